Source: an optimization exercise on an open RTL-to-GDS flow (aim: small area). Production flows keep margins and buffers that such runs may drop.
RTL that was checked went through simulation tests only; none was proved equivalent to the original.
The runs stand in the order in which they began. Some may have run side by side, so a run need not build on the results above it, and the first need not be the original design.
Not every run is shown, and edits may drop behaviour that the tests do not exercise.
Only the layout flow was run in run 3; the RTL was not checked for function there.
Power and IR drop assume default switching activity.

==> design/flow/constraint.sdc <==
create_clock -name core_clock -period 10.0 [get_ports {clk}]
set_input_delay 2.0000 -clock core_clock [delete_from_list [all_inputs] [get_ports {clk}]]
set_output_delay 2.0000 -clock core_clock [all_outputs]
set_load 0.01 [all_outputs]
==> design/flow/design.v <==
module umps_chardev (
    input  wire        clk,
    input  wire        rst,           
    input  wire [7:0]  clock_rate,    
    input  wire        tick,          
    input  wire        req_valid,
    input  wire        req_write,
    input  wire [7:0]  req_addr,      
    input  wire [31:0] req_wdata,
    output reg         rvalid,
    output reg  [31:0] rdata,
    input  wire [15:0] working,       
    input  wire [7:0]  rx_valid,      
    input  wire [63:0] rx_data,
    output wire [7:0]  rx_ready,
    output reg  [7:0]  prn_valid,     
    output reg  [63:0] prn_data,
    output reg  [7:0]  tx_valid,      
    output reg  [63:0] tx_data,
    output wire [4:0]  ip             
);
    localparam [31:0] ST_READY   = 32'd1;
    localparam [31:0] ST_ILLEGAL = 32'd2;
    localparam [31:0] ST_BUSY    = 32'd3;
    localparam [31:0] ST_ERR     = 32'd4;
    localparam [7:0]  ST_DONE    = 8'd5;    
    localparam [1:0] OP_NONE  = 2'd0;
    localparam [1:0] OP_RESET = 2'd1;
    localparam [1:0] OP_CHAR  = 2'd2;
    localparam [7:0] A_PRN   = 8'd96;     
    localparam [7:0] A_TERM  = 8'd128;    
    localparam [7:0] A_TODLO = 8'd160;
    localparam [7:0] A_TODHI = 8'd161;
    localparam [7:0] A_BMAP  = 8'd162;    
    wire [16:0] cr     = {9'd0, clock_rate};
    wire [16:0] lat8   = cr * 17'd8;
    wire [16:0] lat40  = cr * 17'd40;
    wire [16:0] lat80  = cr * 17'd80;
    wire [16:0] lat400 = cr * 17'd400;
    reg [63:0] tod;
    reg [31:0] p_status [0:7];
    reg [31:0] p_cmd    [0:7];
    reg [31:0] p_data0  [0:7];
    reg [1:0]  p_op     [0:7];
    reg [16:0] p_cnt    [0:7];
    reg [7:0]  p_pend;
    reg [31:0] t_rstatus [0:7];
    reg [31:0] t_rcmd    [0:7];
    reg [31:0] t_tstatus [0:7];
    reg [31:0] t_tcmd    [0:7];
    reg [1:0]  t_rop     [0:7];
    reg [1:0]  t_top     [0:7];
    reg [16:0] t_rcnt    [0:7];
    reg [16:0] t_tcnt    [0:7];
    reg [7:0]  t_rpend;
    reg [7:0]  t_tpend;
    reg [7:0]  t_rxfull;
    reg [7:0]  t_rxbyte  [0:7];
    wire [7:0] pend6 = p_pend;
    wire [7:0] pend7 = t_rpend | t_tpend;
    assign ip       = {|pend7, |pend6, 3'b000};
    assign rx_ready = ~t_rxfull;
    wire       do_write  = req_valid & req_write;
    wire       do_read   = req_valid & ~req_write;
    wire       hit_prn   = (req_addr >= A_PRN)  && (req_addr < A_TERM);
    wire       hit_term  = (req_addr >= A_TERM) && (req_addr < A_TODLO);
    wire [2:0] dev       = req_addr[4:2];
    wire [1:0] idx       = req_addr[1:0];
    wire [7:0] opcode    = req_wdata[7:0];
    reg [31:0] rd_mux;
    always @(*) begin
        rd_mux = 32'd0;
        if (hit_prn) begin
            case (idx)
                2'd0: rd_mux = p_status[dev];
                2'd1: rd_mux = p_cmd[dev];
                2'd2: rd_mux = p_data0[dev];
                default: rd_mux = 32'd0;
            endcase
        end else if (hit_term) begin
            case (idx)
                2'd0: rd_mux = t_rstatus[dev];
                2'd1: rd_mux = t_rcmd[dev];
                2'd2: rd_mux = t_tstatus[dev];
                default: rd_mux = t_tcmd[dev];
            endcase
        end else if (req_addr == A_TODLO) begin
            rd_mux = tod[31:0];
        end else if (req_addr == A_TODHI) begin
            rd_mux = tod[63:32];
        end else if (req_addr == A_BMAP + 8'd3) begin
            rd_mux = {24'd0, pend6};
        end else if (req_addr == A_BMAP + 8'd4) begin
            rd_mux = {24'd0, pend7};
        end
    end
    always @(posedge clk) begin
        if (rst) begin
            rvalid <= 1'b0;
            rdata  <= 32'd0;
        end else begin
            rvalid <= do_read;
            if (do_read)
                rdata <= rd_mux;
        end
    end
    integer i;
    always @(posedge clk) begin
        if (rst) begin
            for (i = 0; i < 8; i = i + 1) begin
                p_status[i] <= ST_READY;
                p_cmd[i]    <= 32'd0;
                p_data0[i]  <= 32'd0;
                p_op[i]     <= OP_NONE;
                p_cnt[i]    <= 17'd0;
            end
            p_pend    <= 8'd0;
            prn_valid <= 8'd0;
            prn_data  <= 64'd0;
        end else begin
            prn_valid <= 8'd0;
            for (i = 0; i < 8; i = i + 1) begin
                if (do_write && hit_prn && dev == i && p_status[i][7:0] != 8'd3) begin
                    if (idx == 2'd1) begin
                        p_cmd[i] <= req_wdata;
                        case (opcode)
                            8'd0: begin
                                p_pend[i]   <= 1'b0;
                                p_status[i] <= ST_BUSY;
                                p_op[i]     <= OP_RESET;
                                p_cnt[i]    <= tick ? lat40 - 17'd1 : lat40;
                            end
                            8'd1: begin
                                p_pend[i]   <= 1'b0;
                                p_status[i] <= ST_READY;
                            end
                            8'd2: begin
                                p_pend[i]   <= 1'b0;
                                p_status[i] <= ST_BUSY;
                                p_op[i]     <= OP_CHAR;
                                p_cnt[i]    <= tick ? lat8 - 17'd1 : lat8;
                            end
                            default: begin
                                p_pend[i]   <= 1'b1;
                                p_status[i] <= ST_ILLEGAL;
                            end
                        endcase
                    end else if (idx == 2'd2) begin
                        p_data0[i] <= req_wdata;
                    end
                end
                if (tick && p_op[i] != OP_NONE) begin
                    if (p_cnt[i] == 17'd1) begin
                        p_op[i]   <= OP_NONE;
                        p_pend[i] <= 1'b1;
                        if (p_op[i] == OP_RESET) begin
                            p_status[i] <= ST_READY;
                        end else if (working[i]) begin
                            p_status[i]        <= ST_READY;
                            prn_valid[i]       <= 1'b1;
                            prn_data[8*i +: 8] <= p_data0[i][7:0];
                        end else begin
                            p_status[i] <= ST_ERR;
                        end
                    end else begin
                        p_cnt[i] <= p_cnt[i] - 17'd1;
                    end
                end
            end
        end
    end
    always @(posedge clk) begin
        if (rst) begin
            for (i = 0; i < 8; i = i + 1) begin
                t_rstatus[i] <= ST_READY;
                t_rcmd[i]    <= 32'd0;
                t_tstatus[i] <= ST_READY;
                t_tcmd[i]    <= 32'd0;
                t_rop[i]     <= OP_NONE;
                t_top[i]     <= OP_NONE;
                t_rcnt[i]    <= 17'd0;
                t_tcnt[i]    <= 17'd0;
                t_rxbyte[i]  <= 8'd0;
            end
            t_rpend  <= 8'd0;
            t_tpend  <= 8'd0;
            t_rxfull <= 8'd0;
            tx_valid <= 8'd0;
            tx_data  <= 64'd0;
        end else begin
            tx_valid <= 8'd0;
            for (i = 0; i < 8; i = i + 1) begin
                if (do_write && hit_term && dev == i && idx == 2'd1 &&
                    t_rstatus[i][7:0] != 8'd3) begin
                    t_rcmd[i] <= req_wdata;
                    case (opcode)
                        8'd0: begin
                            t_rpend[i]   <= 1'b0;
                            t_rstatus[i] <= ST_BUSY;
                            t_rop[i]     <= OP_RESET;
                            t_rcnt[i]    <= tick ? lat400 - 17'd1 : lat400;
                        end
                        8'd1: begin
                            t_rpend[i]   <= 1'b0;
                            t_rstatus[i] <= ST_READY;
                        end
                        8'd2: begin
                            t_rpend[i]   <= 1'b0;
                            t_rstatus[i] <= ST_BUSY;
                            t_rop[i]     <= OP_CHAR;
                            t_rcnt[i]    <= tick ? lat80 - 17'd1 : lat80;
                        end
                        default: begin
                            t_rpend[i]   <= 1'b1;
                            t_rstatus[i] <= ST_ILLEGAL;
                        end
                    endcase
                end
                if (do_write && hit_term && dev == i && idx == 2'd3 &&
                    t_tstatus[i][7:0] != 8'd3) begin
                    t_tcmd[i] <= req_wdata;
                    case (opcode)
                        8'd0: begin
                            t_tpend[i]   <= 1'b0;
                            t_tstatus[i] <= ST_BUSY;
                            t_top[i]     <= OP_RESET;
                            t_tcnt[i]    <= tick ? lat400 - 17'd1 : lat400;
                        end
                        8'd1: begin
                            t_tpend[i]   <= 1'b0;
                            t_tstatus[i] <= ST_READY;
                        end
                        8'd2: begin
                            t_tpend[i]   <= 1'b0;
                            t_tstatus[i] <= ST_BUSY;
                            t_top[i]     <= OP_CHAR;
                            t_tcnt[i]    <= tick ? lat80 - 17'd1 : lat80;
                        end
                        default: begin
                            t_tpend[i]   <= 1'b1;
                            t_tstatus[i] <= ST_ILLEGAL;
                        end
                    endcase
                end
                if (tick && t_rop[i] != OP_NONE) begin
                    if (t_rcnt[i] == 17'd1) begin
                        if (t_rop[i] == OP_RESET) begin
                            t_rop[i]     <= OP_NONE;
                            t_rstatus[i] <= ST_READY;
                            t_rpend[i]   <= 1'b1;
                        end else if (!t_rxfull[i]) begin
                            t_rcnt[i] <= lat80;
                        end else if (working[8+i]) begin
                            t_rop[i]     <= OP_NONE;
                            t_rstatus[i] <= {16'd0, t_rxbyte[i], ST_DONE};
                            t_rpend[i]   <= 1'b1;
                            t_rxfull[i]  <= 1'b0;
                        end else begin
                            t_rop[i]     <= OP_NONE;
                            t_rstatus[i] <= ST_ERR;
                            t_rpend[i]   <= 1'b1;
                        end
                    end else begin
                        t_rcnt[i] <= t_rcnt[i] - 17'd1;
                    end
                end
                if (tick && t_top[i] != OP_NONE) begin
                    if (t_tcnt[i] == 17'd1) begin
                        t_top[i]   <= OP_NONE;
                        t_tpend[i] <= 1'b1;
                        if (t_top[i] == OP_RESET) begin
                            t_tstatus[i] <= ST_READY;
                        end else if (working[8+i]) begin
                            t_tstatus[i]      <= {16'd0, t_tcmd[i][15:8], ST_DONE};
                            tx_valid[i]       <= 1'b1;
                            tx_data[8*i +: 8] <= t_tcmd[i][15:8];
                        end else begin
                            t_tstatus[i] <= {16'd0, t_tcmd[i][15:8], 8'd4};
                        end
                    end else begin
                        t_tcnt[i] <= t_tcnt[i] - 17'd1;
                    end
                end
                if (rx_valid[i] && !t_rxfull[i]) begin
                    t_rxfull[i] <= 1'b1;
                    t_rxbyte[i] <= rx_data[8*i +: 8];
                end
            end
        end
    end
    always @(posedge clk) begin
        if (rst)
            tod <= 64'd0;
        else if (tick)
            tod <= tod + 64'd1;
    end
endmodule
==> design/flow/config.mk <==
export PLATFORM = sky130hd
export DESIGN_NAME = umps_chardev
export DESIGN_NICKNAME = umps_chardev
export VERILOG_FILES = /design/flow/design.v
export SDC_FILE = /design/flow/constraint.sdc
export NUM_CORES = 4
export LEC_CHECK = 0
export CAP_MARGIN = 40
export CORE_MARGIN = 2
export CORE_UTILIZATION = 30
export SLEW_MARGIN = 20
==> design/flow/run.sh <==
#!/bin/bash
# synth_recipe.tcl (not shown) runs the flow's synth.tcl, then flattens the netlist and writes it again
# the make line also repeats each setting of config.mk as NAME=value (left out here)
make -C /OpenROAD-flow-scripts/flow DESIGN_CONFIG=/design/flow/config.mk WORK_HOME=/design/flow/orfs CLKGATE_MAP_FILE= SYNTH_SCRIPT=/design/flow/synth_recipe.tcl finish
==> impl_metrics.yaml, run 1 <==
route:
  wl_mm: 529
  viasPerCell: 5.76
  drc_errors: 0
  drt_iter0_drc: 16200
  first_pass_iters: 9
  vias: 112000
  ant_nets: 0
  wl_per_cell_um: 27.1
power_and_ir_drop:
  swShare_pct: 25.7
  ir_worst_vdd_v: 0.000129
  power_frac_seq_pct: 45.1
  p_int_w: 0.0171
  power_frac_clock_pct: 47.8
  p_leak_nw: 47.5
  comb_power_share_pct: 7.1
  power_density_nw_per_um2: 170
  power_switching_w: 0.00591
flow_run:
  maxCapViolations: 0
timing:
  holdWs_ps: 442
  layout_setup_ws_ps: 3200
  finalCritPeriodShare_pct: 68.0
  hold_violations: 0
  max_freq_mhz: 147
  setup_violations: 0
  slew_headroom_pct: 17.9
  min_period_ps: 6800
  tightest_slew_ps: 1230
  drv_slew: 0
  final.setup_skew_ps: 52.8
  rsz0062_at_grt: "false"
  tns_ps: 0
cts:
  cts_setup_buffers: 0
  cts_root_buf: "clkbuf_16"
  numCtsBuffers: 281
  ctsHoldBuffers: 0
  htree_levels: 5
  clk_latency_ps: 940
  clk_pin_slew_worst_paths_ps: 70
  cts_resized: 0
  cts_tree: "built"
  cts_sinks: 2585
  cts_buffer_depth: 4
synth:
  synth_common_cells: "nand2_1, dfxtp_1, a21oi_1, nor2_1, clkbuf_1"
  synth.distinct_cells: 110
  synth.most_common_cell: "nand2_1"
  synth_top_area_share_pct: 44.5
  yosysTopAreaCell: "dfxtp_1"
  synth_cells: 14200
  synth_edf_count: 0
  async_reset_ff_share_pct: 0
  yosys_warnings: 15
  synth-seq-cells: 2585
  syn_area_sq_um: 116000
  synth.area.top_cells: "dfxtp_1, nand2_1, a21oi_1"
  yosysSeqAreaShare_pct: 44.5
  ys.flop_type: "dfxtp_1"
  syn_area_per_cell_sq_um: 8.20
min_path:
  hold_class: "reg -> reg"
cells_and_area:
  drive_gt1_share_pct: 9.64
  final_util_pct: 35.1
  layout.nets: 14300
  syn2layout_area_growth_pct: 16.4
  layoutNonFillerInstCount: 19500
global_routing:
  track_usage_pct: 25.7
  grt_pass1_vias: 102000
  grt_util_met1_pct: 32.8
  grtUsageMet3_pct: 6.27
  grt_max_degree: 220
  grt_pass1_wl_mm: 746
  grt_use_met2_pct: 37.7
  top_usage_layer: "met2"
  antenna_found_initial: 41
  overflow: 0
critical_path:
  cp-end-kind: "register"
  cp_top_family: "compound AO/OA/AOI/OAI gates"
  crit_buf_inv: 4
  critPathLaunchType: "input pin"
  required_ps: 10790
  cp_common_cell: "ha_1"
  worstPathMaxFanout: 10
  criticalPathCategory: "in -> reg"
  slowest_stage: "nand3_1"
  crit_path_max_incr_delay_ps: 820
  worst_ep_arrival_time_ps: 7590
  crit_chain: "clkdlybuf4s50_1, buf_8, ha_1, ha_1, inv_1, fa_1, xor2_1, buf_4, nand4_1, a21o_1, a211o_1, o211ai_2, nand3_1, a2111oi_0"
floorplan:
  die_x_um: 627
  row_count: 228
  core_sq_um: 386000
  die_y_um: 627
  start_util_pct: 30.2
  ios: 331
  dieArea_sq_um: 393000
outcome:
  status: "finished clean"
place:
  dp.cells: 18900
  gp_congestion: 0.989
  place_ws_ps: 2120
  place_hpwl_mm: 351
  portBuffers: 327
==> routing by layer <==
layer,up-vias,wire length [um]
met1,54100,205000
met5,-,125
li1,50000,-
met2,6836,221000
met3,1423,59400
met4,18,43600
==> through the flow <==
step                instance area, sq um  power [W]
detailed placement                126000     0.0122
global route                      135000     0.0234
CTS                               135000     0.0229
global placement                  125000     0.0121
floorplan                         116000     0.0113
finish                            135000     0.0230
==> cells in the final DEF, fill, tap and decap left out, types with 39 or more instances in the layout <==
cell type and instances:
clkbuf_16 283, clkinv_2 39, mux4_2 107, clkbuf_1 68, nor4_1 127, nand3_1 250
a21oi_1 1686, a31oi_1 138, a211oi_1 165, a221oi_1 264, o21ai_0 516, buf_2 54
nor2b_1 41, nor3_1 278, dfxtp_1 2585, nand4_1 89, ha_1 98, inv_1 124
or3_1 73, nand2_1 2762, o211ai_1 67, and3_1 178, clkdlybuf4s50_1 297, clkbuf_8 50
a22o_1 61, and2_1 487, mux2_2 136, xnor2_1 102, a22oi_1 274, o2bb2ai_1 39
o22ai_1 86, buf_4 338, xor2_1 75, a221o_1 55, nor2_1 1041, a21o_1 45
mux2i_1 299
==> final timing paths <==
path,start,end,slack [ps],cells past startpoint
min reg2reg,t_tstatus[2][31]$_SDFF_PP0_,t_tstatus[2][31]$_SDFF_PP0_,440,2
max reg2reg,t_tcnt[6][0]$_SDFF_PP0_,t_tstatus[6][15]$_SDFF_PP0_,6580,8
min,t_tstatus[2][31]$_SDFF_PP0_,t_tstatus[2][31]$_SDFF_PP0_,440,2
max,clock_rate[1],t_tcnt[6][14]$_SDFF_PP0_,3200,14
==> tightest hold or removal path, cell delays in order (launching register included) <==
cell     delay (ps)
dfxtp_1         320
nand2_1          50
nor2_1           30
==> flip-flops by register name, indices dropped and copies added (netlist names), 256 cells and up <==
signal / count
t_rcmd: 256
p_status: 256
p_data0: 256
t_tstatus: 256
p_cmd: 256
t_rstatus: 256
t_tcmd: 256
==> cell families (layout without fill, tap and decap cells) <==
group           after synthesis  count (layout)  share of synthesized area [%]
simple gates               5675            5675                           22.1
fa+ha+maj                   102             102                           1.12
buf+inv                    1290            1401                           4.38
mux                         543             543                           5.97
flops                      2585            2585                           44.5
other cells                   1              25                        0.00322
xor+xnor                    179             179                           1.35
compound gates             3799            3799                           20.6
==> power groups by stage <==
| stage | Sequential (W) | Combinational, W | Clock [W] |
|---|---|---|---|
| after floorplan | 0.0106 | 0.000748 | 0 |
| after global placement | 0.0106 | 0.00152 | 0 |
| after detailed placement | 0.0106 | 0.00156 | 0 |
| after CTS | 0.0104 | 0.00156 | 0.0110 |
| after global routing | 0.0104 | 0.00165 | 0.0114 |
| final | 0.0104 | 0.00164 | 0.0110 |
==> layout make-up <==
class	count	area [sq um]
multi-input combinational	10300	60000
clock buffer	401	8030
fill	39900	250000
inverter	131	504
antenna	22	55.1
tap	5175	6470
sequential	2585	51700
clock inverter	99	1440
timing repair buffer	770	7140
==> run 2, diff against run 1 <==
==> design/flow/design.v (replaced) <==
module umps_chardev (
    input  wire        clk,
    input  wire        rst,           
    input  wire [7:0]  clock_rate,    
    input  wire        tick,          
    input  wire        req_valid,
    input  wire        req_write,
    input  wire [7:0]  req_addr,      
    input  wire [31:0] req_wdata,
    output reg         rvalid,
    output reg  [31:0] rdata,
    input  wire [15:0] working,       
    input  wire [7:0]  rx_valid,      
    input  wire [63:0] rx_data,
    output wire [7:0]  rx_ready,
    output reg  [7:0]  prn_valid,     
    output wire [63:0] prn_data,
    output reg  [7:0]  tx_valid,      
    output wire [63:0] tx_data,
    output wire [4:0]  ip             
);
    localparam [2:0] S_READY = 3'd1;
    localparam [2:0] S_ILL   = 3'd2;
    localparam [2:0] S_BUSYR = 3'd3;    
    localparam [2:0] S_ERR   = 3'd4;
    localparam [2:0] S_DONE  = 3'd5;    
    localparam [2:0] S_BUSYC = 3'd7;    
    wire       do_write = req_valid & req_write;
    wire       do_read  = req_valid & ~req_write;
    wire       hit_prn  = req_addr[7:5] == 3'b011;    
    wire       hit_term = req_addr[7:5] == 3'b100;    
    wire [2:0] dev      = req_addr[4:2];
    wire [1:0] idx      = req_addr[1:0];
    wire [7:0] opcode   = req_wdata[7:0];
    wire       op_reset = opcode == 8'd0;
    wire       op_ack   = opcode == 8'd1;
    wire       op_char  = opcode == 8'd2;
    wire [31:0] wbus = rst ? 32'd0 : req_wdata;
    reg [63:0] tod;
    always @(posedge clk) begin
        if (rst)
            tod <= 64'd0;
        else
            tod <= tod + {63'd0, tick};
    end
    wire [16:0] now = tod[16:0];
    wire [16:0] cr      = {9'd0, clock_rate};
    wire [16:0] lat80   = cr * 17'd80;
    reg  [16:0] lat_m1;
    always @(*) begin
        case ({hit_term, op_char})
            2'b00:   lat_m1 = cr * 17'd40  - 17'd1;    
            2'b01:   lat_m1 = cr * 17'd8   - 17'd1;    
            2'b10:   lat_m1 = cr * 17'd400 - 17'd1;    
            default: lat_m1 = lat80        - 17'd1;    
        endcase
    end
    wire [16:0] dl_new   = now + lat_m1;    
    wire [16:0] dl_retry = now + lat80;     
    reg  [31:0] p_cmd   [0:7];
    reg  [31:0] p_data0 [0:7];
    reg  [2:0]  p_st    [0:7];
    reg  [16:0] p_dl    [0:7];
    reg  [7:0]  p_pend;
    reg  [31:0] t_rcmd  [0:7];
    reg  [31:0] t_tcmd  [0:7];
    reg  [2:0]  t_rst   [0:7];
    reg  [2:0]  t_tst   [0:7];
    reg  [7:0]  t_rbyte [0:7];    
    reg  [16:0] t_rdl   [0:7];
    reg  [16:0] t_tdl   [0:7];
    reg  [7:0]  t_rpend;
    reg  [7:0]  t_tpend;
    reg  [7:0]  t_rxfull;
    reg  [7:0]  t_rxbyte [0:7];
    wire [7:0] pend6 = p_pend;
    wire [7:0] pend7 = t_rpend | t_tpend;
    assign ip       = {|pend7, |pend6, 3'b000};
    assign rx_ready = ~t_rxfull;
    genvar g;
    generate
        for (g = 0; g < 8; g = g + 1) begin : dv
            wire p_busy = p_st[g][1] & p_st[g][0];
            wire p_sel  = do_write & hit_prn & (dev == g) & ~p_busy;
            wire p_wcmd = p_sel & (idx == 2'd1);
            wire p_wdat = p_sel & (idx == 2'd2);
            wire p_done = tick & p_busy & (now == p_dl[g]);
            assign prn_data[8*g +: 8] = p_data0[g][7:0];
            always @(posedge clk) begin
                if (rst | p_wcmd) p_cmd[g]   <= wbus;
                if (rst | p_wdat) p_data0[g] <= wbus;
                if (p_wcmd)       p_dl[g]    <= dl_new;
            end
            always @(posedge clk) begin
                if (rst) begin
                    p_st[g]      <= S_READY;
                    p_pend[g]    <= 1'b0;
                    prn_valid[g] <= 1'b0;
                end else begin
                    prn_valid[g] <= p_done & p_st[g][2] & working[g];
                    if (p_wcmd) begin
                        p_pend[g] <= ~(op_reset | op_ack | op_char);
                        p_st[g]   <= op_reset ? S_BUSYR :
                                     op_ack   ? S_READY :
                                     op_char  ? S_BUSYC : S_ILL;
                    end else if (p_done) begin
                        p_pend[g] <= 1'b1;
                        p_st[g]   <= (~p_st[g][2] | working[g]) ? S_READY : S_ERR;
                    end
                end
            end
            wire r_busy = t_rst[g][1] & t_rst[g][0];
            wire r_wcmd = do_write & hit_term & (dev == g) & (idx == 2'd1) & ~r_busy;
            wire r_due  = tick & r_busy & (now == t_rdl[g]);
            wire r_char = t_rst[g][2];
            wire r_retry = r_due & r_char & ~t_rxfull[g];
            wire r_take  = r_due & r_char & t_rxfull[g] & working[8+g];
            always @(posedge clk) begin
                if (rst | r_wcmd) t_rcmd[g] <= wbus;
                if (r_wcmd)       t_rdl[g]  <= dl_new;
                else if (r_retry) t_rdl[g]  <= dl_retry;
                if (r_take)       t_rbyte[g] <= t_rxbyte[g];
            end
            always @(posedge clk) begin
                if (rst) begin
                    t_rst[g]   <= S_READY;
                    t_rpend[g] <= 1'b0;
                end else if (r_wcmd) begin
                    t_rpend[g] <= ~(op_reset | op_ack | op_char);
                    t_rst[g]   <= op_reset ? S_BUSYR :
                                  op_ack   ? S_READY :
                                  op_char  ? S_BUSYC : S_ILL;
                end else if (r_due & ~r_retry) begin
                    t_rpend[g] <= 1'b1;
                    t_rst[g]   <= ~r_char ? S_READY :
                                  working[8+g] ? S_DONE : S_ERR;
                end
            end
            always @(posedge clk) begin
                if (rst)
                    t_rxfull[g] <= 1'b0;
                else if (r_take)
                    t_rxfull[g] <= 1'b0;
                else if (rx_valid[g])
                    t_rxfull[g] <= 1'b1;
                if (rx_valid[g] & ~t_rxfull[g])
                    t_rxbyte[g] <= rx_data[8*g +: 8];
            end
            wire x_busy = t_tst[g][1] & t_tst[g][0];
            wire x_wcmd = do_write & hit_term & (dev == g) & (idx == 2'd3) & ~x_busy;
            wire x_done = tick & x_busy & (now == t_tdl[g]);
            assign tx_data[8*g +: 8] = t_tcmd[g][15:8];
            always @(posedge clk) begin
                if (rst | x_wcmd) t_tcmd[g] <= wbus;
                if (x_wcmd)       t_tdl[g]  <= dl_new;
            end
            always @(posedge clk) begin
                if (rst) begin
                    t_tst[g]    <= S_READY;
                    t_tpend[g]  <= 1'b0;
                    tx_valid[g] <= 1'b0;
                end else begin
                    tx_valid[g] <= x_done & t_tst[g][2] & working[8+g];
                    if (x_wcmd) begin
                        t_tpend[g] <= ~(op_reset | op_ack | op_char);
                        t_tst[g]   <= op_reset ? S_BUSYR :
                                      op_ack   ? S_READY :
                                      op_char  ? S_BUSYC : S_ILL;
                    end else if (x_done) begin
                        t_tpend[g] <= 1'b1;
                        t_tst[g]   <= ~t_tst[g][2] ? S_READY :
                                      working[8+g] ? S_DONE : S_ERR;
                    end
                end
            end
        end
    endgenerate
    function [2:0] code;
        input [2:0] s;
        code = {s[2] & ~s[1], s[1], s[0]};
    endfunction
    reg [31:0] rd_mux;
    always @(*) begin
        rd_mux = 32'd0;
        if (hit_prn) begin
            case (idx)
                2'd0: rd_mux = {29'd0, code(p_st[dev])};
                2'd1: rd_mux = p_cmd[dev];
                2'd2: rd_mux = p_data0[dev];
                default: rd_mux = 32'd0;
            endcase
        end else if (hit_term) begin
            case (idx)
                2'd0: rd_mux = {16'd0, (t_rst[dev] == S_DONE) ? t_rbyte[dev] : 8'd0,
                                5'd0, code(t_rst[dev])};
                2'd1: rd_mux = t_rcmd[dev];
                2'd2: rd_mux = {16'd0, code(t_tst[dev])} |
                               {16'd0, (t_tst[dev][2] & ~t_tst[dev][1]) ? t_tcmd[dev][15:8] : 8'd0, 8'd0};
                default: rd_mux = t_tcmd[dev];
            endcase
        end else if (req_addr == 8'd160) begin
            rd_mux = tod[31:0];
        end else if (req_addr == 8'd161) begin
            rd_mux = tod[63:32];
        end else if (req_addr == 8'd165) begin
            rd_mux = {24'd0, pend6};
        end else if (req_addr == 8'd166) begin
            rd_mux = {24'd0, pend7};
        end
    end
    always @(posedge clk) begin
        rvalid <= do_read & ~rst;
        rdata  <= rd_mux;
    end
endmodule
==> impl_metrics.yaml, run 2 <==
global_routing:
  overflow: 0
  antenna_found_initial: 29
  grt_pass1_wl_mm: 381
  track_usage_pct: 20.8
  grt_max_degree: 155
  grt_pass1_vias: 48400
critical_path:
  cp-end-kind: "register"
  crit_buf_inv: 2
  crit_chain: "clkdlybuf4s50_1, inv_1, ha_1, ha_1, fa_1, ha_1, a21oi_1, o21bai_1, xor2_1, or3_1, nor2_1, xor2_1, o22ai_1, a21oi_1, ha_1, and2_1, a22oi_1, nand2_1, nor4_1, nor3_1, a21oi_2, or2_1"
  criticalPathCategory: "in -> reg"
  worst_ep_arrival_time_ps: 7990
  slowest_stage: "clkdlybuf4s50_1"
  critPathLaunchType: "input pin"
  r2r_cells: 9
  worstPathMaxFanout: 16
  required_ps: 10520
  crit_path_max_incr_delay_ps: 680
  cp_common_cell: "ha_1"
  r2r_slack_ps: 5850
  cp_top_family: "simple AND/OR/NAND/NOR gates"
  crit_cells: 22
place:
  portBuffers: 327
  place_hpwl_mm: 177
  gp_congestion: 0.889
  place_ws_ps: 1740
timing:
  final.setup_skew_ps: 41.0
  finalCritPeriodShare_pct: 74.8
  slew_headroom_pct: 31.2
  tightest_slew_ps: 1030
  hold_violations: 0
  layout_setup_ws_ps: 2520
  rsz0062_at_grt: "false"
  min_period_ps: 7480
  max_freq_mhz: 134
  drv_slew: 0
  setup_violations: 0
  tns_ps: 0
synth:
  yosys_warnings: 13
  synth_common_cells: "edfxtp_1, nand2_1, nor2_1, xor2_1, o21ai_0"
  synth.most_common_cell: "edfxtp_1"
  synth.area.top_cells: "edfxtp_1, dfxtp_1, xor2_1"
  ys.flop_type: "edfxtp_1"
  async_reset_ff_share_pct: 0
  syn_area_per_cell_sq_um: 13.9
  yosysTopAreaCell: "edfxtp_1"
  synth-seq-cells: 1777
  synth.distinct_cells: 78
  syn_area_sq_um: 75700
  synth_edf_count: 1560
  synth_top_area_share_pct: 61.9
  synth_cells: 5454
  yosysSeqAreaShare_pct: 67.6
min_path:
  hold_class: "reg -> reg"
  hold_depth: 0
cts:
  cts_tree: "built"
  cts_sinks: 1777
  cts_root_buf: "clkbuf_16"
  cts_resized: 0
  clk_pin_slew_worst_paths_ps: 60
  htree_levels: 4
  cts_buffer_depth: 3
  clk_latency_ps: 850
  numCtsBuffers: 179
  ctsHoldBuffers: 0
  cts_setup_buffers: 0
cells_and_area:
  syn2layout_area_growth_pct: 18.3
  final_cell_mix: "edfxtp_1, nand2_1, clkdlybuf4s50_1"
  layout.nets: 5984
  drive_gt1_share_pct: 13.8
  final_common_cell: "edfxtp_1"
  n_fill_cell: 23800
power_and_ir_drop:
  power_frac_seq_pct: 50.2
  p_int_w: 0.0130
  swShare_pct: 24.6
  comb_power_share_pct: 10.0
  ir_worst_vdd_v: 0.000178
  power_frac_clock_pct: 39.8
  power_w: 0.0172
  power_switching_w: 0.00424
  power_density_nw_per_um2: 192
  p_leak_nw: 30.5
floorplan:
  start_util_pct: 30.2
  row_count: 184
  dieArea_sq_um: 256000
  die_y_um: 506
  ios: 331
  core_sq_um: 251000
  die_x_um: 506
route:
  drc_errors: 0
  wl_per_cell_um: 29.7
  first_pass_iters: 6
  vias: 50400
  drt_iter0_drc: 6565
  ant_nets: 0
  wl_mm: 275
  viasPerCell: 5.44
flow_run:
  maxCapViolations: 0
outcome:
  status: "finished clean"
run 2: through the flow:
stage	util (%)	area (sq um)	instances	hold WS [ps]
floorplan	-	75700	5456	400
global placement	33.1	83000	8878	402
detailed placement	33.2	83500	8913	405
CTS	35.6	89400	9244	409
global route	35.7	89600	9257	412
finish	35.7	89600	9265	409
run 2: final cells by class:
| class | instances | area [sq um] | area share, % |
|---|---|---|---|
| antenna | 8 | 20.0 | 0.0223 |
| clock buffer | 213 | 4750 | 5.30 |
| clock inverter | 118 | 1180 | 1.32 |
| inverter | 90 | 343 | 0.383 |
| multi-input combinational | 3144 | 22500 | 25.1 |
| sequential | 1777 | 51200 | 57.2 |
| tap | 3348 | 4190 | 4.67 |
| timing repair buffer | 567 | 5380 | 6.00 |
run 2: power by group through the flow:
stage,Combinational (W),Clock [W],Sequential (W)
2_1_floorplan,0.000870,0,0.00877
3_3_place_gp,0.00166,0,0.00880
3_5_place_dp,0.00170,0,0.00882
4_1_cts,0.00170,0.00693,0.00866
5_1_grt,0.00180,0.00719,0.00869
6_report,0.00172,0.00686,0.00866
run 2: path summary, 6_finish.rpt:
path,from,to
hold / removal,t_rxbyte[1][6]$_DFFE_PP_,t_rbyte[1][6]$_DFFE_PP_
setup / recovery,clock_rate[2],t_tdl[0][16]$_DFFE_PP_
setup reg to reg,tod[3]$_SDFF_PP0_,tod[62]$_SDFF_PP0_
hold reg to reg,t_rxbyte[1][6]$_DFFE_PP_,t_rbyte[1][6]$_DFFE_PP_
run 2: worst register-to-register path, stage by stage, from the launching register on:
cell and delay [ps]:
dfxtp_2 830, buf_4 590, nand4_1 300, nor4_1 350, nand4_1 260, nor3_1 650
nand2_1 220, or2_1 370, or3_1 340, a21oi_1 150
run 2: logic make-up after synthesis:
| family | after synthesis | share of synthesized area, % |
|---|---|---|
| flip-flops | 1777 | 67.6 |
| AND/OR/NAND/NOR | 1196 | 7.42 |
| AO/OA/AOI/OAI | 1064 | 9.36 |
| buffers and inverters | 535 | 3.40 |
| XOR/XNOR | 529 | 6.12 |
| multiplexers | 268 | 4.67 |
| adder cells (fa/ha/maj) | 84 | 1.44 |
| other | 1 | 0.00495 |
run 2: routing by layer:
layer  GRT usage (%)  part of all wire (%)
met3            3.57                   9.0
met2            33.3                    46
met4            10.8                   5.9
met1            27.0                    39
met5               0                 0.030
==> run 3, diff against run 2 <==
--- a/design/flow/design.v
+++ b/design/flow/design.v
@@ -66,7 +66,6 @@
     reg  [31:0] t_tcmd  [0:7];
     reg  [2:0]  t_rst   [0:7];
     reg  [2:0]  t_tst   [0:7];
-    reg  [7:0]  t_rbyte [0:7];    
     reg  [16:0] t_rdl   [0:7];
     reg  [16:0] t_tdl   [0:7];
     reg  [7:0]  t_rpend;
@@ -119,7 +118,7 @@
                 if (rst | r_wcmd) t_rcmd[g] <= wbus;
                 if (r_wcmd)       t_rdl[g]  <= dl_new;
                 else if (r_retry) t_rdl[g]  <= dl_retry;
-                if (r_take)       t_rbyte[g] <= t_rxbyte[g];
+                else if (r_take)  t_rdl[g][7:0] <= t_rxbyte[g];
             end
             always @(posedge clk) begin
                 if (rst) begin
@@ -179,34 +178,29 @@
         input [2:0] s;
         code = {s[2] & ~s[1], s[1], s[0]};
     endfunction
+    wire [7:0] dsel;
+    assign dsel = 8'd1 << dev;
+    wire [3:0] isel;
+    assign isel = 4'd1 << idx;
     reg [31:0] rd_mux;
+    integer k;
     always @(*) begin
         rd_mux = 32'd0;
-        if (hit_prn) begin
-            case (idx)
-                2'd0: rd_mux = {29'd0, code(p_st[dev])};
-                2'd1: rd_mux = p_cmd[dev];
-                2'd2: rd_mux = p_data0[dev];
-                default: rd_mux = 32'd0;
-            endcase
-        end else if (hit_term) begin
-            case (idx)
-                2'd0: rd_mux = {16'd0, (t_rst[dev] == S_DONE) ? t_rbyte[dev] : 8'd0,
-                                5'd0, code(t_rst[dev])};
-                2'd1: rd_mux = t_rcmd[dev];
-                2'd2: rd_mux = {16'd0, code(t_tst[dev])} |
-                               {16'd0, (t_tst[dev][2] & ~t_tst[dev][1]) ? t_tcmd[dev][15:8] : 8'd0, 8'd0};
-                default: rd_mux = t_tcmd[dev];
-            endcase
-        end else if (req_addr == 8'd160) begin
-            rd_mux = tod[31:0];
-        end else if (req_addr == 8'd161) begin
-            rd_mux = tod[63:32];
-        end else if (req_addr == 8'd165) begin
-            rd_mux = {24'd0, pend6};
-        end else if (req_addr == 8'd166) begin
-            rd_mux = {24'd0, pend7};
+        for (k = 0; k < 8; k = k + 1) begin
+            rd_mux = rd_mux
+                | ({32{hit_prn  & dsel[k] & isel[0]}} & {29'd0, code(p_st[k])})
+                | ({32{hit_prn  & dsel[k] & isel[1]}} & p_cmd[k])
+                | ({32{hit_prn  & dsel[k] & isel[2]}} & p_data0[k])
+                | ({32{hit_term & dsel[k] & isel[0]}} & {16'd0, (t_rst[k] == S_DONE) ? t_rdl[k][7:0] : 8'd0, 5'd0, code(t_rst[k])})
+                | ({32{hit_term & dsel[k] & isel[1]}} & t_rcmd[k])
+                | ({32{hit_term & dsel[k] & isel[2]}} & {16'd0, (t_tst[k][2] & ~t_tst[k][1]) ? t_tcmd[k][15:8] : 8'd0, 5'd0, code(t_tst[k])})
+                | ({32{hit_term & dsel[k] & isel[3]}} & t_tcmd[k]);
         end
+        rd_mux = rd_mux
+            | ({32{req_addr == 8'd160}} & tod[31:0])
+            | ({32{req_addr == 8'd161}} & tod[63:32])
+            | ({32{req_addr == 8'd165}} & {24'd0, pend6})
+            | ({32{req_addr == 8'd166}} & {24'd0, pend7});
     end
     always @(posedge clk) begin
         rvalid <= do_read & ~rst;
--- a/design/flow/config.mk
+++ b/design/flow/config.mk
@@ -5,7 +5,9 @@
 export SDC_FILE = /design/flow/constraint.sdc
 export NUM_CORES = 4
 export LEC_CHECK = 0
-export CAP_MARGIN = 40
+export CAP_MARGIN = 20
 export CORE_MARGIN = 2
-export CORE_UTILIZATION = 30
+export CORE_UTILIZATION = 50
+export CTS_BUF_LIST = sky130_fd_sc_hd__clkbuf_8
+export CTS_CLUSTER_SIZE = 20
 export SLEW_MARGIN = 20
==> impl_metrics.yaml, run 3 <==
cells_and_area:
  layout.nets: 5933
  final_cell_mix: "edfxtp_1, clkbuf_8, nand2_1"
  n_fill_cell: 11800
  syn2layout_area_growth_pct: 15.3
  drive_gt1_share_pct: 12.9
  final_common_cell: "edfxtp_1"
cts:
  clk_pin_slew_worst_paths_ps: 60
  cts_sinks: 1713
  cts_resized: 0
  clk_latency_ps: 1050
  ctsHoldBuffers: 0
  htree_levels: 5
  numCtsBuffers: 301
  cts_setup_buffers: 0
  cts_root_buf: "clkbuf_8"
  cts_buffer_depth: 4
  cts_tree: "built"
place:
  place_hpwl_mm: 176
  gp_congestion: 0.970
  portBuffers: 327
global_routing:
  grt_pass1_vias: 48900
  grt_pass1_wl_mm: 388
  grt_use_met2_pct: 57.7
  grt_max_degree: 145
  grtUsageMet3_pct: 10.2
  track_usage_pct: 37.9
  top_usage_layer: "met2"
  overflow: 0
  grt_util_met1_pct: 50.2
  antenna_found_initial: 25
route:
  wl_per_cell_um: 36.4
  drt_iter0_drc: 8330
  viasPerCell: 6.61
  ant_nets: 0
  vias: 52000
  drc_errors: 0
  first_pass_iters: 8
  wl_mm: 286
synth:
  yosysTopAreaCell: "edfxtp_1"
  synth.area.top_cells: "edfxtp_1, dfxtp_1, xnor2_1"
  synth_cells: 5317
  synth_edf_count: 1496
  ys.flop_type: "edfxtp_1"
  synth.distinct_cells: 89
  synth-seq-cells: 1713
  yosysSeqAreaShare_pct: 67.6
  yosys_warnings: 12
  synth_top_area_share_pct: 61.7
  async_reset_ff_share_pct: 0
  synth_common_cells: "edfxtp_1, nand2_1, a22oi_1, xnor2_1, xor2_1"
  syn_area_per_cell_sq_um: 13.7
  synth.most_common_cell: "edfxtp_1"
  syn_area_sq_um: 72800
critical_path:
  worst_ep_arrival_time_ps: 8010
  slowest_stage: "clkdlybuf4s50_1"
  cp_common_cell: "inv_1"
  critPathLaunchType: "input pin"
  required_ps: 10680
  crit_path_max_incr_delay_ps: 680
  endpoint: "p_dl[1][15]$_DFFE_PP_"
  criticalPathCategory: "in -> reg"
  cp-end-kind: "register"
  r2r_end: "tod[62]$_SDFF_PP0_"
  crit_buf_inv: 8
  worstPathMaxFanout: 16
  r2r_cells: 12
  rr_startpoint: "tod[0]$_SDFF_PP0_"
  crit_cells: 25
  r2r_slack_ps: 4820
  cp-startpoint: "clock_rate[2]"
  cp_top_family: "buffers and inverters"
floorplan:
  die_y_um: 386
  dieArea_sq_um: 149000
  die_x_um: 386
  start_util_pct: 50.2
  row_count: 140
  ios: 331
  core_sq_um: 145000
min_path:
  hold_class: "reg -> reg"
outcome:
  status: "finished clean"
timing:
  final.setup_skew_ps: 94.4
  max_freq_mhz: 137
  drv_slew: 0
  slew_headroom_pct: 16.2
  finalCritPeriodShare_pct: 73.2
  min_period_ps: 7320
  tns_ps: 0
  setup_violations: 0
  tightest_slew_ps: 1250
  rsz0062_at_grt: "false"
  hold_violations: 0
power_and_ir_drop:
  p_leak_nw: 29.0
  power_density_nw_per_um2: 187
  power_w: 0.0157
  ir_worst_vdd_v: 0.000121
flow_run:
  maxCapViolations: 0
## run 3: tightest hold or removal path: stages (launching register included)
cell     delay [ps]
dfxtp_1         310
nand3_1          60
a21oi_1          60
## run 3: layout make-up
cell class                      count  area [sq um]  share of cell area [%]
Antenna cell                       15          37.5                  0.0447
Clock buffer                      338          4650                    5.54
Clock inverter                    184           853                    1.02
Inverter                           88           330                   0.393
Multi-Input combinational cell   3109         21800                    26.0
Sequential cell                  1713         49300                    58.7
Tap cell                         1917          2400                    2.86
Timing Repair Buffer              496          4560                    5.43
## run 3: metal layers
layer  part of all wire, %  wire, um
met5                 0.032        91
met3                    12     35600
met2                    45    127000
met4                   5.8     16500
met1                    37    106000
## run 3: how the worst min path moves through the flow
stage	start	endpoint	slack (ps)	cells after the start
floorplan	t_rcmd[1][23]$_DFFE_PP_	rdata[23]$_DFF_P_	430	2
global placement	p_data0[0][25]$_DFFE_PP_	rdata[25]$_DFF_P_	460	2
detailed placement	p_st[6][2]$_SDFFE_PP0P_	p_st[6][2]$_SDFFE_PP0P_	470	2
CTS	p_st[6][2]$_SDFFE_PP0P_	p_st[6][2]$_SDFFE_PP0P_	480	2
global route	p_data0[0][25]$_DFFE_PP_	rdata[25]$_DFF_P_	500	2
finish	p_st[4][2]$_SDFFE_PP0P_	p_st[4][2]$_SDFFE_PP0P_	480	2
## run 3: report_power, final
part	switching (W)	total, W	internal, W
Sequential	0.000134	0.00838	0.00825
Combinational	0.000887	0.00125	0.000361
Clock	0.00288	0.00606	0.00318
## run 3: per-stage QoR
step / worst slack [ps] / util, % / hold slack (ps) / instances / cell area [sq um]
2_1_floorplan: 3140 / - / 432 / 5319 / 72900
3_3_place_gp: 1730 / 53.9 / 457 / 7321 / 78300
3_5_place_dp: 1720 / 53.9 / 467 / 7322 / 78300
4_1_cts: 2690 / 57.7 / 476 / 7844 / 83800
5_1_grt: 2320 / 57.8 / 502 / 7847 / 83900
6_report: 2680 / 57.8 / 479 / 7860 / 84000
## run 3: cell families after synthesis
kind of cell             share of synthesized area, %
AO/OA/AOI/OAI                                    10.4
other                                         0.00515
flip-flops                                       67.6
XOR/XNOR                                         6.24
adder cells (fa/ha/maj)                          1.48
buffers and inverters                            3.38
multiplexers                                     1.44
AND/OR/NAND/NOR                                  9.39
==> run 4, diff against run 3 <==
==> design/flow/design.v (replaced) <==
module umps_chardev (
    input  wire        clk,
    input  wire        rst,           
    input  wire [7:0]  clock_rate,    
    input  wire        tick,          
    input  wire        req_valid,
    input  wire        req_write,
    input  wire [7:0]  req_addr,      
    input  wire [31:0] req_wdata,
    output reg         rvalid,
    output reg  [31:0] rdata,
    input  wire [15:0] working,       
    input  wire [7:0]  rx_valid,      
    input  wire [63:0] rx_data,
    output wire [7:0]  rx_ready,
    output reg  [7:0]  prn_valid,     
    output wire [63:0] prn_data,
    output reg  [7:0]  tx_valid,      
    output wire [63:0] tx_data,
    output wire [4:0]  ip             
);
    wire       do_write = req_valid & req_write;
    wire       do_read  = req_valid & ~req_write;
    wire       hit_prn  = req_addr[7:5] == 3'b011;    
    wire       hit_term = req_addr[7:5] == 3'b100;    
    wire [2:0] dev      = req_addr[4:2];
    wire [1:0] idx      = req_addr[1:0];
    wire [7:0] opcode   = req_wdata[7:0];
    wire       op_reset = opcode == 8'd0;
    wire       op_ack   = opcode == 8'd1;
    wire       op_char  = opcode == 8'd2;
    wire [31:0] wbus = rst ? 32'd0 : req_wdata;
    reg [63:0] tod;
    always @(posedge clk) begin
        if (rst)
            tod <= 64'd0;
        else
            tod <= tod + {63'd0, tick};
    end
    wire [16:0] now = tod[16:0];
    wire [16:0] cr      = {9'd0, clock_rate};
    wire [16:0] lat80   = cr * 17'd80;
    reg  [16:0] lat_m1;
    always @(*) begin
        case ({hit_term, op_char})
            2'b00:   lat_m1 = cr * 17'd40  - 17'd1;    
            2'b01:   lat_m1 = cr * 17'd8   - 17'd1;    
            2'b10:   lat_m1 = cr * 17'd400 - 17'd1;    
            default: lat_m1 = lat80        - 17'd1;    
        endcase
    end
    wire [16:0] dl_new   = now + lat_m1;    
    wire [16:0] dl_retry = now + lat80;     
    function [3:0] opdec;                   
        input [7:0] op;
        reg z;
        begin
            z = ~|op[7:2];
            opdec = {~z | (op[1] & op[0]), z & op[1] & ~op[0],
                     z & ~op[1] & op[0], z & ~op[1] & ~op[0]};
        end
    endfunction
    function pend_of;
        input [3:0] d;
        input       busy;
        input       e;
        pend_of = ~busy & ~d[1] & ~(d[0] & e);
    endfunction
    reg  [31:0] p_cmd   [0:7];
    reg  [31:0] p_data0 [0:7];
    reg  [16:0] p_dl    [0:7];
    reg  [7:0]  p_busy;
    wire [7:0]  pend6;
    wire [2:0]  p_code  [0:7];
    reg  [31:0] t_rcmd  [0:7];
    reg  [31:0] t_tcmd  [0:7];
    reg  [16:0] t_rdl   [0:7];    
    reg  [16:0] t_tdl   [0:7];
    reg  [7:0]  t_rbusy;
    reg  [7:0]  t_tbusy;
    reg  [7:0]  t_rxfull;
    reg  [7:0]  t_rxbyte [0:7];
    wire [7:0]  pend7;
    wire [15:0] r_stat  [0:7];
    wire [15:0] x_stat  [0:7];
    assign ip       = {|pend7, |pend6, 3'b000};
    assign rx_ready = ~t_rxfull;
    wire op_busy = op_reset | op_char;    
    genvar g;
    generate
        for (g = 0; g < 8; g = g + 1) begin : dv
            wire [3:0] pd   = opdec(p_cmd[g][7:0]);
            wire p_sel  = do_write & hit_prn & (dev == g) & ~p_busy[g];
            wire p_wcmd = p_sel & (idx == 2'd1);
            wire p_wdat = p_sel & (idx == 2'd2);
            wire p_done = tick & p_busy[g] & (now == p_dl[g]);
            wire p_char = p_cmd[g][1];      
            wire p_e    = p_dl[g][16];      
            assign prn_data[8*g +: 8] = p_data0[g][7:0];
            assign pend6[g]  = pend_of(pd, p_busy[g], p_e);
            assign p_code[g] = p_busy[g] ? 3'd3 :
                               pd[3]     ? 3'd2 :
                               (pd[2] & p_e) ? 3'd4 : 3'd1;
            always @(posedge clk) begin
                if (rst | p_wcmd) p_cmd[g]   <= wbus;
                if (rst | p_wdat) p_data0[g] <= wbus;
                if (p_wcmd)       p_dl[g]     <= dl_new;
                else if (p_done)  p_dl[g][16] <= p_char & ~working[g];
                if (rst)          p_dl[g][16] <= 1'b1;
            end
            always @(posedge clk) begin
                if (rst) begin
                    p_busy[g]    <= 1'b0;
                    prn_valid[g] <= 1'b0;
                end else begin
                    prn_valid[g] <= p_done & p_char & working[g];
                    if (p_wcmd)
                        p_busy[g] <= op_busy;
                    else if (p_done)
                        p_busy[g] <= 1'b0;
                end
            end
            wire [3:0] rd_ = opdec(t_rcmd[g][7:0]);
            wire r_wcmd = do_write & hit_term & (dev == g) & (idx == 2'd1) & ~t_rbusy[g];
            wire r_due  = tick & t_rbusy[g] & (now == t_rdl[g]);
            wire r_char = t_rcmd[g][1];
            wire r_retry = r_due & r_char & ~t_rxfull[g];
            wire r_take  = r_due & r_char & t_rxfull[g] & working[8+g];
            wire r_e     = t_rdl[g][16];
            assign pend7[g] = pend_of(rd_, t_rbusy[g], r_e) |
                              pend_of(opdec(t_tcmd[g][7:0]), t_tbusy[g], t_tdl[g][16]);
            assign r_stat[g] = t_rbusy[g] ? 16'd3 :
                               rd_[3]     ? 16'd2 :
                               rd_[2]     ? (r_e ? 16'd4 : {t_rdl[g][7:0], 8'd5}) :
                                            16'd1;
            always @(posedge clk) begin
                if (rst | r_wcmd) t_rcmd[g] <= wbus;
                if (r_wcmd)       t_rdl[g]  <= dl_new;
                else if (r_retry) t_rdl[g]  <= dl_retry;
                else if (r_due)   t_rdl[g]  <= {r_char & ~working[8+g], t_rdl[g][15:8], t_rxbyte[g]};
                if (rst)          t_rdl[g][16] <= 1'b1;
            end
            always @(posedge clk) begin
                if (rst)
                    t_rbusy[g] <= 1'b0;
                else if (r_wcmd)
                    t_rbusy[g] <= op_busy;
                else if (r_due & ~r_retry)
                    t_rbusy[g] <= 1'b0;
            end
            always @(posedge clk) begin
                if (rst)
                    t_rxfull[g] <= 1'b0;
                else if (r_take)
                    t_rxfull[g] <= 1'b0;
                else if (rx_valid[g])
                    t_rxfull[g] <= 1'b1;
                if (rx_valid[g] & ~t_rxfull[g])
                    t_rxbyte[g] <= rx_data[8*g +: 8];
            end
            wire [3:0] xd   = opdec(t_tcmd[g][7:0]);
            wire x_wcmd = do_write & hit_term & (dev == g) & (idx == 2'd3) & ~t_tbusy[g];
            wire x_done = tick & t_tbusy[g] & (now == t_tdl[g]);
            wire x_char = t_tcmd[g][1];
            wire x_e    = t_tdl[g][16];
            assign tx_data[8*g +: 8] = t_tcmd[g][15:8];
            assign x_stat[g] = t_tbusy[g] ? 16'd3 :
                               xd[3]      ? 16'd2 :
                               xd[2]      ? {t_tcmd[g][15:8], 5'd0, 2'b10, ~x_e} :
                                            16'd1;
            always @(posedge clk) begin
                if (rst | x_wcmd) t_tcmd[g] <= wbus;
                if (x_wcmd)       t_tdl[g]     <= dl_new;
                else if (x_done)  t_tdl[g][16] <= x_char & ~working[8+g];
                if (rst)          t_tdl[g][16] <= 1'b1;
            end
            always @(posedge clk) begin
                if (rst) begin
                    t_tbusy[g]  <= 1'b0;
                    tx_valid[g] <= 1'b0;
                end else begin
                    tx_valid[g] <= x_done & x_char & working[8+g];
                    if (x_wcmd)
                        t_tbusy[g] <= op_busy;
                    else if (x_done)
                        t_tbusy[g] <= 1'b0;
                end
            end
        end
    endgenerate
    wire [7:0] dsel;
    assign dsel = 8'd1 << dev;
    wire [3:0] isel;
    assign isel = 4'd1 << idx;
    reg [31:0] rd_mux;
    integer k;
    always @(*) begin
        rd_mux = 32'd0;
        for (k = 0; k < 8; k = k + 1) begin
            rd_mux = rd_mux
                | ({32{hit_prn  & dsel[k] & isel[0]}} & {29'd0, p_code[k]})
                | ({32{hit_prn  & dsel[k] & isel[1]}} & p_cmd[k])
                | ({32{hit_prn  & dsel[k] & isel[2]}} & p_data0[k])
                | ({32{hit_term & dsel[k] & isel[0]}} & {16'd0, r_stat[k]})
                | ({32{hit_term & dsel[k] & isel[1]}} & t_rcmd[k])
                | ({32{hit_term & dsel[k] & isel[2]}} & {16'd0, x_stat[k]})
                | ({32{hit_term & dsel[k] & isel[3]}} & t_tcmd[k]);
        end
        rd_mux = rd_mux
            | ({32{req_addr == 8'd160}} & tod[31:0])
            | ({32{req_addr == 8'd161}} & tod[63:32])
            | ({32{req_addr == 8'd165}} & {24'd0, pend6})
            | ({32{req_addr == 8'd166}} & {24'd0, pend7});
    end
    always @(posedge clk) begin
        rvalid <= do_read & ~rst;
        rdata  <= rd_mux;
    end
endmodule
==> design/flow/flow/run.sh (new file) <==
#!/bin/bash
set -euo pipefail
bash standard.sh finish "BUFFER_PORTS_ARGS=-buffer_cell sky130_fd_sc_hd__buf_1" > flow_make.log 2>&1
==> design/flow/standard.sh (new file) <==
#!/bin/bash
# synth_recipe.tcl (not shown) runs the flow's synth.tcl, then flattens the netlist and writes it again
# the make line also repeats each setting of config.mk as NAME=value (left out here)
make -C /OpenROAD-flow-scripts/flow DESIGN_CONFIG=/design/flow/config.mk WORK_HOME=/design/flow/orfs CLKGATE_MAP_FILE= SYNTH_SCRIPT=/design/flow/synth_recipe.tcl "${@:-finish}"
--- a/design/flow/config.mk
+++ b/design/flow/config.mk
@@ -7,7 +7,8 @@
 export LEC_CHECK = 0
 export CAP_MARGIN = 20
 export CORE_MARGIN = 2
-export CORE_UTILIZATION = 50
+export CORE_UTILIZATION = 40
 export CTS_BUF_LIST = sky130_fd_sc_hd__clkbuf_8
-export CTS_CLUSTER_SIZE = 20
+export CTS_CLUSTER_DIAMETER = 60
+export CTS_CLUSTER_SIZE = 14
 export SLEW_MARGIN = 20
removed: design/flow/run.sh
==> impl_metrics.yaml, run 4 <==
floorplan:
  start_util_pct: 40.2
  row_count: 154
  ios: 331
  dieArea_sq_um: 180000
  die_x_um: 424
  core_sq_um: 176000
  die_y_um: 424
cts:
  cts_tree: "built"
  cts_setup_buffers: 0
  cts_sinks: 1641
  cts_resized: 0
  clk_pin_slew_worst_paths_ps: 90
  htree_levels: 4
  cts_buffer_depth: 3
  numCtsBuffers: 154
  clk_latency_ps: 1010
  ctsHoldBuffers: 0
  cts_root_buf: "clkbuf_8"
synth:
  synth_edf_count: 1472
  synth_common_cells: "edfxtp_1, a22oi_1, xnor2_1, nor2_1, nand2_1"
  synth-seq-cells: 1641
  yosysSeqAreaShare_pct: 67.4
  synth_cells: 5145
  synth.area.top_cells: "edfxtp_1, dfxtp_1, xnor2_1"
  async_reset_ff_share_pct: 0
  syn_area_sq_um: 70600
  synth.most_common_cell: "edfxtp_1"
  yosysTopAreaCell: "edfxtp_1"
  yosys_warnings: 9
  synth.distinct_cells: 90
  synth_top_area_share_pct: 62.6
  syn_area_per_cell_sq_um: 13.7
  ys.flop_type: "edfxtp_1"
outcome:
  status: "finished clean"
cells_and_area:
  layout.nets: 5636
  syn2layout_area_growth_pct: 10.3
  drive_gt1_share_pct: 10.3
  final_cell_area_sq_um: 77900
  final_common_cell: "edfxtp_1"
  n_fill_cell: 16100
  final_cell_mix: "edfxtp_1, buf_1, a22oi_1"
  final_util_pct: 44.3
timing:
  drv_slew: 0
  max_freq_mhz: 137
  final.setup_skew_ps: 59.5
  tns_ps: 0
  setup_violations: 0
  tightest_slew_ps: 1220
  min_period_ps: 7290
  slew_headroom_pct: 18.3
  rsz0062_at_grt: "false"
  layout_setup_ws_ps: 2710
  hold_violations: 0
  finalCritPeriodShare_pct: 72.9
critical_path:
  worstPathMaxFanout: 17
  critPathLaunchType: "input pin"
  criticalPathCategory: "in -> reg"
  cp_common_cell: "o21ai_0"
  required_ps: 10580
  crit_chain: "buf_1, or4_1, nor4_4, and2_1, mux2i_1, xnor2_1, nand2_1, o21ai_0, ha_1, a21oi_1, nand2_1, o21ai_0, o21ai_0, o21ai_0, nand2b_1, xnor2_1, inv_1"
  cp-end-kind: "register"
  worst_ep_arrival_time_ps: 7860
  rr_startpoint: "tod[0]$_SDFF_PP0_"
  crit_path_max_incr_delay_ps: 870
  slowest_stage: "xnor2_1"
  cp-startpoint: "req_wdata[4]"
min_path:
  worstHoldStart: "p_data0[7][31]$_DFFE_PP_"
  hold_class: "reg -> reg"
route:
  wl_per_cell_um: 38.9
  ant_nets: 0
  wl_mm: 307
  drt_iter0_drc: 9292
  first_pass_iters: 9
  drc_errors: 0
  vias: 52000
  viasPerCell: 6.59
place:
  postPlaceCellArea_sq_um: 74700
  place_hpwl_mm: 201
  portBuffers: 327
  place_ws_ps: 1750
  gp_congestion: 1.05
power_and_ir_drop:
  p_leak_nw: 25.6
  power_density_nw_per_um2: 173
  ir_worst_vdd_v: 0.000140
global_routing:
  grt_pass1_vias: 48500
  grt_pass1_wl_mm: 410
  overflow: 0
  antenna_found_initial: 28
  grt_max_degree: 66
  track_usage_pct: 33.3
flow_run:
  maxCapViolations: 0
-- run 4: power by group --
group          internal (W)  switching [W]  total [W]
registers           0.00793       0.000230    0.00816
clock network       0.00165        0.00257    0.00421
logic              0.000242       0.000877    0.00112
-- run 4: area by class of cell --
| type | instances | area, sq um | share of cell area, % |
|---|---|---|---|
| Sequential cell | 1641 | 47600 | 61.1 |
| Multi-Input combinational cell | 3033 | 21500 | 27.6 |
| Tap cell | 2340 | 2930 | 3.76 |
| Timing Repair Buffer | 493 | 2480 | 3.18 |
| Clock buffer | 160 | 2200 | 2.83 |
| Clock inverter | 120 | 855 | 1.10 |
| Inverter | 90 | 338 | 0.434 |
| Antenna cell | 9 | 22.5 | 0.0289 |
-- run 4: critical path, delay by kind of cell --
kind | cells | cell delay [ps]
AOI/OAI and AO/OA | 5 | 1200
adders and majority gates | 1 | 350
buffers and inverters | 2 | 690
and+or+nand+nor | 6 | 2290
muxes | 1 | 280
xor gates and xnor gates | 2 | 1010
-- run 4: cell families after synthesis --
group | synth area share, %
AOI/OAI and AO/OA | 11.6
xor gates and xnor gates | 6.42
muxes | 0.0443
other | 0.00531
buffers and inverters | 3.30
adders and majority gates | 1.51
and+or+nand+nor | 9.71
DFF | 67.4
-- run 4: stage by stage --
step / power (W) / instances / hold slack (ps)
final: 0.0135 / 7886 / 504
after global routing: 0.0138 / 7885 / 545
after CTS: 0.0135 / 7877 / 508
after detailed placement: 0.00939 / 7597 / 482
after global placement: 0.00937 / 7597 / 471
after floorplan: 0.00876 / 5147 / 444
-- run 4: final timing paths --
path / end / cells past startpoint / slack, ps
max: p_dl[1][12]$_DFFE_PP_ / 17 / 2710
min: rdata[31]$_DFF_P_ / 2 / 500
max reg2reg: p_dl[0][4]$_DFFE_PP_ / 7 / 4770
min reg2reg: rdata[31]$_DFF_P_ / 2 / 500
-- run 4: routing by layer --
layer / GRT usage [%] / part of all wire (%)
met5: 0 / 0.028
met4: 20.7 / 7.4
met3: 7.61 / 11
met2: 50.5 / 44
met1: 43.2 / 37
==> run 5, diff against run 4 <==
==> design/flow/run.sh (new file) <==
#!/bin/bash
# synth_recipe.tcl (not shown) runs the flow's synth.tcl, then flattens the netlist and writes it again
# the make line also repeats each setting of config.mk as NAME=value (left out here)
make -C /OpenROAD-flow-scripts/flow DESIGN_CONFIG=/design/flow/config.mk WORK_HOME=/design/flow/orfs CLKGATE_MAP_FILE= SYNTH_SCRIPT=/design/flow/synth_recipe.tcl finish
removed: design/flow/flow/run.sh
removed: design/flow/standard.sh
==> impl_metrics.yaml, run 5 <==
timing:
  tightest_slew_ps: 1240
  setup_violations: 0
  max_freq_mhz: 132
  rsz0062_at_grt: "false"
  hold_violations: 0
  finalCritPeriodShare_pct: 75.7
  drv_slew: 0
  min_period_ps: 7570
  slew_headroom_pct: 16.7
  holdWs_ps: 509
  final.setup_skew_ps: 73.0
  tns_ps: 0
cts:
  ctsHoldBuffers: 0
  cts_resized: 0
  clk_pin_slew_worst_paths_ps: 90
  clk_latency_ps: 1020
  cts_root_buf: "clkbuf_8"
  cts_buffer_depth: 3
  cts_sinks: 1641
  cts_tree: "built"
  cts_setup_buffers: 0
  numCtsBuffers: 151
  htree_levels: 4
min_path:
  hold_class: "reg -> reg"
  hold_depth: 2
place:
  portBuffers: 327
  gp_congestion: 1.03
  place_hpwl_mm: 206
  postPlaceCellArea_sq_um: 76800
synth:
  yosysSeqAreaShare_pct: 67.4
  synth_common_cells: "edfxtp_1, a22oi_1, xnor2_1, nor2_1, nand2_1"
  synth.most_common_cell: "edfxtp_1"
  yosys_warnings: 9
  synth_top_area_share_pct: 62.6
  synth.area.top_cells: "edfxtp_1, dfxtp_1, xnor2_1"
  async_reset_ff_share_pct: 0
  synth.distinct_cells: 90
  ys.flop_type: "edfxtp_1"
  synth_cells: 5145
  syn_area_sq_um: 70600
  syn_area_per_cell_sq_um: 13.7
  synth-seq-cells: 1641
  synth_edf_count: 1472
  yosysTopAreaCell: "edfxtp_1"
global_routing:
  antenna_found_initial: 26
  grt_pass1_wl_mm: 418
  overflow: 0
  grt_max_degree: 70
  track_usage_pct: 33.9
  grt_pass1_vias: 48400
route:
  first_pass_iters: 7
  wl_mm: 313
  wl_per_cell_um: 39.6
  drt_iter0_drc: 8983
  ant_nets: 0
  vias: 51800
  drc_errors: 0
  viasPerCell: 6.56
power_and_ir_drop:
  p_leak_nw: 26.4
  ir_worst_vdd_v: 0.000148
  power_density_nw_per_um2: 169
  power_w: 0.0135
floorplan:
  ios: 331
  start_util_pct: 40.2
  core_sq_um: 176000
  dieArea_sq_um: 180000
  die_y_um: 424
  die_x_um: 424
  row_count: 154
flow_run:
  maxCapViolations: 0
critical_path:
  crit_path_max_incr_delay_ps: 870
  slowest_stage: "xor2_1"
  worst_ep_arrival_time_ps: 8120
  worstPathMaxFanout: 16
  required_ps: 10550
  r2r_cells: 11
  criticalPathCategory: "in -> reg"
  cp-end-kind: "register"
  crit_chain: "clkdlybuf4s50_1, inv_1, ha_1, ha_1, inv_1, fa_1, inv_1, ha_1, nor2b_1, o22ai_2, xor2_1, o21bai_1, nand3_1, o211ai_1, o31ai_1, ha_1, nor3_1, a31o_2, o21bai_1, a21oi_1, xor2_1, inv_1"
  critPathLaunchType: "input pin"
cells_and_area:
  layout.nets: 5640
  final_cell_area_sq_um: 79900
  syn2layout_area_growth_pct: 13.1
  drive_gt1_share_pct: 10.2
  final_cell_mix: "edfxtp_1, clkdlybuf4s50_1, a22oi_1"
  final_util_pct: 45.4
  final_common_cell: "edfxtp_1"
outcome:
  status: "finished clean"
## run 5: cell types whose count changed in the layout (fill, tap and decap cells not counted), sizes merged
cell / delta
clkdlybuf4s50: +326
buf: -318
clkinv: -9
clkbuf: -7
clkinvlp: +6
diode: +5
inv: +5
bufinv: +1
## run 5: logic make-up (layout without fill, tap and decap cells)
group	after synthesis	count (layout)	synth area share, %
and+or+nand+nor	1325	1325	9.71
adders and majority gates	82	82	1.51
muxes	3	3	0.0443
AOI/OAI and AO/OA	1103	1103	11.6
buffers and inverters	473	867	3.30
DFF	1641	1641	67.4
xor gates and xnor gates	517	517	6.42
other	1	17	0.00531
## run 5: final timing paths
| kind | to | slack [ps] | start |
|---|---|---|---|
| max reg2reg | p_dl[0][14]$_DFFE_PP_ | 4890 | tod[1]$_SDFF_PP0_ |
| max | p_dl[0][15]$_DFFE_PP_ | 2430 | clock_rate[2] |
| min | rdata[31]$_DFF_P_ | 510 | p_data0[7][31]$_DFFE_PP_ |
| min reg2reg | rdata[31]$_DFF_P_ | 510 | p_data0[7][31]$_DFFE_PP_ |
## run 5: routing by layer
metal / routed length, um / track usage [%] / vias to the layer above
met5: 53 / 0 / -
li1: - / - / 20600
met3: 35500 / 7.38 / 824
met2: 140000 / 51.6 / 3998
met4: 20000 / 19.0 / 8
met1: 117000 / 45.0 / 26400
## run 5: final cells by class
cell class / count / area (sq um)
Antenna cell: 14 / 35.0
Clock buffer: 154 / 2120
Clock inverter: 123 / 830
Fill cell: 15700 / 95900
Inverter: 90 / 338
Multi-Input combinational cell: 3033 / 21400
Sequential cell: 1641 / 47600
Tap cell: 2340 / 2930
Timing Repair Buffer: 500 / 4580
## run 5: critical path: cells and delay by family
kind	cells	cell delay (ps)
simple gates	3	670
buf+inv	5	1590
compound gates	7	1040
fa+ha+maj	5	1620
xor+xnor	2	1190
## run 5: power breakdown
part           internal (W)  leakage (nW)  switching [W]  total [W]
Combinational      0.000339          9.42       0.000870    0.00121
Sequential          0.00793          15.3       0.000231    0.00816
Clock               0.00161          1.73        0.00254    0.00414
Total               0.00987          26.4        0.00364     0.0135
## run 5: metrics by stage
step | worst slack [ps] | std cells
after floorplan | 3270 | 5147
after global placement | 1540 | 7604
after detailed placement | 1520 | 7604
after CTS | 2540 | 7881
after global routing | 2140 | 7887
final | 2430 | 7895
==> run 6, diff against run 5 <==
==> design/flow/flow/run.sh (new file) <==
#!/bin/bash
set -euo pipefail
bash standard.sh finish "BUFFER_PORTS_ARGS=-buffer_cell sky130_fd_sc_hd__buf_1" > flow_make.log 2>&1
==> design/flow/standard.sh (new file) <==
#!/bin/bash
# synth_recipe.tcl (not shown) runs the flow's synth.tcl, then flattens the netlist and writes it again
# the make line also repeats each setting of config.mk as NAME=value (left out here)
make -C /OpenROAD-flow-scripts/flow DESIGN_CONFIG=/design/flow/config.mk WORK_HOME=/design/flow/orfs CLKGATE_MAP_FILE= SYNTH_SCRIPT=/design/flow/synth_recipe.tcl "${@:-finish}"
--- a/design/flow/config.mk
+++ b/design/flow/config.mk
@@ -7,8 +7,9 @@
 export LEC_CHECK = 0
 export CAP_MARGIN = 20
 export CORE_MARGIN = 2
-export CORE_UTILIZATION = 40
+export CORE_UTILIZATION = 55
 export CTS_BUF_LIST = sky130_fd_sc_hd__clkbuf_8
 export CTS_CLUSTER_DIAMETER = 60
 export CTS_CLUSTER_SIZE = 14
+export PLACE_DENSITY = 0.75
 export SLEW_MARGIN = 20
removed: design/flow/run.sh
==> impl_metrics.yaml, run 6 <==
route:
  ant_nets: 0
  first_pass_iters: 9
  wl_mm: 295
  vias: 53200
  drt_iter0_drc: 12000
  drc_errors: 0
  wl_per_cell_um: 41.0
  viasPerCell: 7.39
cts:
  clk_pin_slew_worst_paths_ps: 90
  clk_latency_ps: 1010
  ctsHoldBuffers: 0
  cts_tree: "built"
  cts_buffer_depth: 3
  numCtsBuffers: 146
  cts_root_buf: "clkbuf_8"
  cts_setup_buffers: 0
  cts_sinks: 1641
  htree_levels: 4
  cts_resized: 0
synth:
  synth.area.top_cells: "edfxtp_1, dfxtp_1, xnor2_1"
  yosys_warnings: 9
  synth_common_cells: "edfxtp_1, a22oi_1, xnor2_1, nor2_1, nand2_1"
  yosysSeqAreaShare_pct: 67.4
  synth_cells: 5145
  synth_edf_count: 1472
  synth.distinct_cells: 90
  syn_area_per_cell_sq_um: 13.7
  synth.most_common_cell: "edfxtp_1"
  syn_area_sq_um: 70600
  synth_top_area_share_pct: 62.6
  synth-seq-cells: 1641
  ys.flop_type: "edfxtp_1"
  async_reset_ff_share_pct: 0
  yosysTopAreaCell: "edfxtp_1"
critical_path:
  critPathLaunchType: "input pin"
  crit_path_max_incr_delay_ps: 820
  r2r_cells: 10
  r2r_end: "t_tdl[1][14]$_DFFE_PP_"
  endpoint: "t_tdl[1][14]$_DFFE_PP_"
  rr_startpoint: "tod[0]$_SDFF_PP0_"
  cp_common_cell: "a21oi_1"
  slowest_stage: "or4_1"
  cp-end-kind: "register"
  worst_ep_arrival_time_ps: 7830
  worstPathMaxFanout: 17
  cp-startpoint: "req_wdata[4]"
  crit_chain: "buf_1, or4_1, nor4_4, buf_4, and2_1, mux2i_1, xnor2_1, nand2_1, o21ai_0, ha_1, a21oi_1, nand2_1, o21ai_0, o21a_1, a21oi_1, a21oi_1, xor2_1, inv_1"
  r2r_slack_ps: 4480
  required_ps: 10490
  criticalPathCategory: "in -> reg"
place:
  portBuffers: 327
  gp_congestion: 1.05
  place_hpwl_mm: 191
  place_ws_ps: 1920
global_routing:
  antenna_found_initial: 31
  grt_pass1_wl_mm: 396
  grt_max_degree: 93
  track_usage_pct: 44.0
  overflow: 0
  grt_pass1_vias: 49100
floorplan:
  core_sq_um: 128000
  ios: 331
  start_util_pct: 55.4
  row_count: 131
  dieArea_sq_um: 131000
  die_y_um: 362
  die_x_um: 362
cells_and_area:
  final_cell_mix: "edfxtp_1, buf_1, a22oi_1"
  layout.nets: 5625
  final_util_pct: 60.3
  final_common_cell: "edfxtp_1"
  syn2layout_area_growth_pct: 8.82
  drive_gt1_share_pct: 9.68
timing:
  rsz0062_at_grt: "false"
  hold_violations: 0
  min_period_ps: 7340
  max_freq_mhz: 136
  setup_violations: 0
  final.setup_skew_ps: 103
  finalCritPeriodShare_pct: 73.4
  layout_setup_ws_ps: 2660
  slew_headroom_pct: 18.9
  drv_slew: 0
  tightest_slew_ps: 1210
  tns_ps: 0
power_and_ir_drop:
  comb_power_share_pct: 8.4
  ir_worst_vdd_v: 0.000138
  power_switching_w: 0.00356
  power_density_nw_per_um2: 174
  p_leak_nw: 25.5
  p_int_w: 0.00981
  power_frac_seq_pct: 61.1
  power_frac_clock_pct: 30.5
  swShare_pct: 26.6
min_path:
  hold_class: "reg -> reg"
flow_run:
  maxCapViolations: 0
outcome:
  status: "finished clean"
[run 6: cell counts after synthesis]
Identical to the previous run, type by type.
[run 6: metrics by stage]
step	total power, W	hold slack [ps]	instances	area (sq um)
2_1_floorplan	0.00876	444	5147	70600
3_3_place_gp	0.00934	464	6915	73800
3_5_place_dp	0.00937	471	6915	73800
4_1_cts	0.0132	496	7177	76700
5_1_grt	0.0136	530	7186	76800
6_report	0.0134	487	7194	76800
[run 6: cell families after synthesis]
kind of cell    count (synthesis)  share of synthesized area [%]
simple gates                 1325                           9.71
flops                        1641                           67.4
fa+ha+maj                      82                           1.51
compound gates               1103                           11.6
other cells                     1                        0.00531
buf+inv                       473                           3.30
xor+xnor                      517                           6.42
mux                             3                         0.0443
[run 6: how the worst min path moves through the flow]
| stage | from | end | slack [ps] | depth (start not counted) |
|---|---|---|---|---|
| floorplan | t_tcmd[4][19]$_DFFE_PP_ | rdata[19]$_DFF_P_ | 440 | 2 |
| global placement | p_data0[7][21]$_DFFE_PP_ | rdata[21]$_DFF_P_ | 460 | 2 |
| detailed placement | t_tcmd[5][28]$_DFFE_PP_ | rdata[28]$_DFF_P_ | 470 | 2 |
| CTS | t_tcmd[5][28]$_DFFE_PP_ | rdata[28]$_DFF_P_ | 500 | 2 |
| global route | p_data0[2][28]$_DFFE_PP_ | rdata[28]$_DFF_P_ | 530 | 2 |
| finish | t_tcmd[5][28]$_DFFE_PP_ | rdata[28]$_DFF_P_ | 490 | 2 |
[run 6: cell type report]
type,instances,area (sq um)
diodes,16,40.0
clock buffers,150,2060
clock inverters,112,828
fillers,9827,50700
inverters,90,338
multi-input cells,3033,21400
flip-flops and latches,1641,47600
well taps,1662,2080
repair buffers,490,2470
[run 6: power by group through the flow]
stage / Combinational (W) / Sequential (W) / Clock (W)
4_1_cts: 0.00107 / 0.00815 / 0.00403
6_report: 0.00112 / 0.00817 / 0.00408
3_3_place_gp: 0.00105 / 0.00829 / 0
2_1_floorplan: 0.000574 / 0.00818 / 0
3_5_place_dp: 0.00106 / 0.00830 / 0
5_1_grt: 0.00114 / 0.00818 / 0.00428
[run 6: critical path: cells and delay by family]
kind	cells	cell delay [ps]
compound gates	6	1320
buf+inv	3	1060
xor+xnor	2	960
mux	1	290
fa+ha+maj	1	310
simple gates	5	1810
[run 6: metal layers]
layer	up-vias	global-route usage, %	share of wire (%)
li1	20500	-	-
met1	26100	59.8	35
met2	5422	61.4	41
met3	1040	16.6	17
met4	26	23.1	6.4
met5	-	0.851	0.12
==> run 7, diff against run 6 <==
--- a/design/flow/config.mk
+++ b/design/flow/config.mk
@@ -7,9 +7,8 @@
 export LEC_CHECK = 0
 export CAP_MARGIN = 20
 export CORE_MARGIN = 2
-export CORE_UTILIZATION = 55
+export CORE_UTILIZATION = 40
 export CTS_BUF_LIST = sky130_fd_sc_hd__clkbuf_8
 export CTS_CLUSTER_DIAMETER = 60
 export CTS_CLUSTER_SIZE = 14
-export PLACE_DENSITY = 0.75
-export SLEW_MARGIN = 20
+export SLEW_MARGIN = 10
==> impl_metrics.yaml, run 7 <==
synth:
  synth.most_common_cell: "edfxtp_1"
  synth.distinct_cells: 90
  syn_area_per_cell_sq_um: 13.7
  synth.area.top_cells: "edfxtp_1, dfxtp_1, xnor2_1"
  async_reset_ff_share_pct: 0
  synth_edf_count: 1472
  synth_common_cells: "edfxtp_1, a22oi_1, xnor2_1, nor2_1, nand2_1"
  synth_cells: 5145
  yosysSeqAreaShare_pct: 67.4
  syn_area_sq_um: 70600
  synth-seq-cells: 1641
  ys.flop_type: "edfxtp_1"
  synth_top_area_share_pct: 62.6
  yosysTopAreaCell: "edfxtp_1"
  yosys_warnings: 9
cts:
  numCtsBuffers: 152
  cts_setup_buffers: 0
  cts_resized: 0
  cts_buffer_depth: 3
  htree_levels: 4
  clk_pin_slew_worst_paths_ps: 90
  clk_latency_ps: 1020
  cts_root_buf: "clkbuf_8"
  ctsHoldBuffers: 0
  cts_sinks: 1641
  cts_tree: "built"
floorplan:
  start_util_pct: 40.2
  core_sq_um: 176000
  die_y_um: 424
  dieArea_sq_um: 180000
  die_x_um: 424
  ios: 331
  row_count: 154
power_and_ir_drop:
  p_leak_nw: 25.7
  power_density_nw_per_um2: 174
  ir_worst_vdd_v: 0.000138
  power_w: 0.0136
timing:
  final.setup_skew_ps: 69.5
  setup_violations: 0
  min_period_ps: 7360
  finalCritPeriodShare_pct: 73.6
  slew_headroom_pct: 14.9
  rsz0062_at_grt: "false"
  tightest_slew_ps: 1270
  hold_violations: 0
  tns_ps: 0
  max_freq_mhz: 136
  drv_slew: 0
global_routing:
  grt_max_degree: 66
  top_usage_layer: "met2"
  grtUsageMet3_pct: 7.51
  grt_use_met2_pct: 50.3
  grt_pass1_vias: 48200
  grt_pass1_wl_mm: 409
  overflow: 0
  track_usage_pct: 33.1
  antenna_found_initial: 20
  grt_util_met1_pct: 43.2
critical_path:
  criticalPathCategory: "in -> reg"
  worstPathMaxFanout: 17
  required_ps: 10560
  cp-end-kind: "register"
  critPathLaunchType: "input pin"
  worst_ep_arrival_time_ps: 7910
cells_and_area:
  syn2layout_area_growth_pct: 10.7
  drive_gt1_share_pct: 10.5
  final_util_pct: 44.5
  final_common_cell: "edfxtp_1"
  final_cell_mix: "edfxtp_1, buf_1, a22oi_1"
  layout.nets: 5653
route:
  drc_errors: 0
  vias: 51800
  wl_per_cell_um: 38.6
  ant_nets: 0
  first_pass_iters: 7
  drt_iter0_drc: 9102
  viasPerCell: 6.55
  wl_mm: 305
flow_run:
  maxCapViolations: 0
outcome:
  status: "finished clean"
min_path:
  hold_class: "reg -> reg"
place:
  gp_congestion: 1.05
  portBuffers: 327
  place_hpwl_mm: 200
[run 7: changes by cell type in the layout (fill, tap and decap cells not counted), moves of 6 or more]
| cell | delta |
|---|---|
| buf_4 | +6 |
| nor2b_4 | -14 |
| nor2b_2 | +14 |
| buf_8 | +18 |
| inv_1 | -7 |
| clkbuf_8 | +8 |
[run 7: layer usage]
metal  part of all wire (%)  wire [um]
met1                     37     114000
met2                     44     136000
met3                     11      34100
met4                    7.1      21600
met5                 0.0046         14
[run 7: final cells by class]
| cell class | instances | area (sq um) |
|---|---|---|
| sequential | 1641 | 47600 |
| inverter | 90 | 338 |
| multi-input combinational | 3033 | 21400 |
| timing repair buffer | 512 | 2760 |
| fill | 16000 | 97600 |
| clock buffer | 158 | 2170 |
| antenna | 11 | 27.5 |
| clock inverter | 119 | 952 |
| tap | 2340 | 2930 |
[run 7: power by group]
part | switching, W | internal (W)
logic | 0.000874 | 0.000250
clock network | 0.00255 | 0.00174
registers | 0.000230 | 0.00793
[run 7: final timing paths]
check,cells after the start,slack [ps],from,end
hold / removal,2,490,p_data0[7][31]$_DFFE_PP_,rdata[31]$_DFF_P_
setup / recovery,17,2640,req_wdata[4],t_tdl[6][12]$_DFFE_PP_
setup reg to reg,7,4840,tod[0]$_SDFF_PP0_,p_dl[0][4]$_DFFE_PP_
hold reg to reg,2,490,p_data0[7][31]$_DFFE_PP_,rdata[31]$_DFF_P_
[run 7: cell families (layout without fill, tap and decap cells)]
family,after synthesis,in the layout,share of synthesized area (%)
flops,1641,1641,67.4
simple gates,1325,1325,9.71
compound gates,1103,1103,11.6
xor+xnor,517,517,6.42
buf+inv,473,879,3.30
fa+ha+maj,82,82,1.51
mux,3,3,0.0443
other cells,1,14,0.00531
[run 7: through the flow]
stage	hold slack (ps)	setup WS, ps	std cells	area (sq um)
after floorplan	444	3270	5147	70600
after global placement	471	1840	7597	74700
after detailed placement	467	1820	7598	74700
after CTS	488	2900	7875	77900
after global routing	522	2400	7899	78100
final	492	2640	7904	78200
[run 7: worst max-delay path, cell delays in order]
cell and delay (ps):
buf_1 70, or4_1 650, nor4_4 850, and2_1 590, mux2i_1 280, xnor2_1 140
nand2_1 60, o21ai_0 120, ha_1 340, a21oi_1 270, nand2_1 100, o21ai_0 430
o21ai_0 210, o21ai_0 190, nand2b_1 90, xnor2_1 870, inv_1 600
==> run 8, diff against run 7 <==
==> design/flow/flow/run.sh (replaced) <==
#!/bin/bash
set -euo pipefail
bash standard.sh finish \
  "BUFFER_PORTS_ARGS=-buffer_cell sky130_fd_sc_hd__buf_1" \
  "RECOVER_POWER=100" > flow_make.log 2>&1
--- a/design/flow/config.mk
+++ b/design/flow/config.mk
@@ -11,4 +11,4 @@
 export CTS_BUF_LIST = sky130_fd_sc_hd__clkbuf_8
 export CTS_CLUSTER_DIAMETER = 60
 export CTS_CLUSTER_SIZE = 14
-export SLEW_MARGIN = 10
+export SLEW_MARGIN = 20
==> impl_metrics.yaml, run 8 <==
cts:
  cts_setup_buffers: 0
  ctsHoldBuffers: 0
  cts_root_buf: "clkbuf_8"
  numCtsBuffers: 154
  cts_buffer_depth: 3
  clk_pin_slew_worst_paths_ps: 90
  clk_latency_ps: 1010
  cts_tree: "built"
  htree_levels: 4
  cts_sinks: 1641
  cts_resized: 0
power_and_ir_drop:
  p_leak_nw: 25.2
  ir_worst_vdd_v: 0.000140
  power_w: 0.0135
  power_density_nw_per_um2: 174
synth:
  yosysTopAreaCell: "edfxtp_1"
  ys.flop_type: "edfxtp_1"
  synth.area.mux_share_pct: 0.0443
  synth.most_common_cell: "edfxtp_1"
  syn_area_sq_um: 70600
  synth_xor_xnor_area_share_pct: 6.42
  synth_top_area_share_pct: 62.6
  synth-seq-cells: 1641
  yosys_warnings: 9
  synth-simple-area-share_pct: 9.71
  synth_edf_count: 1472
  synth.distinct_cells: 90
  syn_area_per_cell_sq_um: 13.7
  async_reset_ff_share_pct: 0
  synth_compound_area_share_pct: 11.6
  synth.area.top_cells: "edfxtp_1, dfxtp_1, xnor2_1"
  synth_cells: 5145
  synthAdderAreaFrac_pct: 1.51
  yosysSeqAreaShare_pct: 67.4
  synth_comb_area_leader: "compound AO/OA/AOI/OAI gates"
  synth_common_cells: "edfxtp_1, a22oi_1, xnor2_1, nor2_1, nand2_1"
timing:
  slew_headroom_pct: -216
  layout_setup_ws_ps: 944
  max_freq_mhz: 110
  tns_ps: 0
  setup_violations: 0
  hold_violations: 0
  min_period_ps: 9060
  finalCritPeriodShare_pct: 90.6
  tightest_slew_ps: 4740
  final.setup_skew_ps: 64.8
  rsz0062_at_grt: "false"
  drv_slew: 1659
min_path:
  hold_class: "reg -> reg"
floorplan:
  die_x_um: 424
  row_count: 154
  dieArea_sq_um: 180000
  core_sq_um: 176000
  die_y_um: 424
  start_util_pct: 40.2
  ios: 331
critical_path:
  crit_buf_inv: 6
  worst_ep_arrival_time_ps: 9640
  slowest_stage: "nand2_2"
  critPathLaunchType: "input pin"
  cp_common_cell: "clkbuf_1"
  cp_top_family: "buffers and inverters"
  criticalPathCategory: "in -> reg"
  crit_chain: "buf_1, clkbuf_1, inv_1, nand2_1, clkbuf_1, nor2_4, buf_4, clkbuf_1, nand2_1, nand2_2"
  cp-end-kind: "register"
  worstPathMaxFanout: 32
  crit_path_max_incr_delay_ps: 1470
  required_ps: 10580
cells_and_area:
  final_cell_mix: "edfxtp_1, a22oi_1, buf_1"
  syn2layout_area_growth_pct: 9.42
  final_util_pct: 44.0
  drive_gt1_share_pct: 8.00
  layout.nets: 5636
  n_fill_cell: 16200
  final_cell_area_sq_um: 77300
  final_common_cell: "edfxtp_1"
place:
  place_hpwl_mm: 201
  place_ws_ps: 1750
  postPlaceCellArea_sq_um: 74700
  gp_congestion: 1.05
  portBuffers: 327
global_routing:
  antenna_found_initial: 28
  track_usage_pct: 33.3
  grt_pass1_wl_mm: 410
  grt_use_met2_pct: 50.5
  top_usage_layer: "met2"
  grt_max_degree: 66
  grtUsageMet3_pct: 7.61
  overflow: 0
  grt_pass1_vias: 48500
  grt_util_met1_pct: 43.2
route:
  vias: 51900
  drt_iter0_drc: 9789
  viasPerCell: 6.58
  first_pass_iters: 8
  wl_per_cell_um: 38.9
  wl_mm: 307
  ant_nets: 0
  drc_errors: 0
flow_run:
  maxCapViolations: 64
outcome:
  status: "failed layout checks"
  so.violations: "max-capacitance violations, max-slew violations"
[run 8: cell types whose count changed in the layout (fill, tap and decap cells not counted), moves of 12 or more]
cell and change:
nor2b_1 +12, buf_8 -18, clkbuf_1 +81, buf_4 -70
nor2b_2 -18, nor4_1 +17, nor4_2 -17
[run 8: area by class of cell]
cell class	instances	area [sq um]	share of cell area, %
Tap cell	2340	2930	3.79
Multi-Input combinational cell	3033	21100	27.3
Clock buffer	160	2200	2.85
Clock inverter	120	855	1.11
Sequential cell	1641	47600	61.6
Antenna cell	10	25.0	0.0324
Timing Repair Buffer	493	2220	2.87
Inverter	90	338	0.437
[run 8: final timing paths]
check	endpoint	cells past startpoint	start	slack [ps]
setup / recovery	t_rcmd[1][23]$_DFFE_PP_	10	req_addr[1]	940
hold / removal	rdata[31]$_DFF_P_	2	p_data0[7][31]$_DFFE_PP_	510
setup reg to reg	t_rdl[4][8]$_DFFE_PP_	9	tod[9]$_SDFF_PP0_	3550
hold reg to reg	rdata[31]$_DFF_P_	2	p_data0[7][31]$_DFFE_PP_	510
[run 8: power by group]
group	internal [W]	switching, W
sequential	0.00794	0.000230
combinational	0.000225	0.000871
clock	0.00165	0.00257
total	0.00981	0.00367
[run 8: layer usage]
| metal | routed length, um | vias to the layer above |
|---|---|---|
| met4 | 22400 | 10 |
| met1 | 112000 | 26300 |
| li1 | - | 20600 |
| met5 | 72 | - |
| met2 | 136000 | 4077 |
| met3 | 35700 | 948 |
[run 8: cell families after synthesis]
group / after synthesis
buffers and inverters: 473
XOR/XNOR: 517
flip-flops: 1641
multiplexers: 3
other: 1
AND/OR/NAND/NOR: 1325
AO/OA/AOI/OAI: 1103
adder cells (fa/ha/maj): 82
[run 8: metrics by stage]
step                      std cells  hold slack (ps)
final                          7887              507
after floorplan                5147              444
after global routing           7884              545
after CTS                      7877              508
after detailed placement       7597              482
after global placement         7597              471
[run 8: worst register-to-register path: stages (launching register included)]
cell and delay, ps:
dfxtp_1 1030, clkbuf_1 1720, xor2_1 190, nor4_1 880
nand4_1 170, nor4_1 600, nand2_1 290, nor2_1 450
nor2_1 320, inv_1 430
==> run 9, diff against run 8 <==
--- a/design/flow/design.v
+++ b/design/flow/design.v
@@ -30,27 +30,52 @@
     wire       op_ack   = opcode == 8'd1;
     wire       op_char  = opcode == 8'd2;
     wire [31:0] wbus = rst ? 32'd0 : req_wdata;
-    reg [63:0] tod;
+    function [16:0] radd;
+        input [16:0] a;
+        input [16:0] b;
+        input        ci;
+        integer n;
+        reg c;
+        begin
+            c = ci;
+            for (n = 0; n < 17; n = n + 1) begin
+                radd[n] = a[n] ^ b[n] ^ c;
+                c = (a[n] & b[n]) | (c & (a[n] ^ b[n]));
+            end
+        end
+    endfunction
+    reg  [63:0] tod;
+    wire [64:0] tc;                
+    wire [63:0] tsum;              
+    assign tc[0] = tick;
+    genvar g;
+    generate
+        for (g = 0; g < 64; g = g + 1) begin : ti
+            assign tsum[g]  = tod[g] ^ tc[g];
+            assign tc[g+1]  = tod[g] & tc[g];
+        end
+    endgenerate
     always @(posedge clk) begin
-        if (rst)
-            tod <= 64'd0;
-        else
-            tod <= tod + {63'd0, tick};
-    end
-    wire [16:0] now = tod[16:0];
-    wire [16:0] cr      = {9'd0, clock_rate};
-    wire [16:0] lat80   = cr * 17'd80;
-    reg  [16:0] lat_m1;
+        tod <= rst ? 64'd0 : tsum;
+    end
+    wire [16:0] now  = tod[16:0];
+    wire [16:0] next = tsum[16:0];     
+    wire [16:0] cr   = {9'd0, clock_rate};
+    wire [16:0] cr5  = radd(cr,  {cr[14:0],  2'b00}, 1'b0);    
+    wire [16:0] cr25 = radd(cr5, {cr5[14:0], 2'b00}, 1'b0);    
+    reg  [16:0] lat_x;             
     always @(*) begin
         case ({hit_term, op_char})
-            2'b00:   lat_m1 = cr * 17'd40  - 17'd1;    
-            2'b01:   lat_m1 = cr * 17'd8   - 17'd1;    
-            2'b10:   lat_m1 = cr * 17'd400 - 17'd1;    
-            default: lat_m1 = lat80        - 17'd1;    
+            2'b00:   lat_x = cr5;                    
+            2'b01:   lat_x = cr;                     
+            2'b10:   lat_x = {cr25[15:0], 1'b0};     
+            default: lat_x = {cr5[15:0], 1'b0};      
         endcase
     end
-    wire [16:0] dl_new   = now + lat_m1;    
-    wire [16:0] dl_retry = now + lat80;     
+    wire [16:0] dl_hi    = radd({3'd0, now[16:3]}, lat_x, 1'b0);
+    wire [16:0] dl_new   = {dl_hi[13:0], now[2:0]};              
+    wire [16:0] rt_hi    = radd({4'd0, next[16:4]}, cr5, 1'b0);
+    wire [16:0] dl_retry = {rt_hi[12:0], next[3:0]};
     function [3:0] opdec;                   
         input [7:0] op;
         reg z;
@@ -86,14 +111,13 @@
     assign ip       = {|pend7, |pend6, 3'b000};
     assign rx_ready = ~t_rxfull;
     wire op_busy = op_reset | op_char;    
-    genvar g;
     generate
         for (g = 0; g < 8; g = g + 1) begin : dv
             wire [3:0] pd   = opdec(p_cmd[g][7:0]);
             wire p_sel  = do_write & hit_prn & (dev == g) & ~p_busy[g];
             wire p_wcmd = p_sel & (idx == 2'd1);
             wire p_wdat = p_sel & (idx == 2'd2);
-            wire p_done = tick & p_busy[g] & (now == p_dl[g]);
+            wire p_done = tick & p_busy[g] & (next == p_dl[g]);
             wire p_char = p_cmd[g][1];      
             wire p_e    = p_dl[g][16];      
             assign prn_data[8*g +: 8] = p_data0[g][7:0];
@@ -122,7 +146,7 @@
             end
             wire [3:0] rd_ = opdec(t_rcmd[g][7:0]);
             wire r_wcmd = do_write & hit_term & (dev == g) & (idx == 2'd1) & ~t_rbusy[g];
-            wire r_due  = tick & t_rbusy[g] & (now == t_rdl[g]);
+            wire r_due  = tick & t_rbusy[g] & (next == t_rdl[g]);
             wire r_char = t_rcmd[g][1];
             wire r_retry = r_due & r_char & ~t_rxfull[g];
             wire r_take  = r_due & r_char & t_rxfull[g] & working[8+g];
@@ -160,7 +184,7 @@
             end
             wire [3:0] xd   = opdec(t_tcmd[g][7:0]);
             wire x_wcmd = do_write & hit_term & (dev == g) & (idx == 2'd3) & ~t_tbusy[g];
-            wire x_done = tick & t_tbusy[g] & (now == t_tdl[g]);
+            wire x_done = tick & t_tbusy[g] & (next == t_tdl[g]);
             wire x_char = t_tcmd[g][1];
             wire x_e    = t_tdl[g][16];
             assign tx_data[8*g +: 8] = t_tcmd[g][15:8];
==> design/flow/flow/run.sh (replaced) <==
#!/bin/bash
set -euo pipefail
bash standard.sh finish "BUFFER_PORTS_ARGS=-buffer_cell sky130_fd_sc_hd__buf_1" > flow_make.log 2>&1
==> impl_metrics.yaml, run 9 <==
outcome:
  status: "failed layout checks"
  so.violations: "negative setup slack"
power_and_ir_drop:
  ir_worst_vdd_v: 0.000148
  power_density_nw_per_um2: 169
  p_leak_nw: 25.6
timing:
  setup_violations: 10
  min_period_ps: 11350
  max_freq_mhz: 88.1
  finalCritPeriodShare_pct: 113
  drv_slew: 0
  slew_headroom_pct: 17.9
  hold_violations: 0
  rsz0062_at_grt: "true"
  tightest_slew_ps: 1230
  layout_setup_ws_ps: -1350
  final.setup_skew_ps: 76.2
  holdWs_ps: 501
place:
  portBuffers: 327
  gp_congestion: 1.02
  place_hpwl_mm: 195
  postPlaceCellArea_sq_um: 75200
  place_ws_ps: -2390
floorplan:
  ios: 331
  die_x_um: 423
  core_sq_um: 174000
  start_util_pct: 40.3
  row_count: 153
  die_y_um: 423
  dieArea_sq_um: 179000
critical_path:
  criticalPathCategory: "in -> reg"
  cp-end-kind: "register"
  slowest_stage: "ha_4"
  cp_common_cell: "ha_4"
  r2r_slack_ps: -540
  crit_path_max_incr_delay_ps: 180
  worst_ep_arrival_time_ps: 12180
  critPathLaunchType: "input pin"
  required_ps: 10830
  crit_buf_inv: 1
  cp_top_family: "adder cells"
  worstPathMaxFanout: 2
synth:
  synth.most_common_cell: "edfxtp_1"
  yosysSeqAreaShare_pct: 67.6
  ys.flop_type: "edfxtp_1"
  async_reset_ff_share_pct: 0
  synth.distinct_cells: 84
  syn_area_per_cell_sq_um: 14.0
  yosysTopAreaCell: "edfxtp_1"
  synth-seq-cells: 1641
  yosys_warnings: 9
  syn_area_sq_um: 70300
  synth_common_cells: "edfxtp_1, a22oi_1, nand2_1, xnor2_1, dfxtp_1"
  synth_edf_count: 1472
  synth.area.top_cells: "edfxtp_1, dfxtp_1, a22oi_1"
  synth_cells: 5012
  synth_top_area_share_pct: 62.8
cts:
  ctsHoldBuffers: 0
  cts_buffer_depth: 3
  cts_tree: "built"
  numCtsBuffers: 152
  cts_sinks: 1641
  clk_latency_ps: 1030
  htree_levels: 4
  clk_pin_slew_worst_paths_ps: 90
  cts_root_buf: "clkbuf_8"
cells_and_area:
  syn2layout_area_growth_pct: 11.5
  drive_gt1_share_pct: 12.5
  final_cell_mix: "edfxtp_1, a22oi_1, buf_1"
  layout.nets: 5528
  final_common_cell: "edfxtp_1"
  final_cell_area_sq_um: 78400
global_routing:
  overflow: 0
  grt_pass1_vias: 47300
  track_usage_pct: 32.4
  grt_max_degree: 58
  antenna_found_initial: 37
  grt_pass1_wl_mm: 398
route:
  drt_iter0_drc: 8575
  first_pass_iters: 9
  wl_per_cell_um: 38.3
  viasPerCell: 6.43
  vias: 49900
  wl_mm: 297
  drc_errors: 0
  ant_nets: 0
min_path:
  hold_class: "reg -> reg"
flow_run:
  maxCapViolations: 0
-- run 9: cell count changes after synthesis, moves of 61 or more --
cell,previous run,this run
nand2_1,250,320
a221oi_1,120,40
nor2_1,306,164
xor2_1,206,142
a22oi_1,318,388
buf_2,40,101
-- run 9: report_power, final --
part           switching [W]  internal (W)  leakage [nW]
registers           0.000229       0.00790          15.5
clock network        0.00252       0.00168          1.77
logic               0.000752      0.000208          8.33
total                0.00350       0.00979          25.6
-- run 9: final cells by class --
type / instances / area, sq um
tap: 2325 / 2910
clock inverter: 115 / 842
fill: 15600 / 96000
multi-input combinational: 2857 / 21600
sequential: 1641 / 47600
inverter: 86 / 323
timing repair buffer: 543 / 2890
clock buffer: 159 / 2190
antenna: 29 / 72.6
-- run 9: repair_timing --
item                       4_1_cts  5_1_grt
resized for setup                4        0
setup endpoints to repair       10       11
pin swaps                        6        0
cloned                           0        0
setup buffers                    0        0
-- run 9: worst reg2reg max path, delay by kind of cell (launching register included) --
kind	cells	cell delay, ps
XOR/XNOR	1	120
AND/OR/NAND/NOR	1	50
flip-flops	1	340
adder cells (fa/ha/maj)	63	9820
-- run 9: final timing paths --
path | start | endpoint | cells after the start
setup / recovery | tick | tod[63]$_SDFF_PP0_ | 66
hold / removal | p_data0[5][20]$_DFFE_PP_ | rdata[20]$_DFF_P_ | 2
setup reg to reg | tod[0]$_SDFF_PP0_ | tod[63]$_SDFF_PP0_ | 65
hold reg to reg | p_data0[5][20]$_DFFE_PP_ | rdata[20]$_DFF_P_ | 2
-- run 9: cell families (layout without fill, tap and decap cells) --
family / after synthesis / in the layout / synth area share (%)
other cells: 1 / 32 / 0.00533
simple gates: 1295 / 1295 / 10.2
compound gates: 977 / 977 / 10.1
buf+inv: 516 / 903 / 3.72
flops: 1641 / 1641 / 67.6
xor+xnor: 408 / 408 / 5.08
fa+ha+maj: 106 / 106 / 2.27
mux: 68 / 68 / 1.03
-- run 9: metrics by stage --
stage / power (W) / util, % / setup TNS, ps / std cells
after CTS: 0.0133 / 44.9 / -7110 / 7724
after floorplan: 0.00864 / - / -13200 / 5014
after detailed placement: 0.00921 / 43.1 / -21030 / 7450
final: 0.0133 / 45.0 / -7770 / 7755
after global placement: 0.00919 / 43.1 / -20210 / 7450
after global routing: 0.0136 / 44.9 / -9240 / 7738
-- run 9: routing by layer --
metal / track usage, % / routed length, um / vias to the layer above
li1: - / - / 19900
met1: 39.9 / 106000 / 25200
met2: 50.9 / 136000 / 3830
met3: 8.11 / 32200 / 835
met4: 20.9 / 22100 / 16
met5: 0 / 100 / -
==> run 10, diff against run 9 <==
--- a/design/flow/config.mk
+++ b/design/flow/config.mk
@@ -7,8 +7,9 @@
 export LEC_CHECK = 0
 export CAP_MARGIN = 20
 export CORE_MARGIN = 2
-export CORE_UTILIZATION = 40
+export CORE_UTILIZATION = 55
 export CTS_BUF_LIST = sky130_fd_sc_hd__clkbuf_8
 export CTS_CLUSTER_DIAMETER = 60
 export CTS_CLUSTER_SIZE = 14
+export PLACE_DENSITY = 0.75
 export SLEW_MARGIN = 20
==> impl_metrics.yaml, run 10 <==
power_and_ir_drop:
  p_leak_nw: 25.5
  power_w: 0.0131
  power_density_nw_per_um2: 170
  power_frac_clock_pct: 30.8
  power_frac_seq_pct: 61.8
  p_int_w: 0.00971
  ir_worst_vdd_v: 0.000186
  comb_power_share_pct: 7.4
  power_switching_w: 0.00343
  swShare_pct: 26.1
floorplan:
  die_x_um: 362
  dieArea_sq_um: 131000
  die_y_um: 362
  row_count: 131
  core_sq_um: 127000
  ios: 331
  start_util_pct: 55.3
timing:
  finalCritPeriodShare_pct: 113
  rsz0062_at_grt: "true"
  drv_slew: 0
  hold_violations: 0
  tightest_slew_ps: 1270
  slew_headroom_pct: 14.5
  max_freq_mhz: 88.5
  min_period_ps: 11310
  setup_violations: 10
  final.setup_skew_ps: 87.7
  layout_setup_ws_ps: -1310
  holdWs_ps: 492
cells_and_area:
  final_common_cell: "edfxtp_1"
  drive_gt1_share_pct: 12.0
  final_cell_mix: "edfxtp_1, a22oi_1, buf_1"
  layoutNonFillerInstCount: 7078
  syn2layout_area_growth_pct: 10.0
  layout.nets: 5520
  final_cell_area_sq_um: 77400
synth:
  ys.flop_type: "edfxtp_1"
  synth_top_area_share_pct: 62.8
  syn_area_sq_um: 70300
  yosysTopAreaCell: "edfxtp_1"
  yosys_warnings: 9
  synth.most_common_cell: "edfxtp_1"
  synth.distinct_cells: 84
  synth-seq-cells: 1641
  synth_cells: 5012
  async_reset_ff_share_pct: 0
  syn_area_per_cell_sq_um: 14.0
  yosysSeqAreaShare_pct: 67.6
  synth.area.top_cells: "edfxtp_1, dfxtp_1, a22oi_1"
  synth_edf_count: 1472
  synth_common_cells: "edfxtp_1, a22oi_1, nand2_1, xnor2_1, dfxtp_1"
min_path:
  hold_class: "reg -> reg"
place:
  portBuffers: 327
  gp_congestion: 1.04
  place_hpwl_mm: 186
  postPlaceCellArea_sq_um: 74400
  dp.cells: 6782
critical_path:
  crit_path_max_incr_delay_ps: 210
  worstPathMaxFanout: 2
  required_ps: 10820
  cp_common_cell: "ha_4"
  criticalPathCategory: "in -> reg"
  cp-end-kind: "register"
  worst_ep_arrival_time_ps: 12130
  critPathLaunchType: "input pin"
  slowest_stage: "ha_4"
cts:
  cts_sinks: 1641
  clk_pin_slew_worst_paths_ps: 90
  htree_levels: 4
  cts_tree: "built"
  clk_latency_ps: 980
  cts_buffer_depth: 3
  numCtsBuffers: 150
  cts_root_buf: "clkbuf_8"
  ctsHoldBuffers: 0
global_routing:
  grt_max_degree: 117
  grtUsageMet3_pct: 12.6
  grt_pass1_vias: 47800
  grt_use_met2_pct: 62.9
  track_usage_pct: 42.5
  antenna_found_initial: 25
  overflow: 0
  grt_util_met1_pct: 54.5
  top_usage_layer: "met2"
  grt_pass1_wl_mm: 381
route:
  drt_iter0_drc: 9150
  ant_nets: 0
  viasPerCell: 7.16
  wl_per_cell_um: 39.8
  wl_mm: 282
  vias: 50700
  first_pass_iters: 7
  drc_errors: 0
flow_run:
  maxCapViolations: 0
outcome:
  status: "failed layout checks"
  so.violations: "negative setup slack"
run 10: cell counts after synthesis:
Identical to the previous run, type by type.
run 10: timing repair:
action / in CTS / in global routing
gates resized for setup: 1 / 3
endpoints found under the setup margin: 10 / 11
pin swaps: 6 / 2
setup buffers: 1 / 0
run 10: per-stage QoR:
| step | util [%] | setup slack, ps | setup TNS, ps |
|---|---|---|---|
| 2_1_floorplan | - | -1800 | -13200 |
| 3_3_place_gp | 58.5 | -2270 | -19190 |
| 5_1_grt | 60.8 | -1430 | -8670 |
| 6_report | 60.8 | -1310 | -7450 |
| 3_5_place_dp | 58.5 | -2280 | -20020 |
| 4_1_cts | 60.8 | -1250 | -7020 |
run 10: layout make-up:
cell class / instances / area (sq um)
Sequential cell: 1641 / 47600
Antenna cell: 23 / 57.6
Fill cell: 9751 / 49800
Tap cell: 1662 / 2080
Clock inverter: 119 / 810
Inverter: 86 / 323
Clock buffer: 153 / 2110
Multi-Input combinational cell: 2857 / 21600
Timing Repair Buffer: 537 / 2840
run 10: layer usage:
layer	vias up	wire [um]
met5	-	77
met4	12	22500
met3	1028	39700
met2	4635	123000
met1	25100	96500
li1	19900	-
run 10: cell families (layout without fill, tap and decap cells):
| group | Yosys count | count (layout) | share of synthesized area, % |
|---|---|---|---|
| fa+ha+maj | 106 | 106 | 2.27 |
| flops | 1641 | 1641 | 67.6 |
| compound gates | 977 | 977 | 10.1 |
| mux | 68 | 68 | 1.03 |
| buf+inv | 516 | 895 | 3.72 |
| simple gates | 1295 | 1295 | 10.2 |
| xor+xnor | 408 | 408 | 5.08 |
| other cells | 1 | 26 | 0.00533 |
run 10: critical path: cells and delay by family:
kind                     cells  cell delay [ps]
buffers and inverters        1              100
XOR/XNOR                     1              130
adder cells (fa/ha/maj)     63             9780
AND/OR/NAND/NOR              1               50
run 10: final timing paths:
check                         start            endpoint  slack [ps]  cells past startpoint
min reg2reg  p_cmd[6][23]$_DFFE_PP_   rdata[23]$_DFF_P_         490                      2
max                            tick  tod[63]$_SDFF_PP0_       -1310                     66
max reg2reg       tod[0]$_SDFF_PP0_  tod[63]$_SDFF_PP0_        -500                     65
min          p_cmd[6][23]$_DFFE_PP_   rdata[23]$_DFF_P_         490                      2
run 10: power groups by stage:
stage / clock (W) / sequential (W) / combinational [W]
after CTS: 0.00404 / 0.00811 / 0.000928
after detailed placement: 0 / 0.00826 / 0.000926
final: 0.00405 / 0.00812 / 0.000966
after global routing: 0.00428 / 0.00814 / 0.000977
after global placement: 0 / 0.00825 / 0.000914
after floorplan: 0 / 0.00816 / 0.000477
==> run 11, diff against run 10 <==
==> design/flow/design.v: back to that of run 4 <==
--- a/design/flow/config.mk
+++ b/design/flow/config.mk
@@ -9,7 +9,7 @@
 export CORE_MARGIN = 2
 export CORE_UTILIZATION = 55
 export CTS_BUF_LIST = sky130_fd_sc_hd__clkbuf_8
-export CTS_CLUSTER_DIAMETER = 60
-export CTS_CLUSTER_SIZE = 14
+export CTS_CLUSTER_DIAMETER = 70
+export CTS_CLUSTER_SIZE = 15
 export PLACE_DENSITY = 0.75
 export SLEW_MARGIN = 20
==> impl_metrics.yaml, run 11 <==
outcome:
  status: "finished clean"
synth:
  async_reset_ff_share_pct: 0
  yosys_warnings: 9
  synth_edf_count: 1472
  synth-seq-cells: 1641
  synth.distinct_cells: 90
  synth_top_area_share_pct: 62.6
  synth.area.top_cells: "edfxtp_1, dfxtp_1, xnor2_1"
  syn_area_sq_um: 70600
  synth.most_common_cell: "edfxtp_1"
  syn_area_per_cell_sq_um: 13.7
  ys.flop_type: "edfxtp_1"
  yosysTopAreaCell: "edfxtp_1"
  yosysSeqAreaShare_pct: 67.4
  synth_common_cells: "edfxtp_1, a22oi_1, xnor2_1, nor2_1, nand2_1"
  synth_cells: 5145
critical_path:
  crit_buf_inv: 3
  cp_common_cell: "a21oi_1"
  criticalPathCategory: "in -> reg"
  crit_path_max_incr_delay_ps: 840
  required_ps: 10520
  worst_ep_arrival_time_ps: 7830
  crit_chain: "buf_1, or4_1, nor4_4, buf_4, and2_1, mux2i_1, xnor2_1, nand2_1, o21ai_0, ha_1, a21oi_1, nand2_1, o21ai_0, o21a_1, a21oi_1, a21oi_1, xor2_1, inv_1"
  cp_top_family: "simple AND/OR/NAND/NOR gates"
  cp-end-kind: "register"
  critPathLaunchType: "input pin"
  slowest_stage: "or4_1"
  worstPathMaxFanout: 17
global_routing:
  overflow: 0
  grt_max_degree: 93
  grt_pass1_vias: 49100
  track_usage_pct: 44.0
  grt_pass1_wl_mm: 395
  antenna_found_initial: 23
min_path:
  hold_class: "reg -> reg"
place:
  dp.cells: 6915
  gp_congestion: 1.05
  postPlaceCellArea_sq_um: 73800
  portBuffers: 327
  place_hpwl_mm: 191
cts:
  cts_sinks: 1641
  ctsHoldBuffers: 0
  cts_tree: "built"
  clk_latency_ps: 970
  cts_setup_buffers: 0
  cts_buffer_depth: 3
  htree_levels: 4
  cts_root_buf: "clkbuf_8"
  numCtsBuffers: 135
  cts_resized: 0
  clk_pin_slew_worst_paths_ps: 100
timing:
  rsz0062_at_grt: "false"
  final.setup_skew_ps: 74.2
  drv_slew: 0
  min_period_ps: 7300
  tightest_slew_ps: 1250
  finalCritPeriodShare_pct: 73.0
  tns_ps: 0
  slew_headroom_pct: 15.6
  max_freq_mhz: 137
  setup_violations: 0
  hold_violations: 0
route:
  drc_errors: 0
  viasPerCell: 7.43
  wl_met2_mm: 121
  wl_per_cell_um: 41.1
  route.met3.wl_mm: 50.1
  met1_length_mm: 103
  first_pass_iters: 7
  wl_mm: 294
  drt_iter0_drc: 11700
  top_layer: "met5"
  ant_nets: 0
  vias: 53300
floorplan:
  core_sq_um: 128000
  ios: 331
  dieArea_sq_um: 131000
  die_y_um: 362
  start_util_pct: 55.4
  die_x_um: 362
  row_count: 131
power_and_ir_drop:
  ir_worst_vdd_v: 0.000155
  power_density_nw_per_um2: 170
  p_leak_nw: 25.3
  power_w: 0.0130
cells_and_area:
  layoutNonFillerInstCount: 7170
  final_util_pct: 59.9
  final_common_cell: "edfxtp_1"
  drive_gt1_share_pct: 9.30
  layout.nets: 5614
  final_cell_area_sq_um: 76400
  final_cell_mix: "edfxtp_1, buf_1, a22oi_1"
  syn2layout_area_growth_pct: 8.22
flow_run:
  maxCapViolations: 0
==> run 11: cell count changes after synthesis, moves of 59 or more <==
cell,delta
mux2i_1,-59
nand2_1,-70
a22oi_1,-70
a221oi_1,+80
buf_2,-61
xor2_1,+64
nor2_1,+142
==> run 11: worst paths after layout <==
kind | cells past startpoint | end | slack [ps] | start
max | 18 | t_tdl[5][14]$_DFFE_PP_ | 2700 | req_wdata[4]
min | 2 | rdata[28]$_DFF_P_ | 500 | t_tcmd[5][28]$_DFFE_PP_
max reg2reg | 10 | t_tdl[5][14]$_DFFE_PP_ | 4490 | tod[0]$_SDFF_PP0_
min reg2reg | 2 | rdata[28]$_DFF_P_ | 500 | t_tcmd[5][28]$_DFFE_PP_
==> run 11: layer usage <==
| metal | global-route usage (%) | up-vias |
|---|---|---|
| li1 | - | 20500 |
| met1 | 59.4 | 26200 |
| met2 | 61.6 | 5555 |
| met3 | 16.7 | 1066 |
| met4 | 23.5 | 10 |
| met5 | 0 | - |
==> run 11: area by class of cell <==
type | count | area, sq um
fill | 9855 | 51100
sequential | 1641 | 47600
multi-input combinational | 3033 | 21400
timing repair buffer | 490 | 2470
tap | 1662 | 2080
clock buffer | 137 | 1890
clock inverter | 103 | 596
inverter | 90 | 338
antenna | 14 | 35.0
==> run 11: stage by stage <==
step                      hold slack (ps)  setup slack, ps
final                                 497             2700
after global routing                  531             2420
after CTS                             494             2920
after detailed placement              471             1920
after global placement                464             2030
after floorplan                       444             3270
==> run 11: tightest hold or removal path: stages (launching register included) <==
cell      delay, ps
edfxtp_1        330
a221oi_1         70
nand3_1          70
==> run 11: power breakdown <==
group / internal (W) / switching, W / total (W)
Combinational: 0.000243 / 0.000879 / 0.00112
Sequential: 0.00793 / 0.000239 / 0.00817
Clock: 0.00134 / 0.00237 / 0.00371
Total: 0.00951 / 0.00349 / 0.0130
==> run 11: cells by family after synthesis <==
| kind of cell | count (synthesis) | share of synthesized area [%] |
|---|---|---|
| XOR/XNOR | 517 | 6.42 |
| AO/OA/AOI/OAI | 1103 | 11.6 |
| other | 1 | 0.00531 |
| buffers and inverters | 473 | 3.30 |
| flip-flops | 1641 | 67.4 |
| multiplexers | 3 | 0.0443 |
| adder cells (fa/ha/maj) | 82 | 1.51 |
| AND/OR/NAND/NOR | 1325 | 9.71 |
==> run 12, diff against run 11 <==
--- a/design/flow/design.v
+++ b/design/flow/design.v
@@ -30,27 +30,44 @@
     wire       op_ack   = opcode == 8'd1;
     wire       op_char  = opcode == 8'd2;
     wire [31:0] wbus = rst ? 32'd0 : req_wdata;
-    reg [63:0] tod;
+    function [16:0] radd;
+        input [16:0] a;
+        input [16:0] b;
+        input        ci;
+        integer n;
+        reg c;
+        begin
+            c = ci;
+            for (n = 0; n < 17; n = n + 1) begin
+                radd[n] = a[n] ^ b[n] ^ c;
+                c = (a[n] & b[n]) | (c & (a[n] ^ b[n]));
+            end
+        end
+    endfunction
+    reg  [63:0] tod;
     always @(posedge clk) begin
         if (rst)
             tod <= 64'd0;
         else
             tod <= tod + {63'd0, tick};
     end
-    wire [16:0] now = tod[16:0];
-    wire [16:0] cr      = {9'd0, clock_rate};
-    wire [16:0] lat80   = cr * 17'd80;
-    reg  [16:0] lat_m1;
+    wire [16:0] now  = tod[16:0];
+    wire [16:0] cr   = {9'd0, clock_rate};
+    wire [16:0] cr5  = radd(cr,  {cr[14:0],  2'b00}, 1'b0);    
+    wire [16:0] cr25 = radd(cr5, {cr5[14:0], 2'b00}, 1'b0);    
+    reg  [16:0] lat_x;             
     always @(*) begin
         case ({hit_term, op_char})
-            2'b00:   lat_m1 = cr * 17'd40  - 17'd1;    
-            2'b01:   lat_m1 = cr * 17'd8   - 17'd1;    
-            2'b10:   lat_m1 = cr * 17'd400 - 17'd1;    
-            default: lat_m1 = lat80        - 17'd1;    
+            2'b00:   lat_x = cr5;                    
+            2'b01:   lat_x = cr;                     
+            2'b10:   lat_x = {cr25[15:0], 1'b0};     
+            default: lat_x = {cr5[15:0], 1'b0};      
         endcase
     end
-    wire [16:0] dl_new   = now + lat_m1;    
-    wire [16:0] dl_retry = now + lat80;     
+    wire [16:0] dl_hi    = radd({3'd0, now[16:3]}, lat_x + 17'h1ffff, |now[2:0]);
+    wire [16:0] dl_new   = {dl_hi[13:0], now[2:0] - 3'd1};
+    wire [16:0] rt_hi    = radd({4'd0, now[16:4]}, cr5, 1'b0);
+    wire [16:0] dl_retry = {rt_hi[12:0], now[3:0]};
     function [3:0] opdec;                   
         input [7:0] op;
         reg z;
--- a/design/flow/config.mk
+++ b/design/flow/config.mk
@@ -7,9 +7,8 @@
 export LEC_CHECK = 0
 export CAP_MARGIN = 20
 export CORE_MARGIN = 2
-export CORE_UTILIZATION = 55
+export CORE_UTILIZATION = 40
 export CTS_BUF_LIST = sky130_fd_sc_hd__clkbuf_8
-export CTS_CLUSTER_DIAMETER = 70
-export CTS_CLUSTER_SIZE = 15
-export PLACE_DENSITY = 0.75
+export CTS_CLUSTER_DIAMETER = 60
+export CTS_CLUSTER_SIZE = 14
 export SLEW_MARGIN = 20
==> impl_metrics.yaml, run 12 <==
cts:
  clk_latency_ps: 1020
  cts_setup_buffers: 0
  ctsHoldBuffers: 0
  cts_tree: "built"
  numCtsBuffers: 156
  cts_sinks: 1641
  cts_root_buf: "clkbuf_8"
  cts_buffer_depth: 3
  cts_resized: 0
  htree_levels: 4
  clk_pin_slew_worst_paths_ps: 80
power_and_ir_drop:
  ir_worst_vdd_v: 0.000132
  power_w: 0.0136
  power_density_nw_per_um2: 174
  p_leak_nw: 26.0
cells_and_area:
  drive_gt1_share_pct: 12.0
  n_fill_cell: 16000
  layout.nets: 5572
  final_cell_mix: "edfxtp_1, a22oi_1, buf_1"
  syn2layout_area_growth_pct: 10.8
  final_common_cell: "edfxtp_1"
outcome:
  status: "finished clean"
route:
  drt_iter0_drc: 8548
  wl_mm: 311
  first_pass_iters: 6
  ant_nets: 0
  drc_errors: 0
  wl_per_cell_um: 39.5
  vias: 50800
  viasPerCell: 6.46
critical_path:
  criticalPathCategory: "in -> reg"
  required_ps: 10850
  r2r_cells: 25
  worst_ep_arrival_time_ps: 9940
  critPathLaunchType: "input pin"
  cp-end-kind: "register"
  worstPathMaxFanout: 16
synth:
  synth_edf_count: 1472
  synth.most_common_cell: "edfxtp_1"
  yosysTopAreaCell: "edfxtp_1"
  ys.flop_type: "edfxtp_1"
  yosys_warnings: 9
  synth_top_area_share_pct: 62.7
  syn_area_sq_um: 70500
  synth-seq-cells: 1641
  async_reset_ff_share_pct: 0
  synth.area.top_cells: "edfxtp_1, dfxtp_1, a22oi_1"
  synth.distinct_cells: 95
  synth_cells: 5092
  syn_area_per_cell_sq_um: 13.9
  synth_common_cells: "edfxtp_1, a22oi_1, xnor2_1, nand2_1, nor2_1"
  yosysSeqAreaShare_pct: 67.5
timing:
  rsz0062_at_grt: "false"
  tightest_slew_ps: 1200
  final.setup_skew_ps: 67.2
  max_freq_mhz: 110
  tns_ps: 0
  drv_slew: 0
  hold_violations: 0
  finalCritPeriodShare_pct: 90.9
  slew_headroom_pct: 19.7
  setup_violations: 0
  min_period_ps: 9090
place:
  place_hpwl_mm: 203
  portBuffers: 327
  gp_congestion: 1.05
floorplan:
  row_count: 154
  core_sq_um: 176000
  die_x_um: 424
  dieArea_sq_um: 180000
  start_util_pct: 40.1
  die_y_um: 424
  ios: 331
global_routing:
  track_usage_pct: 33.8
  antenna_found_initial: 16
  grt_pass1_vias: 48000
  overflow: 0
  grt_pass1_wl_mm: 414
  grt_max_degree: 144
min_path:
  hold_depth: 2
  hold_class: "reg -> reg"
flow_run:
  maxCapViolations: 0
run 12: area by class of cell:
| type | instances | area, sq um | area share, % |
|---|---|---|---|
| Sequential cell | 1641 | 47600 | 60.9 |
| Multi-Input combinational cell | 2938 | 21100 | 27.0 |
| Timing Repair Buffer | 556 | 3000 | 3.83 |
| Tap cell | 2340 | 2930 | 3.74 |
| Clock buffer | 161 | 2220 | 2.83 |
| Clock inverter | 127 | 987 | 1.26 |
| Inverter | 90 | 338 | 0.432 |
| Antenna cell | 10 | 25.0 | 0.0320 |
run 12: cell families (layout without fill, tap and decap cells):
family / after synthesis / after routing / share of synthesized area [%]
buf+inv: 515 / 934 / 3.62
other cells: 1 / 13 / 0.00532
xor+xnor: 471 / 471 / 5.85
mux: 88 / 88 / 1.27
fa+ha+maj: 48 / 48 / 1.25
compound gates: 1038 / 1038 / 10.9
flops: 1641 / 1641 / 67.5
simple gates: 1290 / 1290 / 9.69
run 12: worst paths after layout:
| path | endpoint | from | slack [ps] |
|---|---|---|---|
| worst max-delay path | t_tdl[5][16]$_SDFFE_PP1P_ | req_addr[5] | 910 |
| worst min-delay path | rdata[17]$_DFF_P_ | p_data0[1][17]$_DFFE_PP_ | 510 |
| worst max register to register | t_tdl[5][16]$_SDFFE_PP1P_ | tod[0]$_SDFF_PP0_ | 1660 |
| worst min register to register | rdata[17]$_DFF_P_ | p_data0[1][17]$_DFFE_PP_ | 510 |
run 12: per-layer routing:
layer	share of wire (%)	routed length (um)	vias up	global-route usage (%)
li1	-	-	20200	-
met1	36	113000	25800	43.1
met2	45	140000	3858	52.1
met3	11	34600	872	8.06
met4	7.3	22600	12	20.7
met5	0.029	91	-	0
run 12: worst max-delay path, stage by stage:
cell	delay [ps]
buf_1	140
or3b_1	580
nand2_1	180
inv_1	70
fa_1	390
fa_1	430
fa_1	430
fa_1	430
fa_1	430
fa_1	440
fa_1	440
fa_1	440
fa_1	430
fa_1	440
fa_1	440
fa_1	430
fa_1	410
xor2_1	170
xnor2_1	180
buf_4	170
nor3_1	150
a41o_2	210
nor2_4	50
buf_12	150
a211o_1	290
run 12: where the power goes:
part	internal, W	switching, W	total [W]
Combinational	0.000229	0.000863	0.00109
Sequential	0.00793	0.000221	0.00815
Clock	0.00177	0.00259	0.00436
run 12: stage by stage:
stage / hold WS, ps / cells / area, sq um / utilization, % / worst slack [ps]
6_report: 507 / 7863 / 78200 / 44.5 / 911
5_1_grt: 557 / 7860 / 78200 / 44.5 / 710
4_1_cts: 513 / 7852 / 78000 / 44.4 / 1050
3_5_place_dp: 478 / 7564 / 74800 / 42.6 / 0.297
3_3_place_gp: 478 / 7564 / 74800 / 42.6 / 18.6
2_1_floorplan: 418 / 5094 / 70500 / - / 89.5
==> run 13, diff against run 12 <==
--- a/design/flow/design.v
+++ b/design/flow/design.v
@@ -30,44 +30,27 @@
     wire       op_ack   = opcode == 8'd1;
     wire       op_char  = opcode == 8'd2;
     wire [31:0] wbus = rst ? 32'd0 : req_wdata;
-    function [16:0] radd;
-        input [16:0] a;
-        input [16:0] b;
-        input        ci;
-        integer n;
-        reg c;
-        begin
-            c = ci;
-            for (n = 0; n < 17; n = n + 1) begin
-                radd[n] = a[n] ^ b[n] ^ c;
-                c = (a[n] & b[n]) | (c & (a[n] ^ b[n]));
-            end
-        end
-    endfunction
-    reg  [63:0] tod;
+    reg [63:0] tod;
     always @(posedge clk) begin
         if (rst)
             tod <= 64'd0;
         else
             tod <= tod + {63'd0, tick};
     end
-    wire [16:0] now  = tod[16:0];
-    wire [16:0] cr   = {9'd0, clock_rate};
-    wire [16:0] cr5  = radd(cr,  {cr[14:0],  2'b00}, 1'b0);    
-    wire [16:0] cr25 = radd(cr5, {cr5[14:0], 2'b00}, 1'b0);    
-    reg  [16:0] lat_x;             
+    wire [16:0] now = tod[16:0];
+    wire [16:0] cr      = {9'd0, clock_rate};
+    wire [16:0] lat80   = cr * 17'd80;
+    reg  [16:0] lat_m1;
     always @(*) begin
         case ({hit_term, op_char})
-            2'b00:   lat_x = cr5;                    
-            2'b01:   lat_x = cr;                     
-            2'b10:   lat_x = {cr25[15:0], 1'b0};     
-            default: lat_x = {cr5[15:0], 1'b0};      
+            2'b00:   lat_m1 = cr * 17'd40  - 17'd1;    
+            2'b01:   lat_m1 = cr * 17'd8   - 17'd1;    
+            2'b10:   lat_m1 = cr * 17'd400 - 17'd1;    
+            default: lat_m1 = lat80        - 17'd1;    
         endcase
     end
-    wire [16:0] dl_hi    = radd({3'd0, now[16:3]}, lat_x + 17'h1ffff, |now[2:0]);
-    wire [16:0] dl_new   = {dl_hi[13:0], now[2:0] - 3'd1};
-    wire [16:0] rt_hi    = radd({4'd0, now[16:4]}, cr5, 1'b0);
-    wire [16:0] dl_retry = {rt_hi[12:0], now[3:0]};
+    wire [16:0] dl_new   = now + lat_m1;    
+    wire [16:0] dl_retry = now + lat80;     
     function [3:0] opdec;                   
         input [7:0] op;
         reg z;
--- a/design/flow/config.mk
+++ b/design/flow/config.mk
@@ -7,8 +7,9 @@
 export LEC_CHECK = 0
 export CAP_MARGIN = 20
 export CORE_MARGIN = 2
-export CORE_UTILIZATION = 40
+export CORE_UTILIZATION = 65
 export CTS_BUF_LIST = sky130_fd_sc_hd__clkbuf_8
-export CTS_CLUSTER_DIAMETER = 60
-export CTS_CLUSTER_SIZE = 14
+export CTS_CLUSTER_DIAMETER = 70
+export CTS_CLUSTER_SIZE = 15
+export PLACE_DENSITY = 0.85
 export SLEW_MARGIN = 20
==> impl_metrics.yaml, run 13 <==
route:
  ant_nets: 0
  wl_per_cell_um: 42.9
  drc_errors: 0
  vias: 54900
  wl_mm: 297
  viasPerCell: 7.94
  first_pass_iters: 21
  drt_iter0_drc: 13200
synth:
  synth_cells: 5145
  synth.distinct_cells: 90
  async_reset_ff_share_pct: 0
  synth.most_common_cell: "edfxtp_1"
  synth_xor_xnor_area_share_pct: 6.42
  synth.area.mux_share_pct: 0.0443
  yosysTopAreaCell: "edfxtp_1"
  synth_edf_count: 1472
  synth_common_cells: "edfxtp_1, a22oi_1, xnor2_1, nor2_1, nand2_1"
  yosys_warnings: 9
  synth.area.top_cells: "edfxtp_1, dfxtp_1, xnor2_1"
  synth_compound_area_share_pct: 11.6
  syn_area_per_cell_sq_um: 13.7
  synth_top_area_share_pct: 62.6
  ys.flop_type: "edfxtp_1"
  syn_area_sq_um: 70600
  synth_comb_area_leader: "compound AO/OA/AOI/OAI gates"
  synthAdderAreaFrac_pct: 1.51
  yosysSeqAreaShare_pct: 67.4
  synth-simple-area-share_pct: 9.71
  synth-seq-cells: 1641
timing:
  min_period_ps: 7560
  setup_violations: 0
  finalCritPeriodShare_pct: 75.6
  rsz0062_at_grt: "false"
  final.setup_skew_ps: 47.9
  layout_setup_ws_ps: 2440
  holdWs_ps: 491
  slew_headroom_pct: 8.54
  tns_ps: 0
  tightest_slew_ps: 1360
  max_freq_mhz: 132
  hold_violations: 0
  drv_slew: 0
cells_and_area:
  syn2layout_area_growth_pct: 7.78
  n_fill_cell: 6830
  final_cell_mix: "edfxtp_1, buf_1, a22oi_1"
  layout.nets: 5624
  drive_gt1_share_pct: 9.51
  final_common_cell: "edfxtp_1"
  layoutNonFillerInstCount: 6913
power_and_ir_drop:
  p_leak_nw: 25.3
  power_frac_clock_pct: 28.1
  power_switching_w: 0.00346
  power_frac_seq_pct: 63.0
  swShare_pct: 26.7
  p_int_w: 0.00950
  ir_worst_vdd_v: 0.000184
  power_density_nw_per_um2: 170
  comb_power_share_pct: 8.9
global_routing:
  track_usage_pct: 52.6
  antenna_found_initial: 21
  grt_util_met1_pct: 69.6
  top_usage_layer: "met2"
  grt_max_degree: 65
  grt_use_met2_pct: 72.5
  overflow: 0
  grt_pass1_wl_mm: 401
  grt_pass1_vias: 51200
  grtUsageMet3_pct: 23.2
critical_path:
  endpoint: "t_tdl[5][15]$_DFFE_PP_"
  cp-end-kind: "register"
  cp-startpoint: "req_wdata[4]"
  r2r_slack_ps: 5040
  worst_ep_arrival_time_ps: 8000
  crit_chain: "buf_1, or4_1, nor4_4, buf_4, nand2_1, mux2i_1, xor2_1, o21ai_0, ha_1, o21ai_0, nand2b_1, o21a_1, nand4_1, a31o_2, o21bai_1, a21oi_1, xor2_1, inv_1"
  slowest_stage: "nor4_4"
  r2r_end: "t_tdl[5][15]$_DFFE_PP_"
  crit_cells: 18
  crit_path_max_incr_delay_ps: 890
  crit_buf_inv: 3
  worstPathMaxFanout: 21
  r2r_cells: 11
  cp_top_family: "simple AND/OR/NAND/NOR gates"
  rr_startpoint: "tod[3]$_SDFF_PP0_"
  required_ps: 10440
  critPathLaunchType: "input pin"
  criticalPathCategory: "in -> reg"
cts:
  htree_levels: 4
  numCtsBuffers: 132
  ctsHoldBuffers: 0
  cts_tree: "built"
  cts_setup_buffers: 0
  clk_latency_ps: 920
  cts_root_buf: "clkbuf_8"
  cts_buffer_depth: 3
  cts_resized: 0
  clk_pin_slew_worst_paths_ps: 90
  cts_sinks: 1641
floorplan:
  ios: 331
  die_x_um: 334
  row_count: 120
  die_y_um: 334
  core_sq_um: 107000
  dieArea_sq_um: 111000
  start_util_pct: 65.8
min_path:
  hold_class: "reg -> reg"
place:
  dp.cells: 6669
  place_ws_ps: 1960
  place_hpwl_mm: 194
  gp_congestion: 1.06
  portBuffers: 327
outcome:
  status: "finished clean"
flow_run:
  maxCapViolations: 0
-- run 13: logic make-up after synthesis --
group / after synthesis
flip-flops: 1641
AND/OR/NAND/NOR: 1325
AO/OA/AOI/OAI: 1103
XOR/XNOR: 517
buffers and inverters: 473
adder cells (fa/ha/maj): 82
multiplexers: 3
other: 1
-- run 13: routing by layer --
metal,up-vias,wire (um),part of all wire [%]
met5,-,202,0.068
met4,20,22700,7.6
met3,1447,57400,19
met2,6605,119000,40
met1,26300,97300,33
li1,20500,-,-
-- run 13: final cells by class --
type,count,area (sq um),share of cell area (%)
antenna,10,25.0,0.0329
clock buffer,135,1860,2.44
clock inverter,98,544,0.715
inverter,90,338,0.444
multi-input combinational,3033,21400,28.1
sequential,1641,47600,62.6
tap,1403,1760,2.31
timing repair buffer,503,2560,3.36
-- run 13: worst reg2reg max path, cell delays in order (launching register included) --
cell      delay [ps]
dfxtp_2          970
buf_4            540
ha_1             290
o31ai_1          120
a21oi_1          260
o21a_1           160
nand4_1          120
a31o_2           270
o21bai_1         130
a21oi_1           90
xor2_1           840
inv_1            700
-- run 13: power groups by stage --
stage               Clock [W]  Sequential (W)  Combinational (W)
finish                0.00364         0.00817            0.00115
global route          0.00380         0.00818            0.00116
CTS                   0.00357         0.00814            0.00107
detailed placement          0         0.00830            0.00107
global placement            0         0.00827            0.00105
floorplan                   0         0.00818           0.000574
-- run 13: worst min-delay path by stage --
stage	slack (ps)	start	cells past startpoint	endpoint
6_report	490	t_tcmd[5][28]$_DFFE_PP_	2	rdata[28]$_DFF_P_
5_1_grt	530	p_data0[2][23]$_DFFE_PP_	2	rdata[23]$_DFF_P_
4_1_cts	490	t_tcmd[5][28]$_DFFE_PP_	2	rdata[28]$_DFF_P_
3_5_place_dp	460	p_data0[2][20]$_DFFE_PP_	2	rdata[20]$_DFF_P_
3_3_place_gp	460	p_data0[7][21]$_DFFE_PP_	2	rdata[21]$_DFF_P_
2_1_floorplan	440	t_tcmd[4][19]$_DFFE_PP_	2	rdata[19]$_DFF_P_
-- run 13: per-stage QoR --
step                      utilization [%]  cell area, sq um  power, W
after floorplan                         -             70600   0.00876
after global placement               68.5             73600   0.00932
after detailed placement             68.6             73600   0.00937
after CTS                            70.8             76000    0.0128
after global routing                 70.9             76100    0.0131
final                                70.9             76100    0.0130
==> run 14, diff against run 13 <==
--- a/design/flow/config.mk
+++ b/design/flow/config.mk
@@ -7,9 +7,9 @@
 export LEC_CHECK = 0
 export CAP_MARGIN = 20
 export CORE_MARGIN = 2
-export CORE_UTILIZATION = 65
+export CORE_UTILIZATION = 55
 export CTS_BUF_LIST = sky130_fd_sc_hd__clkbuf_8
 export CTS_CLUSTER_DIAMETER = 70
-export CTS_CLUSTER_SIZE = 15
-export PLACE_DENSITY = 0.85
+export CTS_CLUSTER_SIZE = 16
+export PLACE_DENSITY = 0.75
 export SLEW_MARGIN = 20
==> impl_metrics.yaml, run 14 <==
synth:
  async_reset_ff_share_pct: 0
  synth_top_area_share_pct: 62.6
  syn_area_sq_um: 70600
  yosys_warnings: 9
  yosysSeqAreaShare_pct: 67.4
  synth_common_cells: "edfxtp_1, a22oi_1, xnor2_1, nor2_1, nand2_1"
  synth.most_common_cell: "edfxtp_1"
  ys.flop_type: "edfxtp_1"
  synth.distinct_cells: 90
  synth.area.top_cells: "edfxtp_1, dfxtp_1, xnor2_1"
  synth-seq-cells: 1641
  synth_cells: 5145
  yosysTopAreaCell: "edfxtp_1"
  synth_edf_count: 1472
  syn_area_per_cell_sq_um: 13.7
cts:
  cts_buffer_depth: 3
  clk_latency_ps: 990
  numCtsBuffers: 121
  ctsHoldBuffers: 0
  htree_levels: 3
  cts_resized: 0
  cts_setup_buffers: 0
  cts_root_buf: "clkbuf_8"
  cts_sinks: 1641
  clk_pin_slew_worst_paths_ps: 100
  cts_tree: "built"
critical_path:
  worst_ep_arrival_time_ps: 7870
  required_ps: 10500
  cp_common_cell: "a21oi_1"
  worstPathMaxFanout: 17
  slowest_stage: "or4_1"
  rr_startpoint: "tod[0]$_SDFF_PP0_"
  r2r_cells: 10
  cp-end-kind: "register"
  crit_path_max_incr_delay_ps: 830
  critPathLaunchType: "input pin"
  cp-startpoint: "req_wdata[4]"
  r2r_slack_ps: 4470
  r2r_end: "t_tdl[1][14]$_DFFE_PP_"
  crit_chain: "buf_1, or4_1, nor4_4, buf_4, and2_1, mux2i_1, xnor2_1, nand2_1, o21ai_0, ha_1, a21oi_1, nand2_1, o21ai_0, o21a_1, a21oi_1, a21oi_1, xor2_1, inv_1"
  criticalPathCategory: "in -> reg"
route:
  ant_nets: 0
  vias: 53200
  first_pass_iters: 9
  viasPerCell: 7.42
  drt_iter0_drc: 11600
  wl_mm: 293
  wl_per_cell_um: 40.9
  drc_errors: 0
timing:
  hold_violations: 0
  drv_slew: 0
  max_freq_mhz: 136
  layout_setup_ws_ps: 2630
  rsz0062_at_grt: "false"
  setup_violations: 0
  finalCritPeriodShare_pct: 73.7
  tightest_slew_ps: 1260
  final.setup_skew_ps: 99.6
  min_period_ps: 7370
  tns_ps: 0
  slew_headroom_pct: 15.2
global_routing:
  overflow: 0
  grt_util_met1_pct: 59.7
  grt_pass1_wl_mm: 394
  antenna_found_initial: 21
  grtUsageMet3_pct: 15.8
  grt_use_met2_pct: 61.4
  grt_max_degree: 93
  top_usage_layer: "met2"
  grt_pass1_vias: 48800
  track_usage_pct: 43.7
floorplan:
  core_sq_um: 128000
  die_y_um: 362
  dieArea_sq_um: 131000
  start_util_pct: 55.4
  ios: 331
  row_count: 131
  die_x_um: 362
cells_and_area:
  final_common_cell: "edfxtp_1"
  layoutNonFillerInstCount: 7163
  syn2layout_area_growth_pct: 8.04
  drive_gt1_share_pct: 9.02
  final_util_pct: 59.8
  final_cell_mix: "edfxtp_1, buf_1, a22oi_1"
  layout.nets: 5601
place:
  place_ws_ps: 1920
  portBuffers: 327
  place_hpwl_mm: 191
  gp_congestion: 1.05
  dp.cells: 6915
min_path:
  worstHoldStart: "t_tcmd[5][28]$_DFFE_PP_"
  hold_class: "reg -> reg"
  min_to: "rdata[28]$_DFF_P_"
  hold_depth: 2
power_and_ir_drop:
  power_density_nw_per_um2: 168
  ir_worst_vdd_v: 0.000163
  p_leak_nw: 25.2
flow_run:
  maxCapViolations: 0
outcome:
  status: "finished clean"
## run 14: cell types whose count changed in the layout (fill, tap and decap cells not counted), moves of 4 or more
| cell | before | now |
|---|---|---|
| clkinv_4 | 0 | 5 |
| inv_1 | 162 | 170 |
| buf_4 | 174 | 161 |
| clkbuf_8 | 135 | 122 |
| diode_2 | 10 | 16 |
| inv_6 | 6 | 2 |
| nand2_4 | 4 | 8 |
| nand2_2 | 7 | 3 |
## run 14: area by class of cell
type                       count  area, sq um
clock inverter               108          663
timing repair buffer         491         2470
fill                        9887        51200
multi-input combinational   3033        21400
antenna                       16         40.0
inverter                      90          338
clock buffer                 122         1680
sequential                  1641        47600
tap                         1662         2080
## run 14: worst max-delay path: cells and delay by family
family,cells,cell delay [ps]
AO/OA/AOI/OAI,6,1340
XOR/XNOR,2,960
adder cells (fa/ha/maj),1,310
buffers and inverters,3,1080
multiplexers,1,280
AND/OR/NAND/NOR,5,1830
## run 14: how the worst max path moves through the flow
stage                                         end  slack (ps)  depth (start not counted)
after floorplan           p_data0[6][0]$_DFFE_PP_        3270                          5
after global placement      p_dl[5][15]$_DFFE_PP_        2030                         23
after detailed placement    p_dl[4][15]$_DFFE_PP_        1920                         23
after CTS                  t_tdl[1][15]$_DFFE_PP_        2900                         23
after global routing       t_tdl[0][15]$_DFFE_PP_        2380                         22
final                      t_tdl[1][14]$_DFFE_PP_        2630                         18
## run 14: cells by family (layout without fill, tap and decap cells)
logic type	Yosys count	in the layout	share of synthesized area, %
AO/OA/AOI/OAI	1103	1103	11.6
flip-flops	1641	1641	67.4
multiplexers	3	3	0.0443
XOR/XNOR	517	517	6.42
buffers and inverters	473	811	3.30
adder cells (fa/ha/maj)	82	82	1.51
AND/OR/NAND/NOR	1325	1325	9.71
other	1	19	0.00531
## run 14: stage by stage
step / instance area [sq um] / hold slack (ps) / total power, W
floorplan: 70600 / 444 / 0.00876
CTS: 76200 / 493 / 0.0127
detailed placement: 73800 / 471 / 0.00937
global route: 76300 / 529 / 0.0131
global placement: 73800 / 464 / 0.00934
finish: 76300 / 491 / 0.0128
## run 14: layer usage
| layer | wire [um] | vias up |
|---|---|---|
| met3 | 49600 | 1063 |
| met2 | 121000 | 5473 |
| met4 | 19200 | 16 |
| li1 | - | 20500 |
| met5 | 152 | - |
| met1 | 103000 | 26100 |
## run 14: where the power goes
part	internal, W	switching (W)
logic	0.000243	0.000875
clock network	0.00123	0.00233
registers	0.00793	0.000238
==> run 15, diff against run 14 <==
--- a/design/flow/design.v
+++ b/design/flow/design.v
@@ -83,6 +83,7 @@
     wire [7:0]  pend7;
     wire [15:0] r_stat  [0:7];
     wire [15:0] x_stat  [0:7];
+    wire [7:0]  x_byte;           
     assign ip       = {|pend7, |pend6, 3'b000};
     assign rx_ready = ~t_rxfull;
     wire op_busy = op_reset | op_char;    
@@ -164,6 +165,7 @@
             wire x_char = t_tcmd[g][1];
             wire x_e    = t_tdl[g][16];
             assign tx_data[8*g +: 8] = t_tcmd[g][15:8];
+            assign x_byte[g] = ~t_tbusy[g] & xd[2];
             assign x_stat[g] = t_tbusy[g] ? 16'd3 :
                                xd[3]      ? 16'd2 :
                                xd[2]      ? {t_tcmd[g][15:8], 5'd0, 2'b10, ~x_e} :
@@ -203,8 +205,9 @@
                 | ({32{hit_prn  & dsel[k] & isel[2]}} & p_data0[k])
                 | ({32{hit_term & dsel[k] & isel[0]}} & {16'd0, r_stat[k]})
                 | ({32{hit_term & dsel[k] & isel[1]}} & t_rcmd[k])
-                | ({32{hit_term & dsel[k] & isel[2]}} & {16'd0, x_stat[k]})
-                | ({32{hit_term & dsel[k] & isel[3]}} & t_tcmd[k]);
+                | ({32{hit_term & dsel[k] & isel[2]}} & {29'd0, x_stat[k][2:0]})
+                | ({32{hit_term & dsel[k] & isel[3]}} & t_tcmd[k])
+                | ({32{hit_term & dsel[k] & isel[2] & x_byte[k]}} & {16'd0, t_tcmd[k][15:8], 8'd0});
         end
         rd_mux = rd_mux
             | ({32{req_addr == 8'd160}} & tod[31:0])
--- a/design/flow/config.mk
+++ b/design/flow/config.mk
@@ -10,6 +10,6 @@
 export CORE_UTILIZATION = 55
 export CTS_BUF_LIST = sky130_fd_sc_hd__clkbuf_8
 export CTS_CLUSTER_DIAMETER = 70
-export CTS_CLUSTER_SIZE = 16
+export CTS_CLUSTER_SIZE = 15
 export PLACE_DENSITY = 0.75
 export SLEW_MARGIN = 20
==> impl_metrics.yaml, run 15 <==
route:
  route.met3.wl_mm: 40.7
  viasPerCell: 7.17
  drt_iter0_drc: 10100
  first_pass_iters: 6
  ant_nets: 0
  wl_per_cell_um: 37.7
  drc_errors: 0
  wl_mm: 269
  vias: 51100
  met1_length_mm: 92.5
  wl_met2_mm: 117
  top_layer: "met5"
floorplan:
  row_count: 131
  ios: 331
  core_sq_um: 127000
  start_util_pct: 55.3
  dieArea_sq_um: 131000
  die_y_um: 361
  die_x_um: 361
cts:
  cts_tree: "built"
  cts_sinks: 1641
  cts_setup_buffers: 0
  cts_root_buf: "clkbuf_8"
  numCtsBuffers: 136
  clk_pin_slew_worst_paths_ps: 100
  clk_latency_ps: 960
  cts_buffer_depth: 3
  htree_levels: 4
  ctsHoldBuffers: 0
  cts_resized: 0
synth:
  ys.flop_type: "edfxtp_1"
  yosysSeqAreaShare_pct: 67.7
  yosys_warnings: 9
  async_reset_ff_share_pct: 0
  synth.distinct_cells: 85
  synth_top_area_share_pct: 62.9
  synth_cells: 5109
  yosysTopAreaCell: "edfxtp_1"
  synth.area.top_cells: "edfxtp_1, dfxtp_1, xnor2_1"
  synth_edf_count: 1472
  synth-seq-cells: 1641
  synth_common_cells: "edfxtp_1, xnor2_1, nand2_1, nor2_1, a22oi_1"
  syn_area_sq_um: 70300
  syn_area_per_cell_sq_um: 13.8
  synth.most_common_cell: "edfxtp_1"
critical_path:
  required_ps: 10540
  cp-startpoint: "clock_rate[3]"
  worstPathMaxFanout: 16
  worst_ep_arrival_time_ps: 7950
  criticalPathCategory: "in -> reg"
  rr_startpoint: "tod[0]$_SDFF_PP0_"
  critPathLaunchType: "input pin"
  cp-end-kind: "register"
  r2r_slack_ps: 4700
place:
  place_hpwl_mm: 172
  portBuffers: 327
  gp_congestion: 1.05
  place_ws_ps: 1820
global_routing:
  grt_pass1_vias: 47900
  antenna_found_initial: 20
  grt_pass1_wl_mm: 366
  track_usage_pct: 40.3
  grt_max_degree: 63
  overflow: 0
timing:
  tightest_slew_ps: 1300
  min_period_ps: 7420
  rsz0062_at_grt: "false"
  drv_slew: 0
  max_freq_mhz: 135
  layout_setup_ws_ps: 2580
  tns_ps: 0
  finalCritPeriodShare_pct: 74.2
  setup_violations: 0
  final.setup_skew_ps: 94.8
  hold_violations: 0
  slew_headroom_pct: 12.5
cells_and_area:
  drive_gt1_share_pct: 8.97
  final_common_cell: "edfxtp_1"
  n_fill_cell: 9872
  syn2layout_area_growth_pct: 7.95
  layout.nets: 5562
  final_cell_mix: "edfxtp_1, buf_1, xnor2_1"
power_and_ir_drop:
  ir_worst_vdd_v: 0.000165
  p_leak_nw: 25.4
  power_density_nw_per_um2: 171
flow_run:
  maxCapViolations: 0
min_path:
  hold_class: "reg -> reg"
  worstHoldStart: "p_cmd[7][24]$_DFFE_PP_"
outcome:
  status: "finished clean"
run 15: cell count changes after synthesis, sizes merged, moves of 17 or more:
cell	previous run	this run
a22oi	318	269
and3	55	28
buf	216	178
clkbuf	167	207
nand2	250	296
nand4	191	172
nor2	309	292
o21ai	116	87
run 15: worst paths after layout:
check | cells past startpoint | to
setup / recovery | 22 | p_dl[2][14]$_DFFE_PP_
hold / removal | 2 | rdata[24]$_DFF_P_
setup reg to reg | 11 | p_dl[2][14]$_DFFE_PP_
hold reg to reg | 2 | rdata[24]$_DFF_P_
run 15: layout make-up:
type                    instances  area (sq um)  area share (%)
flip-flops and latches       1641         47600            62.8
inverters                      90           338           0.445
well taps                    1662          2080            2.74
multi-input cells            2995         20900            27.6
clock buffers                 141          1940            2.56
repair buffers                475          2350            3.10
diodes                         11          27.5          0.0363
clock inverters               108           613           0.808
run 15: worst max-delay path, cell delays in order:
cell and delay [ps]:
buf_1 360, inv_1 170, ha_1 310, ha_1 270
inv_1 50, fa_1 470, inv_1 40, ha_1 350
nor2b_1 290, o22ai_1 150, xnor2_1 200, nor4_1 490
xnor2_1 150, o22ai_1 150, a21oi_1 100, ha_1 390
nand3_1 90, nand2_1 60, a41o_1 220, nor2_1 110
xor2_1 840, inv_1 670
run 15: kinds of logic after synthesis:
family / Yosys count / share of synthesized area (%)
simple gates: 1329 / 9.72
buf+inv: 475 / 3.26
compound gates: 1063 / 11.3
other cells: 1 / 0.00534
mux: 8 / 0.134
flops: 1641 / 67.7
fa+ha+maj: 82 / 1.51
xor+xnor: 510 / 6.37
run 15: through the flow:
step | utilization, % | area (sq um) | std cells | total power [W] | hold WS (ps)
6_report | 59.6 | 75900 | 7123 | 0.0129 | 457
3_5_place_dp | 57.6 | 73200 | 6861 | 0.00931 | 441
3_3_place_gp | 57.5 | 73200 | 6860 | 0.00928 | 451
5_1_grt | 59.6 | 75800 | 7114 | 0.0132 | 493
2_1_floorplan | - | 70300 | 5111 | 0.00875 | 431
4_1_cts | 59.6 | 75800 | 7110 | 0.0129 | 467
run 15: per-layer routing:
layer | GRT usage (%) | vias to the layer above
met4 | 22.8 | 16
met2 | 59.9 | 4677
met1 | 52.4 | 25100
met3 | 13.0 | 987
met5 | 0 | -
li1 | - | 20300
run 15: report_power, final:
part	total, W	leakage, nW	internal (W)	switching (W)
Sequential	0.00814	15.3	0.00793	0.000213
Combinational	0.00108	8.44	0.000244	0.000831
Clock	0.00373	1.59	0.00139	0.00234
Total	0.0129	25.4	0.00956	0.00338
==> run 16, diff against run 15 <==
--- a/design/flow/config.mk
+++ b/design/flow/config.mk
@@ -10,6 +10,6 @@
 export CORE_UTILIZATION = 55
 export CTS_BUF_LIST = sky130_fd_sc_hd__clkbuf_8
 export CTS_CLUSTER_DIAMETER = 70
-export CTS_CLUSTER_SIZE = 15
+export CTS_CLUSTER_SIZE = 16
 export PLACE_DENSITY = 0.75
 export SLEW_MARGIN = 20
==> impl_metrics.yaml, run 16 <==
cells_and_area:
  drive_gt1_share_pct: 9.07
  regArea_sq_um: 47600
  final_util_pct: 59.6
  syn2layout_area_growth_pct: 7.96
  multiInputGateArea_sq_um: 20900
  final_common_cell: "edfxtp_1"
  final_cell_mix: "edfxtp_1, buf_1, xnor2_1"
  layout.nets: 5558
  n_fill_cell: 9848
critical_path:
  r2r_slack_ps: 4680
  cp-startpoint: "clock_rate[3]"
  rr_startpoint: "tod[0]$_SDFF_PP0_"
  crit_cells: 22
  worst_ep_arrival_time_ps: 7920
  crit_chain: "buf_1, inv_1, ha_1, ha_1, inv_1, fa_1, inv_1, ha_1, nor2b_1, o22ai_1, xnor2_1, nor4_1, xnor2_1, o22ai_1, a21oi_1, ha_1, nand3_1, nand2_1, a41o_1, nor2_1, xor2_1, inv_1"
  slowest_stage: "xor2_1"
  r2r_cells: 11
  critPathLaunchType: "input pin"
  cp-end-kind: "register"
  r2r_end: "t_tdl[6][14]$_DFFE_PP_"
  criticalPathCategory: "in -> reg"
  endpoint: "t_tdl[6][14]$_DFFE_PP_"
  cp_top_family: "adder cells"
  crit_path_max_incr_delay_ps: 790
  required_ps: 10500
  worstPathMaxFanout: 16
  crit_buf_inv: 5
route:
  wl_per_cell_um: 37.7
  first_pass_iters: 9
  vias: 50800
  drt_iter0_drc: 9908
  ant_nets: 0
  viasPerCell: 7.15
  drc_errors: 0
  wl_mm: 268
cts:
  cts_buffer_depth: 3
  clk_pin_slew_worst_paths_ps: 100
  cts_sinks: 1641
  cts_tree: "built"
  numCtsBuffers: 130
  cts_resized: 0
  cts_setup_buffers: 0
  ctsHoldBuffers: 0
  htree_levels: 4
  cts_root_buf: "clkbuf_8"
  clk_latency_ps: 950
timing:
  drv_slew: 0
  max_freq_mhz: 135
  slew_headroom_pct: 17.3
  finalCritPeriodShare_pct: 74.2
  min_period_ps: 7420
  layout_setup_ws_ps: 2580
  tightest_slew_ps: 1240
  final.setup_skew_ps: 74.5
  hold_violations: 0
  rsz0062_at_grt: "false"
  tns_ps: 0
  setup_violations: 0
floorplan:
  ios: 331
  row_count: 131
  core_sq_um: 127000
  die_y_um: 361
  dieArea_sq_um: 131000
  start_util_pct: 55.3
  die_x_um: 361
power_and_ir_drop:
  p_leak_nw: 25.3
  power_density_nw_per_um2: 171
  ir_worst_vdd_v: 0.000149
global_routing:
  grt_pass1_wl_mm: 366
  grt_max_degree: 63
  track_usage_pct: 40.3
  overflow: 0
  antenna_found_initial: 17
  grt_pass1_vias: 48100
synth:
  yosys_warnings: 9
  synth_top_area_share_pct: 62.9
  yosysTopAreaCell: "edfxtp_1"
  syn_area_per_cell_sq_um: 13.8
  synth.distinct_cells: 85
  async_reset_ff_share_pct: 0
  synth.area.top_cells: "edfxtp_1, dfxtp_1, xnor2_1"
  ys.flop_type: "edfxtp_1"
  synth_common_cells: "edfxtp_1, xnor2_1, nand2_1, nor2_1, a22oi_1"
  synth.most_common_cell: "edfxtp_1"
  synth_cells: 5109
  synth-seq-cells: 1641
  syn_area_sq_um: 70300
  synth_edf_count: 1472
  yosysSeqAreaShare_pct: 67.7
place:
  portBuffers: 327
  gp_congestion: 1.05
  place_hpwl_mm: 172
  place_ws_ps: 1820
outcome:
  status: "finished clean"
min_path:
  hold_class: "reg -> reg"
flow_run:
  maxCapViolations: 0
run 16: cell counts after synthesis:
Identical to the previous run, type by type.
run 16: report_power, final:
part / total, W / switching, W / internal, W
Sequential: 0.00814 / 0.000214 / 0.00793
Combinational: 0.00108 / 0.000829 / 0.000248
Clock: 0.00372 / 0.00230 / 0.00142
run 16: worst min-delay path, cell delays in order, from the launching register on:
cell and delay, ps:
edfxtp_1 340, a222oi_1 60, nand2_1 60
run 16: metrics by stage:
step	hold WS, ps	instance area, sq um	total power (W)	std cells
floorplan	431	70300	0.00875	5111
finish	483	75900	0.0129	7110
global placement	451	73200	0.00928	6860
global route	500	75800	0.0132	7100
detailed placement	441	73200	0.00931	6861
CTS	485	75700	0.0129	7094
run 16: worst min-delay path by stage:
stage / start / end / slack (ps) / cells past startpoint
global route: p_cmd[1][17]$_DFFE_PP_ / rdata[17]$_DFF_P_ / 500 / 2
finish: p_cmd[7][24]$_DFFE_PP_ / rdata[24]$_DFF_P_ / 480 / 2
global placement: p_cmd[1][27]$_DFFE_PP_ / rdata[27]$_DFF_P_ / 450 / 2
CTS: p_cmd[1][26]$_DFFE_PP_ / rdata[26]$_DFF_P_ / 490 / 2
floorplan: p_cmd[7][18]$_DFFE_PP_ / rdata[18]$_DFF_P_ / 430 / 2
detailed placement: p_cmd[7][21]$_DFFE_PP_ / rdata[21]$_DFF_P_ / 440 / 2
run 16: per-layer routing:
metal  routed length, um  track usage (%)
met3               40900             13.9
met5                 300             1.11
met1               91800             51.6
met4               17300             22.0
met2              118000             60.2
run 16: cell families (layout without fill, tap and decap cells):
group,Yosys count,after routing,share of synthesized area [%]
compound gates,1063,1063,11.3
xor+xnor,510,510,6.37
fa+ha+maj,82,82,1.51
buf+inv,475,800,3.26
flops,1641,1641,67.7
mux,8,8,0.134
other cells,1,15,0.00534
simple gates,1329,1329,9.72
run 16: layout make-up:
class                      count  area share, %
inverter                      90          0.445
multi-input combinational   2995           27.6
tap                         1662           2.74
clock buffer                 137           2.49
timing repair buffer         477           3.15
clock inverter                96          0.823
sequential                  1641           62.8
antenna                       12         0.0396
==> run 17, diff against run 16 <==
--- a/design/flow/config.mk
+++ b/design/flow/config.mk
@@ -5,11 +5,11 @@
 export SDC_FILE = /design/flow/constraint.sdc
 export NUM_CORES = 4
 export LEC_CHECK = 0
-export CAP_MARGIN = 20
+export CAP_MARGIN = 10
 export CORE_MARGIN = 2
 export CORE_UTILIZATION = 55
 export CTS_BUF_LIST = sky130_fd_sc_hd__clkbuf_8
 export CTS_CLUSTER_DIAMETER = 70
-export CTS_CLUSTER_SIZE = 16
+export CTS_CLUSTER_SIZE = 15
 export PLACE_DENSITY = 0.75
 export SLEW_MARGIN = 20
==> impl_metrics.yaml, run 17 <==
synth:
  yosysTopAreaCell: "edfxtp_1"
  synth-simple-area-share_pct: 9.72
  synthAdderAreaFrac_pct: 1.51
  syn_area_per_cell_sq_um: 13.8
  synth.most_common_cell: "edfxtp_1"
  synth_common_cells: "edfxtp_1, xnor2_1, nand2_1, nor2_1, a22oi_1"
  ys.flop_type: "edfxtp_1"
  yosysSeqAreaShare_pct: 67.7
  synth_edf_count: 1472
  synth_comb_area_leader: "compound AO/OA/AOI/OAI gates"
  synth.area.mux_share_pct: 0.134
  synth.distinct_cells: 85
  synth.area.top_cells: "edfxtp_1, dfxtp_1, xnor2_1"
  yosys_warnings: 9
  synth_top_area_share_pct: 62.9
  async_reset_ff_share_pct: 0
  synth_cells: 5109
  syn_area_sq_um: 70300
  synth_compound_area_share_pct: 11.3
  synth-seq-cells: 1641
  synth_xor_xnor_area_share_pct: 6.37
flow_run:
  maxCapViolations: 0
cells_and_area:
  final_common_cell: "edfxtp_1"
  final_util_pct: 59.6
  n_fill_cell: 9741
  drive_gt1_share_pct: 8.90
  layout.nets: 5557
  final_cell_mix: "edfxtp_1, buf_1, xnor2_1"
  syn2layout_area_growth_pct: 7.87
cts:
  cts_sinks: 1641
  cts_root_buf: "clkbuf_8"
  ctsHoldBuffers: 0
  cts_setup_buffers: 0
  cts_tree: "built"
  clk_latency_ps: 980
  numCtsBuffers: 134
  htree_levels: 4
  clk_pin_slew_worst_paths_ps: 90
  cts_resized: 0
  cts_buffer_depth: 3
floorplan:
  die_x_um: 361
  ios: 331
  die_y_um: 361
  row_count: 131
  dieArea_sq_um: 131000
  start_util_pct: 55.3
  core_sq_um: 127000
global_routing:
  grt_max_degree: 63
  track_usage_pct: 40.3
  antenna_found_initial: 27
  overflow: 0
  grt_pass1_vias: 48300
  grt_pass1_wl_mm: 366
route:
  first_pass_iters: 8
  ant_nets: 0
  wl_per_cell_um: 37.7
  vias: 50900
  wl_mm: 268
  drt_iter0_drc: 9838
  viasPerCell: 7.16
  drc_errors: 0
timing:
  drv_slew: 0
  rsz0062_at_grt: "false"
  final.setup_skew_ps: 79.0
  max_freq_mhz: 136
  slew_headroom_pct: 14.4
  setup_violations: 0
  hold_violations: 0
  tightest_slew_ps: 1280
  finalCritPeriodShare_pct: 73.3
  min_period_ps: 7330
  tns_ps: 0
place:
  place_hpwl_mm: 171
  portBuffers: 327
  gp_congestion: 1.05
min_path:
  hold_class: "reg -> reg"
critical_path:
  worstPathMaxFanout: 16
  crit_path_max_incr_delay_ps: 810
  cp-end-kind: "register"
  required_ps: 10520
  slowest_stage: "xor2_1"
  criticalPathCategory: "in -> reg"
  critPathLaunchType: "input pin"
  crit_buf_inv: 5
  cp_top_family: "adder cells"
  worst_ep_arrival_time_ps: 7850
  crit_chain: "buf_1, inv_1, ha_1, ha_1, inv_1, fa_1, inv_1, ha_1, nor2b_1, o22ai_1, xnor2_1, nor4_1, xnor2_1, o22ai_1, a21oi_1, ha_1, nand3_1, nand2_1, a41o_1, nor2_1, xor2_1, inv_1"
power_and_ir_drop:
  ir_worst_vdd_v: 0.000149
  p_leak_nw: 25.3
  power_density_nw_per_um2: 170
outcome:
  status: "finished clean"
run 17: layout make-up:
class	instances	area, sq um	area share [%]
diodes	12	30.0	0.0396
multi-input cells	2995	20900	27.6
clock inverters	102	587	0.774
well taps	1662	2080	2.74
repair buffers	472	2320	3.06
clock buffers	139	1910	2.52
inverters	90	338	0.446
flip-flops and latches	1641	47600	62.8
run 17: report_power, final:
group	internal (W)	total (W)	switching [W]
Clock	0.00137	0.00369	0.00233
Combinational	0.000243	0.00107	0.000827
Sequential	0.00793	0.00814	0.000214
Total	0.00954	0.0129	0.00337
run 17: final timing paths:
path                          start                     end  slack, ps  cells past startpoint
max                   clock_rate[3]  t_tdl[3][14]$_DFFE_PP_       2670                     22
max reg2reg       tod[0]$_SDFF_PP0_  t_tdl[3][14]$_DFFE_PP_       4660                     11
min          p_cmd[7][21]$_DFFE_PP_       rdata[21]$_DFF_P_        480                      2
min reg2reg  p_cmd[7][21]$_DFFE_PP_       rdata[21]$_DFF_P_        480                      2
run 17: worst reg2reg max path, stage by stage, from the launching register on:
cell and delay [ps]:
dfxtp_2 440, inv_1 880, ha_1 350, nand2b_1 250, a21oi_1 360, a21oi_1 180
a41oi_1 370, a21oi_1 180, a41o_1 290, nor2_1 120, xor2_1 810, inv_1 670
run 17: logic make-up (layout without fill, tap and decap cells):
logic type / count (synthesis) / in the layout
AOI/OAI and AO/OA: 1063 / 1063
adders and majority gates: 82 / 82
buffers and inverters: 475 / 803
and+or+nand+nor: 1329 / 1329
DFF: 1641 / 1641
muxes: 8 / 8
other: 1 / 15
xor gates and xnor gates: 510 / 510
run 17: layer usage:
metal | vias to the layer above | GRT usage (%) | routed length, um
met5 | - | 1.74 | 505
met4 | 32 | 23.4 | 17900
met3 | 1033 | 13.9 | 40500
met2 | 4539 | 59.6 | 117000
met1 | 25100 | 51.5 | 91900
li1 | 20200 | - | -
run 17: through the flow:
stage	instances	hold WS (ps)	total power [W]	instance area (sq um)	worst slack (ps)
finish	7113	476	0.0129	75800	2670
global route	7102	502	0.0132	75800	2280
CTS	7101	472	0.0128	75700	2810
detailed placement	6860	444	0.00931	73200	1840
global placement	6860	451	0.00928	73200	1820
floorplan	5111	431	0.00875	70300	3160

==> afterwards: timing with drivers on the ports <==
How much do the figures lean on ideal ports? The routed layouts below were timed once more, with nothing changed but the port constraints. Step 1: set_driving_cell puts a clkbuf_16 on clk and a buf_2 on each other input, an assumption about the parent block. Step 2 adds t to the input delays and takes it off the output delays; t is the mean of the earliest and latest rising clock arrival at the registers after step 1. Input paths then give back, and output paths get back, about the clock's delay inside the block. Three values: no drivers, after step 1, after step 2; two values: the first two.
run | t, ns | slack for setup (ns) | clock arrival spread, ns | worst data-port slew with drivers (ns) | cell pins on the clock port's net
run 1 | 1.025 | 3.199 / 3.291 / 2.266 | 0.053 / 0.054 | 0.25 | 1
run 2 | 0.911 | 2.522 / 2.581 / 1.670 | 0.045 / 0.045 | 0.19 | 1
run 3 | 1.081 | 2.679 / 2.737 / 1.656 | 0.096 / 0.096 | 0.23 | 1
run 4 | 1.067 | 2.713 / 2.778 / 1.711 | 0.068 / 0.068 | 0.23 | 1
run 5 | 1.074 | 2.426 / 2.491 / 1.417 | 0.075 / 0.075 | 0.22 | 1
run 6 | 1.041 | 2.659 / 2.722 / 1.681 | 0.106 / 0.106 | 0.16 | 1
run 7 | 1.064 | 2.642 / 2.706 / 1.642 | 0.076 / 0.076 | 0.26 | 1
run 8 | 1.058 | 0.944 / 0.968 / -0.089 | 0.077 / 0.077 | 0.21 | 1
run 9 | 1.067 | -1.346 / -1.311 / -2.377 | 0.094 / 0.093 | 0.19 | 1
run 10 | 1.025 | -1.305 / -1.264 / -2.289 | 0.097 / 0.096 | 0.11 | 1
run 11 | 1.024 | 2.695 / 2.759 / 1.735 | 0.074 / 0.074 | 0.18 | 1
run 12 | 1.069 | 0.911 / 0.963 / -0.106 | 0.078 / 0.077 | 0.12 | 1
run 13 | 0.978 | 2.435 / 2.493 / 1.514 | 0.056 / 0.057 | 0.14 | 1
run 14 | 1.022 | 2.631 / 2.693 / 1.671 | 0.104 / 0.104 | 0.17 | 1
run 15 | 0.994 | 2.582 / 2.625 / 1.630 | 0.095 / 0.095 | 0.13 | 1
run 16 | 0.990 | 2.582 / 2.623 / 1.633 | 0.076 / 0.076 | 0.14 | 1
run 17 | 1.016 | 2.669 / 2.708 / 1.692 | 0.083 / 0.082 | 0.14 | 1
The setup slack of run 8, which loses most, moves by +0.024 ns with the drivers and by -1.033 ns with both steps.
